Background: an optimization exercise with open tools, aiming at small area. Do not read the settings as production practice.
Function was checked by simulation only, so behaviour that the tests miss may differ from the original.
Order is by start time. A run may have started before the one above it ended, and the first run may already hold edits.
Not every run is shown, and edits may drop behaviour that the tests do not exercise.
The clock cells of runs 6 to 9 and 11 to 21 come from the design's own scripts or RTL, not from TritonCTS.
The flow treats the clock pin as an ideal source. Dropping or thinning the clock tree relies on that and would not hold on a real chip.
Power figures rest on the tool's default switching activity, not on a simulated workload.

==> flow/design.v <==
module camctl_bus #(
    parameter [7:0] REG_SCCB_SUBADDR   = 8'hF2,
    parameter [7:0] REG_SCCB_WRITE     = 8'hF3,
    parameter [7:0] REG_SCCB_READ      = 8'hF4,
    parameter [7:0] REG_SCCB_OPERATION = 8'hF5,
    parameter [7:0] REG_SCCB_STATUS    = 8'hF6,
    parameter [7:0] OP_WRITE_3         = 8'h37,
    parameter [7:0] OP_WRITE_2         = 8'h33,
    parameter [7:0] OP_READ_2          = 8'hF9,
    parameter       POLL_ATTEMPTS      = 5,
    parameter       POLL_DELAY         = 8
) (
    input  wire       clk,
    input  wire       rst,
    input  wire       cmd_valid,
    output wire       cmd_ready,
    input  wire [2:0] cmd_op,
    input  wire [7:0] cmd_addr,
    input  wire [7:0] cmd_val,
    output reg        rsp_valid,
    output reg  [1:0] rsp_status,
    output reg  [7:0] rsp_code,
    output reg  [7:0] rsp_data,
    output reg        tr_req,
    output reg        tr_we,
    output reg  [7:0] tr_addr,
    output reg  [7:0] tr_wdata,
    input  wire       tr_done,
    input  wire       tr_fail,
    input  wire [7:0] tr_rdata,
    output reg        log_valid,
    output reg  [1:0] log_kind,
    output reg  [7:0] log_data
);
    localparam [2:0] C_REG_WRITE    = 3'd0;
    localparam [2:0] C_REG_READ     = 3'd1;
    localparam [2:0] C_SESSION_RST  = 3'd2;
    localparam [2:0] C_SCCB_WRITE   = 3'd3;
    localparam [2:0] C_SCCB_READ    = 3'd4;
    localparam [2:0] C_SENSOR_ENTRY = 3'd5;
    localparam [1:0] ST_NONE      = 2'd0;
    localparam [1:0] ST_TRANSPORT = 2'd1;
    localparam [1:0] ST_PROTOCOL  = 2'd2;
    localparam [1:0] LOG_UNKNOWN_STATUS = 2'd1;
    localparam [1:0] LOG_READ_PHASE     = 2'd2;
    localparam [3:0] W_SUBADDR   = 4'd0;    
    localparam [3:0] W_VALUE     = 4'd1;
    localparam [3:0] W_TRIGGER   = 4'd2;
    localparam [3:0] W_POLL      = 4'd3;
    localparam [3:0] W_END       = 4'd4;
    localparam [3:0] R_SUBADDR   = 4'd5;    
    localparam [3:0] R_TRIGGER1  = 4'd6;
    localparam [3:0] R_POLL1     = 4'd7;
    localparam [3:0] R_TRIGGER2  = 4'd8;
    localparam [3:0] R_POLL2     = 4'd9;
    localparam [3:0] R_RESULT    = 4'd10;
    localparam [3:0] R_END       = 4'd11;
    localparam [3:0] S_PLAIN     = 4'd12;   
    localparam [2:0] F_IDLE  = 3'd0;
    localparam [2:0] F_STEP  = 3'd1;    
    localparam [2:0] F_XFER  = 3'd2;    
    localparam [2:0] F_DELAY = 3'd3;    
    localparam [2:0] F_RESP  = 3'd4;    
    localparam [2:0] F_PLOG  = 3'd5;    
    reg  [2:0] fsm;
    reg  [3:0] step;
    reg  [2:0] op;
    reg  [7:0] reg_a;       
    reg  [7:0] reg_v;       
    reg        sentinel;    
    reg        poll_fail;   
    reg  [2:0] attempt;
    reg  [7:0] dly;
    reg  [7:0] rdata;
    reg        latch_set;
    reg  [1:0] latch_kind;
    reg  [7:0] latch_code;
    assign cmd_ready = (fsm == F_IDLE);
    wire is_poll = (step == W_POLL) || (step == R_POLL1) || (step == R_POLL2);
    always @(posedge clk) begin
        if (rst) begin
            fsm        <= F_IDLE;
            step       <= 4'd0;
            op         <= 3'd0;
            reg_a      <= 8'd0;
            reg_v      <= 8'd0;
            sentinel   <= 1'b0;
            poll_fail  <= 1'b0;
            attempt    <= 3'd0;
            dly        <= 8'd0;
            rdata      <= 8'd0;
            latch_set  <= 1'b0;
            latch_kind <= ST_NONE;
            latch_code <= 8'd0;
            rsp_valid  <= 1'b0;
            rsp_status <= ST_NONE;
            rsp_code   <= 8'd0;
            rsp_data   <= 8'd0;
            tr_req     <= 1'b0;
            tr_we      <= 1'b0;
            tr_addr    <= 8'd0;
            tr_wdata   <= 8'd0;
            log_valid  <= 1'b0;
            log_kind   <= 2'd0;
            log_data   <= 8'd0;
        end else begin
            rsp_valid <= 1'b0;
            log_valid <= 1'b0;
            case (fsm)
            F_IDLE: begin
                if (cmd_valid) begin
                    op       <= cmd_op;
                    reg_a    <= cmd_addr;
                    reg_v    <= cmd_val;
                    sentinel <= (cmd_op == C_SENSOR_ENTRY) && (cmd_addr == 8'hFF);
                    rdata    <= 8'd0;
                    case (cmd_op)
                    C_SESSION_RST: begin
                        latch_set  <= 1'b0;
                        latch_kind <= ST_NONE;
                        latch_code <= 8'd0;
                        fsm        <= F_RESP;
                    end
                    C_REG_WRITE, C_REG_READ: begin
                        step <= S_PLAIN;
                        fsm  <= latch_set ? F_RESP : F_STEP;
                    end
                    C_SCCB_READ: begin
                        step <= R_SUBADDR;
                        fsm  <= latch_set ? F_RESP : F_STEP;
                    end
                    C_SCCB_WRITE: begin
                        step <= W_SUBADDR;
                        fsm  <= latch_set ? F_RESP : F_STEP;
                    end
                    C_SENSOR_ENTRY: begin
                        if (cmd_addr == 8'hFF) begin
                            step <= R_SUBADDR;
                            reg_a <= cmd_val;
                        end else begin
                            step <= W_SUBADDR;
                        end
                        fsm <= latch_set ? F_RESP : F_STEP;
                    end
                    default: fsm <= F_RESP;
                    endcase
                end
            end
            F_STEP: begin
                if (is_poll) begin
                    attempt <= 3'd1;
                    dly     <= POLL_DELAY;
                    fsm     <= F_DELAY;
                end else begin
                    case (step)
                    S_PLAIN: begin
                        tr_req   <= 1'b1;
                        tr_we    <= (op == C_REG_WRITE);
                        tr_addr  <= reg_a;
                        tr_wdata <= (op == C_REG_WRITE) ? reg_v : 8'd0;
                        fsm      <= F_XFER;
                    end
                    W_SUBADDR, W_VALUE, W_TRIGGER, R_SUBADDR, R_TRIGGER1, R_TRIGGER2: begin
                        if (latch_set) begin
                            step <= step + 4'd1;
                        end else begin
                            tr_req <= 1'b1;
                            tr_we  <= 1'b1;
                            fsm    <= F_XFER;
                            case (step)
                            W_SUBADDR:  begin tr_addr <= REG_SCCB_SUBADDR;   tr_wdata <= reg_a;      end
                            W_VALUE:    begin tr_addr <= REG_SCCB_WRITE;     tr_wdata <= reg_v;      end
                            W_TRIGGER:  begin tr_addr <= REG_SCCB_OPERATION; tr_wdata <= OP_WRITE_3; end
                            R_SUBADDR:  begin tr_addr <= REG_SCCB_SUBADDR;   tr_wdata <= reg_a;      end
                            R_TRIGGER1: begin tr_addr <= REG_SCCB_OPERATION; tr_wdata <= OP_WRITE_2; end
                            default:    begin tr_addr <= REG_SCCB_OPERATION; tr_wdata <= OP_READ_2;  end
                            endcase
                        end
                    end
                    W_END: begin
                        if (poll_fail && !latch_set) begin
                            latch_set  <= 1'b1;
                            latch_kind <= ST_PROTOCOL;
                            latch_code <= 8'd0;
                        end
                        fsm <= F_RESP;
                    end
                    R_RESULT: begin
                        if (latch_set) begin
                            rdata <= 8'd0;
                            step  <= R_END;
                        end else begin
                            tr_req   <= 1'b1;
                            tr_we    <= 1'b0;
                            tr_addr  <= REG_SCCB_READ;
                            tr_wdata <= 8'd0;
                            fsm      <= F_XFER;
                        end
                    end
                    R_END: begin
                        if (sentinel && !latch_set) begin
                            reg_a <= 8'hFF;
                            reg_v <= 8'h00;
                            rdata <= 8'd0;
                            step  <= W_SUBADDR;
                        end else begin
                            if (sentinel)
                                rdata <= 8'd0;
                            fsm <= F_RESP;
                        end
                    end
                    default: fsm <= F_RESP;
                    endcase
                end
            end
            F_DELAY: begin
                if (dly > 8'd1) begin
                    dly <= dly - 8'd1;
                end else if (latch_set) begin
                    poll_fail <= 1'b1;
                    fsm       <= F_PLOG;
                end else begin
                    tr_req   <= 1'b1;
                    tr_we    <= 1'b0;
                    tr_addr  <= REG_SCCB_STATUS;
                    tr_wdata <= 8'd0;
                    fsm      <= F_XFER;
                end
            end
            F_XFER: begin
                if (tr_done || tr_fail) begin
                    tr_req <= 1'b0;
                    if (tr_fail) begin
                        latch_set  <= 1'b1;
                        latch_kind <= ST_TRANSPORT;
                        latch_code <= tr_rdata;
                    end
                    if (is_poll) begin
                        if (tr_fail || tr_rdata == 8'h00 || tr_rdata == 8'h04
                            || attempt == POLL_ATTEMPTS) begin
                            poll_fail <= tr_fail || (tr_rdata != 8'h00);
                            fsm       <= F_PLOG;
                        end else begin
                            attempt <= attempt + 3'd1;
                            dly     <= POLL_DELAY;
                            fsm     <= F_DELAY;
                        end
                        if (!tr_fail && tr_rdata != 8'h00 && tr_rdata != 8'h03
                            && tr_rdata != 8'h04) begin
                            log_valid <= 1'b1;
                            log_kind  <= LOG_UNKNOWN_STATUS;
                            log_data  <= tr_rdata;
                        end
                    end else if (step == S_PLAIN) begin
                        rdata <= (tr_fail || tr_we) ? 8'd0 : tr_rdata;
                        fsm   <= F_RESP;
                    end else if (step == R_RESULT) begin
                        rdata <= tr_fail ? 8'd0 : tr_rdata;
                        step  <= R_END;
                        fsm   <= F_STEP;
                    end else begin
                        step <= step + 4'd1;
                        fsm  <= F_STEP;
                    end
                end
            end
            F_PLOG: begin
                if (step != W_POLL && poll_fail) begin
                    log_valid <= 1'b1;
                    log_kind  <= LOG_READ_PHASE;
                    log_data  <= (step == R_POLL1) ? 8'd1 : 8'd2;
                end
                step <= step + 4'd1;
                fsm  <= F_STEP;
            end
            F_RESP: begin
                rsp_valid  <= 1'b1;
                rsp_status <= latch_kind;
                rsp_code   <= latch_code;
                rsp_data   <= latch_set ? 8'd0 : rdata;
                fsm        <= F_IDLE;
            end
            default: fsm <= F_IDLE;
            endcase
        end
    end
endmodule
module camctl_rx #(
    parameter [31:0] PTS_SENTINEL = 32'h0000_0000
) (
    input  wire        clk,
    input  wire        rst,
    input  wire        s_valid,
    input  wire [7:0]  s_data,
    input  wire        s_last,
    input  wire        s_restart,
    input  wire        cfg_varlen,
    input  wire [23:0] cfg_expected,
    output reg         q_valid,
    output reg  [1:0]  q_outcome,
    output reg         q_close,
    output reg  [11:0] q_len
);
    localparam [1:0] O_FIRST     = 2'd0;
    localparam [1:0] O_INTER     = 2'd1;
    localparam [1:0] O_LAST      = 2'd2;
    localparam [1:0] O_DISCARDED = 2'd3;
    reg  [11:0] cnt;         
    reg  [7:0]  hdr_len;     
    reg  [7:0]  hdr_flags;   
    reg  [31:0] hdr_pts;     
    reg         pend;
    reg  [11:0] pend_len;
    reg  [31:0] last_pts;
    reg         last_fid;
    reg         discarding;
    reg         frame_open;
    reg  [23:0] acc_len;
    reg         acc_over;    
    always @(posedge clk) begin
        if (rst) begin
            cnt       <= 12'd0;
            hdr_len   <= 8'd0;
            hdr_flags <= 8'd0;
            hdr_pts   <= 32'd0;
            pend      <= 1'b0;
            pend_len  <= 12'd0;
        end else begin
            pend <= 1'b0;
            if (s_valid) begin
                case (cnt)
                12'd0: hdr_len   <= s_data;
                12'd1: hdr_flags <= s_data;
                12'd2: hdr_pts[7:0]   <= s_data;
                12'd3: hdr_pts[15:8]  <= s_data;
                12'd4: hdr_pts[23:16] <= s_data;
                12'd5: hdr_pts[31:24] <= s_data;
                default: ;
                endcase
                if (s_last) begin
                    cnt      <= 12'd0;
                    pend     <= 1'b1;
                    pend_len <= cnt + 12'd1;
                end else begin
                    cnt <= cnt + 12'd1;
                end
            end
        end
    end
    wire        malformed = (pend_len < 12'd12) || (hdr_len != 8'd12);
    wire        err_bit   = hdr_flags[6];
    wire        no_pts    = !hdr_flags[2];
    wire        fid       = hdr_flags[0];
    wire        eof       = hdr_flags[1];
    wire [11:0] n         = pend_len - 12'd12;
    wire        invalid   = malformed || err_bit || no_pts;
    wire        boundary  = (hdr_pts != last_pts) || (fid != last_fid);
    wire [24:0] acc_sum   = {1'b0, acc_len} + {13'd0, n};
    wire        size_bad  = !cfg_varlen &&
                            (acc_over || acc_sum[24] || acc_sum[23:0] != cfg_expected);
    always @(posedge clk) begin
        if (rst) begin
            last_pts   <= PTS_SENTINEL;
            last_fid   <= 1'b0;
            discarding <= 1'b0;
            frame_open <= 1'b0;
            acc_len    <= 24'd0;
            acc_over   <= 1'b0;
            q_valid    <= 1'b0;
            q_outcome  <= O_DISCARDED;
            q_close    <= 1'b0;
            q_len      <= 12'd0;
        end else begin
            q_valid <= 1'b0;
            if (pend) begin
                q_valid   <= 1'b1;
                q_close   <= 1'b0;
                q_len     <= 12'd0;
                q_outcome <= O_DISCARDED;
                if (invalid) begin
                    discarding <= 1'b1;
                    frame_open <= 1'b0;
                    acc_len    <= 24'd0;
                    acc_over   <= 1'b0;
                end else if (boundary) begin
                    q_outcome  <= O_FIRST;
                    q_close    <= frame_open;
                    q_len      <= n;
                    last_pts   <= hdr_pts;
                    last_fid   <= fid;
                    discarding <= 1'b0;
                    frame_open <= 1'b1;
                    acc_len    <= {12'd0, n};
                    acc_over   <= 1'b0;
                end else if (discarding) begin
                end else if (!frame_open) begin
                    discarding <= 1'b1;
                    acc_len    <= 24'd0;
                    acc_over   <= 1'b0;
                end else if (eof) begin
                    if (size_bad) begin
                        discarding <= 1'b1;
                        frame_open <= 1'b0;
                    end else begin
                        q_outcome  <= O_LAST;
                        q_len      <= n;
                        last_pts   <= PTS_SENTINEL;
                        frame_open <= 1'b0;
                    end
                    acc_len  <= 24'd0;
                    acc_over <= 1'b0;
                end else begin
                    q_outcome <= O_INTER;
                    q_len     <= n;
                    acc_len   <= acc_sum[23:0];
                    acc_over  <= acc_over || acc_sum[24];
                end
            end
            if (s_restart) begin
                last_pts   <= PTS_SENTINEL;
                last_fid   <= 1'b0;
                discarding <= 1'b0;
                frame_open <= 1'b0;
                acc_len    <= 24'd0;
                acc_over   <= 1'b0;
            end
        end
    end
endmodule
module camctl (
    input  wire        clk,
    input  wire        rst,
    input  wire        cmd_valid,
    output wire        cmd_ready,
    input  wire [2:0]  cmd_op,
    input  wire [7:0]  cmd_addr,
    input  wire [7:0]  cmd_val,
    output wire        rsp_valid,
    output wire [1:0]  rsp_status,
    output wire [7:0]  rsp_code,
    output wire [7:0]  rsp_data,
    output wire        tr_req,
    output wire        tr_we,
    output wire [7:0]  tr_addr,
    output wire [7:0]  tr_wdata,
    input  wire        tr_done,
    input  wire        tr_fail,
    input  wire [7:0]  tr_rdata,
    output wire        log_valid,
    output wire [1:0]  log_kind,
    output wire [7:0]  log_data,
    input  wire        s_valid,
    input  wire [7:0]  s_data,
    input  wire        s_last,
    input  wire        s_restart,
    input  wire        cfg_varlen,
    input  wire [23:0] cfg_expected,
    output wire        q_valid,
    output wire [1:0]  q_outcome,
    output wire        q_close,
    output wire [11:0] q_len
);
    camctl_bus u_bus (
        .clk        (clk),
        .rst        (rst),
        .cmd_valid  (cmd_valid),
        .cmd_ready  (cmd_ready),
        .cmd_op     (cmd_op),
        .cmd_addr   (cmd_addr),
        .cmd_val    (cmd_val),
        .rsp_valid  (rsp_valid),
        .rsp_status (rsp_status),
        .rsp_code   (rsp_code),
        .rsp_data   (rsp_data),
        .tr_req     (tr_req),
        .tr_we      (tr_we),
        .tr_addr    (tr_addr),
        .tr_wdata   (tr_wdata),
        .tr_done    (tr_done),
        .tr_fail    (tr_fail),
        .tr_rdata   (tr_rdata),
        .log_valid  (log_valid),
        .log_kind   (log_kind),
        .log_data   (log_data)
    );
    camctl_rx u_rx (
        .clk          (clk),
        .rst          (rst),
        .s_valid      (s_valid),
        .s_data       (s_data),
        .s_last       (s_last),
        .s_restart    (s_restart),
        .cfg_varlen   (cfg_varlen),
        .cfg_expected (cfg_expected),
        .q_valid      (q_valid),
        .q_outcome    (q_outcome),
        .q_close      (q_close),
        .q_len        (q_len)
    );
endmodule
==> flow/run.sh <==
#!/bin/bash
# synth_recipe.tcl (not shown) runs the flow's synth.tcl, then flattens the netlist and writes it again
# the make line also repeats each setting of config.mk as NAME=value (left out here)
make -C /OpenROAD-flow-scripts/flow DESIGN_CONFIG=/design/flow/config.mk WORK_HOME=/design/flow/orfs CLKGATE_MAP_FILE= SYNTH_SCRIPT=/design/flow/synth_recipe.tcl finish
==> flow/config.mk <==
export PLATFORM = sky130hd
export DESIGN_NAME = camctl
export DESIGN_NICKNAME = camctl
export VERILOG_FILES = /design/flow/design.v
export SDC_FILE = /design/flow/constraint.sdc
export NUM_CORES = 4
export LEC_CHECK = 0
export CAP_MARGIN = 20
export CORE_MARGIN = 2
export CORE_UTILIZATION = 40
export SLEW_MARGIN = 20
==> flow/constraint.sdc <==
create_clock -name core_clock -period 6.0 [get_ports {clk}]
set_input_delay 1.2000 -clock core_clock [delete_from_list [all_inputs] [get_ports {clk}]]
set_output_delay 1.2000 -clock core_clock [all_outputs]
set_load 0.01 [all_outputs]
==> flow_metrics.py, run 1 <==
metrics = {
    "worst_setup_path": {
        "critPathMaxFanout": 32,
        "critPathLaunchType": "register",
        "critical_path_required_ns": 6.43,
        "crit_arrival_ns": 5.07,
        "cp-end-kind": "register",
        "r2r_cells": 17,
        "r2r-start": "u_rx.pend_len[4]",
        "path_class": "reg2reg",
        "r2r-end": "u_rx.last_pts[27]",
        "reg2reg_slack_ns": 1.36,
    },
    "place": {
        "placedCellCount": 1927,
        "place_hpwl_microns": 23410,
        "gp_congestion": 0.8903,
        "place_area_sq_um": 13890,
        "pre_cts_ws_ns": 1.238,
        "numPortBuffers": 132,
    },
    "pwr": {
        "clkPwrFrac": 0.349,
        "combPwrFrac": 0.254,
        "p_seq_frac": 0.397,
        "p_per_area_nw_per_um2": 332.9,
        "power.total_mw": 4.936,
        "switchingPower_mw": 1.618,
        "ir_worst_vdd_mv": 0.2457,
        "p_leak_nw": 5.699,
        "p_sw_frac": 0.3279,
        "internal-power_mw": 3.318,
    },
    "timing": {
        "rsz0062_at_grt": "false",
        "fin_worst_skew_ns": 0.01456,
        "fin_ws_ns": 1.362,
        "relSlewSlack": 0.2717,
        "setup_tns_ns": 0,
        "clock.fmax_ghz": 0.2156,
        "drv_slew": 0,
        "period_share": 0.7730,
        "worst_pin_slew_ns": 1.088,
        "layout_min_cycle_time_ns": 4.638,
        "setup_viol": 0,
        "final-hold-violation-count": 0,
    },
    "die": {
        "core_region_area_sq_um": 30510,
        "rows": 64,
        "dieArea_sq_um": 32240,
        "dieWidth_microns": 179.6,
        "initial_core_util": 0.4041,
        "die_height_microns": 179.6,
        "io_pins": 133,
    },
    "synthesis": {
        "synth_most_common_cell": "dfxtp_1",
        "ys_ff_latch": 251,
        "synth_edf_count": 0,
        "synth_nets": 1563,
        "avgSynthCellArea_sq_um": 8.416,
        "synth_area_leaders": "dfxtp_1 (41%), nor2_1 (6.7%), mux2i_1 (4.8%), xnor2_1 (4.4%), a21oi_1 (4.3%)",
        "syn-cell-area_sq_um": 12330,
        "async_flop_share": 0,
        "synth_commonest_cells": "dfxtp_1 (251), nor2_1 (220), nand2_1 (121)",
        "syn-instance-count": 1465,
        "synth_largest_area_cell": "dfxtp_1",
        "synth_top_area_frac": 0.4076,
        "ys.flop_type": "dfxtp_1",
        "seq_area_frac_synth": 0.4076,
        "ys_warn_count": 2,
        "synthDistinctLibCells": 74,
    },
    "route": {
        "drc": 0,
        "drtAntennaViolNets": 0,
        "routed_wirelength_microns": 33280,
        "drt_first_pass_iters": 5,
        "vias_per_cell": 5.446,
        "first_iter_violations": 728,
        "wire_per_inst_microns": 16.84,
        "vias": 10761,
    },
    "clocking": {
        "cts_setup_buffers": 0,
        "clockRootBuffer": "clkbuf_16",
        "cts_buffer_depth": 3,
        "ctsHoldBuffers": 0,
        "clk_latency_ns": 0.54,
        "htreeDepth": 1,
        "clkTransAtPathRegs_ns": 0.06,
        "cts_tree": "done",
        "ctsResizeCount": 0,
        "cts_buffers": 28,
        "clock-sinks": 251,
    },
    "global_routing": {
        "overflow": 0,
        "grt_pass1_wl_microns": 54120,
        "grt_max_degree": 65,
        "grt_use_total": 0.1984,
        "antenna_found_initial": 1,
        "grt_pass1_vias": 10273,
    },
    "layout": {
        "seqCellArea_sq_um": 5025,
        "final_cells": 1976,
        "multi_input_area_sq_um": 6864,
        "antennaDiodeCount": 0,
        "final_area_sq_um": 14830,
        "finish.net_count": 1659,
        "area_delta_synth_final_pct": 20.28,
        "fill_cells": 2976,
        "drive_above_1_share": 0.05063,
    },
    "flow_run": {
        "drv_cap": 0,
    },
    "hold_path": {
        "hold_start": "u_bus.latch_code[5]",
        "min_path_type": "reg2reg",
        "min_to": "u_bus.rsp_code[5]",
        "min_delay_path_depth": 2,
    },
    "run_status": {
        "status": "finished clean",
    },
}
## power groups by stage
stage	Clock [mW]	Combinational [mW]	Sequential, mW
after detailed placement	0	1.24	1.99
after global placement	0	1.24	1.99
after CTS	1.77	1.25	1.95
after floorplan	0	0.873	1.93
after global routing	1.84	1.38	1.98
final	1.72	1.25	1.96
## metal layers
metal / share of wire / vias to the layer above / GRT usage / wire, microns
li1: - / 5383 / - / -
met3: 0.051 / 55 / 0.03160 / 1710
met4: 0.018 / 2 / 0.04390 / 584
met2: 0.46 / 284 / 0.3330 / 15400
met1: 0.47 / 5037 / 0.2686 / 15570
met5: 0.00042 / - / 0 / 14
## through the flow
stage,utilization,hold slack [ns]
2_1_floorplan,-,0.4284
4_1_cts,0.4858,0.4564
6_report,0.4861,0.4525
5_1_grt,0.4861,0.4858
3_3_place_gp,0.4554,0.4445
3_5_place_dp,0.4554,0.4442
## flip-flops by register name, indices dropped and copies added, names as in the netlist, 4 cells and up
name / count
u_rx.hdr_pts: 32
u_rx.last_pts: 32
u_rx.acc_len: 24
u_rx.cnt: 12
u_rx.pend_len: 12
u_rx.q_len: 12
u_bus.dly: 8
u_bus.latch_code: 8
u_bus.log_data: 8
u_bus.rdata: 8
u_bus.reg_a: 8
u_bus.reg_v: 8
u_bus.rsp_code: 8
u_bus.rsp_data: 8
u_bus.tr_addr: 8
u_bus.tr_wdata: 8
u_rx.hdr_len: 8
u_bus.step: 4
u_rx.hdr_flags: 4
## worst max-delay path, cell delays in order, from the launching register on
cell and delay (ns):
dfxtp_1 0.34, or3_1 0.39, or3_1 0.37, nor3_1 0.20, xnor2_1 0.20, inv_1 0.08, ha_1 0.41, a21o_1 0.26
a221oi_4 0.33, o21ai_2 0.13, o21ai_2 0.24, o22ai_1 0.13, nor4_1 0.31, nand4_1 0.22, o21bai_2 0.25, a311oi_4 0.12
buf_4 0.27, a22o_1 0.27
## final cells by class
type / count / area share
clock buffer: 44 / 0.05670
timing repair buffer: 141 / 0.09349
multi-input combinational: 1104 / 0.4629
sequential: 251 / 0.3388
tap: 396 / 0.03341
clock inverter: 5 / 0.005822
inverter: 35 / 0.008859
## how the worst max path moves through the flow
stage          slack (ns)             start           endpoint  cells after the start
2_1_floorplan        1.92  u_rx.pend_len[4]  u_rx.last_pts[10]                     18
3_3_place_gp         1.31  u_rx.pend_len[4]     u_rx.q_len[11]                     16
3_5_place_dp         1.24  u_rx.pend_len[4]     u_rx.q_len[11]                     16
4_1_cts              1.20  u_rx.pend_len[4]     u_rx.q_len[11]                     16
5_1_grt              1.07  u_rx.pend_len[4]  u_rx.last_pts[13]                     18
6_report             1.36  u_rx.pend_len[4]  u_rx.last_pts[27]                     17
## kinds of logic after synthesis
family                     Yosys count  share of synthesized area
and+or+nand+nor                    533                     0.2000
xor gates and xnor gates            99                    0.07144
AOI/OAI and AO/OA                  382                     0.2040
adders and majority gates           30                    0.03105
DFF                                251                     0.4076
muxes                               60                    0.04881
buffers and inverters              110                    0.03714
## cell usage in the layout, fill, tap and decap left out, drive strengths merged, types with 4 or more instances in the layout
| master | instances |
|---|---|
| a211oi | 21 |
| or2 | 4 |
| buf | 10 |
| mux2i | 59 |
| a21o | 8 |
| nand2b | 10 |
| nor2 | 221 |
| a22o | 32 |
| o21ai | 103 |
| a22oi | 39 |
| nand4 | 16 |
| a31oi | 11 |
| inv | 35 |
| nor3 | 29 |
| nand3b | 6 |
| and3 | 25 |
| o22ai | 6 |
| nor4 | 12 |
| nand2 | 123 |
| a21oi | 108 |
| clkdlybuf4s50 | 131 |
| o221ai | 7 |
| xnor2 | 62 |
| nand3 | 30 |
| nor2b | 14 |
| clkbuf | 44 |
| a311oi | 4 |
| xor2 | 36 |
| o21a | 5 |
| ha | 29 |
| o211a | 4 |
| nor4b | 4 |
| a2bb2oi | 4 |
| or3 | 8 |
| and2 | 18 |
| dfxtp | 251 |
| o211ai | 8 |
| or4 | 6 |
==> run 2: changes to the inputs <==
==> flow/design.v (replaced) <==
module camctl_bus (
    input  wire       clk,
    input  wire       rst,
    input  wire       cmd_valid,
    output wire       cmd_ready,
    input  wire [2:0] cmd_op,
    input  wire [7:0] cmd_addr,
    input  wire [7:0] cmd_val,
    output wire       rsp_valid,
    output wire [1:0] rsp_status,
    output wire [7:0] rsp_code,
    output wire [7:0] rsp_data,
    output wire       tr_req,
    output reg        tr_we,
    output reg  [7:0] tr_addr,
    output reg  [7:0] tr_wdata,
    input  wire       tr_done,
    input  wire       tr_fail,
    input  wire [7:0] tr_rdata,
    output wire       log_valid,
    output wire [1:0] log_kind,
    output wire [7:0] log_data
);
    localparam [3:0] S_IDLE = 4'd0;
    localparam [3:0] S_RS   = 4'd1;    
    localparam [3:0] S_RT1  = 4'd2;    
    localparam [3:0] S_RP1  = 4'd3;    
    localparam [3:0] S_RL1  = 4'd4;    
    localparam [3:0] S_RT2  = 4'd5;    
    localparam [3:0] S_RP2  = 4'd6;    
    localparam [3:0] S_RL2  = 4'd7;    
    localparam [3:0] S_RR   = 4'd8;    
    localparam [3:0] S_WS   = 4'd9;    
    localparam [3:0] S_WV   = 4'd10;   
    localparam [3:0] S_WT   = 4'd11;   
    localparam [3:0] S_WP   = 4'd12;   
    localparam [3:0] S_RESP = 4'd13;   
    localparam [3:0] S_P    = 4'd14;   
    reg  [3:0] step;
    reg  [7:0] ra;          
    reg  [7:0] rv;          
    reg        rd;          
    reg        sent;        
    reg  [2:0] dly;         
    reg  [2:0] att;         
    reg        pq;          
    reg  [1:0] kind;        
    reg  [7:0] byte_r;      
    wire latched = |kind;
    wire poll    = (step == S_RP1) || (step == S_RP2) || (step == S_WP);
    wire reqstep = (step == S_RS) || (step == S_RT1) || (step == S_RT2) ||
                   (step == S_RR) || (step == S_WS) || (step == S_WV) ||
                   (step == S_WT) || (step == S_P);
    wire ans     = tr_done || tr_fail;
    assign cmd_ready = (step == S_IDLE);
    assign tr_req    = !latched && (reqstep || (poll && pq));
    assign rsp_valid  = (step == S_RESP);
    assign rsp_status = kind;
    assign rsp_code   = byte_r & {8{kind == 2'd1}};
    assign rsp_data   = byte_r & {8{rd && !latched}};
    wire st_ok   = (tr_rdata == 8'h00);
    wire st_busy = (tr_rdata == 8'h03);
    wire st_fail = (tr_rdata == 8'h04);
    wire unk_log = poll && pq && tr_done && !(st_ok || st_busy || st_fail);
    assign log_valid = unk_log || (step == S_RL1) || (step == S_RL2);
    assign log_kind  = unk_log ? 2'd1 : 2'd2;
    assign log_data  = unk_log ? tr_rdata : {6'd0, step == S_RL2, step == S_RL1};
    always @(*) begin
        tr_we    = 1'b1;
        tr_addr  = 8'hF5;
        tr_wdata = 8'h00;
        case (step)
        S_RS:  begin tr_addr = 8'hF2; tr_wdata = sent ? rv : ra; end
        S_RT1: tr_wdata = 8'h33;
        S_RT2: tr_wdata = 8'hF9;
        S_RR:  begin tr_we = 1'b0; tr_addr = 8'hF4; end
        S_WS:  begin tr_addr = 8'hF2; tr_wdata = ra; end
        S_WV:  begin tr_addr = 8'hF3; tr_wdata = sent ? 8'h00 : rv; end
        S_WT:  tr_wdata = 8'h37;
        S_P:   begin tr_we = !rd; tr_addr = ra; tr_wdata = rv; end
        default: begin tr_we = 1'b0; tr_addr = 8'hF6; end
        endcase
    end
    wire poll_end  = poll && (latched || (pq && ans && (tr_fail || st_ok || st_fail || att == 3'd5)));
    wire poll_good = pq && tr_done && st_ok;
    always @(posedge clk) begin
        if (ans && !latched)
            byte_r <= tr_rdata;
        if (step == S_IDLE) begin
            ra   <= cmd_addr;
            rv   <= cmd_val;
            rd   <= (cmd_op == 3'd1) || (cmd_op == 3'd4);
            sent <= (cmd_op == 3'd5) && (cmd_addr == 8'hFF);
        end
    end
    always @(posedge clk) begin
        if (rst) begin
            step <= S_IDLE;
            kind <= 2'd0;
            dly  <= 3'd0;
            att  <= 3'd0;
            pq   <= 1'b0;
        end else begin
            if (tr_req && tr_fail)
                kind <= 2'd1;
            if (poll && !latched) begin
                if (!pq) begin
                    dly <= dly + 3'd1;
                    if (dly == 3'd7) begin
                        att <= att + 3'd1;
                        pq  <= 1'b1;
                    end
                end else if (ans) begin
                    pq <= 1'b0;
                end
            end
            if (poll_end)
                att <= 3'd0;
            case (step)
            S_IDLE: if (cmd_valid) begin
                if (cmd_op == 3'd2) begin
                    kind <= 2'd0;
                    step <= S_RESP;
                end else if (latched)
                    step <= S_RESP;
                else if (cmd_op == 3'd4 || (cmd_op == 3'd5 && cmd_addr == 8'hFF))
                    step <= S_RS;
                else if (cmd_op[2] || cmd_op[1])
                    step <= S_WS;
                else
                    step <= S_P;
            end
            S_RP1, S_RP2: if (poll_end)
                step <= poll_good ? step + 4'd2 : step + 4'd1;
            S_WP: if (poll_end) begin
                if (!poll_good && !latched && !tr_fail)
                    kind <= 2'd2;
                step <= S_RESP;
            end
            S_RR: if (latched || ans)
                step <= sent ? S_WS : S_RESP;
            S_P: if (latched || ans)
                step <= S_RESP;
            S_RESP: step <= S_IDLE;
            S_RL1, S_RL2: step <= step + 4'd1;
            default: if (latched || ans)
                step <= step + 4'd1;
            endcase
        end
    end
endmodule
module camctl_rx (
    input  wire        clk,
    input  wire        rst,
    input  wire        s_valid,
    input  wire [7:0]  s_data,
    input  wire        s_last,
    input  wire        s_restart,
    input  wire        cfg_varlen,
    input  wire [23:0] cfg_expected,
    output reg         q_valid,
    output wire [1:0]  q_outcome,
    output wire        q_close,
    output wire [11:0] q_len
);
    localparam [1:0] O_FIRST     = 2'd0;
    localparam [1:0] O_INTER     = 2'd1;
    localparam [1:0] O_LAST      = 2'd2;
    localparam [1:0] O_DISCARDED = 2'd3;
    reg  [3:0]  pos;         
    reg  [10:0] plen;        
    reg         bad;         
    reg         fid;
    reg         eof;
    reg  [31:0] pts;
    reg  [31:0] last_pts;
    reg         last_zero;   
    reg         last_fid;
    reg         discarding;
    reg         frame_open;
    reg  [23:0] rem;         
    reg         under;       
    wire pts_ne   = last_zero ? (|pts) : (pts != last_pts);
    wire boundary = pts_ne || (fid != last_fid);
    always @(posedge clk) begin
        if (rst) begin
            pos     <= 4'd0;
            q_valid <= 1'b0;
        end else begin
            q_valid <= s_valid && s_last;
            if (s_valid) begin
                if (s_last)
                    pos <= 4'd0;
                else if (pos != 4'd12)
                    pos <= pos + 4'd1;
            end
        end
    end
    always @(posedge clk) begin
        if (s_valid) begin
            plen <= (pos == 4'd12) ? plen + 11'd1 : 11'd0;
            if (pos == 4'd0)
                bad <= (s_data != 8'd12);
            if (pos == 4'd1) begin
                bad <= bad || s_data[6] || !s_data[2];
                fid <= s_data[0];
                eof <= s_data[1];
            end
            if (s_last && pos < 4'd11)
                bad <= 1'b1;
            if (pos >= 4'd2 && pos <= 4'd5)
                pts <= {s_data, pts[31:8]};
        end
    end
    always @(posedge clk) begin
        if (s_valid && pos == 4'd11 && boundary) begin
            rem   <= cfg_expected;
            under <= 1'b0;
        end else if (s_valid && pos == 4'd12) begin
            rem   <= rem - 24'd1;
            under <= under || (rem == 24'd0);
        end
    end
    wire size_bad = !cfg_varlen && (under || rem != 24'd0);
    reg [1:0] outc;
    always @(*) begin
        if (bad)              outc = O_DISCARDED;
        else if (boundary)    outc = O_FIRST;
        else if (discarding)  outc = O_DISCARDED;
        else if (!frame_open) outc = O_DISCARDED;
        else if (eof)         outc = size_bad ? O_DISCARDED : O_LAST;
        else                  outc = O_INTER;
    end
    assign q_outcome = outc;
    assign q_close   = frame_open && (outc == O_FIRST);
    assign q_len     = {1'b0, plen & {11{outc != O_DISCARDED}}};
    always @(posedge clk) begin
        if (rst || s_restart) begin
            last_zero  <= 1'b1;
            last_fid   <= 1'b0;
            discarding <= 1'b0;
            frame_open <= 1'b0;
        end else if (q_valid) begin
            case (outc)
            O_FIRST: begin
                last_pts   <= pts;
                last_zero  <= 1'b0;
                last_fid   <= fid;
                discarding <= 1'b0;
                frame_open <= 1'b1;
            end
            O_LAST: begin
                last_zero  <= 1'b1;
                frame_open <= 1'b0;
            end
            O_DISCARDED: begin
                discarding <= 1'b1;
                frame_open <= 1'b0;
            end
            default: ;
            endcase
        end
    end
endmodule
module camctl (
    input  wire        clk,
    input  wire        rst,
    input  wire        cmd_valid,
    output wire        cmd_ready,
    input  wire [2:0]  cmd_op,
    input  wire [7:0]  cmd_addr,
    input  wire [7:0]  cmd_val,
    output wire        rsp_valid,
    output wire [1:0]  rsp_status,
    output wire [7:0]  rsp_code,
    output wire [7:0]  rsp_data,
    output wire        tr_req,
    output wire        tr_we,
    output wire [7:0]  tr_addr,
    output wire [7:0]  tr_wdata,
    input  wire        tr_done,
    input  wire        tr_fail,
    input  wire [7:0]  tr_rdata,
    output wire        log_valid,
    output wire [1:0]  log_kind,
    output wire [7:0]  log_data,
    input  wire        s_valid,
    input  wire [7:0]  s_data,
    input  wire        s_last,
    input  wire        s_restart,
    input  wire        cfg_varlen,
    input  wire [23:0] cfg_expected,
    output wire        q_valid,
    output wire [1:0]  q_outcome,
    output wire        q_close,
    output wire [11:0] q_len
);
    camctl_bus u_bus (
        .clk        (clk),
        .rst        (rst),
        .cmd_valid  (cmd_valid),
        .cmd_ready  (cmd_ready),
        .cmd_op     (cmd_op),
        .cmd_addr   (cmd_addr),
        .cmd_val    (cmd_val),
        .rsp_valid  (rsp_valid),
        .rsp_status (rsp_status),
        .rsp_code   (rsp_code),
        .rsp_data   (rsp_data),
        .tr_req     (tr_req),
        .tr_we      (tr_we),
        .tr_addr    (tr_addr),
        .tr_wdata   (tr_wdata),
        .tr_done    (tr_done),
        .tr_fail    (tr_fail),
        .tr_rdata   (tr_rdata),
        .log_valid  (log_valid),
        .log_kind   (log_kind),
        .log_data   (log_data)
    );
    camctl_rx u_rx (
        .clk          (clk),
        .rst          (rst),
        .s_valid      (s_valid),
        .s_data       (s_data),
        .s_last       (s_last),
        .s_restart    (s_restart),
        .cfg_varlen   (cfg_varlen),
        .cfg_expected (cfg_expected),
        .q_valid      (q_valid),
        .q_outcome    (q_outcome),
        .q_close      (q_close),
        .q_len        (q_len)
    );
endmodule
==> run 2 against run 1 <==
Net effect:
- still clean
- cell area shrank 34%
- final cell count shrank 47%
- via count shrank 49%
- highest routed layer is now met4
==> flow_metrics.py, run 2 <==
metrics = {
    "hold_path": {
        "min_path_type": "reg2reg",
    },
    "worst_setup_path": {
        "critPathLaunchType": "register",
        "r2r-end": "u_rx.last_pts[28]",
        "critPathTopFamily": "simple AND/OR/NAND/NOR gates",
        "cp-end-kind": "output pin",
        "path_depth": 10,
        "r2r_cells": 9,
        "crit_chain": "or4_4 -> nor4_4 -> a41o_1 -> a41oi_1 -> o21a_1 -> nor2_1 -> inv_1 -> ha_1 -> nor2b_1 -> clkdlybuf4s50_1",
        "critPathMaxFanout": 13,
        "critical_path_required_ns": 4.80,
        "r2r-start": "u_rx.rem[9]",
        "critical-path-max-stage-delay_ns": 0.61,
        "critPathBufInv": 2,
        "startpoint": "u_rx.rem[9]",
        "crit_arrival_ns": 3.73,
        "reg2reg_slack_ns": 2.46,
        "critPathCapture": "q_len[1]",
        "path_class": "reg2out",
        "cp_slowest_cell": "or4_4",
    },
    "route": {
        "vias_per_cell": 5.264,
        "drc": 0,
        "vias": 5511,
        "wire_per_inst_microns": 16.51,
        "first_iter_violations": 355,
        "drt_first_pass_iters": 6,
        "routed_wirelength_microns": 17290,
        "drtAntennaViolNets": 0,
    },
    "layout": {
        "fin_util": 0.5227,
        "drive_above_1_share": 0.09594,
        "final_cells": 1047,
        "layout.cells.most_common_list": "clkdlybuf4s50_1 (131), edfxtp_1 (128), nor2_1 (56), nand2_1 (52), xor2_1 (51)",
        "top_regs": "u_rx.last_pts x32, u_rx.pts x32, u_rx.rem x24",
        "finish.net_count": 888,
        "layout_commonest_cell": "clkdlybuf4s50_1",
        "area_delta_synth_final_pct": 28.47,
        "antennaDiodeCount": 0,
        "fill_cells": 1636,
    },
    "die": {
        "io_pins": 133,
        "dieArea_sq_um": 20150,
        "initial_core_util": 0.4069,
        "rows": 50,
        "die_height_microns": 141.9,
        "core_region_area_sq_um": 18710,
        "dieWidth_microns": 141.9,
    },
    "clocking": {
        "clock-sinks": 151,
        "cts_tree": "done",
        "htreeDepth": 4,
        "cts_setup_buffers": 0,
        "ctsResizeCount": 0,
        "clkTransAtPathRegs_ns": 0.07,
        "cts_buffer_depth": 2,
        "clockRootBuffer": "clkbuf_16",
        "cts_buffers": 17,
        "clk_latency_ns": 0.43,
        "ctsHoldBuffers": 0,
    },
    "synthesis": {
        "async_flop_share": 0,
        "synth_most_common_cell": "edfxtp_1",
        "synthDistinctLibCells": 61,
        "synth_nets": 757,
        "synth_top_area_frac": 0.5050,
        "synth_area_leaders": "edfxtp_1 (51%), dfxtp_1 (6.0%), xor2_1 (5.9%), mux2_2 (3.4%), ha_1 (3.3%)",
        "avgSynthCellArea_sq_um": 11.38,
        "syn-instance-count": 669,
        "ys.flop_type": "edfxtp_1",
        "synth_edf_count": 128,
        "ys_warn_count": 2,
        "synth_largest_area_cell": "edfxtp_1",
        "synth_commonest_cells": "edfxtp_1 (128), nor2_1 (57), nand2_1 (53)",
        "ys_ff_latch": 151,
        "seq_area_frac_synth": 0.5655,
        "syn-cell-area_sq_um": 7611,
    },
    "flow_run": {
        "drv_cap": 0,
    },
    "timing": {
        "setup_tns_ns": 0,
        "period_share": 0.8223,
        "relSlewSlack": 0.3779,
        "fin_ws_ns": 1.066,
        "drv_slew": 0,
        "fin_worst_skew_ns": 0.01551,
        "final-hold-violation-count": 0,
        "rsz0062_at_grt": "false",
        "worst_pin_slew_ns": 0.9309,
        "layout_min_cycle_time_ns": 4.934,
        "clock.fmax_ghz": 0.2027,
        "setup_viol": 0,
    },
    "place": {
        "place_hpwl_microns": 12340,
        "placedCellCount": 1014,
        "pre_cts_ws_ns": 1.018,
        "numPortBuffers": 131,
        "gp_congestion": 0.8223,
    },
    "global_routing": {
        "grt_use_total": 0.1769,
        "antenna_found_initial": 1,
        "overflow": 0,
        "grt_pass1_vias": 5672,
        "grt_pass1_wl_microns": 28210,
        "grt_max_degree": 33,
    },
    "pwr": {
        "p_per_area_nw_per_um2": 339.2,
        "ir_worst_vdd_mv": 0.2329,
        "power.total_mw": 3.316,
        "p_leak_nw": 3.445,
    },
    "run_status": {
        "status": "finished clean",
    },
}
run 2: area by class of cell:
cell class | count | area (sq um) | share of cell area
sequential | 151 | 4304 | 0.4402
multi-input combinational | 472 | 3147 | 0.3218
timing repair buffer | 136 | 1346 | 0.1377
clock buffer | 18 | 429.2 | 0.04389
tap | 234 | 292.8 | 0.02994
clock inverter | 14 | 176.4 | 0.01804
inverter | 22 | 82.58 | 0.008445
run 2: power breakdown:
part           internal, mW  total, mW  switching [mW]
combinational         0.410      0.874           0.465
sequential             1.25       1.34          0.0925
clock                 0.634       1.10           0.470
total                  2.29       3.32            1.03
run 2: kinds of logic after synthesis:
kind of cell	share of synthesized area
DFF	0.5655
other	0.0004927
and+or+nand+nor	0.1780
xor gates and xnor gates	0.07480
AOI/OAI and AO/OA	0.08549
adders and majority gates	0.03288
muxes	0.03814
buffers and inverters	0.02466
run 2: layer usage:
layer / track usage / part of all wire / vias to the layer above
met5: 0 / 0 / -
met4: 0.06895 / 0.015 / 0
met3: 0.04778 / 0.050 / 13
met2: 0.2841 / 0.48 / 135
met1: 0.2294 / 0.46 / 2649
li1: - / - / 2714
run 2: per-stage QoR:
stage | hold slack (ns) | area (sq um)
after CTS | 0.4697 | 9766
after global routing | 0.4979 | 9778
after floorplan | 0.4351 | 7611
after detailed placement | 0.4541 | 9160
after global placement | 0.4498 | 9160
final | 0.4665 | 9778
run 2: worst min-delay path, stage by stage, from the launching register on:
cell	delay, ns
dfxtp_1	0.32
nand2_1	0.05
a21oi_1	0.05
run 2: worst min-delay path by stage:
| stage | cells after the start | from | end |
|---|---|---|---|
| global route | 1 | u_rx.under | u_rx.under |
| CTS | 2 | u_rx.last_fid | u_rx.last_fid |
| detailed placement | 1 | u_rx.under | u_rx.under |
| floorplan | 2 | u_rx.discarding | u_rx.discarding |
| finish | 2 | u_rx.last_fid | u_rx.last_fid |
| global placement | 2 | u_rx.discarding | u_rx.discarding |
==> run 3: changes to the inputs <==
==> flow/flow/run.sh (new file) <==
#!/bin/bash
# Standard ORFS layout, with buf_1 port buffers and a clock tree without dummy loads.
set -euo pipefail
export BUFFER_PORTS_ARGS="-buffer_cell sky130_fd_sc_hd__buf_1"
export CTS_ARGS="-sink_clustering_enable -repair_clock_nets -dont_use_dummy_load -buf_list {sky130_fd_sc_hd__clkbuf_4 sky130_fd_sc_hd__clkbuf_8}"
bash standard.sh > standard.log 2>&1
==> flow/standard.sh (new file) <==
#!/bin/bash
# synth_recipe.tcl (not shown) runs the flow's synth.tcl, then flattens the netlist and writes it again
# the make line also repeats each setting of config.mk as NAME=value (left out here)
make -C /OpenROAD-flow-scripts/flow DESIGN_CONFIG=/design/flow/config.mk WORK_HOME=/design/flow/orfs CLKGATE_MAP_FILE= SYNTH_SCRIPT=/design/flow/synth_recipe.tcl "${@:-finish}"
removed: flow/run.sh
==> run 3 against run 2 <==
Net effect:
- register-to-register slack improved by 0.18 ns
- die area unchanged
- total power fell by 21%
- utilization down 6.3 points
- non-clock buffer count grew 2
- combinational power is about 20% lower
- critical path depth unchanged
- first-iteration DRC count decreased by 2.5%
- synthesized cell count unchanged
- largest cell class unchanged
==> flow_metrics.py, run 3 <==
metrics = {
    "worst_setup_path": {
        "crit_chain": "or4_4 -> nor4_4 -> a41o_1 -> a41oi_1 -> o21a_1 -> nor2_1 -> inv_1 -> ha_1 -> nor2b_1 -> buf_1",
        "reg2reg_slack_ns": 2.64,
        "critPathMaxFanout": 13,
        "critical-path-max-stage-delay_ns": 0.60,
        "crit_arrival_ns": 3.33,
        "r2r-end": "u_rx.frame_open",
        "critPathBufInv": 2,
        "r2r_cells": 10,
        "critical_path_required_ns": 4.80,
        "critPathTopFamily": "simple AND/OR/NAND/NOR gates",
        "r2r-start": "u_rx.rem[9]",
        "cp-end-kind": "output pin",
        "cp_slowest_cell": "or4_4",
        "path_class": "reg2out",
        "critPathLaunchType": "register",
    },
    "synthesis": {
        "synth_largest_area_cell": "edfxtp_1",
        "avgSynthCellArea_sq_um": 11.38,
        "synth_top_area_frac": 0.5050,
        "ys_warn_count": 2,
        "synth_edf_count": 128,
        "seq_area_frac_synth": 0.5655,
        "async_flop_share": 0,
        "syn-cell-area_sq_um": 7611,
        "syn-instance-count": 669,
        "synth_most_common_cell": "edfxtp_1",
        "ys_ff_latch": 151,
        "synthDistinctLibCells": 61,
        "synth_area_leaders": "edfxtp_1 (51%), dfxtp_1 (6.0%), xor2_1 (5.9%), mux2_2 (3.4%), ha_1 (3.3%)",
        "ys.flop_type": "edfxtp_1",
        "synth_commonest_cells": "edfxtp_1 (128), nor2_1 (57), nand2_1 (53)",
        "synth_nets": 757,
    },
    "clocking": {
        "clock-sinks": 151,
        "cts_setup_buffers": 0,
        "cts_buffer_depth": 2,
        "cts_buffers": 17,
        "cts_tree": "done",
        "clkTransAtPathRegs_ns": 0.08,
        "clk_latency_ns": 0.45,
        "ctsResizeCount": 0,
        "ctsHoldBuffers": 0,
        "htreeDepth": 4,
        "clockRootBuffer": "clkbuf_8",
    },
    "layout": {
        "top_regs": "u_rx.last_pts x32, u_rx.pts x32, u_rx.rem x24",
        "finish.net_count": 890,
        "antennaDiodeCount": 0,
        "layout_commonest_cell": "buf_1",
        "drive_above_1_share": 0.08250,
        "final_area_sq_um": 8597,
        "fin_util": 0.4596,
        "area_delta_synth_final_pct": 12.95,
        "layout.cells.most_common_list": "buf_1 (131), edfxtp_1 (128), nor2_1 (56), nand2_1 (52), xor2_1 (51)",
    },
    "global_routing": {
        "grt_use_total": 0.1612,
        "grt_max_degree": 33,
        "grt_pass1_vias": 5119,
        "antenna_found_initial": 0,
        "overflow": 0,
        "grt_pass1_wl_microns": 25570,
    },
    "hold_path": {
        "hold_start": "u_rx.discarding",
        "min_to": "u_rx.discarding",
        "min_delay_path_depth": 2,
        "min_path_type": "reg2reg",
    },
    "die": {
        "dieWidth_microns": 141.9,
        "rows": 50,
        "io_pins": 133,
        "initial_core_util": 0.4069,
        "die_height_microns": 141.9,
        "core_region_area_sq_um": 18710,
        "dieArea_sq_um": 20150,
    },
    "timing": {
        "rsz0062_at_grt": "false",
        "worst_pin_slew_ns": 0.7727,
        "fin_ws_ns": 1.474,
        "setup_tns_ns": 0,
        "period_share": 0.7543,
        "layout_min_cycle_time_ns": 4.526,
        "relSlewSlack": 0.4842,
        "drv_slew": 0,
        "final-hold-violation-count": 0,
        "whs_ns": 0.4624,
        "setup_viol": 0,
        "clock.fmax_ghz": 0.2210,
        "fin_worst_skew_ns": 0.03944,
    },
    "pwr": {
        "p_per_area_nw_per_um2": 302.9,
        "ir_worst_vdd_mv": 0.3151,
        "p_leak_nw": 2.942,
    },
    "route": {
        "vias_per_cell": 5.202,
        "drc": 0,
        "wire_per_inst_microns": 15.56,
        "drt_first_pass_iters": 4,
        "drtAntennaViolNets": 0,
        "routed_wirelength_microns": 16090,
        "first_iter_violations": 346,
        "vias": 5379,
    },
    "place": {
        "place_area_sq_um": 8351,
        "place_hpwl_microns": 11470,
        "pre_cts_ws_ns": 1.790,
        "gp_congestion": 0.7654,
        "numPortBuffers": 131,
    },
    "flow_run": {
        "drv_cap": 0,
    },
    "run_status": {
        "status": "finished clean",
    },
}
## run 3: power by group
part / total (mW) / switching (mW) / leakage (nW) / internal [mW]
Clock: 0.572 / 0.322 / 0.122 / 0.250
Sequential: 1.33 / 0.0886 / 1.44 / 1.25
Combinational: 0.698 / 0.453 / 1.38 / 0.245
## run 3: final cells by class
cell class | instances | area (sq um)
flip-flops and latches | 151 | 4304
inverters | 22 | 82.58
clock buffers | 17 | 234.0
repair buffers | 138 | 541.8
multi-input cells | 472 | 3142
well taps | 234 | 292.8
fillers | 1800 | 10110
## run 3: metal layers
metal / vias up / GRT usage / part of all wire
li1: 2696 / - / -
met1: 2532 / 0.2205 / 0.47
met2: 133 / 0.2586 / 0.47
met3: 18 / 0.03668 / 0.047
met4: 0 / 0.04684 / 0.010
met5: - / 0 / 0
## run 3: through the flow
step	instances	total power, mW
after global placement	1016	2.056
after CTS	1033	2.634
after floorplan	669	1.812
after global routing	1034	2.768
after detailed placement	1016	2.051
final	1034	2.604
## run 3: worst max path at each step
| stage | start | depth (start not counted) | endpoint |
|---|---|---|---|
| floorplan | s_valid | 3 | u_rx.pts[0] |
| global placement | tr_rdata[2] | 6 | log_data[1] |
| detailed placement | tr_rdata[2] | 7 | log_valid |
| CTS | u_bus.step[0] | 8 | log_valid |
| global route | u_rx.rem[9] | 10 | q_len[1] |
| finish | u_rx.rem[9] | 10 | q_len[8] |
## run 3: cells by family after synthesis
| kind of cell | count (synthesis) | synth area share |
|---|---|---|
| multiplexers | 26 | 0.03814 |
| adder cells (fa/ha/maj) | 20 | 0.03288 |
| flip-flops | 151 | 0.5655 |
| buffers and inverters | 46 | 0.02466 |
| XOR/XNOR | 65 | 0.07480 |
| AND/OR/NAND/NOR | 255 | 0.1780 |
| AO/OA/AOI/OAI | 105 | 0.08549 |
| other | 1 | 0.0004927 |
## run 3: worst reg2reg max path: cells and delay by family, from the launching register on
kind | cells | cell delay, ns
compound gates | 4 | 0.66
fa+ha+maj | 1 | 0.38
simple gates | 4 | 1.66
flops | 1 | 0.46
buf+inv | 1 | 0.12
==> run 4: changes to the inputs <==
==> flow/flow/run.sh (replaced) <==
#!/bin/bash
# Standard ORFS layout, with buf_1 port buffers and a clock tree without dummy loads.
set -euo pipefail
export BUFFER_PORTS_ARGS="-buffer_cell sky130_fd_sc_hd__buf_1"
export CTS_ARGS="-sink_clustering_enable -repair_clock_nets -dont_use_dummy_load -sink_clustering_size 40 -sink_clustering_max_diameter 200 -buf_list {sky130_fd_sc_hd__clkbuf_4 sky130_fd_sc_hd__clkbuf_8 sky130_fd_sc_hd__clkbuf_16}"
bash standard.sh > standard.log 2>&1
--- a/flow/config.mk
+++ b/flow/config.mk
@@ -7,5 +7,5 @@
 export LEC_CHECK = 0
 export CAP_MARGIN = 20
 export CORE_MARGIN = 2
-export CORE_UTILIZATION = 40
+export CORE_UTILIZATION = 65
 export SLEW_MARGIN = 20
==> run 4 against run 3 <==
Net effect:
- maximum frequency is 1.1% lower
- via count rose by 4.1%
- worst hold slack better by 0.0015 ns
- register-to-register slack worse by 0.07 ns
- clock-buffer cell count did not move
- synthesized cell count is the same
- flip-flop and latch count stayed put
- non-clock buffer count fell by 1
- worst setup slack lost 0.048 ns
- global-route usage increased by 10 points
- clock skew down 0.023 ns
==> flow_metrics.py, run 4 <==
metrics = {
    "run_status": {
        "status": "finished clean",
    },
    "worst_setup_path": {
        "critPathMaxFanout": 13,
        "critPathLaunchType": "register",
        "crit_arrival_ns": 3.37,
        "path_class": "reg2out",
        "critical_path_required_ns": 4.80,
        "cp-end-kind": "output pin",
    },
    "layout": {
        "antennaDiodeCount": 0,
        "multi_input_area_sq_um": 3134,
        "fill_cells": 791,
        "area_delta_synth_final_pct": 13.78,
        "seqCellArea_sq_um": 4304,
        "finish.net_count": 889,
        "drive_above_1_share": 0.07885,
        "final_area_sq_um": 8660,
        "top_regs": "u_rx.last_pts x32, u_rx.pts x32, u_rx.rem x24",
        "layout.cells.most_common_list": "buf_1 (131), edfxtp_1 (128), nor2_1 (56), nand2_1 (53), xor2_1 (51)",
        "final_cells": 942,
        "layout_commonest_cell": "buf_1",
    },
    "synthesis": {
        "synth_edf_count": 128,
        "synth_comb_area_leader": "simple AND/OR/NAND/NOR gates",
        "synth_fa_ha_area_frac": 0.03288,
        "avgSynthCellArea_sq_um": 11.38,
        "syn-instance-count": 669,
        "ys_ff_latch": 151,
        "synth_nets": 757,
        "ys_warn_count": 2,
        "synthSimpleGateAreaFrac": 0.1780,
        "seq_area_frac_synth": 0.5655,
        "synth_area_leaders": "edfxtp_1 (51%), dfxtp_1 (6.0%), xor2_1 (5.9%), mux2_2 (3.4%), ha_1 (3.3%)",
        "synth_commonest_cells": "edfxtp_1 (128), nor2_1 (57), nand2_1 (53)",
        "synth-xor-area-share": 0.07480,
        "synth-compound-area-share": 0.08548,
        "synthMuxAreaShare": 0.03814,
        "synth_largest_area_cell": "edfxtp_1",
        "async_flop_share": 0,
        "synth_most_common_cell": "edfxtp_1",
        "syn-cell-area_sq_um": 7611,
        "ys.flop_type": "edfxtp_1",
        "synth_top_area_frac": 0.5050,
        "synthDistinctLibCells": 61,
    },
    "clocking": {
        "ctsHoldBuffers": 0,
        "htreeDepth": 4,
        "clkTransAtPathRegs_ns": 0.05,
        "clockRootBuffer": "clkbuf_16",
        "cts_buffers": 17,
        "clk_latency_ns": 0.43,
        "ctsResizeCount": 0,
        "clock-sinks": 151,
        "cts_tree": "done",
        "cts_buffer_depth": 2,
        "cts_setup_buffers": 0,
    },
    "pwr": {
        "power.total_mw": 2.886,
        "p_seq_frac": 0.466,
        "p_leak_nw": 3.023,
        "combPwrFrac": 0.241,
        "p_per_area_nw_per_um2": 333.3,
        "internal-power_mw": 1.983,
        "clkPwrFrac": 0.293,
        "p_sw_frac": 0.3130,
        "ir_worst_vdd_mv": 0.2904,
        "switchingPower_uw": 903.5,
    },
    "flow_run": {
        "drv_cap": 0,
    },
    "die": {
        "initial_core_util": 0.6666,
        "io_pins": 133,
        "rows": 39,
        "dieWidth_microns": 112.2,
        "die_height_microns": 112.2,
        "core_region_area_sq_um": 11420,
        "dieArea_sq_um": 12590,
    },
    "place": {
        "place_hpwl_microns": 11330,
        "placedCellCount": 924,
        "place_area_sq_um": 8229,
        "gp_congestion": 0.8383,
        "numPortBuffers": 131,
    },
    "route": {
        "wire_per_inst_microns": 17.13,
        "routed_wirelength_microns": 16140,
        "drtAntennaViolNets": 0,
        "drt_first_pass_iters": 7,
        "drc": 0,
        "vias": 5599,
        "vias_per_cell": 5.944,
        "first_iter_violations": 439,
    },
    "global_routing": {
        "antenna_found_initial": 0,
        "overflow": 0,
        "grt_max_degree": 33,
        "grt_pass1_wl_microns": 26300,
        "grt_pass1_vias": 5636,
        "grt_use_total": 0.2622,
    },
    "hold_path": {
        "min_path_type": "reg2reg",
    },
    "timing": {
        "setup_tns_ns": 0,
        "period_share": 0.7623,
        "clock.fmax_ghz": 0.2186,
        "relSlewSlack": 0.2335,
        "setup_viol": 0,
        "drv_slew": 0,
        "rsz0062_at_grt": "false",
        "final-hold-violation-count": 0,
        "fin_worst_skew_ns": 0.01639,
        "worst_pin_slew_ns": 1.141,
        "layout_min_cycle_time_ns": 4.574,
    },
}
run 4: cell counts after synthesis:
No cell type changed its count.
run 4: stage by stage:
stage	util	setup WS [ns]	hold slack, ns
4_1_cts	0.7579	1.410	0.4706
3_3_place_gp	0.7207	1.904	0.4457
3_5_place_dp	0.7207	1.826	0.4640
6_report	0.7584	1.426	0.4639
5_1_grt	0.7584	1.196	0.5098
2_1_floorplan	-	1.563	0.4351
run 4: power groups by stage:
stage	Clock [mW]	Sequential, mW	Combinational [mW]
2_1_floorplan	0	1.31	0.503
3_3_place_gp	0	1.35	0.663
3_5_place_dp	0	1.36	0.687
4_1_cts	0.854	1.34	0.693
5_1_grt	0.891	1.35	0.778
6_report	0.846	1.34	0.696
run 4: area by class of cell:
| class | count | area share |
|---|---|---|
| clock buffer | 17 | 0.04913 |
| inverter | 22 | 0.009536 |
| multi-input combinational | 472 | 0.3619 |
| sequential | 151 | 0.4970 |
| tap | 143 | 0.02066 |
| timing repair buffer | 137 | 0.06170 |
run 4: worst max-delay path, cell delays in order (launching register included):
cell and delay [ns]:
edfxtp_1 0.45, or4_4 0.61, nor4_4 0.29, a41o_1 0.23, a41oi_1 0.14, o21a_1 0.14, nor2_1 0.24, inv_1 0.13
ha_1 0.38, nor2b_1 0.18, buf_1 0.16
run 4: worst paths after layout:
kind                   startpoint              end  slack [ns]  depth (start not counted)
setup reg to reg      u_rx.rem[9]  u_rx.frame_open        2.57                         10
hold / removal    u_rx.discarding  u_rx.discarding        0.46                          2
setup / recovery      u_rx.rem[9]         q_len[7]        1.43                         10
hold reg to reg   u_rx.discarding  u_rx.discarding        0.46                          2
run 4: kinds of logic (layout without fill, tap and decap cells):
kind of cell / count (synthesis) / count (layout)
AND/OR/NAND/NOR: 255 / 255
flip-flops: 151 / 151
AO/OA/AOI/OAI: 105 / 105
XOR/XNOR: 65 / 65
buffers and inverters: 46 / 176
multiplexers: 26 / 26
adder cells (fa/ha/maj): 20 / 20
other: 1 / 1
run 4: routing by layer:
layer	track usage	wire length, microns	vias up
met5	0	0	-
met4	0.1114	415	0
met3	0.05400	808	39
met2	0.4426	8184	179
met1	0.3316	6726	2689
li1	-	-	2692
==> run 5: changes to the inputs <==
--- a/flow/config.mk
+++ b/flow/config.mk
@@ -7,5 +7,5 @@
 export LEC_CHECK = 0
 export CAP_MARGIN = 20
 export CORE_MARGIN = 2
-export CORE_UTILIZATION = 65
+export CORE_UTILIZATION = 45
 export SLEW_MARGIN = 20
==> run 5 against run 4 <==
Net effect:
- worst setup slack improved by 0.065 ns
- final cell count increased by 8.3%
- highest routed layer unchanged
- combinational power increased by 0.9%
- sequential power about the same
- non-clock buffer count increased by 1
- worst hold slack got worse by 0.0062 ns
==> flow_metrics.py, run 5 <==
metrics = {
    "run_status": {
        "status": "finished clean",
    },
    "clocking": {
        "cts_setup_buffers": 0,
        "cts_buffers": 17,
        "ctsHoldBuffers": 0,
        "clk_latency_ns": 0.42,
        "cts_buffer_depth": 2,
        "clock-sinks": 151,
        "clockRootBuffer": "clkbuf_16",
        "htreeDepth": 4,
        "ctsResizeCount": 0,
        "cts_tree": "done",
        "clkTransAtPathRegs_ns": 0.05,
    },
    "synthesis": {
        "synth_most_common_cell": "edfxtp_1",
        "seq_area_frac_synth": 0.5655,
        "synth_area_leaders": "edfxtp_1 (51%), dfxtp_1 (6.0%), xor2_1 (5.9%), mux2_2 (3.4%), ha_1 (3.3%)",
        "synth_edf_count": 128,
        "synth_commonest_cells": "edfxtp_1 (128), nor2_1 (57), nand2_1 (53)",
        "synth_nets": 757,
        "async_flop_share": 0,
        "ys.flop_type": "edfxtp_1",
        "ys_warn_count": 2,
        "syn-instance-count": 669,
        "synth_largest_area_cell": "edfxtp_1",
        "synthDistinctLibCells": 61,
        "syn-cell-area_sq_um": 7611,
        "ys_ff_latch": 151,
        "avgSynthCellArea_sq_um": 11.38,
        "synth_top_area_frac": 0.5050,
    },
    "route": {
        "drc": 0,
        "drtAntennaViolNets": 0,
        "wire_per_inst_microns": 16.00,
        "vias": 5457,
        "vias_per_cell": 5.350,
        "drt_first_pass_iters": 5,
        "first_iter_violations": 317,
        "routed_wirelength_microns": 16320,
    },
    "flow_run": {
        "drv_cap": 0,
    },
    "pwr": {
        "clkPwrFrac": 0.291,
        "ir_worst_vdd_mv": 0.2176,
        "internal-power_mw": 1.982,
        "switchingPower_uw": 899.2,
        "p_seq_frac": 0.465,
        "p_sw_frac": 0.3121,
        "p_leak_nw": 3.032,
        "p_per_area_nw_per_um2": 328.3,
        "power.total_mw": 2.881,
        "combPwrFrac": 0.244,
    },
    "layout": {
        "finish.net_count": 890,
        "antennaDiodeCount": 0,
        "drive_above_1_share": 0.08125,
        "top_regs": "u_rx.last_pts x32, u_rx.pts x32, u_rx.rem x24",
        "final_cells": 1020,
        "multi_input_area_sq_um": 3139,
        "final_area_sq_um": 8776,
        "fin_util": 0.5292,
        "area_delta_synth_final_pct": 15.30,
        "layout_commonest_cell": "buf_1",
        "seqCellArea_sq_um": 4304,
        "layout.cells.most_common_list": "buf_1 (131), edfxtp_1 (128), nor2_1 (56), nand2_1 (53), xor2_1 (51)",
        "fill_cells": 1510,
    },
    "global_routing": {
        "grt_pass1_wl_microns": 26520,
        "grt_pass1_vias": 5442,
        "grt_max_degree": 33,
        "overflow": 0,
        "antenna_found_initial": 0,
        "grt_use_total": 0.1851,
    },
    "worst_setup_path": {
        "critPathMaxFanout": 13,
        "crit_arrival_ns": 3.31,
        "critical_path_required_ns": 4.80,
        "critPathLaunchType": "register",
        "cp-end-kind": "output pin",
        "path_class": "reg2out",
    },
    "die": {
        "die_height_microns": 134.1,
        "dieArea_sq_um": 17970,
        "rows": 47,
        "dieWidth_microns": 134.1,
        "initial_core_util": 0.4590,
        "core_region_area_sq_um": 16580,
        "io_pins": 133,
    },
    "timing": {
        "fin_worst_skew_ns": 0.02507,
        "rsz0062_at_grt": "false",
        "drv_slew": 0,
        "final-hold-violation-count": 0,
        "worst_pin_slew_ns": 0.8452,
        "layout_min_cycle_time_ns": 4.509,
        "setup_tns_ns": 0,
        "whs_ns": 0.4578,
        "clock.fmax_ghz": 0.2218,
        "fin_ws_ns": 1.491,
        "relSlewSlack": 0.4366,
        "setup_viol": 0,
        "period_share": 0.7515,
    },
    "place": {
        "place_hpwl_microns": 11650,
        "pre_cts_ws_ns": 1.768,
        "place_area_sq_um": 8325,
        "placedCellCount": 1001,
        "gp_congestion": 0.8543,
        "numPortBuffers": 131,
    },
    "hold_path": {
        "min_path_type": "reg2reg",
    },
}
run 5: worst paths after layout:
path | from | to | slack [ns] | cells after the start
min reg2reg | u_rx.discarding | u_rx.discarding | 0.46 | 2
max | u_rx.rem[9] | q_len[6] | 1.49 | 10
max reg2reg | u_rx.rem[9] | u_rx.frame_open | 2.67 | 10
min | u_rx.discarding | u_rx.discarding | 0.46 | 2
run 5: area by class of cell:
type / count / share of cell area
inverter: 22 / 0.009410
clock buffer: 17 / 0.04847
sequential: 151 / 0.4904
timing repair buffer: 138 / 0.06259
tap: 220 / 0.03137
multi-input combinational: 472 / 0.3577
run 5: worst max-delay path, cell delays in order (launching register included):
cell,delay (ns)
edfxtp_1,0.45
or4_4,0.60
nor4_4,0.26
a41o_1,0.25
a41oi_1,0.13
o21a_1,0.14
nor2_1,0.22
inv_1,0.13
ha_1,0.38
nor2b_1,0.17
buf_1,0.18
run 5: logic make-up (layout without fill, tap and decap cells):
group | after synthesis | after routing | synth area share
buffers and inverters | 46 | 177 | 0.02466
other | 1 | 1 | 0.0004927
flip-flops | 151 | 151 | 0.5655
AO/OA/AOI/OAI | 105 | 105 | 0.08549
adder cells (fa/ha/maj) | 20 | 20 | 0.03288
multiplexers | 26 | 26 | 0.03814
AND/OR/NAND/NOR | 255 | 255 | 0.1780
XOR/XNOR | 65 | 65 | 0.07480
run 5: metal layers:
layer  up-vias  GRT usage  part of all wire
li1       2700          -                 -
met5         -          0                 0
met1      2595     0.2445              0.46
met4         0    0.06667             0.014
met3        18    0.04384             0.055
met2       144     0.3000              0.47
run 5: power groups by stage:
stage	clock network, mW	registers, mW	logic (mW)
floorplan	0	1.31	0.503
global route	0.897	1.35	0.780
finish	0.840	1.34	0.702
CTS	0.862	1.34	0.697
global placement	0	1.35	0.687
detailed placement	0	1.36	0.690
==> run 6: changes to the inputs <==
==> flow/flow/run.sh (replaced) <==
#!/bin/bash
# Standard ORFS layout, with buf_1 port buffers and a two-level clock tree
# built by flow/cts_hook.tcl in place of clock_tree_synthesis.
set -euo pipefail
export BUFFER_PORTS_ARGS="-buffer_cell sky130_fd_sc_hd__buf_1"
export PRE_CTS_TCL="$(pwd)/flow/cts_hook.tcl"
export MY_CTS_LEAVES=${MY_CTS_LEAVES:-8}
export MY_CTS_LEAF=${MY_CTS_LEAF:-sky130_fd_sc_hd__clkbuf_8}
export MY_CTS_ROOT=${MY_CTS_ROOT:-sky130_fd_sc_hd__clkbuf_8}
bash standard.sh > standard.log 2>&1
==> flow/flow/cts_hook.tcl (new file) <==
# Sourced by ORFS cts.tcl before its clock_tree_synthesis call (PRE_CTS_TCL).
# Replaces clock_tree_synthesis with a two-level tree: one root buffer on the
# clock port driving one leaf buffer per group of flip-flops (recursive
# bisection of the placed clock-pin locations into equal groups).
# Every flip-flop is two buffers from the port.

proc clock_tree_synthesis { args } {
  set nleaf     [expr { [info exists ::env(MY_CTS_LEAVES)] ? $::env(MY_CTS_LEAVES) : 4 }]
  set leaf_cell [expr { [info exists ::env(MY_CTS_LEAF)] ? $::env(MY_CTS_LEAF) : "sky130_fd_sc_hd__clkbuf_8" }]
  set root_cell [expr { [info exists ::env(MY_CTS_ROOT)] ? $::env(MY_CTS_ROOT) : "sky130_fd_sc_hd__clkbuf_4" }]
  set db    [ord::get_db]
  set block [ord::get_db_block]
  set clk   [$block findNet clk]
  set sinks {}
  set xs {}
  set ys {}
  foreach it [$clk getITerms] {
    set loc [$it getAvgXY]
    lappend sinks $it
    lappend xs [lindex $loc 1]
    lappend ys [lindex $loc 2]
  }
  set n [llength $sinks]
  puts "my_cts: $n sinks, $nleaf leaves of $leaf_cell, root $root_cell"
  # recursive bisection into equal halves, alternating x and y cuts
  set all {}
  for { set i 0 } { $i < $n } { incr i } { lappend all $i }
  set groups [list $all]
  set axis 0
  while { [llength $groups] < $nleaf } {
    set next {}
    foreach g $groups {
      set keyed {}
      foreach i $g {
        lappend keyed [list $i [expr { $axis == 0 ? [lindex $xs $i] : [lindex $ys $i] }]]
      }
      set sorted {}
      foreach e [lsort -integer -index 1 $keyed] { lappend sorted [lindex $e 0] }
      set h [expr { [llength $sorted] / 2 }]
      lappend next [lrange $sorted 0 [expr { $h - 1 }]] [lrange $sorted $h end]
    }
    set groups $next
    set axis [expr { 1 - $axis }]
  }
  set nleaf [llength $groups]
  set asg [lrepeat $n 0]
  set cx {}
  set cy {}
  set sc {}
  set k 0
  foreach g $groups {
    set sx 0.0
    set sy 0.0
    foreach i $g {
      lset asg $i $k
      set sx [expr { $sx + [lindex $xs $i] }]
      set sy [expr { $sy + [lindex $ys $i] }]
    }
    lappend cx [expr { int($sx / [llength $g]) }]
    lappend cy [expr { int($sy / [llength $g]) }]
    lappend sc [llength $g]
    incr k
  }
  set root_master [$db findMaster $root_cell]
  set leaf_master [$db findMaster $leaf_cell]
  set root [odb::dbInst_create $block $root_master clkbuf_root]
  set rnet [odb::dbNet_create $block clknet_root]
  $rnet setSigType CLOCK
  [$root findITerm A] connect $clk
  [$root findITerm X] connect $rnet
  set ax 0.0
  set ay 0.0
  set used 0
  for { set k 0 } { $k < $nleaf } { incr k } {
    if { [lindex $sc $k] == 0 } { continue }
    set b [odb::dbInst_create $block $leaf_master clkbuf_leaf_$k]
    set net [odb::dbNet_create $block clknet_leaf_$k]
    $net setSigType CLOCK
    [$b findITerm A] connect $rnet
    [$b findITerm X] connect $net
    for { set i 0 } { $i < $n } { incr i } {
      if { [lindex $asg $i] == $k } {
        set it [lindex $sinks $i]
        $it disconnect
        $it connect $net
      }
    }
    $b setLocation [lindex $cx $k] [lindex $cy $k]
    $b setPlacementStatus PLACED
    set ax [expr { $ax + [lindex $cx $k] }]
    set ay [expr { $ay + [lindex $cy $k] }]
    incr used
    puts "my_cts: leaf $k at [lindex $cx $k] [lindex $cy $k] with [lindex $sc $k] sinks"
  }
  $root setLocation [expr { int($ax / $used) }] [expr { int($ay / $used) }]
  $root setPlacementStatus PLACED
  $clk setSigType CLOCK
  set_propagated_clock [all_clocks]
}
--- a/flow/config.mk
+++ b/flow/config.mk
@@ -7,5 +7,5 @@
 export LEC_CHECK = 0
 export CAP_MARGIN = 20
 export CORE_MARGIN = 2
-export CORE_UTILIZATION = 45
+export CORE_UTILIZATION = 65
 export SLEW_MARGIN = 20
==> run 6 against run 5 <==
Net effect:
- first-iteration DRC count up 68%
- via count up 1.2%
- total power down 15%
- sequential power about the same
- die area down 30%
- sequential share of layout area up 2.5 points
- flip-flop and latch count unchanged
- utilization up 20 points
- critical path type unchanged
- largest cell class unchanged
- highest routed layer unchanged
==> flow_metrics.py, run 6 <==
metrics = {
    "run_status": {
        "status": "finished clean",
    },
    "clocking": {
        "clkTransAtPathRegs_ns": 0.11,
        "cts_setup_buffers": 0,
        "ctsHoldBuffers": 0,
        "ctsResizeCount": 0,
        "clk_latency_ns": 0.40,
    },
    "route": {
        "drtAntennaViolNets": 0,
        "wire_per_inst_microns": 16.67,
        "drc": 0,
        "first_iter_violations": 534,
        "routed_wirelength_microns": 15570,
        "drt_first_pass_iters": 6,
        "vias": 5524,
        "vias_per_cell": 5.914,
    },
    "synthesis": {
        "synth-xor-area-share": 0.07480,
        "synth_top_area_frac": 0.5050,
        "synthSimpleGateAreaFrac": 0.1780,
        "synth_commonest_cells": "edfxtp_1 (128), nor2_1 (57), nand2_1 (53)",
        "ys_warn_count": 2,
        "avgSynthCellArea_sq_um": 11.38,
        "ys.flop_type": "edfxtp_1",
        "synth_comb_area_leader": "simple AND/OR/NAND/NOR gates",
        "ys_ff_latch": 151,
        "seq_area_frac_synth": 0.5655,
        "synth_area_leaders": "edfxtp_1 (51%), dfxtp_1 (6.0%), xor2_1 (5.9%), mux2_2 (3.4%), ha_1 (3.3%)",
        "async_flop_share": 0,
        "synthDistinctLibCells": 61,
        "synth_fa_ha_area_frac": 0.03288,
        "synth_most_common_cell": "edfxtp_1",
        "synth_nets": 757,
        "syn-instance-count": 669,
        "synth_largest_area_cell": "edfxtp_1",
        "syn-cell-area_sq_um": 7611,
        "synthMuxAreaShare": 0.03814,
        "synth_edf_count": 128,
        "synth-compound-area-share": 0.08548,
    },
    "die": {
        "dieWidth_microns": 112.2,
        "core_region_area_sq_um": 11420,
        "dieArea_sq_um": 12590,
        "die_height_microns": 112.2,
        "initial_core_util": 0.6666,
        "rows": 39,
        "io_pins": 133,
    },
    "global_routing": {
        "overflow": 0,
        "top_usage_layer": "met2",
        "grtUsageMet3": 0.02376,
        "grt_pass1_wl_microns": 25520,
        "grt_pass1_vias": 5366,
        "grt_max_degree": 33,
        "antenna_found_initial": 0,
        "grt_use_total": 0.2397,
        "use_met1": 0.3265,
        "grt_use_met2": 0.4341,
    },
    "pwr": {
        "p_per_area_nw_per_um2": 293.9,
        "p_leak_nw": 2.879,
        "ir_worst_vdd_mv": 0.2092,
    },
    "place": {
        "placedCellCount": 924,
        "place_hpwl_microns": 11330,
        "gp_congestion": 0.8383,
        "numPortBuffers": 131,
        "place_area_sq_um": 8229,
    },
    "worst_setup_path": {
        "path_class": "reg2out",
        "critical_path_required_ns": 4.80,
        "critical-path-max-stage-delay_ns": 0.61,
        "crit_chain": "or4_4 -> nor4_4 -> a41o_1 -> a41oi_1 -> o21a_1 -> nor2_1 -> inv_1 -> ha_1 -> nor2b_1 -> buf_1",
        "crit_arrival_ns": 3.37,
        "reg2reg_slack_ns": 2.60,
        "r2r-end": "u_rx.frame_open",
        "r2r_cells": 10,
        "cp-end-kind": "output pin",
        "cp_slowest_cell": "or4_4",
        "critPathLaunchType": "register",
        "critPathMaxFanout": 13,
        "r2r-start": "u_rx.rem[9]",
    },
    "timing": {
        "rsz0062_at_grt": "false",
        "clock.fmax_ghz": 0.2188,
        "period_share": 0.7618,
        "fin_worst_skew_ns": 0.01292,
        "final-hold-violation-count": 0,
        "whs_ns": 0.4782,
        "setup_tns_ns": 0,
        "setup_viol": 0,
        "relSlewSlack": 0.2606,
        "worst_pin_slew_ns": 1.101,
        "drv_slew": 0,
        "layout_min_cycle_time_ns": 4.571,
    },
    "layout": {
        "final_cells": 934,
        "finish.net_count": 881,
        "drive_above_1_share": 0.06953,
        "multi_input_area_sq_um": 3134,
        "antennaDiodeCount": 0,
        "layout.cells.most_common_list": "buf_1 (131), edfxtp_1 (128), nor2_1 (56), nand2_1 (53), xor2_1 (51)",
        "area_delta_synth_final_pct": 9.814,
        "top_regs": "u_rx.last_pts x32, u_rx.pts x32, u_rx.rem x24",
        "fill_cells": 834,
        "final_area_sq_um": 8358,
        "layout_commonest_cell": "buf_1",
        "seqCellArea_sq_um": 4304,
    },
    "hold_path": {
        "hold_start": "u_rx.discarding",
        "min_to": "u_rx.discarding",
        "min_path_type": "reg2reg",
        "min_delay_path_depth": 2,
    },
    "flow_run": {
        "drv_cap": 0,
    },
}
[run 6: cell counts after synthesis]
Identical to the previous run, type by type.
[run 6: final cells by class]
type	count	area share
buffer	9	0.01482
inverter	22	0.009880
multi-input combinational	472	0.3750
sequential	151	0.5150
tap	143	0.02141
timing repair buffer	137	0.06392
[run 6: worst max path at each step]
| stage | cells after the start | end | startpoint |
|---|---|---|---|
| after floorplan | 3 | u_rx.pts[0] | s_valid |
| after global placement | 7 | log_valid | tr_rdata[2] |
| after detailed placement | 7 | log_valid | tr_rdata[2] |
| after CTS | 10 | q_len[7] | u_rx.rem[9] |
| after global routing | 10 | q_len[9] | u_rx.rem[9] |
| final | 10 | q_len[7] | u_rx.rem[9] |
[run 6: critical path: cells and delay by family, from the launching register on]
family	cells	cell delay, ns
flip-flops	1	0.47
adder cells (fa/ha/maj)	1	0.38
buffers and inverters	2	0.29
AND/OR/NAND/NOR	4	1.31
AO/OA/AOI/OAI	3	0.52
[run 6: routing by layer]
metal | share of wire | routed length, microns
met1 | 0.43 | 6722
met2 | 0.51 | 8003
met3 | 0.044 | 679
met4 | 0.011 | 166
met5 | 0 | 0
[run 6: kinds of logic (layout without fill, tap and decap cells)]
family / Yosys count / after routing
xor gates and xnor gates: 65 / 65
buffers and inverters: 46 / 168
adders and majority gates: 20 / 20
other: 1 / 1
AOI/OAI and AO/OA: 105 / 105
DFF: 151 / 151
muxes: 26 / 26
and+or+nand+nor: 255 / 255
[run 6: power breakdown]
part           internal [mW]  leakage [nW]  switching, mW  total [mW]
Sequential              1.24          1.44         0.0944        1.34
Clock                  0.137        0.0647          0.289       0.426
Combinational          0.244          1.37          0.447       0.692
Total                   1.63          2.88          0.830        2.46
[run 6: through the flow]
step,util,total power [mW],setup slack (ns)
after detailed placement,0.7207,2.045,1.826
final,0.7320,2.457,1.429
after global placement,0.7207,2.016,1.904
after CTS,0.7315,2.460,1.414
after global routing,0.7320,2.592,1.185
after floorplan,-,1.812,1.563
==> run 7: changes to the inputs <==
--- a/flow/design.v
+++ b/flow/design.v
@@ -105,11 +105,9 @@
                 kind <= 2'd1;
             if (poll && !latched) begin
                 if (!pq) begin
-                    dly <= dly + 3'd1;
-                    if (dly == 3'd7) begin
-                        att <= att + 3'd1;
-                        pq  <= 1'b1;
-                    end
+                    {att, dly} <= {att, dly} + 6'd1;
+                    if (dly == 3'd7)
+                        pq <= 1'b1;
                 end else if (ans) begin
                     pq <= 1'b0;
                 end
@@ -180,7 +178,18 @@
     reg         frame_open;
     reg  [23:0] rem;         
     reg         under;       
-    wire pts_ne   = last_zero ? (|pts) : (pts != last_pts);
+    reg         pts_ne;      
+    reg  [7:0]  last_byte;
+    always @(*) begin
+        case (pos[1:0])
+        2'd2:    last_byte = last_pts[7:0];
+        2'd3:    last_byte = last_pts[15:8];
+        2'd0:    last_byte = last_pts[23:16];
+        default: last_byte = last_pts[31:24];
+        endcase
+        if (last_zero)
+            last_byte = 8'd0;
+    end
     wire boundary = pts_ne || (fid != last_fid);
     always @(posedge clk) begin
         if (rst) begin
@@ -210,6 +219,10 @@
                 bad <= 1'b1;
             if (pos >= 4'd2 && pos <= 4'd5)
                 pts <= {s_data, pts[31:8]};
+            if (pos == 4'd2)
+                pts_ne <= (s_data != last_byte);
+            else if (pos >= 4'd3 && pos <= 4'd5)
+                pts_ne <= pts_ne || (s_data != last_byte);
         end
     end
     always @(posedge clk) begin
==> flow/flow/run.sh (replaced) <==
#!/bin/bash
# Standard ORFS layout with three changes:
#  - after the standard synthesis, its combinational logic is re-mapped for
#    area by flow/resyn.tcl (registers untouched);
#  - ports get buf_1 buffers;
#  - the clock tree is two levels of buffers built by flow/cts_hook.tcl.
# Each tool's output goes to a log file in this folder.
set -euo pipefail
here=$(pwd)
lib=$FLOW_HOME/platforms/sky130hd/lib/sky130_fd_sc_hd__tt_025C_1v80.lib
res=$here/orfs/results/sky130hd/camctl/base

bash standard.sh synth > synth.log 2>&1

cp $res/1_2_yosys.v $here/std_synth.v
export RESYN_IN=$here/std_synth.v
export RESYN_OUT=$here/resyn.v
export RESYN_LIB=$lib
export RESYN_ABC=$here/flow/resyn.abc
export RESYN_DONT_USE="$(grep -o 'cell *( *"\?sky130_fd_sc_hd__\(lpflow\|probe\)[a-z0-9_]*' $lib | grep -o 'sky130_fd_sc_hd__[a-z0-9_]*' | sort -u | tr '\n' ' ')"
yosys -c $here/flow/resyn.tcl > resyn.log 2>&1
cp $here/resyn.v $res/1_2_yosys.v
rm -f $res/1_synth.odb $res/1_synth.sdc

export BUFFER_PORTS_ARGS="-buffer_cell sky130_fd_sc_hd__buf_1"
export PRE_CTS_TCL="$here/flow/cts_hook.tcl"
export MY_CTS_LEAVES=${MY_CTS_LEAVES:-8}
export MY_CTS_LEAF=${MY_CTS_LEAF:-sky130_fd_sc_hd__clkbuf_8}
export MY_CTS_ROOT=${MY_CTS_ROOT:-sky130_fd_sc_hd__clkbuf_8}
bash standard.sh > layout.log 2>&1
==> flow/flow/resyn.abc (new file) <==
strash
&get -n
&deepsyn -T 10 -S 1
&put
dch -f
amap
==> flow/flow/resyn.tcl (new file) <==
# Yosys script (yosys -c): re-map the combinational logic of the standard
# synthesis netlist for area. Flip-flops and tie cells stay as they are, with
# their instance names, so the registers match the standard synthesis.
# Environment: RESYN_IN, RESYN_OUT (netlists), RESYN_LIB (liberty),
# RESYN_ABC (abc script), RESYN_DONT_USE (cells abc must not use).
yosys read_liberty -ignore_miss_func $::env(RESYN_LIB)
yosys read_verilog $::env(RESYN_IN)
yosys hierarchy -top camctl
yosys setattr -mod -set keep_hierarchy 1 sky130_fd_sc_hd__*df* sky130_fd_sc_hd__*dl* sky130_fd_sc_hd__conb_1
yosys flatten
yosys opt_clean -purge
set dont_use {}
foreach c $::env(RESYN_DONT_USE) { lappend dont_use -dont_use $c }
yosys abc -liberty $::env(RESYN_LIB) {*}$dont_use -script $::env(RESYN_ABC)
yosys opt_clean -purge
yosys read_liberty -lib -overwrite -ignore_miss_func $::env(RESYN_LIB)
yosys hilomap -singleton -hicell sky130_fd_sc_hd__conb_1 HI -locell sky130_fd_sc_hd__conb_1 LO
yosys insbuf -buf sky130_fd_sc_hd__buf_4 A X
yosys select camctl
yosys stat -liberty $::env(RESYN_LIB)
yosys check -assert
yosys write_verilog -noattr -nohex -nodec -selected $::env(RESYN_OUT)
==> run 7 against run 6 <==
Net effect:
- now fails the layout checks on negative setup slack
- final cell count shrank 0.75%
- area after synthesis down 14%
- cell area shrank 1.9%
- highest routed layer unchanged
- clock skew rose by 0.0021 ns
==> flow_metrics.py, run 7 <==
metrics = {
    "run_status": {
        "status": "failed layout checks",
        "violations": "negative setup slack",
    },
    "layout": {
        "layout.cells.most_common_list": "edfxtp_1 (129), buf_1 (119), nor2_1 (99), clkinv_1 (61), nand2_1 (50)",
        "drive_above_1_share": 0.1486,
        "antennaDiodeCount": 0,
        "fill_cells": 553,
        "final_area_sq_um": 8195,
        "area_delta_synth_final_pct": 24.83,
        "seqCellArea_sq_um": 4334,
        "finish.net_count": 864,
        "top_regs": "u_rx.last_pts x32, u_rx.pts x32, u_rx.rem x24",
        "multi_input_area_sq_um": 2157,
        "layout_commonest_cell": "edfxtp_1",
    },
    "timing": {
        "clock.fmax_ghz": 0.1368,
        "worst_pin_slew_ns": 0.9921,
        "layout_min_cycle_time_ns": 7.311,
        "setup_viol": 46,
        "fin_ws_ns": -1.311,
        "relSlewSlack": 0.3346,
        "drv_slew": 0,
        "fin_worst_skew_ns": 0.01503,
        "rsz0062_at_grt": "true",
        "period_share": 1.218,
        "final-hold-violation-count": 0,
    },
    "synthesis": {
        "avgSynthCellArea_sq_um": 10.85,
        "ys_warn_count": 2,
        "syn-cell-area_sq_um": 6565,
        "syn-instance-count": 605,
        "synth_nets": 673,
    },
    "global_routing": {
        "overflow": 0,
        "grt_pass1_wl_microns": 23890,
        "grt_use_total": 0.2641,
        "grt_pass1_vias": 5192,
        "antenna_found_initial": 0,
        "grt_max_degree": 34,
    },
    "worst_setup_path": {
        "reg2reg_slack_ns": -0.53,
        "path_class": "reg2out",
        "r2r-end": "u_rx.last_pts[3]",
        "r2r_cells": 42,
        "critical-path-max-stage-delay_ns": 0.40,
        "cp-end-kind": "output pin",
        "critPathMaxFanout": 6,
        "crit_arrival_ns": 6.11,
        "cp_slowest_cell": "edfxtp_1",
        "cpMostUsedCell": "nor2_4",
        "critical_path_required_ns": 4.80,
        "r2r-start": "u_rx.rem[0]",
        "critPathLaunchType": "register",
    },
    "pwr": {
        "p_leak_nw": 2.665,
        "ir_worst_vdd_mv": 0.2749,
        "switchingPower_uw": 781.2,
        "p_per_area_nw_per_um2": 294.1,
        "p_sw_frac": 0.3242,
        "internal-power_mw": 1.629,
        "combPwrFrac": 0.259,
        "power.total_mw": 2.410,
        "clkPwrFrac": 0.173,
        "p_seq_frac": 0.568,
    },
    "route": {
        "drtAntennaViolNets": 0,
        "vias_per_cell": 5.794,
        "first_iter_violations": 385,
        "wire_per_inst_microns": 16.20,
        "drt_first_pass_iters": 5,
        "vias": 5371,
        "drc": 0,
        "routed_wirelength_microns": 15020,
    },
    "die": {
        "initial_core_util": 0.6717,
        "core_region_area_sq_um": 9774,
        "dieArea_sq_um": 10920,
        "dieWidth_microns": 104.5,
        "die_height_microns": 104.5,
        "io_pins": 133,
        "rows": 36,
    },
    "clocking": {
        "clkTransAtPathRegs_ns": 0.11,
        "clk_latency_ns": 0.39,
    },
    "hold_path": {
        "min_to": "u_rx.last_pts[0]",
        "hold_start": "u_rx.pts[0]",
        "min_delay_path_depth": 0,
        "min_path_type": "reg2reg",
    },
    "place": {
        "place_area_sq_um": 7580,
        "gp_congestion": 0.9251,
        "numPortBuffers": 131,
        "place_hpwl_microns": 10380,
    },
    "flow_run": {
        "drv_cap": 0,
    },
}
## run 7: metrics by stage
step | TNS, ns | setup slack, ns | hold slack (ns) | utilization | instances
after floorplan | -12.35 | -0.6597 | 0.4003 | - | 605
after global placement | -8.824 | -0.7765 | 0.4013 | 0.7743 | 882
after detailed placement | -17.87 | -1.032 | 0.4056 | 0.7755 | 883
after CTS | -26.37 | -1.273 | 0.4254 | 0.8267 | 917
after global routing | -45.10 | -1.652 | 0.4336 | 0.8385 | 927
final | -30.39 | -1.311 | 0.4233 | 0.8385 | 927
## run 7: timing repair
item / in CTS / in global routing
resized for setup: 34 / 13
pin swaps: 8 / 21
setup endpoints to repair: 45 / 47
cloned: 4 / 0
hold buffers: 0 / 0
setup buffers: 22 / 10
## run 7: worst max-delay path: cells and delay by family (launching register included)
kind                   cells  cell delay (ns)
and+or+nand+nor           24             4.33
DFF                        1             0.40
AOI/OAI and AO/OA          2             0.22
buffers and inverters     12             0.80
## run 7: worst max path at each step
stage           startpoint   endpoint  slack [ns]  depth (start not counted)
2_1_floorplan  u_rx.rem[1]  q_len[10]       -0.66                         37
3_3_place_gp   u_rx.rem[1]   q_len[2]       -0.78                         38
3_5_place_dp   u_rx.rem[1]   q_len[6]       -1.03                         38
4_1_cts        u_rx.rem[1]   q_len[2]       -1.27                         38
5_1_grt        u_rx.rem[0]   q_len[6]       -1.65                         38
6_report       u_rx.rem[0]   q_len[6]       -1.31                         38
## run 7: power groups by stage
stage / clock, mW / combinational (mW) / sequential (mW)
after floorplan: 0 / 0.412 / 1.37
after global placement: 0 / 0.587 / 1.39
after detailed placement: 0 / 0.604 / 1.39
after CTS: 0.426 / 0.610 / 1.37
after global routing: 0.459 / 0.684 / 1.38
final: 0.417 / 0.624 / 1.37
## run 7: layout make-up
class	count	area share
timing repair inverter	1	0.001069
sequential	152	0.5289
tap	133	0.02031
inverter	72	0.03664
timing repair buffer	183	0.1348
buffer	9	0.01511
multi-input combinational	377	0.2632
## run 7: per-layer routing
metal / vias to the layer above / part of all wire / track usage
li1: 2567 / - / -
met5: - / 0 / 0
met4: 0 / 0.021 / 0.06950
met2: 209 / 0.52 / 0.4897
met1: 2564 / 0.40 / 0.3296
met3: 31 / 0.061 / 0.02820
==> run 8: changes to the inputs <==
--- a/flow/design.v
+++ b/flow/design.v
@@ -176,8 +176,8 @@
     reg         last_fid;
     reg         discarding;
     reg         frame_open;
-    reg  [23:0] rem;         
-    reg         under;       
+    reg  [23:0] acc;         
+    reg         over;        
     reg         pts_ne;      
     reg  [7:0]  last_byte;
     always @(*) begin
@@ -227,14 +227,14 @@
     end
     always @(posedge clk) begin
         if (s_valid && pos == 4'd11 && boundary) begin
-            rem   <= cfg_expected;
-            under <= 1'b0;
+            acc  <= 24'd0;
+            over <= 1'b0;
         end else if (s_valid && pos == 4'd12) begin
-            rem   <= rem - 24'd1;
-            under <= under || (rem == 24'd0);
+            acc  <= acc + 24'd1;
+            over <= over || (&acc);
         end
     end
-    wire size_bad = !cfg_varlen && (under || rem != 24'd0);
+    wire size_bad = !cfg_varlen && (over || acc != cfg_expected);
     reg [1:0] outc;
     always @(*) begin
         if (bad)              outc = O_DISCARDED;
--- a/flow/flow/run.sh
+++ b/flow/flow/run.sh
@@ -24,7 +24,7 @@
 
 export BUFFER_PORTS_ARGS="-buffer_cell sky130_fd_sc_hd__buf_1"
 export PRE_CTS_TCL="$here/flow/cts_hook.tcl"
-export MY_CTS_LEAVES=${MY_CTS_LEAVES:-8}
+export MY_CTS_LEAVES=${MY_CTS_LEAVES:-10}
 export MY_CTS_LEAF=${MY_CTS_LEAF:-sky130_fd_sc_hd__clkbuf_8}
 export MY_CTS_ROOT=${MY_CTS_ROOT:-sky130_fd_sc_hd__clkbuf_8}
 bash standard.sh > layout.log 2>&1
--- a/flow/flow/cts_hook.tcl
+++ b/flow/flow/cts_hook.tcl
@@ -1,7 +1,7 @@
 # Sourced by ORFS cts.tcl before its clock_tree_synthesis call (PRE_CTS_TCL).
 # Replaces clock_tree_synthesis with a two-level tree: one root buffer on the
-# clock port driving one leaf buffer per group of flip-flops (recursive
-# bisection of the placed clock-pin locations into equal groups).
+# clock port driving one leaf buffer per group of flip-flops (the
+# placed clock pins split at medians into groups of nearly equal size).
 # Every flip-flop is two buffers from the port.
 
 proc clock_tree_synthesis { args } {
@@ -22,25 +22,34 @@
   }
   set n [llength $sinks]
   puts "my_cts: $n sinks, $nleaf leaves of $leaf_cell, root $root_cell"
-  # recursive bisection into equal halves, alternating x and y cuts
+  # split the largest group at its median along its wider side until there
+  # are nleaf groups
   set all {}
   for { set i 0 } { $i < $n } { incr i } { lappend all $i }
   set groups [list $all]
-  set axis 0
   while { [llength $groups] < $nleaf } {
-    set next {}
-    foreach g $groups {
-      set keyed {}
-      foreach i $g {
-        lappend keyed [list $i [expr { $axis == 0 ? [lindex $xs $i] : [lindex $ys $i] }]]
-      }
-      set sorted {}
-      foreach e [lsort -integer -index 1 $keyed] { lappend sorted [lindex $e 0] }
-      set h [expr { [llength $sorted] / 2 }]
-      lappend next [lrange $sorted 0 [expr { $h - 1 }]] [lrange $sorted $h end]
+    set big 0
+    for { set g 1 } { $g < [llength $groups] } { incr g } {
+      if { [llength [lindex $groups $g]] > [llength [lindex $groups $big]] } { set big $g }
     }
-    set groups $next
-    set axis [expr { 1 - $axis }]
+    set members [lindex $groups $big]
+    set gx {}
+    set gy {}
+    foreach i $members {
+      lappend gx [lindex $xs $i]
+      lappend gy [lindex $ys $i]
+    }
+    set wx [expr { [tcl::mathfunc::max {*}$gx] - [tcl::mathfunc::min {*}$gx] }]
+    set wy [expr { [tcl::mathfunc::max {*}$gy] - [tcl::mathfunc::min {*}$gy] }]
+    set keyed {}
+    foreach i $members {
+      lappend keyed [list $i [expr { $wx >= $wy ? [lindex $xs $i] : [lindex $ys $i] }]]
+    }
+    set sorted {}
+    foreach e [lsort -integer -index 1 $keyed] { lappend sorted [lindex $e 0] }
+    set h [expr { [llength $sorted] / 2 }]
+    set groups [lreplace $groups $big $big \
+      [lrange $sorted 0 [expr { $h - 1 }]] [lrange $sorted $h end]]
   }
   set nleaf [llength $groups]
   set asg [lrepeat $n 0]
==> flow/flow/resyn.abc (replaced) <==
strash
&get -n
&deepsyn -T 10 -S 1
&put
dch -f
&get -n
&nf
&put
==> run 8 against run 7 <==
Net effect:
- sequential share of layout area rose by 2.2 points
- largest power group unchanged
- combinational power rose by 5.4%
- critical endpoint is now q_len[4]
- final cell count fell by 5.3%
- now clean on timing, DRC and antenna
- total power rose by 3.1%
- maximum frequency rose by 63%
- register-to-register slack improved by 2.6 ns
- area after synthesis rose by 0.46%
- first-iteration DRC count rose by 18%
- routed wire length fell by 4.9%
==> flow_metrics.py, run 8 <==
metrics = {
    "timing": {
        "setup_viol": 0,
        "final-hold-violation-count": 0,
        "setup_tns_ns": 0,
        "drv_slew": 0,
        "relSlewSlack": 0.5068,
        "layout_min_cycle_time_ns": 4.494,
        "rsz0062_at_grt": "false",
        "clock.fmax_ghz": 0.2225,
        "whs_ns": 0.3950,
        "fin_worst_skew_ns": 0.04711,
        "worst_pin_slew_ns": 0.7352,
        "period_share": 0.7489,
    },
    "worst_setup_path": {
        "cp-end-kind": "output pin",
        "r2r-end": "u_rx.acc[23]",
        "path_class": "in2out",
        "critPathMaxFanout": 12,
        "critical_path_required_ns": 4.80,
        "reg2reg_slack_ns": 2.05,
        "crit_arrival_ns": 3.29,
        "r2r_cells": 12,
        "critPathLaunchType": "input pin",
        "r2r-start": "u_rx.pos[2]",
    },
    "clocking": {
        "ctsHoldBuffers": 0,
        "clkTransAtPathRegs_ns": 0.10,
        "cts_setup_buffers": 0,
        "clk_latency_ns": 0.42,
        "ctsResizeCount": 0,
    },
    "layout": {
        "finish.net_count": 815,
        "drive_above_1_share": 0.02550,
        "final_area_sq_um": 7438,
        "antennaDiodeCount": 0,
        "final_cells": 878,
        "layout.cells.most_common_list": "buf_1 (131), edfxtp_1 (105), nor2_1 (61), dfxtp_1 (47), nand2_1 (42)",
        "fin_util": 0.7575,
        "layout_commonest_cell": "buf_1",
        "area_delta_synth_final_pct": 12.79,
        "top_regs": "u_rx.last_pts x32, u_rx.pts x32, u_rx.acc x24",
    },
    "global_routing": {
        "grt_max_degree": 34,
        "grt_use_total": 0.2564,
        "use_met1": 0.3504,
        "overflow": 0,
        "top_usage_layer": "met2",
        "antenna_found_initial": 0,
        "grt_pass1_wl_microns": 23590,
        "grt_pass1_vias": 5000,
        "grtUsageMet3": 0.02308,
        "grt_use_met2": 0.4541,
    },
    "route": {
        "routed_wirelength_microns": 14290,
        "vias_per_cell": 5.944,
        "drc": 0,
        "first_iter_violations": 456,
        "wire_per_inst_microns": 16.27,
        "vias": 5219,
        "drt_first_pass_iters": 5,
        "drtAntennaViolNets": 0,
    },
    "place": {
        "place_hpwl_microns": 10340,
        "place_area_sq_um": 7276,
        "placedCellCount": 866,
        "numPortBuffers": 131,
        "gp_congestion": 0.9221,
    },
    "flow_run": {
        "drv_cap": 0,
    },
    "synthesis": {
        "syn-instance-count": 601,
        "avgSynthCellArea_sq_um": 10.97,
        "ys_warn_count": 2,
        "synth_nets": 669,
        "syn-cell-area_sq_um": 6595,
    },
    "hold_path": {
        "min_delay_path_depth": 0,
        "min_to": "u_rx.last_pts[0]",
        "min_path_type": "reg2reg",
        "hold_start": "u_rx.pts[0]",
    },
    "die": {
        "initial_core_util": 0.6716,
        "io_pins": 133,
        "core_region_area_sq_um": 9819,
        "die_height_microns": 104.7,
        "rows": 36,
        "dieWidth_microns": 104.7,
        "dieArea_sq_um": 10970,
    },
    "pwr": {
        "p_leak_nw": 2.539,
        "p_per_area_nw_per_um2": 334.2,
        "ir_worst_vdd_mv": 0.2445,
    },
    "run_status": {
        "status": "finished clean",
    },
}
run 8: worst max path at each step:
stage	cells past startpoint	slack (ns)	end	start
after floorplan	3	1.90	u_rx.last_pts[0]	rst
after global placement	11	1.67	q_len[6]	cfg_expected[4]
after detailed placement	12	1.51	u_rx.acc[23]	s_valid
after CTS	11	1.54	q_len[4]	cfg_expected[4]
after global routing	11	1.15	q_len[4]	cfg_expected[4]
final	11	1.51	q_len[4]	cfg_expected[4]
run 8: area by class of cell:
type	instances	area (sq um)
Inverter	33	123.9
Multi-Input combinational cell	413	2370
Tap cell	133	166.4
Timing Repair Buffer	136	533.0
Buffer	11	151.4
Sequential cell	152	4094
Fill cell	700	2381
run 8: worst max-delay path, stage by stage:
cell and delay (ns):
buf_1 0.11, o22ai_1 0.10, a221o_1 0.26, a2111oi_0 0.38, and4_1 0.25, a31oi_1 0.11
o21ai_0 0.19, nand2b_1 0.10, nand2_1 0.25, and2_0 0.19, buf_1 0.15
run 8: per-stage QoR:
| stage | worst slack (ns) | power [mW] |
|---|---|---|
| floorplan | 1.902 | 1.809 |
| global placement | 1.670 | 2.024 |
| detailed placement | 1.509 | 2.046 |
| CTS | 1.536 | 2.491 |
| global route | 1.145 | 2.619 |
| finish | 1.506 | 2.486 |
run 8: metal layers:
metal	part of all wire	wire, microns
met2	0.48	6904
met4	0.017	236
met1	0.43	6106
met5	0	0
met3	0.073	1040
run 8: power breakdown:
part	internal [mW]	total (mW)	switching, mW
Combinational	0.231	0.658	0.427
Sequential	1.27	1.37	0.100
Clock	0.165	0.458	0.293
Total	1.67	2.49	0.820
==> run 9: changes to the inputs <==
--- a/flow/design.v
+++ b/flow/design.v
@@ -37,15 +37,14 @@
     localparam [3:0] S_RESP = 4'd13;   
     localparam [3:0] S_P    = 4'd14;   
     reg  [3:0] step;
-    reg  [7:0] ra;          
-    reg  [7:0] rv;          
+    reg  [7:0] ra;
+    reg  [7:0] rv;
     reg        rd;          
     reg        sent;        
-    reg  [2:0] dly;         
-    reg  [2:0] att;         
-    reg        pq;          
     reg  [1:0] kind;        
-    reg  [7:0] byte_r;      
+    wire [2:0] dly = rv[2:0];   
+    wire [2:0] att = rv[5:3];   
+    wire       pq  = rv[6];     
     wire latched = |kind;
     wire poll    = (step == S_RP1) || (step == S_RP2) || (step == S_WP);
     wire reqstep = (step == S_RS) || (step == S_RT1) || (step == S_RT2) ||
@@ -56,8 +55,8 @@
     assign tr_req    = !latched && (reqstep || (poll && pq));
     assign rsp_valid  = (step == S_RESP);
     assign rsp_status = kind;
-    assign rsp_code   = byte_r & {8{kind == 2'd1}};
-    assign rsp_data   = byte_r & {8{rd && !latched}};
+    assign rsp_code   = ra & {8{kind == 2'd1}};
+    assign rsp_data   = ra & {8{rd && !latched}};
     wire st_ok   = (tr_rdata == 8'h00);
     wire st_busy = (tr_rdata == 8'h03);
     wire st_fail = (tr_rdata == 8'h04);
@@ -74,7 +73,7 @@
         S_RT1: tr_wdata = 8'h33;
         S_RT2: tr_wdata = 8'hF9;
         S_RR:  begin tr_we = 1'b0; tr_addr = 8'hF4; end
-        S_WS:  begin tr_addr = 8'hF2; tr_wdata = ra; end
+        S_WS:  begin tr_addr = 8'hF2; tr_wdata = sent ? 8'hFF : ra; end
         S_WV:  begin tr_addr = 8'hF3; tr_wdata = sent ? 8'h00 : rv; end
         S_WT:  tr_wdata = 8'h37;
         S_P:   begin tr_we = !rd; tr_addr = ra; tr_wdata = rv; end
@@ -83,37 +82,37 @@
     end
     wire poll_end  = poll && (latched || (pq && ans && (tr_fail || st_ok || st_fail || att == 3'd5)));
     wire poll_good = pq && tr_done && st_ok;
+    wire trigger = (step == S_RT1) || (step == S_RT2) || (step == S_WT);
     always @(posedge clk) begin
-        if (ans && !latched)
-            byte_r <= tr_rdata;
         if (step == S_IDLE) begin
-            ra   <= cmd_addr;
+            if (!latched)
+                ra <= cmd_addr;
             rv   <= cmd_val;
             rd   <= (cmd_op == 3'd1) || (cmd_op == 3'd4);
             sent <= (cmd_op == 3'd5) && (cmd_addr == 8'hFF);
+        end else begin
+            if (ans && !latched)
+                ra <= tr_rdata;
+            if (trigger)
+                rv[6:0] <= 7'd0;
+            else if (poll && !latched) begin
+                if (!pq) begin
+                    rv[5:0] <= rv[5:0] + 6'd1;
+                    if (dly == 3'd7)
+                        rv[6] <= 1'b1;
+                end else if (ans) begin
+                    rv[6] <= 1'b0;
+                end
+            end
         end
     end
     always @(posedge clk) begin
         if (rst) begin
             step <= S_IDLE;
             kind <= 2'd0;
-            dly  <= 3'd0;
-            att  <= 3'd0;
-            pq   <= 1'b0;
         end else begin
             if (tr_req && tr_fail)
                 kind <= 2'd1;
-            if (poll && !latched) begin
-                if (!pq) begin
-                    {att, dly} <= {att, dly} + 6'd1;
-                    if (dly == 3'd7)
-                        pq <= 1'b1;
-                end else if (ans) begin
-                    pq <= 1'b0;
-                end
-            end
-            if (poll_end)
-                att <= 3'd0;
             case (step)
             S_IDLE: if (cmd_valid) begin
                 if (cmd_op == 3'd2) begin
@@ -166,11 +165,11 @@
     localparam [1:0] O_LAST      = 2'd2;
     localparam [1:0] O_DISCARDED = 2'd3;
     reg  [3:0]  pos;         
-    reg  [10:0] plen;        
     reg         bad;         
     reg         fid;
     reg         eof;
-    reg  [31:0] pts;
+    reg         boundary;    
+    reg  [31:0] pts;         
     reg  [31:0] last_pts;
     reg         last_zero;   
     reg         last_fid;
@@ -178,7 +177,7 @@
     reg         frame_open;
     reg  [23:0] acc;         
     reg         over;        
-    reg         pts_ne;      
+    wire [10:0] plen = pts[10:0];
     reg  [7:0]  last_byte;
     always @(*) begin
         case (pos[1:0])
@@ -190,7 +189,7 @@
         if (last_zero)
             last_byte = 8'd0;
     end
-    wire boundary = pts_ne || (fid != last_fid);
+    wire first_now = s_valid && pos == 4'd11 && boundary && !bad;
     always @(posedge clk) begin
         if (rst) begin
             pos     <= 4'd0;
@@ -207,22 +206,24 @@
     end
     always @(posedge clk) begin
         if (s_valid) begin
-            plen <= (pos == 4'd12) ? plen + 11'd1 : 11'd0;
             if (pos == 4'd0)
                 bad <= (s_data != 8'd12);
             if (pos == 4'd1) begin
-                bad <= bad || s_data[6] || !s_data[2];
-                fid <= s_data[0];
-                eof <= s_data[1];
+                bad      <= bad || s_data[6] || !s_data[2];
+                fid      <= s_data[0];
+                eof      <= s_data[1];
+                boundary <= (s_data[0] != last_fid);
             end
             if (s_last && pos < 4'd11)
                 bad <= 1'b1;
-            if (pos >= 4'd2 && pos <= 4'd5)
-                pts <= {s_data, pts[31:8]};
-            if (pos == 4'd2)
-                pts_ne <= (s_data != last_byte);
-            else if (pos >= 4'd3 && pos <= 4'd5)
-                pts_ne <= pts_ne || (s_data != last_byte);
+            if (pos >= 4'd2 && pos <= 4'd5) begin
+                pts      <= {s_data, pts[31:8]};
+                boundary <= boundary || (s_data != last_byte);
+            end
+            if (pos == 4'd11)
+                pts[10:0] <= 11'd0;
+            if (pos == 4'd12)
+                pts[10:0] <= plen + 11'd1;
         end
     end
     always @(posedge clk) begin
@@ -248,30 +249,35 @@
     assign q_close   = frame_open && (outc == O_FIRST);
     assign q_len     = {1'b0, plen & {11{outc != O_DISCARDED}}};
     always @(posedge clk) begin
+        if (first_now)
+            last_pts <= pts;
         if (rst || s_restart) begin
             last_zero  <= 1'b1;
             last_fid   <= 1'b0;
             discarding <= 1'b0;
             frame_open <= 1'b0;
-        end else if (q_valid) begin
-            case (outc)
-            O_FIRST: begin
-                last_pts   <= pts;
-                last_zero  <= 1'b0;
-                last_fid   <= fid;
-                discarding <= 1'b0;
-                frame_open <= 1'b1;
-            end
-            O_LAST: begin
-                last_zero  <= 1'b1;
-                frame_open <= 1'b0;
-            end
-            O_DISCARDED: begin
-                discarding <= 1'b1;
-                frame_open <= 1'b0;
+        end else begin
+            if (first_now) begin
+                last_zero <= 1'b0;
+                last_fid  <= fid;
+            end
+            if (q_valid) begin
+                case (outc)
+                O_FIRST: begin
+                    discarding <= 1'b0;
+                    frame_open <= 1'b1;
+                end
+                O_LAST: begin
+                    last_zero  <= 1'b1;
+                    frame_open <= 1'b0;
+                end
+                O_DISCARDED: begin
+                    discarding <= 1'b1;
+                    frame_open <= 1'b0;
+                end
+                default: ;
+                endcase
             end
-            default: ;
-            endcase
         end
     end
 endmodule
==> run 9 against run 8 <==
Net effect:
- still clean on timing, DRC and antenna
- total power down 7.9%
- maximum frequency rose by 0.24%
- register-to-register slack got worse by 0.09 ns
- via count rose by 7.6%
- critical endpoint is now q_len[7]
==> flow_metrics.py, run 9 <==
metrics = {
    "place": {
        "place_hpwl_microns": 12020,
        "place_area_sq_um": 6777,
        "pre_cts_ws_ns": 1.553,
        "gp_congestion": 0.9463,
        "numPortBuffers": 131,
    },
    "timing": {
        "rsz0062_at_grt": "false",
        "fin_worst_skew_ns": 0.03773,
        "whs_ns": 0.4430,
        "layout_min_cycle_time_ns": 4.483,
        "setup_viol": 0,
        "clock.fmax_ghz": 0.2231,
        "drv_slew": 0,
        "relSlewSlack": 0.4149,
        "final-hold-violation-count": 0,
        "period_share": 0.7472,
        "setup_tns_ns": 0,
        "worst_pin_slew_ns": 0.8709,
        "fin_ws_ns": 1.517,
    },
    "route": {
        "first_iter_violations": 413,
        "vias_per_cell": 6.413,
        "drtAntennaViolNets": 0,
        "routed_wirelength_microns": 16120,
        "drc": 0,
        "drt_first_pass_iters": 5,
        "wire_per_inst_microns": 18.40,
        "vias": 5618,
    },
    "synthesis": {
        "avgSynthCellArea_sq_um": 9.873,
        "syn-instance-count": 621,
        "synth_nets": 689,
        "ys_warn_count": 2,
        "syn-cell-area_sq_um": 6131,
    },
    "worst_setup_path": {
        "r2r_cells": 11,
        "crit_arrival_ns": 3.28,
        "critPathCapture": "q_len[7]",
        "critPathMaxFanout": 9,
        "r2r-end": "u_rx.acc[23]",
        "path_class": "in2out",
        "critical_path_required_ns": 4.80,
        "reg2reg_slack_ns": 1.96,
        "r2r-start": "u_rx.pos[2]",
        "critPathLaunchType": "input pin",
        "cp-end-kind": "output pin",
        "startpoint": "cfg_expected[7]",
    },
    "die": {
        "core_region_area_sq_um": 9196,
        "dieWidth_microns": 101.1,
        "initial_core_util": 0.6667,
        "io_pins": 133,
        "die_height_microns": 101.1,
        "dieArea_sq_um": 10230,
        "rows": 35,
    },
    "layout": {
        "final_area_sq_um": 6928,
        "finish.net_count": 835,
        "top_regs": "u_rx.last_pts x32, u_rx.pts x32, u_rx.acc x24",
        "layout_commonest_cell": "buf_1",
        "area_delta_synth_final_pct": 13.00,
        "drive_above_1_share": 0.02222,
        "layout.cells.most_common_list": "buf_1 (131), edfxtp_1 (86), nor2_1 (73), nand2_1 (47), clkinv_1 (44)",
        "fill_cells": 653,
        "fin_util": 0.7533,
        "antennaDiodeCount": 0,
    },
    "global_routing": {
        "grt_use_total": 0.3067,
        "overflow": 0,
        "grt_pass1_vias": 5166,
        "antenna_found_initial": 0,
        "grt_max_degree": 33,
        "grt_pass1_wl_microns": 25170,
    },
    "hold_path": {
        "min_path_type": "reg2reg",
    },
    "pwr": {
        "p_per_area_nw_per_um2": 330.3,
        "p_sw_frac": 0.3592,
        "clkPwrFrac": 0.182,
        "ir_worst_vdd_mv": 0.2520,
        "p_seq_frac": 0.525,
        "p_leak_nw": 2.384,
        "combPwrFrac": 0.293,
        "switchingPower_uw": 821.9,
        "internal-power_mw": 1.466,
    },
    "run_status": {
        "status": "finished clean",
    },
    "clocking": {
        "ctsHoldBuffers": 0,
        "clkTransAtPathRegs_ns": 0.05,
        "ctsResizeCount": 0,
        "clk_latency_ns": 0.41,
        "cts_setup_buffers": 0,
    },
    "flow_run": {
        "drv_cap": 0,
    },
}
[run 9: cell count changes in the layout (fill, tap and decap cells not counted), moves of 8 or more]
cell / previous run / this run
a21oi_1: 26 / 43
a221oi_1: 1 / 9
a22oi_1: 0 / 9
clkinv_1: 33 / 44
edfxtp_1: 105 / 86
nor2_1: 61 / 73
nor2b_1: 7 / 19
nor3_1: 38 / 24
[run 9: area by class of cell]
class,count,area (sq um),area share
Sequential cell,126,3383,0.4884
Multi-Input combinational cell,448,2562,0.3699
Timing Repair Buffer,136,526.8,0.07603
Inverter,44,165.2,0.02384
Buffer,11,151.4,0.02185
Tap cell,111,138.9,0.02005
[run 9: worst min-delay path by stage]
stage                            start           endpoint  slack [ns]  cells after the start
final                     u_rx.pts[25]       u_rx.pts[17]        0.44                      0
after global routing      u_rx.pts[25]       u_rx.pts[17]        0.46                      0
after CTS                 u_rx.pts[25]       u_rx.pts[17]        0.44                      0
after detailed placement  u_rx.pts[25]  u_rx.last_pts[25]        0.43                      0
after global placement    u_rx.pts[26]  u_rx.last_pts[26]        0.43                      0
after floorplan           u_rx.pts[19]  u_rx.last_pts[19]        0.42                      0
[run 9: routing by layer]
| layer | vias to the layer above | global-route usage | share of wire |
|---|---|---|---|
| met5 | - | 0 | 0 |
| li1 | 2623 | - | - |
| met3 | 48 | 0.03883 | 0.083 |
| met1 | 2629 | 0.3993 | 0.38 |
| met4 | 0 | 0.1019 | 0.034 |
| met2 | 318 | 0.5344 | 0.50 |
[run 9: critical path: stages]
cell and delay (ns):
buf_1 0.10, a22o_1 0.23, a221o_1 0.29, a2111oi_0 0.39, a41o_1 0.22, and3_1 0.20, nor3_1 0.11, buf_2 0.21
nor2b_1 0.14, buf_1 0.18
[run 9: power by group through the flow]
stage,Clock (mW),Sequential [mW],Combinational (mW)
floorplan,0,1.16,0.453
global placement,0,1.21,0.647
global route,0.448,1.22,0.742
CTS,0.420,1.20,0.663
finish,0.417,1.20,0.671
detailed placement,0,1.22,0.661
[run 9: through the flow]
stage / power [mW] / instances
after floorplan: 1.614 / 621
after global placement: 1.860 / 864
after detailed placement: 1.877 / 865
after CTS: 2.280 / 876
after global routing: 2.407 / 876
final: 2.288 / 876
==> run 10: changes to the inputs <==
--- a/flow/flow/run.sh
+++ b/flow/flow/run.sh
@@ -24,7 +24,7 @@
 
 export BUFFER_PORTS_ARGS="-buffer_cell sky130_fd_sc_hd__buf_1"
 export PRE_CTS_TCL="$here/flow/cts_hook.tcl"
-export MY_CTS_LEAVES=${MY_CTS_LEAVES:-10}
+export MY_CTS_LEAVES=${MY_CTS_LEAVES:-8}
 export MY_CTS_LEAF=${MY_CTS_LEAF:-sky130_fd_sc_hd__clkbuf_8}
-export MY_CTS_ROOT=${MY_CTS_ROOT:-sky130_fd_sc_hd__clkbuf_8}
+export MY_CTS_ROOT=${MY_CTS_ROOT:-sky130_fd_sc_hd__clkbuf_4}
 bash standard.sh > layout.log 2>&1
--- a/flow/flow/cts_hook.tcl
+++ b/flow/flow/cts_hook.tcl
@@ -22,17 +22,19 @@
   }
   set n [llength $sinks]
   puts "my_cts: $n sinks, $nleaf leaves of $leaf_cell, root $root_cell"
-  # split the largest group at its median along its wider side until there
-  # are nleaf groups
+  # split the clock pins at medians, along the wider side of each group,
+  # into nleaf groups of nearly equal size
   set all {}
   for { set i 0 } { $i < $n } { incr i } { lappend all $i }
-  set groups [list $all]
-  while { [llength $groups] < $nleaf } {
-    set big 0
-    for { set g 1 } { $g < [llength $groups] } { incr g } {
-      if { [llength [lindex $groups $g]] > [llength [lindex $groups $big]] } { set big $g }
+  set todo [list [list $all $nleaf]]
+  set groups {}
+  while { [llength $todo] > 0 } {
+    lassign [lindex $todo 0] members k
+    set todo [lrange $todo 1 end]
+    if { $k <= 1 } {
+      lappend groups $members
+      continue
     }
-    set members [lindex $groups $big]
     set gx {}
     set gy {}
     foreach i $members {
@@ -47,9 +49,10 @@
     }
     set sorted {}
     foreach e [lsort -integer -index 1 $keyed] { lappend sorted [lindex $e 0] }
-    set h [expr { [llength $sorted] / 2 }]
-    set groups [lreplace $groups $big $big \
-      [lrange $sorted 0 [expr { $h - 1 }]] [lrange $sorted $h end]]
+    set k1 [expr { $k / 2 }]
+    set h [expr { [llength $sorted] * $k1 / $k }]
+    lappend todo [list [lrange $sorted 0 [expr { $h - 1 }]] $k1]
+    lappend todo [list [lrange $sorted $h end] [expr { $k - $k1 }]]
   }
   set nleaf [llength $groups]
   set asg [lrepeat $n 0]
--- a/flow/config.mk
+++ b/flow/config.mk
@@ -7,5 +7,5 @@
 export LEC_CHECK = 0
 export CAP_MARGIN = 20
 export CORE_MARGIN = 2
-export CORE_UTILIZATION = 65
+export CORE_UTILIZATION = 80
 export SLEW_MARGIN = 20
==> run 10 against run 9 <==
Net effect:
- the flow now stops in global placement (3_3_place_gp)
- synthesized cell count did not move
- area after synthesis is the same
==> flow_metrics.py, run 10 <==
metrics = {
    "run_status": {
        "status": "did not finish",
        "stop_stage": "global placement (3_3_place_gp)",
        "toolErrorMsg": "[ERROR GPL-0301] Utilization 101.029 % exceeds 100%.",
    },
    "synthesis": {
        "syn-cell-area_sq_um": 6131,
        "synth_nets": 689,
        "ys_warn_count": 2,
        "syn-instance-count": 621,
        "avgSynthCellArea_sq_um": 9.873,
    },
    "die": {
        "io_pins": 133,
        "die_height_microns": 91.54,
        "dieWidth_microns": 91.54,
        "rows": 31,
        "initial_core_util": 0.8363,
    },
    "place": {
        "numPortBuffers": 131,
    },
}
==> run 11: changes to the inputs <==
--- a/flow/config.mk
+++ b/flow/config.mk
@@ -7,5 +7,5 @@
 export LEC_CHECK = 0
 export CAP_MARGIN = 20
 export CORE_MARGIN = 2
-export CORE_UTILIZATION = 80
+export CORE_UTILIZATION = 65
 export SLEW_MARGIN = 20
==> run 11 against run 10 <==
Net effect:
- area after synthesis is the same
- synthesized cell count is the same
- the run now finishes clean
==> flow_metrics.py, run 11 <==
metrics = {
    "synthesis": {
        "avgSynthCellArea_sq_um": 9.873,
        "synth_nets": 689,
        "ys_warn_count": 2,
        "syn-cell-area_sq_um": 6131,
        "syn-instance-count": 621,
    },
    "layout": {
        "finish.net_count": 833,
        "final_cells": 874,
        "layout_commonest_cell": "buf_1",
        "fill_cells": 662,
        "area_delta_synth_final_pct": 12.45,
        "layout.cells.most_common_list": "buf_1 (131), edfxtp_1 (86), nor2_1 (73), nand2_1 (47), clkinv_1 (44)",
        "drive_above_1_share": 0.01966,
        "antennaDiodeCount": 0,
        "top_regs": "u_rx.last_pts x32, u_rx.pts x32, u_rx.acc x24",
    },
    "timing": {
        "fin_worst_skew_ns": 0.02232,
        "layout_min_cycle_time_ns": 4.481,
        "clock.fmax_ghz": 0.2232,
        "setup_viol": 0,
        "relSlewSlack": 0.4094,
        "period_share": 0.7468,
        "rsz0062_at_grt": "false",
        "whs_ns": 0.4553,
        "drv_slew": 0,
        "worst_pin_slew_ns": 0.8792,
        "setup_tns_ns": 0,
        "final-hold-violation-count": 0,
    },
    "global_routing": {
        "grt_pass1_wl_microns": 24890,
        "antenna_found_initial": 0,
        "grt_use_total": 0.3032,
        "grt_max_degree": 33,
        "grt_pass1_vias": 5106,
        "overflow": 0,
    },
    "run_status": {
        "status": "finished clean",
    },
    "worst_setup_path": {
        "path_class": "in2out",
        "r2r_cells": 11,
        "cpMostUsedCell": "buf_1",
        "critical-path-max-stage-delay_ns": 0.41,
        "r2r-end": "u_rx.acc[23]",
        "crit_chain": "buf_1 -> a22o_1 -> a221o_1 -> a2111oi_0 -> a41o_1 -> and3_1 -> nor3_1 -> buf_2 -> nor2b_1 -> buf_1",
        "r2r-start": "u_rx.pos[2]",
        "critPathLaunchType": "input pin",
        "crit_arrival_ns": 3.28,
        "critical_path_required_ns": 4.80,
        "reg2reg_slack_ns": 1.95,
        "cp_slowest_cell": "a2111oi_0",
        "cp-end-kind": "output pin",
        "critPathMaxFanout": 9,
    },
    "pwr": {
        "power.total_mw": 2.240,
        "ir_worst_vdd_mv": 0.2534,
        "p_per_area_nw_per_um2": 324.9,
        "p_leak_nw": 2.367,
    },
    "place": {
        "numPortBuffers": 131,
        "place_hpwl_microns": 12020,
        "gp_congestion": 0.9463,
        "placedCellCount": 865,
    },
    "route": {
        "drc": 0,
        "wire_per_inst_microns": 18.31,
        "drtAntennaViolNets": 0,
        "vias_per_cell": 6.363,
        "first_iter_violations": 462,
        "drt_first_pass_iters": 7,
        "routed_wirelength_microns": 16000,
        "vias": 5561,
    },
    "clocking": {
        "cts_setup_buffers": 0,
        "ctsHoldBuffers": 0,
        "ctsResizeCount": 0,
        "clkTransAtPathRegs_ns": 0.09,
        "clk_latency_ns": 0.49,
    },
    "hold_path": {
        "min_to": "u_rx.pts[23]",
        "min_delay_path_depth": 0,
        "hold_start": "u_rx.pts[31]",
        "min_path_type": "reg2reg",
    },
    "die": {
        "rows": 35,
        "core_region_area_sq_um": 9196,
        "io_pins": 133,
        "dieArea_sq_um": 10230,
        "die_height_microns": 101.1,
        "initial_core_util": 0.6667,
        "dieWidth_microns": 101.1,
    },
    "flow_run": {
        "drv_cap": 0,
    },
}
==> run 11: critical path: cells and delay by family <==
kind	cells	cell delay [ns]
buffers and inverters	3	0.48
AND/OR/NAND/NOR	3	0.44
AO/OA/AOI/OAI	4	1.15
==> run 11: power by group <==
| group | switching, mW | internal (mW) |
|---|---|---|
| Clock | 0.243 | 0.127 |
| Combinational | 0.433 | 0.238 |
| Sequential | 0.136 | 1.06 |
==> run 11: through the flow <==
stage	util	setup slack [ns]	instance area, sq um
global placement	0.7363	1.539	6771
global route	0.7497	1.273	6894
detailed placement	0.7369	1.553	6777
finish	0.7497	1.519	6894
floorplan	-	1.995	6131
CTS	0.7497	1.542	6894
==> run 11: cell type report <==
cell class / count / area, sq um / area share
Inverter: 44 / 165.2 / 0.02396
Timing Repair Buffer: 136 / 526.8 / 0.07641
Multi-Input combinational cell: 448 / 2562 / 0.3717
Sequential cell: 126 / 3383 / 0.4907
Tap cell: 111 / 138.9 / 0.02015
Buffer: 9 / 117.6 / 0.01706
==> run 11: worst max path at each step <==
stage          slack (ns)       end  cells after the start        startpoint
3_5_place_dp         1.55  q_len[7]                     10   cfg_expected[7]
4_1_cts              1.54  q_len[7]                     10   cfg_expected[7]
2_1_floorplan        2.00  q_len[0]                      9  cfg_expected[16]
3_3_place_gp         1.54  q_len[2]                     11  cfg_expected[16]
5_1_grt              1.27  q_len[1]                     10   cfg_expected[7]
6_report             1.52  q_len[2]                     10   cfg_expected[7]
==> run 11: metal layers <==
layer,share of wire,GRT usage,up-vias
li1,-,-,2619
met1,0.39,0.3951,2636
met2,0.50,0.5288,262
met3,0.075,0.03953,44
met4,0.035,0.09771,0
met5,0,0,-
==> run 12: changes to the inputs <==
==> flow/flow/run.sh (replaced) <==
#!/bin/bash
# Standard ORFS layout with three changes:
#  - after the standard synthesis, its combinational logic is re-mapped for
#    area by flow/resyn.tcl (registers untouched), with each flow/resyn_*.abc
#    script; the smallest netlist whose pre-layout setup slack is at least
#    0.6 ns is laid out (the standard netlist if none is);
#  - ports get buf_1 buffers;
#  - the clock tree is two levels of buffers built by flow/cts_hook.tcl.
# Each tool's output goes to a log file in this folder.
set -euo pipefail
here=$(pwd)
platform=$FLOW_HOME/platforms/sky130hd
lib=$platform/lib/sky130_fd_sc_hd__tt_025C_1v80.lib
res=$here/orfs/results/sky130hd/camctl/base

bash standard.sh synth > synth.log 2>&1

cp $res/1_2_yosys.v $here/std_synth.v
dont_use="$(grep -o 'cell *( *"\?sky130_fd_sc_hd__\(lpflow\|probe\)[a-z0-9_]*' $lib | grep -o 'sky130_fd_sc_hd__[a-z0-9_]*' | sort -u | tr '\n' ' ')"
for abc in $here/flow/resyn_*.abc; do
    c=$(basename $abc .abc)
    (
        RESYN_IN=$here/std_synth.v RESYN_OUT=$here/$c.v RESYN_LIB=$lib RESYN_ABC=$abc \
        RESYN_DONT_USE="$dont_use" yosys -c $here/flow/resyn.tcl > $c.log 2>&1 || true
    ) &
done
wait
best=$here/std_synth.v
best_area=
for abc in $here/flow/resyn_*.abc; do
    c=$(basename $abc .abc)
    [[ -s $here/$c.v ]] || continue
    area=$(grep "Chip area for module '\\\\camctl'" $c.log | tail -1 | awk '{print $NF}')
    STA_NETLIST=$here/$c.v STA_PLATFORM=$platform STA_SDC=$here/constraint.sdc \
        openroad -no_init -exit $here/flow/sta.tcl > $c.sta.log 2>&1 || true
    slack=$(grep '^slack' $c.sta.log | awk '{print $2}')
    echo "$c area $area slack $slack" >> choice.log
    [[ -n "$area" && -n "$slack" ]] || continue
    if awk -v s=$slack 'BEGIN { exit !(s >= 0.6) }' &&
       { [[ -z "$best_area" ]] || awk -v a=$area -v b=$best_area 'BEGIN { exit !(a < b) }'; }; then
        best=$here/$c.v
        best_area=$area
    fi
done
echo "chosen $best" >> choice.log
cp $best $res/1_2_yosys.v
rm -f $res/1_synth.odb $res/1_synth.sdc

export BUFFER_PORTS_ARGS="-buffer_cell sky130_fd_sc_hd__buf_1"
export PRE_CTS_TCL="$here/flow/cts_hook.tcl"
export MY_CTS_LEAVES=${MY_CTS_LEAVES:-8}
export MY_CTS_LEAF=${MY_CTS_LEAF:-sky130_fd_sc_hd__clkbuf_8}
export MY_CTS_ROOT=${MY_CTS_ROOT:-sky130_fd_sc_hd__clkbuf_4}
bash standard.sh > layout.log 2>&1
==> flow/flow/resyn_amap.abc (new file) <==
strash
&get -n
&deepsyn -T 10 -S 1
&put
dch -f
amap
==> flow/flow/resyn_nf.abc (new file) <==
strash
&get -n
&deepsyn -T 10 -S 1
&put
dch -f
&get -n
&nf
&put
==> flow/flow/resyn_nfr.abc (new file) <==
strash
&get -n
&deepsyn -T 10 -S 1
&put
dch -f
&get -n
&nf -R 1000
&put
==> flow/flow/sta.tcl (new file) <==
# Pre-layout setup slack of a netlist (no wires, ideal clock), to choose
# among re-mapped netlists. Environment: STA_NETLIST, STA_PLATFORM (the
# platform folder), STA_SDC.
set p $::env(STA_PLATFORM)
read_lef $p/lef/sky130_fd_sc_hd.tlef
read_lef $p/lef/sky130_fd_sc_hd_merged.lef
read_liberty $p/lib/sky130_fd_sc_hd__tt_025C_1v80.lib
read_verilog $::env(STA_NETLIST)
link_design camctl
read_sdc $::env(STA_SDC)
puts "slack [sta::format_time [sta::worst_slack_cmd max] 3]"
removed: flow/flow/resyn.abc
==> run 12 against run 11 <==
Net effect:
- maximum frequency shrank 14%
- combinational power grew about 10%
- clock power grew 1%
- cell area is 0.42% lower
- register-to-register slack worse by 1.2 ns
- sequential power down 5%
- global-route usage up 1.6 points
- critical endpoint is now u_rx.acc[23]
- largest cell class unchanged
- still clean on timing, DRC and antenna
- largest power group unchanged
- routed wire length up 3.0%
- worst hold slack gained 0.0082 ns
- critical path type is now reg2reg
- die area is 0.59% lower
==> flow_metrics.py, run 12 <==
metrics = {
    "run_status": {
        "status": "finished clean",
    },
    "pwr": {
        "switchingPower_uw": 842.5,
        "p_per_area_nw_per_um2": 328.5,
        "p_seq_frac": 0.507,
        "p_sw_frac": 0.3735,
        "combPwrFrac": 0.327,
        "p_leak_nw": 2.250,
        "ir_worst_vdd_mv": 0.2874,
        "clkPwrFrac": 0.166,
        "internal-power_mw": 1.413,
    },
    "route": {
        "drtAntennaViolNets": 0,
        "vias": 5710,
        "wire_per_inst_microns": 17.71,
        "drt_first_pass_iters": 6,
        "vias_per_cell": 6.133,
        "routed_wirelength_microns": 16490,
        "drc": 0,
        "first_iter_violations": 441,
    },
    "layout": {
        "seqCellArea_sq_um": 3383,
        "area_delta_synth_final_pct": 12.67,
        "final_area_sq_um": 6865,
        "antennaDiodeCount": 0,
        "layout.cells.most_common_list": "nor2_1 (139), buf_1 (131), clkinv_1 (118), edfxtp_1 (86), nand2_1 (53)",
        "layout_commonest_cell": "nor2_1",
        "drive_above_1_share": 0.02073,
        "fill_cells": 642,
        "multi_input_area_sq_um": 2246,
        "finish.net_count": 890,
        "top_regs": "u_rx.last_pts x32, u_rx.pts x32, u_rx.acc x24",
    },
    "worst_setup_path": {
        "critical-path-max-stage-delay_ns": 0.39,
        "critPathMaxFanout": 5,
        "cpMostUsedCell": "nor2_1",
        "crit_arrival_ns": 5.62,
        "cp-end-kind": "register",
        "cp_slowest_cell": "dfxtp_1",
        "critPathLaunchType": "register",
        "critical_path_required_ns": 6.41,
        "path_class": "reg2reg",
    },
    "timing": {
        "fin_worst_skew_ns": 0.01993,
        "clock.fmax_ghz": 0.1919,
        "period_share": 0.8687,
        "relSlewSlack": 0.3243,
        "final-hold-violation-count": 0,
        "setup_tns_ns": 0,
        "worst_pin_slew_ns": 1.010,
        "layout_min_cycle_time_ns": 5.212,
        "setup_viol": 0,
        "drv_slew": 0,
    },
    "global_routing": {
        "grt_pass1_vias": 5372,
        "overflow": 0,
        "grt_use_total": 0.3196,
        "antenna_found_initial": 0,
        "grt_max_degree": 35,
        "grt_pass1_wl_microns": 25850,
    },
    "place": {
        "gp_congestion": 0.9022,
        "place_area_sq_um": 6734,
        "place_hpwl_microns": 12540,
        "numPortBuffers": 131,
    },
    "die": {
        "core_region_area_sq_um": 9153,
        "dieWidth_microns": 100.8,
        "initial_core_util": 0.6658,
        "die_height_microns": 100.8,
        "rows": 35,
        "dieArea_sq_um": 10160,
        "io_pins": 133,
    },
    "synthesis": {
        "syn-instance-count": 678,
        "syn-cell-area_sq_um": 6093,
        "synth_nets": 746,
        "avgSynthCellArea_sq_um": 8.987,
        "ys_warn_count": 2,
    },
    "flow_run": {
        "drv_cap": 0,
    },
    "clocking": {
        "ctsHoldBuffers": 0,
        "clkTransAtPathRegs_ns": 0.10,
        "clk_latency_ns": 0.49,
    },
    "hold_path": {
        "min_path_type": "reg2reg",
    },
}
-- run 12: worst paths after layout --
path | start | endpoint | slack [ns] | cells past startpoint
worst min-delay path | u_rx.pts[22] | u_rx.last_pts[22] | 0.46 | 0
worst max-delay path | u_rx.pos[2] | u_rx.acc[23] | 0.79 | 30
worst max register to register | u_rx.pos[2] | u_rx.acc[23] | 0.79 | 30
worst min register to register | u_rx.pts[22] | u_rx.last_pts[22] | 0.46 | 0
-- run 12: per-layer routing --
metal / vias up / global-route usage / share of wire
met4: 0 / 0.1338 / 0.042
met1: 2612 / 0.4162 / 0.38
met5: - / 0 / 0
met2: 326 / 0.5533 / 0.50
li1: 2700 / - / -
met3: 72 / 0.02497 / 0.081
-- run 12: stage by stage --
step / std cells / setup slack, ns / utilization / hold WS, ns / power [mW]
final: 931 / 0.7879 / 0.7501 / 0.4635 / 2.256
after global routing: 931 / -0.01623 / 0.7501 / 0.4811 / 2.375
after CTS: 930 / 0.5775 / 0.7486 / 0.4691 / 2.246
after detailed placement: 921 / 0.5419 / 0.7357 / 0.4388 / 1.883
after global placement: 921 / 0.9466 / 0.7357 / 0.4300 / 1.859
after floorplan: 678 / 1.365 / - / 0.4215 / 1.621
-- run 12: power by group through the flow --
stage               clock (mW)  combinational (mW)  sequential (mW)
detailed placement           0               0.723             1.16
global placement             0               0.702             1.16
global route             0.404               0.820             1.15
CTS                      0.379               0.726             1.14
finish                   0.374               0.739             1.14
floorplan                    0               0.485             1.14
-- run 12: cell type report --
class | count | area share
inverter | 119 | 0.06561
multi-input combinational | 430 | 0.3271
timing repair buffer | 136 | 0.07709
buffer | 9 | 0.01713
sequential | 126 | 0.4928
tap | 111 | 0.02023
-- run 12: critical path, delay by kind of cell (launching register included) --
| kind | cells | cell delay [ns] |
|---|---|---|
| buffers and inverters | 3 | 0.45 |
| AND/OR/NAND/NOR | 27 | 4.28 |
| flip-flops | 1 | 0.39 |
-- run 12: timing repair --
action	4_1_cts	5_1_grt
setup buffers	0	1
endpoints found under the setup margin	0	3
gates resized for setup	0	2
==> run 13: changes to the inputs <==
--- a/flow/config.mk
+++ b/flow/config.mk
@@ -7,5 +7,5 @@
 export LEC_CHECK = 0
 export CAP_MARGIN = 20
 export CORE_MARGIN = 2
-export CORE_UTILIZATION = 65
+export CORE_UTILIZATION = 72
 export SLEW_MARGIN = 20
==> run 13 against run 12 <==
Net effect:
- final cell count decreased by 0.54%
- utilization increased by 8.6 points
- highest routed layer unchanged
- via count increased by 4.3%
- largest cell class unchanged
- total power increased by 0.78%
==> flow_metrics.py, run 13 <==
metrics = {
    "die": {
        "die_height_microns": 96.00,
        "dieArea_sq_um": 9215,
        "dieWidth_microns": 96.00,
        "rows": 33,
        "initial_core_util": 0.7416,
        "io_pins": 133,
        "core_region_area_sq_um": 8217,
    },
    "layout": {
        "top_regs": "u_rx.last_pts x32, u_rx.pts x32, u_rx.acc x24",
        "layout.cells.most_common_list": "nor2_1 (138), buf_1 (131), clkinv_1 (118), edfxtp_1 (86), nand2_1 (53)",
        "antennaDiodeCount": 0,
        "layout_commonest_cell": "nor2_1",
        "final_area_sq_um": 6873,
        "drive_above_1_share": 0.02436,
        "fill_cells": 486,
        "multi_input_area_sq_um": 2253,
        "area_delta_synth_final_pct": 12.79,
        "final_cells": 926,
        "seqCellArea_sq_um": 3383,
        "finish.net_count": 891,
    },
    "place": {
        "placedCellCount": 914,
        "gp_congestion": 0.9678,
        "place_hpwl_microns": 12950,
        "place_area_sq_um": 6724,
        "numPortBuffers": 131,
    },
    "timing": {
        "fin_worst_skew_ns": 0.01483,
        "rsz0062_at_grt": "false",
        "setup_tns_ns": 0,
        "relSlewSlack": 0.3591,
        "setup_viol": 0,
        "final-hold-violation-count": 0,
        "drv_slew": 0,
        "period_share": 0.8767,
        "clock.fmax_ghz": 0.1901,
        "worst_pin_slew_ns": 0.9578,
        "layout_min_cycle_time_ns": 5.260,
    },
    "flow_run": {
        "drv_cap": 0,
    },
    "global_routing": {
        "grt_max_degree": 35,
        "overflow": 0,
        "grt_use_total": 0.3680,
        "grt_pass1_vias": 5507,
        "antenna_found_initial": 0,
        "grt_pass1_wl_microns": 26390,
    },
    "route": {
        "wire_per_inst_microns": 18.52,
        "first_iter_violations": 564,
        "drt_first_pass_iters": 8,
        "routed_wirelength_microns": 17150,
        "drtAntennaViolNets": 0,
        "drc": 0,
        "vias": 5957,
        "vias_per_cell": 6.433,
    },
    "worst_setup_path": {
        "critPathMaxFanout": 8,
        "cpMostUsedCell": "nor2_1",
        "path_class": "reg2reg",
        "cp-end-kind": "register",
        "r2r_cells": 28,
        "cp_slowest_cell": "dfxtp_1",
        "critical_path_required_ns": 6.37,
        "critical-path-max-stage-delay_ns": 0.41,
        "critPathLaunchType": "register",
        "crit_arrival_ns": 5.63,
    },
    "clocking": {
        "clkTransAtPathRegs_ns": 0.10,
        "ctsHoldBuffers": 0,
        "clk_latency_ns": 0.48,
    },
    "synthesis": {
        "syn-cell-area_sq_um": 6093,
        "avgSynthCellArea_sq_um": 8.987,
        "ys_warn_count": 2,
        "syn-instance-count": 678,
        "synth_nets": 746,
    },
    "hold_path": {
        "min_delay_path_depth": 0,
        "min_path_type": "reg2reg",
    },
    "pwr": {
        "ir_worst_vdd_mv": 0.2193,
        "p_leak_nw": 2.255,
        "power.total_mw": 2.273,
        "p_per_area_nw_per_um2": 330.7,
    },
    "run_status": {
        "status": "finished clean",
    },
}
[run 13: repair_timing]
action,in CTS,in global routing
setup endpoints to repair,0,4
setup buffers,0,3
gates resized for setup,0,3
[run 13: area by class of cell]
cell class / count / area share
inverter: 119 / 0.06554
sequential: 126 / 0.4923
timing repair buffer: 137 / 0.07810
buffer: 9 / 0.01711
tap: 105 / 0.01912
multi-input combinational: 430 / 0.3279
[run 13: routing by layer]
metal | part of all wire | vias to the layer above | GRT usage
met5 | 0 | - | 0
met4 | 0.043 | 0 | 0.1417
met3 | 0.11 | 94 | 0.04229
met2 | 0.50 | 437 | 0.6603
met1 | 0.35 | 2732 | 0.4542
li1 | - | 2694 | -
[run 13: worst paths after layout]
kind                start      endpoint  slack, ns
min          u_rx.pts[31]  u_rx.pts[23]       0.46
max           u_rx.pos[1]  u_rx.acc[23]       0.74
max reg2reg   u_rx.pos[1]  u_rx.acc[23]       0.74
min reg2reg  u_rx.pts[31]  u_rx.pts[23]       0.46
[run 13: per-stage QoR]
| stage | utilization | worst slack [ns] | hold slack [ns] |
|---|---|---|---|
| floorplan | - | 1.365 | 0.4215 |
| global placement | 0.8177 | 0.9672 | 0.4319 |
| detailed placement | 0.8183 | 0.4983 | 0.4393 |
| CTS | 0.8326 | 0.5019 | 0.4614 |
| global route | 0.8365 | 0.004195 | 0.4792 |
| finish | 0.8365 | 0.7397 | 0.4623 |
[run 13: worst max-delay path, delay by kind of cell (launching register included)]
family	cells	cell delay, ns
and+or+nand+nor	26	4.36
DFF	1	0.41
buffers and inverters	2	0.38
[run 13: report_power, final]
part	total, mW	leakage [nW]	switching (mW)	internal [mW]
registers	1.14	1.12	0.0743	1.07
clock network	0.380	0.0621	0.253	0.127
logic	0.749	1.07	0.532	0.217
total	2.27	2.26	0.860	1.41
==> run 14: changes to the inputs <==
--- a/flow/flow/resyn.tcl
+++ b/flow/flow/resyn.tcl
@@ -15,7 +15,7 @@
 yosys opt_clean -purge
 yosys read_liberty -lib -overwrite -ignore_miss_func $::env(RESYN_LIB)
 yosys hilomap -singleton -hicell sky130_fd_sc_hd__conb_1 HI -locell sky130_fd_sc_hd__conb_1 LO
-yosys insbuf -buf sky130_fd_sc_hd__buf_4 A X
+yosys insbuf -buf sky130_fd_sc_hd__buf_1 A X
 yosys select camctl
 yosys stat -liberty $::env(RESYN_LIB)
 yosys check -assert
==> flow/flow/resyn_amap2.abc (new file) <==
strash
&get -n
&deepsyn -T 10 -S 2
&put
dch -f
amap
--- a/flow/config.mk
+++ b/flow/config.mk
@@ -7,5 +7,5 @@
 export LEC_CHECK = 0
 export CAP_MARGIN = 20
 export CORE_MARGIN = 2
-export CORE_UTILIZATION = 72
+export CORE_UTILIZATION = 65
 export SLEW_MARGIN = 20
removed: flow/flow/resyn_nf.abc
==> run 14 against run 13 <==
Net effect:
- maximum frequency rose by 2.4%
- final cell count is 0.32% lower
- die area up 9.9%
- routed wire length shrank 6.8%
- sequential share of layout area up 0.16 points
- clock skew up 0.0037 ns
- total power is 18% higher
- first-iteration DRC count shrank 37%
- worst hold slack got worse by 0.0055 ns
- worst setup slack improved by 0.12 ns
- sequential power is 14% higher
- register-to-register slack better by 0.12 ns
==> flow_metrics.py, run 14 <==
metrics = {
    "synthesis": {
        "synth_nets": 739,
        "ys_warn_count": 2,
        "avgSynthCellArea_sq_um": 9.047,
        "syn-instance-count": 671,
        "syn-cell-area_sq_um": 6071,
    },
    "timing": {
        "drv_slew": 0,
        "worst_pin_slew_ns": 0.9763,
        "rsz0062_at_grt": "false",
        "setup_viol": 0,
        "layout_min_cycle_time_ns": 5.138,
        "relSlewSlack": 0.3468,
        "setup_tns_ns": 0,
        "clock.fmax_ghz": 0.1946,
        "fin_worst_skew_ns": 0.01849,
        "final-hold-violation-count": 0,
        "period_share": 0.8563,
    },
    "layout": {
        "area_delta_synth_final_pct": 12.84,
        "antennaDiodeCount": 0,
        "fin_util": 0.7485,
        "top_regs": "u_rx.last_pts x32, u_rx.pts x32, u_rx.acc x24",
        "layout.cells.most_common_list": "nor2_1 (135), buf_1 (131), clkinv_1 (110), edfxtp_1 (86), nand2_1 (49)",
        "finish.net_count": 882,
        "drive_above_1_share": 0.02217,
        "layout_commonest_cell": "nor2_1",
    },
    "route": {
        "vias": 5696,
        "drc": 0,
        "vias_per_cell": 6.171,
        "drt_first_pass_iters": 7,
        "routed_wirelength_microns": 15980,
        "first_iter_violations": 353,
        "wire_per_inst_microns": 17.32,
        "drtAntennaViolNets": 0,
    },
    "clocking": {
        "ctsResizeCount": 0,
        "ctsHoldBuffers": 0,
        "clkTransAtPathRegs_ns": 0.10,
        "cts_setup_buffers": 0,
        "clk_latency_ns": 0.48,
    },
    "worst_setup_path": {
        "critical_path_required_ns": 6.38,
        "crit_arrival_ns": 5.52,
        "cp-end-kind": "register",
        "cpMostUsedCell": "nor2_1",
        "critical-path-max-stage-delay_ns": 0.40,
        "path_class": "reg2reg",
        "critPathLaunchType": "register",
        "critPathMaxFanout": 12,
        "cp_slowest_cell": "dfxtp_1",
    },
    "place": {
        "place_hpwl_microns": 12320,
        "numPortBuffers": 131,
        "gp_congestion": 0.9762,
    },
    "die": {
        "rows": 35,
        "die_height_microns": 100.6,
        "dieArea_sq_um": 10130,
        "dieWidth_microns": 100.6,
        "io_pins": 133,
        "core_region_area_sq_um": 9153,
        "initial_core_util": 0.6633,
    },
    "global_routing": {
        "grt_use_met2": 0.5467,
        "antenna_found_initial": 0,
        "top_usage_layer": "met2",
        "grt_use_total": 0.3107,
        "overflow": 0,
        "use_met1": 0.3832,
        "grt_pass1_wl_microns": 25430,
        "grt_max_degree": 33,
        "grtUsageMet3": 0.03814,
        "grt_pass1_vias": 5461,
    },
    "run_status": {
        "status": "finished clean",
    },
    "hold_path": {
        "min_path_type": "reg2reg",
    },
    "pwr": {
        "power.total_mw": 2.676,
        "ir_worst_vdd_mv": 0.2557,
        "p_leak_nw": 2.260,
        "p_per_area_nw_per_um2": 390.6,
    },
    "flow_run": {
        "drv_cap": 0,
    },
}
==> run 14: stage by stage <==
stage | setup slack, ns | area (sq um) | hold slack (ns) | cells
6_report | 0.8620 | 6850 | 0.4569 | 923
5_1_grt | 0.04186 | 6850 | 0.4721 | 923
4_1_cts | 0.4458 | 6840 | 0.4629 | 923
3_5_place_dp | 0.4298 | 6723 | 0.4313 | 914
3_3_place_gp | 0.8009 | 6723 | 0.4285 | 914
2_1_floorplan | 1.315 | 6071 | 0.4171 | 671
==> run 14: per-layer routing <==
metal	wire length [microns]	vias up
li1	-	2682
met1	6060	2639
met2	7930	321
met3	1277	54
met4	714	0
met5	0	-
==> run 14: path summary, 6_finish.rpt <==
kind	startpoint	end	slack, ns	cells past startpoint
setup / recovery	u_rx.pos[1]	u_rx.acc[23]	0.86	30
hold / removal	u_rx.pts[24]	u_rx.pts[16]	0.46	0
setup reg to reg	u_rx.pos[1]	u_rx.acc[23]	0.86	30
hold reg to reg	u_rx.pts[24]	u_rx.pts[16]	0.46	0
==> run 14: power breakdown <==
group	switching (mW)	total [mW]	internal, mW
Clock	0.240	0.367	0.126
Sequential	0.135	1.30	1.17
Combinational	0.689	1.00	0.316
==> run 14: final cells by class <==
class                   count  area, sq um
flip-flops and latches    126         3383
multi-input cells         431         2272
repair buffers            135        521.8
well taps                 111        138.9
fillers                   673         2302
inverters                 111        416.7
plain buffers               9        117.6
==> run 14: worst max-delay path: cells and delay by family, from the launching register on <==
family          cells  cell delay [ns]
buf+inv             2             0.34
flops               1             0.40
compound gates      2             0.18
simple gates       26             4.10
==> run 15: changes to the inputs <==
--- a/flow/design.v
+++ b/flow/design.v
@@ -7,7 +7,7 @@
     input  wire [7:0] cmd_addr,
     input  wire [7:0] cmd_val,
     output wire       rsp_valid,
-    output wire [1:0] rsp_status,
+    output reg  [1:0] rsp_status,    
     output wire [7:0] rsp_code,
     output wire [7:0] rsp_data,
     output wire       tr_req,
@@ -41,11 +41,10 @@
     reg  [7:0] rv;
     reg        rd;          
     reg        sent;        
-    reg  [1:0] kind;        
     wire [2:0] dly = rv[2:0];   
     wire [2:0] att = rv[5:3];   
     wire       pq  = rv[6];     
-    wire latched = |kind;
+    wire latched = |rsp_status;
     wire poll    = (step == S_RP1) || (step == S_RP2) || (step == S_WP);
     wire reqstep = (step == S_RS) || (step == S_RT1) || (step == S_RT2) ||
                    (step == S_RR) || (step == S_WS) || (step == S_WV) ||
@@ -54,8 +53,7 @@
     assign cmd_ready = (step == S_IDLE);
     assign tr_req    = !latched && (reqstep || (poll && pq));
     assign rsp_valid  = (step == S_RESP);
-    assign rsp_status = kind;
-    assign rsp_code   = ra & {8{kind == 2'd1}};
+    assign rsp_code   = ra & {8{rsp_status == 2'd1}};
     assign rsp_data   = ra & {8{rd && !latched}};
     wire st_ok   = (tr_rdata == 8'h00);
     wire st_busy = (tr_rdata == 8'h03);
@@ -109,14 +107,14 @@
     always @(posedge clk) begin
         if (rst) begin
             step <= S_IDLE;
-            kind <= 2'd0;
+            rsp_status <= 2'd0;
         end else begin
             if (tr_req && tr_fail)
-                kind <= 2'd1;
+                rsp_status <= 2'd1;
             case (step)
             S_IDLE: if (cmd_valid) begin
                 if (cmd_op == 3'd2) begin
-                    kind <= 2'd0;
+                    rsp_status <= 2'd0;
                     step <= S_RESP;
                 end else if (latched)
                     step <= S_RESP;
@@ -131,7 +129,7 @@
                 step <= poll_good ? step + 4'd2 : step + 4'd1;
             S_WP: if (poll_end) begin
                 if (!poll_good && !latched && !tr_fail)
-                    kind <= 2'd2;
+                    rsp_status <= 2'd2;
                 step <= S_RESP;
             end
             S_RR: if (latched || ans)
==> run 15 against run 14 <==
Net effect:
- cell area is 0.37% lower
- routed wire length is 1.5% lower
- maximum frequency is 1.1% higher
- die area is 0.42% lower
- register-to-register slack better by 0.06 ns
==> flow_metrics.py, run 15 <==
metrics = {
    "route": {
        "routed_wirelength_microns": 15740,
        "vias_per_cell": 6.050,
        "drc": 0,
        "wire_per_inst_microns": 17.05,
        "vias": 5584,
        "drt_first_pass_iters": 6,
        "first_iter_violations": 429,
        "drtAntennaViolNets": 0,
    },
    "worst_setup_path": {
        "cpMostUsedCell": "nand2_1",
        "path_class": "in2reg",
        "critical_path_required_ns": 6.39,
        "cp-end-kind": "register",
        "critPathTopFamily": "simple AND/OR/NAND/NOR gates",
        "crit_arrival_ns": 5.47,
        "critical-path-max-stage-delay_ns": 0.29,
        "critPathMaxFanout": 10,
        "critPathLaunchType": "input pin",
        "cp_slowest_cell": "clkinv_1",
        "critPathBufInv": 2,
    },
    "clocking": {
        "cts_setup_buffers": 0,
        "clk_latency_ns": 0.49,
        "ctsHoldBuffers": 0,
        "clkTransAtPathRegs_ns": 0.10,
    },
    "pwr": {
        "switchingPower_mw": 1.040,
        "p_per_area_nw_per_um2": 381.3,
        "p_leak_nw": 2.240,
        "p_sw_frac": 0.3997,
        "clkPwrFrac": 0.142,
        "ir_worst_vdd_mv": 0.2522,
        "internal-power_mw": 1.562,
        "p_seq_frac": 0.480,
        "combPwrFrac": 0.379,
    },
    "timing": {
        "setup_viol": 0,
        "relSlewSlack": 0.4321,
        "final-hold-violation-count": 0,
        "fin_ws_ns": 0.9203,
        "layout_min_cycle_time_ns": 5.080,
        "setup_tns_ns": 0,
        "period_share": 0.8466,
        "rsz0062_at_grt": "false",
        "worst_pin_slew_ns": 0.8430,
        "clock.fmax_ghz": 0.1969,
        "drv_slew": 0,
        "fin_worst_skew_ns": 0.02319,
    },
    "layout": {
        "layout.cells.most_common_list": "nor2_1 (135), buf_1 (131), clkinv_1 (115), edfxtp_1 (86), nand2_1 (52)",
        "antennaDiodeCount": 0,
        "area_delta_synth_final_pct": 12.92,
        "final_area_sq_um": 6825,
        "drive_above_1_share": 0.02340,
        "fin_util": 0.7493,
        "finish.net_count": 882,
        "top_regs": "u_rx.last_pts x32, u_rx.pts x32, u_rx.acc x24",
        "layout_commonest_cell": "nor2_1",
    },
    "place": {
        "place_area_sq_um": 6696,
        "place_hpwl_microns": 12110,
        "pre_cts_ws_ns": 0.3781,
        "gp_congestion": 0.9645,
        "numPortBuffers": 131,
    },
    "die": {
        "die_height_microns": 100.4,
        "dieArea_sq_um": 10090,
        "io_pins": 133,
        "initial_core_util": 0.6636,
        "dieWidth_microns": 100.4,
        "rows": 35,
        "core_region_area_sq_um": 9109,
    },
    "synthesis": {
        "syn-instance-count": 671,
        "avgSynthCellArea_sq_um": 9.008,
        "syn-cell-area_sq_um": 6045,
        "ys_warn_count": 2,
        "synth_nets": 739,
    },
    "global_routing": {
        "antenna_found_initial": 0,
        "grt_pass1_vias": 5072,
        "overflow": 0,
        "grt_pass1_wl_microns": 24010,
        "grt_max_degree": 35,
        "grt_use_total": 0.2963,
    },
    "flow_run": {
        "drv_cap": 0,
    },
    "run_status": {
        "status": "finished clean",
    },
    "hold_path": {
        "min_path_type": "reg2reg",
    },
}
-- run 15: cell type report --
class	instances	area (sq um)
repair buffers	135	521.8
multi-input cells	426	2228
flip-flops and latches	126	3383
fillers	676	2283
well taps	111	138.9
plain buffers	9	117.6
inverters	116	435.4
-- run 15: what timing repair did --
item,in CTS,in global routing
hold endpoints to repair,0,0
endpoints found under the setup margin,0,4
resized for setup,0,4
-- run 15: power by group through the flow --
stage	Combinational, mW	Sequential (mW)	Clock, mW
2_1_floorplan	0.662	1.23	0
3_3_place_gp	0.933	1.26	0
3_5_place_dp	0.963	1.26	0
4_1_cts	0.963	1.25	0.373
5_1_grt	1.08	1.26	0.395
6_report	0.986	1.25	0.368
-- run 15: worst paths after layout --
path | slack, ns | end | depth (start not counted) | from
worst max register to register | 0.92 | u_rx.acc[23] | 29 | u_rx.pos[1]
worst max-delay path | 0.92 | u_rx.acc[23] | 27 | s_valid
worst min register to register | 0.45 | u_rx.last_pts[27] | 0 | u_rx.pts[27]
worst min-delay path | 0.45 | u_rx.last_pts[27] | 0 | u_rx.pts[27]
-- run 15: worst register-to-register path, delay by kind of cell (launching register included) --
kind	cells	cell delay, ns
AND/OR/NAND/NOR	26	3.97
flip-flops	1	0.43
buffers and inverters	2	0.33
AO/OA/AOI/OAI	1	0.27
-- run 15: routing by layer --
metal	wire length [microns]	part of all wire	global-route usage	vias up
met1	5922	0.38	0.3852	2557
met3	1432	0.091	0.02298	43
met5	0	0	0	-
met4	514	0.033	0.09589	0
met2	7867	0.50	0.5287	296
li1	-	-	-	2688
-- run 15: through the flow --
stage / hold slack (ns) / instances / power (mW)
6_report: 0.4542 / 923 / 2.602
5_1_grt: 0.4650 / 923 / 2.743
4_1_cts: 0.4508 / 923 / 2.583
3_5_place_dp: 0.4304 / 914 / 2.226
3_3_place_gp: 0.4261 / 914 / 2.194
2_1_floorplan: 0.4215 / 671 / 1.889
==> run 16: changes to the inputs <==
--- a/flow/design.v
+++ b/flow/design.v
@@ -116,8 +116,8 @@
                 if (cmd_op == 3'd2) begin
                     rsp_status <= 2'd0;
                     step <= S_RESP;
-                end else if (latched)
-                    step <= S_RESP;
+                end else if (latched || cmd_op[2:1] == 2'b11)
+                    step <= S_RESP;       
                 else if (cmd_op == 3'd4 || (cmd_op == 3'd5 && cmd_addr == 8'hFF))
                     step <= S_RS;
                 else if (cmd_op[2] || cmd_op[1])
==> flow/flow/resyn_amap.abc (replaced) <==
strash
&get -n
&deepsyn -T 20 -S 1
&put
dch -f
amap
==> flow/flow/resyn_amap2.abc (replaced) <==
strash
&get -n
&deepsyn -T 20 -S 2
&put
dch -f
amap
==> flow/flow/resyn_amap3.abc (new file) <==
strash
&get -n
&deepsyn -T 20 -S 3
&put
dch -f
amap
==> flow/flow/resyn_nfr.abc (replaced) <==
strash
&get -n
&deepsyn -T 20 -S 1
&put
dch -f
&get -n
&nf -R 1000
&put
==> flow/flow/resyn_nfr2.abc (new file) <==
strash
&get -n
&deepsyn -T 20 -S 2
&put
dch -f
&get -n
&nf -R 1000
&put
==> run 16 against run 15 <==
Net effect:
- maximum frequency shrank 2.7%
- critical endpoint unchanged
- clock power is 2% higher
- area after synthesis grew 0.70%
- largest power group unchanged
- via count rose by 1.2%
- total power shrank 4.0%
- flip-flop and latch count did not move
- cell area increased by 0.38%
- worst setup slack lost 0.14 ns
- register-to-register slack worse by 0.05 ns
==> flow_metrics.py, run 16 <==
metrics = {
    "timing": {
        "clock.fmax_ghz": 0.1915,
        "worst_pin_slew_ns": 0.7990,
        "period_share": 0.8701,
        "fin_ws_ns": 0.7792,
        "rsz0062_at_grt": "false",
        "final-hold-violation-count": 0,
        "layout_min_cycle_time_ns": 5.221,
        "setup_tns_ns": 0,
        "drv_slew": 0,
        "whs_ns": 0.4665,
        "setup_viol": 0,
        "fin_worst_skew_ns": 0.01874,
        "relSlewSlack": 0.4673,
    },
    "flow_run": {
        "drv_cap": 0,
    },
    "worst_setup_path": {
        "critPathTopFamily": "simple AND/OR/NAND/NOR gates",
        "r2r-end": "u_rx.acc[23]",
        "critPathLaunchType": "input pin",
        "critPathBufInv": 2,
        "r2r_cells": 28,
        "r2r-start": "u_rx.pos[2]",
        "critical_path_required_ns": 6.43,
        "crit_arrival_ns": 5.66,
        "reg2reg_slack_ns": 0.87,
        "critical-path-max-stage-delay_ns": 0.36,
        "cp-end-kind": "register",
        "cp_slowest_cell": "nor3_1",
        "critPathMaxFanout": 11,
        "path_class": "in2reg",
    },
    "synthesis": {
        "syn-cell-area_sq_um": 6087,
        "synth_nets": 746,
        "syn-instance-count": 678,
        "ys_warn_count": 2,
        "avgSynthCellArea_sq_um": 8.978,
    },
    "place": {
        "numPortBuffers": 131,
        "place_area_sq_um": 6728,
        "placedCellCount": 920,
        "pre_cts_ws_ns": 0.3569,
        "gp_congestion": 0.9334,
        "place_hpwl_microns": 12320,
    },
    "route": {
        "drt_first_pass_iters": 4,
        "vias": 5651,
        "first_iter_violations": 356,
        "wl_met1_microns": 6353,
        "routed_wirelength_microns": 15920,
        "vias_per_cell": 6.083,
        "dr_wl_met3_microns": 1162,
        "wl_met2_microns": 7821,
        "routed.top_layer": "met4",
        "drc": 0,
        "drtAntennaViolNets": 0,
        "wire_per_inst_microns": 17.14,
    },
    "die": {
        "rows": 35,
        "initial_core_util": 0.6651,
        "core_region_area_sq_um": 9153,
        "die_height_microns": 100.8,
        "io_pins": 133,
        "dieWidth_microns": 100.8,
        "dieArea_sq_um": 10150,
    },
    "layout": {
        "layout_commonest_cell": "nor2_1",
        "drive_above_1_share": 0.01956,
        "finish.net_count": 888,
        "antennaDiodeCount": 0,
        "area_delta_synth_final_pct": 12.56,
        "layout.cells.most_common_list": "nor2_1 (144), buf_1 (131), clkinv_1 (116), edfxtp_1 (86), nand2_1 (48)",
        "fill_cells": 688,
        "top_regs": "u_rx.last_pts x32, u_rx.pts x32, u_rx.acc x24",
        "fin_util": 0.7486,
        "final_area_sq_um": 6852,
        "final_cells": 929,
    },
    "pwr": {
        "clkPwrFrac": 0.150,
        "power.total_mw": 2.498,
        "ir_worst_vdd_mv": 0.2213,
        "switchingPower_mw": 1.000,
        "p_seq_frac": 0.482,
        "p_sw_frac": 0.4004,
        "p_per_area_nw_per_um2": 364.6,
        "internal-power_mw": 1.498,
        "p_leak_nw": 2.256,
        "combPwrFrac": 0.368,
    },
    "global_routing": {
        "grt_pass1_wl_microns": 24940,
        "grt_max_degree": 36,
        "antenna_found_initial": 0,
        "grt_pass1_vias": 5300,
        "grt_use_total": 0.3052,
        "overflow": 0,
    },
    "hold_path": {
        "min_delay_path_depth": 0,
        "hold_start": "u_rx.pts[25]",
        "min_to": "u_rx.pts[17]",
        "min_path_type": "reg2reg",
    },
    "clocking": {
        "cts_setup_buffers": 0,
        "clkTransAtPathRegs_ns": 0.10,
        "clk_latency_ns": 0.50,
    },
    "run_status": {
        "status": "finished clean",
    },
}
run 16: worst max-delay path by stage:
stage / from / to / depth (start not counted) / slack [ns]
3_3_place_gp: s_valid / u_rx.acc[23] / 27 / 0.65
2_1_floorplan: s_valid / u_rx.acc[23] / 26 / 1.21
3_5_place_dp: s_valid / u_rx.acc[23] / 27 / 0.36
5_1_grt: u_rx.pos[2] / u_rx.acc[23] / 28 / 0.04
6_report: s_valid / u_rx.acc[23] / 27 / 0.78
4_1_cts: u_rx.pos[2] / u_rx.acc[23] / 28 / 0.83
run 16: final cells by class:
| type | count | area [sq um] | share of cell area |
|---|---|---|---|
| flip-flops and latches | 126 | 3383 | 0.4938 |
| multi-input cells | 432 | 2255 | 0.3291 |
| repair buffers | 135 | 521.8 | 0.07615 |
| inverters | 116 | 435.4 | 0.06355 |
| well taps | 111 | 138.9 | 0.02027 |
| plain buffers | 9 | 117.6 | 0.01717 |
run 16: routing by layer:
layer	global-route usage	up-vias
met5	0	-
met4	0.1043	0
li1	-	2687
met3	0.03051	54
met1	0.3938	2631
met2	0.5390	279
run 16: timing repair:
item                                    CTS  global route
hold endpoints to repair                  0             0
hold buffers                              0             0
endpoints found under the setup margin    0             2
resized for setup                         0             1
run 16: power groups by stage:
stage,logic [mW],registers (mW),clock network (mW)
after floorplan,0.606,1.18,0
after global placement,0.876,1.22,0
after detailed placement,0.897,1.22,0
after CTS,0.900,1.20,0.377
after global routing,1.02,1.22,0.406
final,0.919,1.20,0.375
==> run 17: changes to the inputs <==
--- a/flow/flow/run.sh
+++ b/flow/flow/run.sh
@@ -48,7 +48,7 @@
 
 export BUFFER_PORTS_ARGS="-buffer_cell sky130_fd_sc_hd__buf_1"
 export PRE_CTS_TCL="$here/flow/cts_hook.tcl"
-export MY_CTS_LEAVES=${MY_CTS_LEAVES:-8}
+export MY_CTS_LEAVES=${MY_CTS_LEAVES:-7}
 export MY_CTS_LEAF=${MY_CTS_LEAF:-sky130_fd_sc_hd__clkbuf_8}
 export MY_CTS_ROOT=${MY_CTS_ROOT:-sky130_fd_sc_hd__clkbuf_4}
 bash standard.sh > layout.log 2>&1
==> run 17 against run 16 <==
Net effect:
- still clean on timing, DRC and antenna
- utilization down 0.29 points
- die area down 0.24%
- register-to-register slack worse by 0.15 ns
- worst hold slack worse by 0.023 ns
- global-route usage up 0.42 points
- first-iteration DRC count up 14%
- via count down 0.39%
- sequential power about the same
- flip-flop and latch count unchanged
- clock power down 5.9%
- largest cell class unchanged
- highest routed layer unchanged
==> flow_metrics.py, run 17 <==
metrics = {
    "synthesis": {
        "ys_warn_count": 2,
        "avgSynthCellArea_sq_um": 9.063,
        "syn-instance-count": 670,
        "syn-cell-area_sq_um": 6072,
        "synth_nets": 738,
    },
    "worst_setup_path": {
        "critPathTopFamily": "simple AND/OR/NAND/NOR gates",
        "reg2reg_slack_ns": 0.72,
        "critPathMaxFanout": 8,
        "cpMostUsedCell": "nand2_1",
        "critPathBufInv": 2,
        "cp_slowest_cell": "nor3_2",
        "cp-end-kind": "register",
        "critical-path-max-stage-delay_ns": 0.29,
        "critical_path_required_ns": 6.37,
        "crit_arrival_ns": 5.67,
        "path_class": "in2reg",
        "critPathLaunchType": "input pin",
    },
    "die": {
        "initial_core_util": 0.6634,
        "dieArea_sq_um": 10130,
        "dieWidth_microns": 100.7,
        "rows": 35,
        "die_height_microns": 100.7,
        "io_pins": 133,
        "core_region_area_sq_um": 9153,
    },
    "flow_run": {
        "drv_cap": 0,
    },
    "clocking": {
        "ctsHoldBuffers": 0,
        "clk_latency_ns": 0.47,
        "clkTransAtPathRegs_ns": 0.12,
    },
    "pwr": {
        "power.total_mw": 2.472,
        "p_leak_nw": 2.238,
        "ir_worst_vdd_mv": 0.2486,
        "p_per_area_nw_per_um2": 362.2,
    },
    "hold_path": {
        "min_path_type": "reg2reg",
    },
    "route": {
        "wire_per_inst_microns": 17.48,
        "routed_wirelength_microns": 16080,
        "vias": 5629,
        "drt_first_pass_iters": 5,
        "first_iter_violations": 406,
        "drc": 0,
        "drtAntennaViolNets": 0,
        "vias_per_cell": 6.118,
    },
    "layout": {
        "antennaDiodeCount": 0,
        "finish.net_count": 879,
        "final_cells": 920,
        "top_regs": "u_rx.last_pts x32, u_rx.pts x32, u_rx.acc x24",
        "drive_above_1_share": 0.01854,
        "area_delta_synth_final_pct": 12.40,
        "fill_cells": 657,
        "layout_commonest_cell": "nor2_1",
        "layout.cells.most_common_list": "nor2_1 (147), buf_1 (131), clkinv_1 (110), edfxtp_1 (86), nand2_1 (43)",
    },
    "timing": {
        "worst_pin_slew_ns": 0.8493,
        "clock.fmax_ghz": 0.1885,
        "drv_slew": 0,
        "final-hold-violation-count": 0,
        "relSlewSlack": 0.4278,
        "fin_worst_skew_ns": 0.01397,
        "setup_viol": 0,
        "setup_tns_ns": 0,
        "rsz0062_at_grt": "false",
        "period_share": 0.8842,
        "layout_min_cycle_time_ns": 5.305,
    },
    "run_status": {
        "status": "finished clean",
    },
    "global_routing": {
        "grt_max_degree": 36,
        "grt_use_total": 0.3094,
        "grt_pass1_wl_microns": 25230,
        "antenna_found_initial": 0,
        "overflow": 0,
        "grt_pass1_vias": 5335,
    },
    "place": {
        "place_hpwl_microns": 12480,
        "numPortBuffers": 131,
        "gp_congestion": 0.9759,
        "placedCellCount": 912,
    },
}
## run 17: routing by layer
layer / vias up / GRT usage / share of wire
met3: 55 / 0.02705 / 0.080
met4: 0 / 0.1033 / 0.031
met5: - / 0 / 0
met2: 297 / 0.5482 / 0.52
met1: 2603 / 0.4013 / 0.37
li1: 2674 / - / -
## run 17: final cells by class
class                           instances  area, sq um  area share
Sequential cell                       126         3383      0.4957
Multi-Input combinational cell        430         2265      0.3318
Timing Repair Buffer                  135        521.8     0.07644
Inverter                              110        412.9     0.06049
Tap cell                              111        138.9     0.02035
Buffer                                  8        103.9     0.01522
## run 17: timing repair
item / 4_1_cts / 5_1_grt
gates resized for setup: 0 / 1
setup endpoints to repair: 0 / 2
setup buffers: 0 / 0
## run 17: worst paths after layout
check                           cells after the start           end    startpoint
worst min-delay path                                0  u_rx.pts[15]  u_rx.pts[23]
worst min register to register                      0  u_rx.pts[15]  u_rx.pts[23]
worst max-delay path                               26  u_rx.acc[23]       s_valid
worst max register to register                     27  u_rx.acc[23]   u_rx.pos[2]
## run 17: report_power, final
group / switching, mW / internal, mW
combinational: 0.641 / 0.283
clock: 0.240 / 0.113
sequential: 0.0966 / 1.10
## run 17: worst register-to-register path: cells and delay by family (launching register included)
family / cells / cell delay (ns)
flip-flops: 1 / 0.38
buffers and inverters: 1 / 0.13
AND/OR/NAND/NOR: 26 / 4.66
## run 17: per-stage QoR
step / hold slack (ns) / util / cell area, sq um / setup WS [ns]
final: 0.4440 / 0.7457 / 6825 / 0.6949
after global routing: 0.4487 / 0.7457 / 6825 / 0.06440
after CTS: 0.4426 / 0.7448 / 6817 / 0.7327
after detailed placement: 0.4367 / 0.7334 / 6713 / 0.2692
after global placement: 0.4284 / 0.7334 / 6713 / 0.8055
after floorplan: 0.4184 / - / 6072 / 1.325
==> run 18: changes to the inputs <==
--- a/flow/design.v
+++ b/flow/design.v
@@ -116,8 +116,8 @@
                 if (cmd_op == 3'd2) begin
                     rsp_status <= 2'd0;
                     step <= S_RESP;
-                end else if (latched || cmd_op[2:1] == 2'b11)
-                    step <= S_RESP;       
+                end else if (latched)
+                    step <= S_RESP;
                 else if (cmd_op == 3'd4 || (cmd_op == 3'd5 && cmd_addr == 8'hFF))
                     step <= S_RS;
                 else if (cmd_op[2] || cmd_op[1])
--- a/flow/flow/run.sh
+++ b/flow/flow/run.sh
@@ -48,7 +48,7 @@
 
 export BUFFER_PORTS_ARGS="-buffer_cell sky130_fd_sc_hd__buf_1"
 export PRE_CTS_TCL="$here/flow/cts_hook.tcl"
-export MY_CTS_LEAVES=${MY_CTS_LEAVES:-7}
+export MY_CTS_LEAVES=${MY_CTS_LEAVES:-8}
 export MY_CTS_LEAF=${MY_CTS_LEAF:-sky130_fd_sc_hd__clkbuf_8}
 export MY_CTS_ROOT=${MY_CTS_ROOT:-sky130_fd_sc_hd__clkbuf_4}
 bash standard.sh > layout.log 2>&1
==> flow/flow/resyn_amap.abc (replaced) <==
strash
&get -n
&deepsyn -T 10 -S 1
&put
dch -f
amap
==> flow/flow/resyn_amap2.abc (replaced) <==
strash
&get -n
&deepsyn -T 10 -S 2
&put
dch -f
amap
==> flow/flow/resyn_amap3.abc (replaced) <==
strash
&get -n
&deepsyn -T 10 -S 3
&put
dch -f
amap
==> flow/flow/resyn_nfr.abc (replaced) <==
strash
&get -n
&deepsyn -T 10 -S 1
&put
dch -f
&get -n
&nf -R 1000
&put
==> flow/flow/resyn_nfr2.abc (replaced) <==
strash
&get -n
&deepsyn -T 10 -S 2
&put
dch -f
&get -n
&nf -R 1000
&put
==> run 18 against run 17 <==
Net effect:
- sequential power down 7%
- worst setup slack better by 0.39 ns
- combinational power down 22%
- critical path type unchanged
- largest power group unchanged
==> flow_metrics.py, run 18 <==
metrics = {
    "run_status": {
        "status": "finished clean",
    },
    "global_routing": {
        "antenna_found_initial": 0,
        "grt_use_total": 0.2804,
        "grt_pass1_vias": 4904,
        "grt_max_degree": 36,
        "overflow": 0,
        "grt_pass1_wl_microns": 22980,
    },
    "die": {
        "rows": 35,
        "core_region_area_sq_um": 9109,
        "initial_core_util": 0.6620,
        "dieWidth_microns": 100.3,
        "io_pins": 133,
        "die_height_microns": 100.3,
        "dieArea_sq_um": 10060,
    },
    "layout": {
        "top_regs": "u_rx.last_pts x32, u_rx.pts x32, u_rx.acc x24",
        "antennaDiodeCount": 0,
        "final_cells": 917,
        "drive_above_1_share": 0.01985,
        "fill_cells": 696,
        "final_area_sq_um": 6814,
        "finish.net_count": 876,
        "layout.cells.most_common_list": "nor2_1 (150), buf_1 (131), clkinv_1 (111), edfxtp_1 (86), nand2_1 (52)",
        "area_delta_synth_final_pct": 13.01,
        "layout_commonest_cell": "nor2_1",
    },
    "route": {
        "routed_wirelength_microns": 14340,
        "vias_per_cell": 5.926,
        "vias": 5434,
        "drc": 0,
        "wire_per_inst_microns": 15.63,
        "drtAntennaViolNets": 0,
        "first_iter_violations": 397,
        "drt_first_pass_iters": 7,
    },
    "synthesis": {
        "ys_warn_count": 2,
        "avgSynthCellArea_sq_um": 9.081,
        "synth_nets": 732,
        "syn-cell-area_sq_um": 6030,
        "syn-instance-count": 664,
    },
    "worst_setup_path": {
        "cp-end-kind": "register",
        "startpoint": "s_valid",
        "path_class": "in2reg",
        "critPathMaxFanout": 14,
        "critPathLaunchType": "input pin",
        "critical_path_required_ns": 6.35,
        "r2r-start": "u_rx.pos[1]",
        "crit_arrival_ns": 5.26,
    },
    "timing": {
        "setup_tns_ns": 0,
        "whs_ns": 0.4530,
        "rsz0062_at_grt": "false",
        "setup_viol": 0,
        "final-hold-violation-count": 0,
        "fin_worst_skew_ns": 0.007665,
        "period_share": 0.8187,
        "clock.fmax_ghz": 0.2036,
        "relSlewSlack": 0.5349,
        "worst_pin_slew_ns": 0.6976,
        "drv_slew": 0,
        "layout_min_cycle_time_ns": 4.912,
    },
    "clocking": {
        "ctsHoldBuffers": 0,
        "ctsResizeCount": 0,
        "clkTransAtPathRegs_ns": 0.09,
        "cts_setup_buffers": 0,
        "clk_latency_ns": 0.46,
    },
    "place": {
        "gp_congestion": 0.9696,
        "placedCellCount": 908,
        "numPortBuffers": 131,
        "place_area_sq_um": 6696,
        "place_hpwl_microns": 11250,
    },
    "pwr": {
        "p_per_area_nw_per_um2": 322.4,
        "power.total_mw": 2.197,
        "ir_worst_vdd_mv": 0.2541,
        "p_leak_nw": 2.187,
    },
    "hold_path": {
        "hold_start": "u_rx.pts[31]",
        "min_path_type": "reg2reg",
    },
    "flow_run": {
        "drv_cap": 0,
    },
}
-- run 18: worst paths after layout --
check	endpoint	slack (ns)	cells after the start
max reg2reg	u_rx.acc[23]	1.14	28
min reg2reg	u_rx.pts[23]	0.45	0
max	u_rx.acc[23]	1.09	28
min	u_rx.pts[23]	0.45	0
-- run 18: area by class of cell --
class | count | area (sq um) | area share
Timing Repair Buffer | 136 | 529.3 | 0.07767
Buffer | 9 | 117.6 | 0.01726
Tap cell | 111 | 138.9 | 0.02038
Sequential cell | 126 | 3383 | 0.4965
Inverter | 111 | 416.7 | 0.06115
Multi-Input combinational cell | 424 | 2228 | 0.3270
-- run 18: worst max-delay path, cell delays in order --
cell	delay (ns)
buf_1	0.08
clkinv_1	0.34
nor2_1	0.27
nand2_1	0.11
nor2_1	0.17
nand2_1	0.11
nor2_1	0.17
nand2_1	0.11
nor2_1	0.17
nand2_1	0.11
nor2_1	0.18
nand2_1	0.11
nor2_1	0.17
nand2_1	0.12
nor2_1	0.17
nand2_1	0.11
nor2_1	0.17
nand2_1	0.11
nor2_1	0.17
nand2_1	0.10
nor2_1	0.21
nand2_1	0.10
nor2_1	0.13
nand2_1	0.09
nor2_1	0.20
a21oi_1	0.13
nor2_1	0.09
a21oi_1	0.05
-- run 18: stage by stage --
step | setup slack (ns) | util
final | 1.088 | 0.7481
after global routing | 0.3229 | 0.7481
after CTS | 1.150 | 0.7481
after detailed placement | 0.6423 | 0.7352
after global placement | 0.9699 | 0.7352
after floorplan | 1.380 | -
-- run 18: routing by layer --
layer | vias to the layer above | GRT usage | wire (microns)
li1 | 2644 | - | -
met1 | 2519 | 0.4132 | 6172
met2 | 253 | 0.4765 | 6841
met3 | 18 | 0.01950 | 1153
met4 | 0 | 0.03372 | 168
met5 | - | 0 | 0
-- run 18: power by group --
group | total [mW] | internal [mW] | switching (mW)
combinational | 0.723 | 0.221 | 0.502
clock | 0.362 | 0.127 | 0.236
sequential | 1.11 | 1.05 | 0.0618
total | 2.20 | 1.40 | 0.799
==> run 19: changes to the inputs <==
--- a/flow/design.v
+++ b/flow/design.v
@@ -116,8 +116,8 @@
                 if (cmd_op == 3'd2) begin
                     rsp_status <= 2'd0;
                     step <= S_RESP;
-                end else if (latched)
-                    step <= S_RESP;
+                end else if (latched || cmd_op[2:1] == 2'b11)
+                    step <= S_RESP;       
                 else if (cmd_op == 3'd4 || (cmd_op == 3'd5 && cmd_addr == 8'hFF))
                     step <= S_RS;
                 else if (cmd_op[2] || cmd_op[1])
==> flow/flow/resyn_amap.abc (replaced) <==
strash
&get -n
&deepsyn -T 20 -S 1
&put
dch -f
amap
==> flow/flow/resyn_amap2.abc (replaced) <==
strash
&get -n
&deepsyn -T 20 -S 2
&put
dch -f
amap
==> flow/flow/resyn_amap3.abc (replaced) <==
strash
&get -n
&deepsyn -T 20 -S 3
&put
dch -f
amap
==> flow/flow/resyn_nfr.abc (replaced) <==
strash
&get -n
&deepsyn -T 20 -S 1
&put
dch -f
&get -n
&nf -R 1000
&put
==> flow/flow/resyn_nfr2.abc (replaced) <==
strash
&get -n
&deepsyn -T 20 -S 2
&put
dch -f
&get -n
&nf -R 1000
&put
--- a/flow/config.mk
+++ b/flow/config.mk
@@ -5,7 +5,7 @@
 export SDC_FILE = /design/flow/constraint.sdc
 export NUM_CORES = 4
 export LEC_CHECK = 0
-export CAP_MARGIN = 20
+export CAP_MARGIN = 0
 export CORE_MARGIN = 2
 export CORE_UTILIZATION = 65
-export SLEW_MARGIN = 20
+export SLEW_MARGIN = 0
==> run 19 against run 18 <==
Net effect:
- clock power about the same
- highest routed layer unchanged
- still clean on timing, DRC and antenna
- clock skew up 0.0057 ns
- worst setup slack worse by 0.33 ns
- largest power group unchanged
- routed wire length up 12%
- critical path depth down 2
==> flow_metrics.py, run 19 <==
metrics = {
    "run_status": {
        "status": "finished clean",
    },
    "worst_setup_path": {
        "reg2reg_slack_ns": 0.92,
        "crit_arrival_ns": 5.61,
        "cp_slowest_cell": "nor3_2",
        "critPathBufInv": 2,
        "critPathMaxFanout": 8,
        "r2r-end": "u_rx.acc[23]",
        "critPathLaunchType": "input pin",
        "critical_path_required_ns": 6.36,
        "critPathTopFamily": "simple AND/OR/NAND/NOR gates",
        "cpMostUsedCell": "nand2_1",
        "cp-end-kind": "register",
        "critical-path-max-stage-delay_ns": 0.29,
        "r2r-start": "u_rx.pos[2]",
        "path_class": "in2reg",
        "r2r_cells": 27,
    },
    "layout": {
        "area_delta_synth_final_pct": 12.61,
        "drive_above_1_share": 0.01975,
        "seqCellArea_sq_um": 3383,
        "layout_commonest_cell": "nor2_1",
        "multi_input_area_sq_um": 2263,
        "fill_cells": 652,
        "top_regs": "u_rx.last_pts x32, u_rx.pts x32, u_rx.acc x24",
        "layout.cells.most_common_list": "nor2_1 (147), buf_1 (131), clkinv_1 (110), edfxtp_1 (86), nand2_1 (42)",
        "antennaDiodeCount": 0,
        "finish.net_count": 880,
    },
    "route": {
        "drt_first_pass_iters": 5,
        "vias": 5614,
        "vias_per_cell": 6.096,
        "first_iter_violations": 420,
        "drtAntennaViolNets": 0,
        "drc": 0,
        "routed_wirelength_microns": 16080,
        "wire_per_inst_microns": 17.45,
    },
    "timing": {
        "period_share": 0.8744,
        "relSlewSlack": 0.2226,
        "worst_pin_slew_ns": 1.166,
        "fin_worst_skew_ns": 0.01334,
        "setup_tns_ns": 0,
        "clock.fmax_ghz": 0.1906,
        "final-hold-violation-count": 0,
        "rsz0062_at_grt": "false",
        "fin_ws_ns": 0.7537,
        "drv_slew": 0,
        "setup_viol": 0,
        "layout_min_cycle_time_ns": 5.246,
    },
    "place": {
        "gp_congestion": 0.9759,
        "pre_cts_ws_ns": 0.2692,
        "place_hpwl_microns": 12480,
        "numPortBuffers": 131,
    },
    "die": {
        "rows": 35,
        "dieArea_sq_um": 10130,
        "initial_core_util": 0.6634,
        "die_height_microns": 100.7,
        "core_region_area_sq_um": 9153,
        "dieWidth_microns": 100.7,
        "io_pins": 133,
    },
    "clocking": {
        "ctsHoldBuffers": 0,
        "clk_latency_ns": 0.47,
        "cts_setup_buffers": 0,
        "clkTransAtPathRegs_ns": 0.10,
    },
    "hold_path": {
        "min_delay_path_depth": 0,
        "min_path_type": "reg2reg",
        "min_to": "u_rx.pts[15]",
        "hold_start": "u_rx.pts[23]",
    },
    "pwr": {
        "p_leak_nw": 2.245,
        "ir_worst_vdd_mv": 0.2197,
        "switchingPower_uw": 976.0,
        "clkPwrFrac": 0.146,
        "p_seq_frac": 0.481,
        "internal-power_mw": 1.508,
        "combPwrFrac": 0.373,
        "p_per_area_nw_per_um2": 363.3,
        "p_sw_frac": 0.3929,
    },
    "synthesis": {
        "ys_warn_count": 2,
        "avgSynthCellArea_sq_um": 9.063,
        "syn-cell-area_sq_um": 6072,
        "syn-instance-count": 670,
        "synth_nets": 738,
    },
    "global_routing": {
        "grt_pass1_vias": 5322,
        "overflow": 0,
        "grt_max_degree": 36,
        "antenna_found_initial": 0,
        "grt_pass1_wl_microns": 25220,
        "grt_use_total": 0.3093,
    },
    "flow_run": {
        "drv_cap": 0,
    },
}
-- run 19: cell count changes in the layout (fill, tap and decap cells not counted), sizes merged, moves of 4 or more --
cell / before / now
a211oi: 17 / 13
nand2: 52 / 43
nor2b: 4 / 11
nor3: 20 / 24
o22ai: 16 / 11
nor3b: 9 / 1
o21ai: 36 / 41
a21oi: 27 / 39
a222oi: 8 / 3
a2111oi: 6 / 1
-- run 19: metal layers --
layer / vias to the layer above / GRT usage / share of wire
met4: 0 / 0.09694 / 0.029
li1: 2671 / - / -
met3: 51 / 0.02982 / 0.072
met2: 271 / 0.5508 / 0.52
met5: - / 0 / 0
met1: 2621 / 0.3998 / 0.38
-- run 19: repair_timing --
item	4_1_cts	5_1_grt
gates resized for setup	0	2
setup endpoints to repair	0	1
endpoints found under the hold margin	0	0
-- run 19: metrics by stage --
step | util | hold slack (ns) | cells | power [mW] | instance area [sq um]
final | 0.7471 | 0.4538 | 921 | 2.484 | 6838
after global routing | 0.7471 | 0.4611 | 921 | 2.636 | 6838
after CTS | 0.7463 | 0.4535 | 921 | 2.467 | 6830
after detailed placement | 0.7334 | 0.4367 | 912 | 2.118 | 6713
after global placement | 0.7334 | 0.4284 | 912 | 2.084 | 6713
after floorplan | - | 0.4184 | 670 | 1.794 | 6072
-- run 19: final cells by class --
type	instances	area share
repair buffers	135	0.07630
well taps	111	0.02031
flip-flops and latches	126	0.4948
inverters	110	0.06038
plain buffers	9	0.01720
multi-input cells	430	0.3310
-- run 19: worst max-delay path by stage --
stage / from / to / cells after the start
global placement: s_valid / u_rx.acc[23] / 26
detailed placement: s_valid / u_rx.acc[23] / 27
global route: s_valid / u_rx.acc[23] / 27
CTS: s_valid / u_rx.acc[23] / 27
finish: s_valid / u_rx.acc[23] / 26
floorplan: s_valid / u_rx.acc[23] / 25
-- run 19: power by group through the flow --
| stage | clock network, mW | logic [mW] | registers [mW] |
|---|---|---|---|
| floorplan | 0 | 0.616 | 1.18 |
| global placement | 0 | 0.879 | 1.21 |
| detailed placement | 0 | 0.908 | 1.21 |
| CTS | 0.367 | 0.908 | 1.19 |
| global route | 0.395 | 1.03 | 1.21 |
| finish | 0.363 | 0.926 | 1.20 |
==> run 20: changes to the inputs <==
--- a/flow/design.v
+++ b/flow/design.v
@@ -116,8 +116,8 @@
                 if (cmd_op == 3'd2) begin
                     rsp_status <= 2'd0;
                     step <= S_RESP;
-                end else if (latched || cmd_op[2:1] == 2'b11)
-                    step <= S_RESP;       
+                end else if (latched)
+                    step <= S_RESP;
                 else if (cmd_op == 3'd4 || (cmd_op == 3'd5 && cmd_addr == 8'hFF))
                     step <= S_RS;
                 else if (cmd_op[2] || cmd_op[1])
--- a/flow/flow/run.sh
+++ b/flow/flow/run.sh
@@ -1,9 +1,10 @@
 #!/bin/bash
 # Standard ORFS layout with three changes:
 #  - after the standard synthesis, its combinational logic is re-mapped for
-#    area by flow/resyn.tcl (registers untouched), with each flow/resyn_*.abc
-#    script; the smallest netlist whose pre-layout setup slack is at least
-#    0.6 ns is laid out (the standard netlist if none is);
+#    area by flow/resyn.tcl (registers untouched), with the abc scripts
+#    flow/resyn_*.abc and several deepsyn seeds; the smallest netlist whose
+#    pre-layout setup slack is at least 0.6 ns is laid out (the standard
+#    netlist if none is);
 #  - ports get buf_1 buffers;
 #  - the clock tree is two levels of buffers built by flow/cts_hook.tcl.
 # Each tool's output goes to a log file in this folder.
@@ -17,18 +18,25 @@
 
 cp $res/1_2_yosys.v $here/std_synth.v
 dont_use="$(grep -o 'cell *( *"\?sky130_fd_sc_hd__\(lpflow\|probe\)[a-z0-9_]*' $lib | grep -o 'sky130_fd_sc_hd__[a-z0-9_]*' | sort -u | tr '\n' ' ')"
-for abc in $here/flow/resyn_*.abc; do
-    c=$(basename $abc .abc)
+# candidates: each abc script template with several deepsyn seeds, at most
+# NUM_CORES at a time
+cands=
+for t in amap:1 amap:2 amap:3 amap:4 amap:5 amap:6 nfr:1 nfr:2; do
+    c=resyn_${t%%:*}_s${t##*:}
+    sed "s/SEED/${t##*:}/" $here/flow/resyn_${t%%:*}.abc > $here/$c.abc
+    cands="$cands $c"
+done
+for c in $cands; do
+    while (( $(jobs -r | wc -l) >= ${NUM_CORES:-4} )); do sleep 1; done
     (
-        RESYN_IN=$here/std_synth.v RESYN_OUT=$here/$c.v RESYN_LIB=$lib RESYN_ABC=$abc \
+        RESYN_IN=$here/std_synth.v RESYN_OUT=$here/$c.v RESYN_LIB=$lib RESYN_ABC=$here/$c.abc \
         RESYN_DONT_USE="$dont_use" yosys -c $here/flow/resyn.tcl > $c.log 2>&1 || true
     ) &
 done
 wait
 best=$here/std_synth.v
 best_area=
-for abc in $here/flow/resyn_*.abc; do
-    c=$(basename $abc .abc)
+for c in $cands; do
     [[ -s $here/$c.v ]] || continue
     area=$(grep "Chip area for module '\\\\camctl'" $c.log | tail -1 | awk '{print $NF}')
     STA_NETLIST=$here/$c.v STA_PLATFORM=$platform STA_SDC=$here/constraint.sdc \
==> flow/flow/resyn_amap.abc (replaced) <==
strash
&get -n
&deepsyn -T 10 -S SEED
&put
dch -f
amap
==> flow/flow/resyn_nfr.abc (replaced) <==
strash
&get -n
&deepsyn -T 10 -S SEED
&put
dch -f
&get -n
&nf -R 1000
&put
--- a/flow/config.mk
+++ b/flow/config.mk
@@ -5,7 +5,7 @@
 export SDC_FILE = /design/flow/constraint.sdc
 export NUM_CORES = 4
 export LEC_CHECK = 0
-export CAP_MARGIN = 0
+export CAP_MARGIN = 20
 export CORE_MARGIN = 2
 export CORE_UTILIZATION = 65
-export SLEW_MARGIN = 0
+export SLEW_MARGIN = 20
removed: flow/flow/resyn_amap2.abc
removed: flow/flow/resyn_amap3.abc
removed: flow/flow/resyn_nfr2.abc
==> run 20 against run 19 <==
Net effect:
- critical path depth grew 1
- first-iteration DRC count grew 2.1%
- area after synthesis shrank 0.45%
- cell area shrank 0.18%
- utilization grew 0.22 points
- critical path type unchanged
- combinational power grew 6.5%
- critical endpoint unchanged
- largest cell class unchanged
- clock skew grew 0.0099 ns
- global-route usage shrank 1.3 points
==> flow_metrics.py, run 20 <==
metrics = {
    "route": {
        "wire_per_inst_microns": 17.05,
        "vias_per_cell": 6.050,
        "first_iter_violations": 429,
        "drtAntennaViolNets": 0,
        "drc": 0,
        "routed_wirelength_microns": 15740,
        "vias": 5584,
        "drt_first_pass_iters": 6,
    },
    "timing": {
        "rsz0062_at_grt": "false",
        "whs_ns": 0.4542,
        "worst_pin_slew_ns": 0.8430,
        "drv_slew": 0,
        "setup_tns_ns": 0,
        "period_share": 0.8466,
        "clock.fmax_ghz": 0.1969,
        "fin_ws_ns": 0.9203,
        "layout_min_cycle_time_ns": 5.080,
        "fin_worst_skew_ns": 0.02319,
        "setup_viol": 0,
        "final-hold-violation-count": 0,
        "relSlewSlack": 0.4321,
    },
    "worst_setup_path": {
        "cp-end-kind": "register",
        "critPathBufInv": 2,
        "critical-path-max-stage-delay_ns": 0.29,
        "cpMostUsedCell": "nand2_1",
        "reg2reg_slack_ns": 0.92,
        "critPathLaunchType": "input pin",
        "crit_arrival_ns": 5.47,
        "critical_path_required_ns": 6.39,
        "cp_slowest_cell": "clkinv_1",
        "path_class": "in2reg",
        "critPathMaxFanout": 10,
        "critPathTopFamily": "simple AND/OR/NAND/NOR gates",
    },
    "pwr": {
        "ir_worst_vdd_mv": 0.2522,
        "p_per_area_nw_per_um2": 381.3,
        "power.total_mw": 2.602,
        "p_leak_nw": 2.240,
    },
    "place": {
        "numPortBuffers": 131,
        "placedCellCount": 914,
        "gp_congestion": 0.9645,
        "pre_cts_ws_ns": 0.3781,
        "place_hpwl_microns": 12110,
        "place_area_sq_um": 6696,
    },
    "synthesis": {
        "avgSynthCellArea_sq_um": 9.008,
        "syn-cell-area_sq_um": 6045,
        "ys_warn_count": 2,
        "syn-instance-count": 671,
        "synth_nets": 739,
    },
    "clocking": {
        "cts_setup_buffers": 0,
        "ctsResizeCount": 0,
        "clkTransAtPathRegs_ns": 0.10,
        "clk_latency_ns": 0.49,
        "ctsHoldBuffers": 0,
    },
    "global_routing": {
        "grt_use_total": 0.2963,
        "grt_max_degree": 35,
        "grt_pass1_wl_microns": 24010,
        "overflow": 0,
        "grt_pass1_vias": 5072,
        "antenna_found_initial": 0,
    },
    "layout": {
        "drive_above_1_share": 0.02340,
        "fin_util": 0.7493,
        "seqCellArea_sq_um": 3383,
        "layout_commonest_cell": "nor2_1",
        "multi_input_area_sq_um": 2228,
        "finish.net_count": 882,
        "antennaDiodeCount": 0,
        "area_delta_synth_final_pct": 12.92,
        "layout.cells.most_common_list": "nor2_1 (135), buf_1 (131), clkinv_1 (115), edfxtp_1 (86), nand2_1 (52)",
        "final_area_sq_um": 6825,
        "top_regs": "u_rx.last_pts x32, u_rx.pts x32, u_rx.acc x24",
        "fill_cells": 676,
        "final_cells": 923,
    },
    "die": {
        "die_height_microns": 100.4,
        "initial_core_util": 0.6636,
        "dieArea_sq_um": 10090,
        "core_region_area_sq_um": 9109,
        "rows": 35,
        "dieWidth_microns": 100.4,
        "io_pins": 133,
    },
    "flow_run": {
        "drv_cap": 0,
    },
    "run_status": {
        "status": "finished clean",
    },
    "hold_path": {
        "min_path_type": "reg2reg",
    },
}
## run 20: worst register-to-register path, delay by kind of cell, from the launching register on
kind	cells	cell delay, ns
AOI/OAI and AO/OA	1	0.27
buffers and inverters	2	0.33
DFF	1	0.43
and+or+nand+nor	26	3.97
## run 20: report_power, final
part	leakage, nW	switching (mW)	internal [mW]	total [mW]
sequential	1.12	0.113	1.14	1.25
clock	0.0621	0.242	0.126	0.368
combinational	1.06	0.685	0.301	0.986
## run 20: final cells by class
type | instances | share of cell area
Inverter | 116 | 0.06379
Multi-Input combinational cell | 426 | 0.3265
Sequential cell | 126 | 0.4957
Buffer | 9 | 0.01723
Tap cell | 111 | 0.02035
Timing Repair Buffer | 135 | 0.07644
## run 20: worst paths after layout
kind / from / to / cells after the start
worst max-delay path: s_valid / u_rx.acc[23] / 27
worst min-delay path: u_rx.pts[27] / u_rx.last_pts[27] / 0
worst max register to register: u_rx.pos[1] / u_rx.acc[23] / 29
worst min register to register: u_rx.pts[27] / u_rx.last_pts[27] / 0
## run 20: per-layer routing
layer | GRT usage | vias up | share of wire
li1 | - | 2688 | -
met1 | 0.3852 | 2557 | 0.38
met2 | 0.5287 | 296 | 0.50
met3 | 0.02298 | 43 | 0.091
met4 | 0.09589 | 0 | 0.033
met5 | 0 | - | 0
==> run 21: changes to the inputs <==
--- a/flow/design.v
+++ b/flow/design.v
@@ -116,8 +116,8 @@
                 if (cmd_op == 3'd2) begin
                     rsp_status <= 2'd0;
                     step <= S_RESP;
-                end else if (latched)
-                    step <= S_RESP;
+                end else if (latched || cmd_op[2:1] == 2'b11)
+                    step <= S_RESP;       
                 else if (cmd_op == 3'd4 || (cmd_op == 3'd5 && cmd_addr == 8'hFF))
                     step <= S_RS;
                 else if (cmd_op[2] || cmd_op[1])
==> run 21 against run 20 <==
Net effect:
- sequential share of layout area barely moved
- combinational power fell by 13%
- critical path depth rose by 1
- routed wire length fell by 4.1%
- sequential power fell by 9%
- total power fell by 8.9%
- synthesized cell count fell by 0.30%
- clock skew fell by 0.012 ns
- cell area barely moved
- largest cell class unchanged
- largest power group unchanged
==> flow_metrics.py, run 21 <==
metrics = {
    "place": {
        "place_area_sq_um": 6699,
        "place_hpwl_microns": 11600,
        "pre_cts_ws_ns": 0.4762,
        "gp_congestion": 0.9632,
        "numPortBuffers": 131,
    },
    "route": {
        "wl_met2_microns": 7249,
        "drc": 0,
        "vias": 5566,
        "first_iter_violations": 589,
        "wl_met1_microns": 6317,
        "drt_first_pass_iters": 8,
        "vias_per_cell": 6.037,
        "routed_wirelength_microns": 15090,
        "wire_per_inst_microns": 16.37,
        "drtAntennaViolNets": 0,
        "routed.top_layer": "met4",
        "dr_wl_met3_microns": 1260,
    },
    "die": {
        "core_region_area_sq_um": 9109,
        "initial_core_util": 0.6635,
        "io_pins": 133,
        "die_height_microns": 100.4,
        "rows": 35,
        "dieArea_sq_um": 10080,
        "dieWidth_microns": 100.4,
    },
    "timing": {
        "drv_slew": 0,
        "rsz0062_at_grt": "false",
        "relSlewSlack": 0.4752,
        "setup_viol": 0,
        "layout_min_cycle_time_ns": 5.138,
        "worst_pin_slew_ns": 0.7872,
        "setup_tns_ns": 0,
        "period_share": 0.8563,
        "fin_ws_ns": 0.8619,
        "fin_worst_skew_ns": 0.01128,
        "final-hold-violation-count": 0,
        "clock.fmax_ghz": 0.1946,
    },
    "clocking": {
        "clk_latency_ns": 0.48,
        "ctsHoldBuffers": 0,
        "clkTransAtPathRegs_ns": 0.10,
    },
    "layout": {
        "antennaDiodeCount": 0,
        "layout_commonest_cell": "nor2_1",
        "drive_above_1_share": 0.02096,
        "final_area_sq_um": 6819,
        "top_regs": "u_rx.last_pts x32, u_rx.pts x32, u_rx.acc x24",
        "layout.cells.most_common_list": "nor2_1 (136), buf_1 (131), clkinv_1 (107), edfxtp_1 (86), nand2_1 (57)",
        "area_delta_synth_final_pct": 12.84,
        "finish.net_count": 881,
    },
    "synthesis": {
        "synth_nets": 737,
        "ys_warn_count": 2,
        "syn-cell-area_sq_um": 6043,
        "syn-instance-count": 669,
        "avgSynthCellArea_sq_um": 9.033,
    },
    "worst_setup_path": {
        "reg2reg_slack_ns": 0.89,
        "critical_path_required_ns": 6.37,
        "path_class": "in2reg",
        "critPathMaxFanout": 13,
        "startpoint": "s_valid",
        "r2r-end": "u_rx.acc[23]",
        "critPathCapture": "u_rx.acc[23]",
        "r2r-start": "u_rx.pos[2]",
        "critPathLaunchType": "input pin",
        "crit_arrival_ns": 5.51,
        "cp-end-kind": "register",
        "r2r_cells": 29,
    },
    "hold_path": {
        "min_path_type": "reg2reg",
        "hold_start": "u_rx.pts[25]",
    },
    "global_routing": {
        "grt_pass1_vias": 5068,
        "grt_pass1_wl_microns": 24110,
        "grt_max_degree": 35,
        "overflow": 0,
        "antenna_found_initial": 0,
        "grt_use_total": 0.2953,
    },
    "flow_run": {
        "drv_cap": 0,
    },
    "pwr": {
        "p_per_area_nw_per_um2": 347.8,
        "ir_worst_vdd_mv": 0.1882,
        "p_leak_nw": 2.234,
    },
    "run_status": {
        "status": "finished clean",
    },
}
run 21: worst max-delay path: stages:
cell and delay (ns):
buf_1 0.07, clkinv_1 0.26, nor2_1 0.23, nand2_1 0.10, nor2_1 0.20, nand2_1 0.11
nor2_1 0.21, nand2_1 0.11, nor2_1 0.21, nand2_1 0.12, nor2_1 0.21, nand2_1 0.12
nor2_1 0.22, nand2_1 0.11, nor2_1 0.21, nand2_1 0.11, nor2_1 0.20, nand2_1 0.10
nor2_1 0.20, nand2_1 0.12, clkinv_1 0.08, and3_1 0.21, nand2_1 0.08, nor2_1 0.19
nand2_1 0.10, nor2_1 0.16, and2_0 0.19, nor3_1 0.06
run 21: metal layers:
layer | vias to the layer above | GRT usage
met4 | 0 | 0.04953
met3 | 30 | 0.02577
li1 | 2677 | -
met1 | 2551 | 0.4279
met2 | 308 | 0.4982
met5 | - | 0
run 21: power by group:
part | switching [mW] | internal, mW | total (mW)
Clock | 0.251 | 0.127 | 0.378
Sequential | 0.0788 | 1.06 | 1.14
Combinational | 0.590 | 0.263 | 0.853
run 21: area by class of cell:
class	count	area, sq um
well taps	111	138.9
repair buffers	137	536.8
flip-flops and latches	126	3383
multi-input cells	432	2241
fillers	724	2290
plain buffers	9	117.6
inverters	107	401.6
run 21: how the worst min path moves through the flow:
| stage | endpoint | depth (start not counted) |
|---|---|---|
| 2_1_floorplan | u_rx.last_pts[19] | 0 |
| 3_3_place_gp | u_rx.pts[12] | 0 |
| 3_5_place_dp | u_rx.pts[17] | 0 |
| 4_1_cts | u_rx.last_pts[25] | 0 |
| 5_1_grt | u_rx.last_pts[25] | 0 |
| 6_report | u_rx.last_pts[25] | 0 |
run 21: through the flow:
step / hold slack (ns) / std cells / util / power (mW)
after floorplan: 0.4215 / 669 / - / 1.710
after global placement: 0.4273 / 913 / 0.7354 / 1.981
after detailed placement: 0.4321 / 913 / 0.7354 / 1.998
after CTS: 0.4469 / 922 / 0.7484 / 2.364
after global routing: 0.4558 / 922 / 0.7486 / 2.519
final: 0.4424 / 922 / 0.7486 / 2.372
run 21: timing repair:
action,4_1_cts,5_1_grt
setup buffers,0,0
setup endpoints to repair,0,1
resized for setup,0,1

==> re-timing with driven ports <==
No port has a modelled driver above. Below, the same layouts with a new extraction and two added sets of constraints. Step 1 sets driving cells, clkbuf_16 on the clock port and buf_2 on the other inputs (assumed; they add their load-dependent delay and slew). Step 2, shift: input delay + t, output delay - t, t = (earliest + latest rising clock arrival at the registers) / 2. This alone moves slack from input paths to output paths. Three values: ideal ports, drivers, drivers and shift; two values: the first two.
| run | t (ns) | setup WS [ns] | worst setup path at the end |
|---|---|---|---|
| run 1 | 0.586 | 1.362 / 1.362 / 1.362 | register to register |
| run 2 | 0.468 | 1.066 / 1.021 / 1.190 | input to output |
| run 3 | 0.472 | 1.474 / 1.433 / 1.905 | register to output |
| run 4 | 0.457 | 1.426 / 1.386 / 1.842 | register to output |
| run 5 | 0.448 | 1.491 / 1.452 / 1.889 | input to output |
| run 6 | 0.427 | 1.429 / 1.394 / 1.821 | register to output |
| run 7 | 0.409 | -1.311 / -1.342 / -0.932 | register to output |
| run 8 | 0.429 | 1.506 / 1.484 / 1.484 | input to output |
| run 9 | 0.426 | 1.517 / 1.495 / 1.495 | input to output |
| run 11 | 0.508 | 1.519 / 1.498 / 1.498 | input to output |
| run 12 | 0.512 | 0.788 / 0.788 / 0.347 | input to register |
| run 13 | 0.504 | 0.740 / 0.740 / 0.353 | input to register |
| run 14 | 0.508 | 0.862 / 0.860 / 0.419 | input to register |
| run 15 | 0.514 | 0.920 / 0.910 / 0.396 | input to register |
| run 16 | 0.518 | 0.779 / 0.780 / 0.261 | input to register |
| run 17 | 0.499 | 0.695 / 0.678 / 0.179 | input to register |
| run 18 | 0.478 | 1.088 / 1.088 / 0.610 | input to register |
| run 19 | 0.499 | 0.754 / 0.740 / 0.241 | input to register |
| run 20 | 0.514 | 0.920 / 0.910 / 0.396 | input to register |
| run 21 | 0.505 | 0.862 / 0.870 / 0.365 | input to register |
